Source: an optimization exercise on an open RTL-to-GDS flow (aim: small area, a short achievable clock period and few clock cycles). Production flows keep margins and buffers that such runs may drop.
At most, simulation tests tie the RTL to the original design; equivalence was not proved.
The runs stand in the order in which they began. Some may have run side by side, so a run need not build on the results above it, and the first need not be the original design.
Some runs may be left out. An edit can pass the tests and still lose a function that they never use.
No functional check of the RTL was part of runs 2 to 8, 15, 16 and 21.
Power and IR drop assume default switching activity.

==> flow/design.v <==
module cc_core (
    input  wire        clk,
    input  wire        rst,
    input  wire        cfg_target_op,    
    input  wire        cfg_palette,      
    input  wire        cfg_tie_red,      
    input  wire        cfg_rot_left,     
    input  wire        cfg_blue_arith,   
    input  wire        cfg_acc_first,    
    input  wire [3:0]  cfg_arith_en,     
    input  wire        cell_valid,
    input  wire [31:0] cell_data,        
    input  wire        cell_last,
    output wire        cell_ready,
    input  wire        tick,
    output wire        out_valid,
    output wire [23:0] out_rgb,          
    input  wire        out_ready,
    output wire        done
);
    localparam S_FETCH = 2'd0, S_EMIT = 2'd1, S_WAIT = 2'd2, S_DONE = 2'd3;
    localparam E_RAMP = 2'd0, E_SET1 = 2'd1, E_SET2 = 2'd2, E_LAST = 2'd3;
    reg [1:0]  state;
    reg [1:0]  ephase;
    reg [23:0] acc;
    reg        first;
    reg [23:0] ocol;        
    reg [23:0] rtgt;        
    reg        rup;         
    reg [23:0] rcell;       
    reg        red_dom;
    reg        last_cell;
    reg [6:0]  wait_cnt;
    wire [7:0] c_r  = cell_data[31:24];
    wire [7:0] c_g  = cell_data[23:16];
    wire [7:0] c_b  = cell_data[15:8];
    wire [7:0] c_op = cell_data[7:0];
    wire op_delay = (c_op == 8'd0);
    wire op_add   = (c_op == 8'd1) & cfg_arith_en[0];
    wire op_sub   = (c_op == 8'd2) & cfg_arith_en[1];
    wire op_mul   = (c_op == 8'd3) & cfg_arith_en[2];
    wire op_div   = (c_op == 8'd4) & cfg_arith_en[3];
    wire op_set   = (c_op == 8'd5);
    wire op_rot   = (c_op == 8'd6);
    wire op_drain = (c_op == 8'd7);
    wire op_fill  = (c_op == 8'd8);
    wire op_ramp  = op_drain | op_fill;
    wire accept = (state == S_FETCH) & cell_valid;
    wire [23:0] acc_in = (first & cfg_acc_first) ? cell_data[31:8] : acc;
    wire        blue_on = cfg_blue_arith & ~cfg_palette;
    wire [23:0] operand = cell_data[31:8];
    wire [23:0] add_res, sub_res, mul_res, div_res;
    genvar k;
    generate
        for (k = 0; k < 3; k = k + 1) begin : lane
            wire [7:0] a = acc_in[8*k +: 8];
            wire [7:0] x = operand[8*k +: 8];
            wire [8:0] sum  = {1'b0, a} + {1'b0, x};
            wire [15:0] prod = a * x;
            assign add_res[8*k +: 8] = sum[8] ? 8'hFF : sum[7:0];
            assign sub_res[8*k +: 8] = (x > a) ? 8'h00 : (a - x);
            assign mul_res[8*k +: 8] = prod[7:0];
            assign div_res[8*k +: 8] = (x == 8'd0) ? a : (a / x);
        end
    endgenerate
    wire [23:0] add_acc = {add_res[23:8], blue_on ? add_res[7:0] : acc_in[7:0]};
    wire [23:0] sub_acc = {sub_res[23:8], blue_on ? sub_res[7:0] : acc_in[7:0]};
    wire [23:0] mul_acc = {mul_res[23:8], blue_on ? mul_res[7:0] : acc_in[7:0]};
    wire [23:0] div_acc = {div_res[23:8], blue_on ? div_res[7:0] : acc_in[7:0]};
    wire [23:0] rot_acc = cfg_rot_left ? {acc_in[15:0], acc_in[23:16]}
                                       : {acc_in[7:0], acc_in[23:8]};
    reg [23:0] acc_next;
    always @(*) begin
        if (op_add)                  acc_next = add_acc;
        else if (op_sub)             acc_next = sub_acc;
        else if (op_mul)             acc_next = mul_acc;
        else if (op_div)             acc_next = div_acc;
        else if (op_set | op_ramp)   acc_next = operand;
        else if (op_rot)             acc_next = rot_acc;
        else                         acc_next = acc_in;    
    end
    wire [8:0] delay_sum = {1'b0, c_r} + {1'b0, c_g} + {1'b0, c_b};
    wire [23:0] new_tgt = cfg_target_op ? operand : (op_fill ? 24'hFFFFFF : 24'h000000);
    wire [23:0] st_cur = accept ? acc_in  : ocol;
    wire [23:0] st_tgt = accept ? new_tgt : rtgt;
    wire        st_up  = accept ? op_fill : rup;
    wire [23:0] st_next;
    wire [2:0]  st_move;
    generate
        for (k = 0; k < 3; k = k + 1) begin : ramp
            wire [7:0] c = st_cur[8*k +: 8];
            wire [7:0] t = st_tgt[8*k +: 8];
            assign st_move[k] = st_up ? (c < t) : (c > t);
            assign st_next[8*k +: 8] = st_move[k] ? (st_up ? c + 8'd1 : c - 8'd1) : c;
        end
    endgenerate
    wire st_moving = |st_move;
    always @(posedge clk) begin
        if (rst) begin
            state     <= S_FETCH;
            ephase    <= E_LAST;
            acc       <= 24'd0;
            first     <= 1'b1;
            ocol      <= 24'd0;
            rtgt      <= 24'd0;
            rup       <= 1'b0;
            rcell     <= 24'd0;
            red_dom   <= 1'b0;
            last_cell <= 1'b0;
            wait_cnt  <= 7'd0;
        end else begin
            case (state)
                S_FETCH: if (cell_valid) begin
                    acc       <= acc_next;
                    first     <= 1'b0;
                    last_cell <= cell_last;
                    rcell     <= operand;
                    red_dom   <= (c_r > c_g) | ((c_r == c_g) & cfg_tie_red);
                    if (op_delay) begin
                        wait_cnt <= delay_sum[6:0];
                        if (delay_sum[6:0] == 7'd0)
                            state <= cell_last ? S_DONE : S_FETCH;
                        else
                            state <= S_WAIT;
                    end else if (op_ramp) begin
                        rtgt  <= new_tgt;
                        rup   <= op_fill;
                        state <= S_EMIT;
                        if (st_moving) begin
                            ocol   <= st_next;
                            ephase <= E_RAMP;
                        end else begin
                            ocol   <= acc_in;
                            ephase <= E_SET1;
                        end
                    end else begin
                        ocol   <= acc_next;
                        ephase <= E_LAST;
                        state  <= S_EMIT;
                    end
                end
                S_EMIT: if (out_ready) begin
                    case (ephase)
                        E_RAMP: if (st_moving) ocol <= st_next;
                                else           ephase <= E_SET1;
                        E_SET1: ephase <= E_SET2;
                        E_SET2: begin
                            ocol   <= rcell;
                            ephase <= E_LAST;
                        end
                        default: state <= last_cell ? S_DONE : S_FETCH;
                    endcase
                end
                S_WAIT: if (tick) begin
                    wait_cnt <= wait_cnt - 7'd1;
                    if (wait_cnt == 7'd1)
                        state <= last_cell ? S_DONE : S_FETCH;
                end
                default: ;
            endcase
        end
    end
    assign cell_ready = (state == S_FETCH);
    assign out_valid  = (state == S_EMIT);
    assign out_rgb    = !cfg_palette ? ocol
                      : red_dom ? {ocol[23:16], 16'h0000}
                                : {8'h00, ocol[15:8], 8'h00};
    assign done       = (state == S_DONE);
endmodule
module cc_pool #(
    parameter NCORES = 4         
) (
    input  wire                 clk,
    input  wire                 rst,
    input  wire                 cfg_target_op,
    input  wire                 cfg_palette,
    input  wire                 cfg_tie_red,
    input  wire                 cfg_rot_left,
    input  wire                 cfg_blue_arith,
    input  wire                 cfg_acc_first,
    input  wire [3:0]           cfg_arith_en,
    input  wire                 tick,
    input  wire [NCORES-1:0]    cell_valid,
    input  wire [32*NCORES-1:0] cell_data,
    input  wire [NCORES-1:0]    cell_last,
    output wire [NCORES-1:0]    cell_ready,
    output wire                 out_valid,
    output wire [1:0]           out_core,
    output wire [23:0]          out_rgb,
    input  wire                 out_ready,
    output wire [NCORES-1:0]    done
);
    wire [NCORES-1:0] c_valid;
    wire [NCORES-1:0] c_ready;
    wire [24*NCORES-1:0] c_rgb;
    genvar i;
    generate
        for (i = 0; i < NCORES; i = i + 1) begin : core
            cc_core u_core (
                .clk            (clk),
                .rst            (rst),
                .cfg_target_op  (cfg_target_op),
                .cfg_palette    (cfg_palette),
                .cfg_tie_red    (cfg_tie_red),
                .cfg_rot_left   (cfg_rot_left),
                .cfg_blue_arith (cfg_blue_arith),
                .cfg_acc_first  (cfg_acc_first),
                .cfg_arith_en   (cfg_arith_en),
                .cell_valid     (cell_valid[i]),
                .cell_data      (cell_data[32*i +: 32]),
                .cell_last      (cell_last[i]),
                .cell_ready     (cell_ready[i]),
                .tick           (tick),
                .out_valid      (c_valid[i]),
                .out_rgb        (c_rgb[24*i +: 24]),
                .out_ready      (c_ready[i]),
                .done           (done[i])
            );
        end
    endgenerate
    reg [1:0] rr;
    reg [1:0] grant;
    reg [1:0] cand;
    reg       any;
    integer   j;
    always @(*) begin
        grant = 2'd0;
        any   = 1'b0;
        for (j = NCORES - 1; j >= 0; j = j - 1) begin
            cand = rr + j[1:0];
            if (c_valid[cand]) begin
                grant = cand;
                any   = 1'b1;
            end
        end
    end
    always @(posedge clk) begin
        if (rst)
            rr <= 2'd0;
        else if (any & out_ready)
            rr <= grant + 2'd1;
    end
    assign out_valid = any;
    assign out_core  = grant;
    assign out_rgb   = c_rgb[24*grant +: 24];
    assign c_ready   = (any & out_ready) ? (1 << grant) : {NCORES{1'b0}};
endmodule
==> flow/run.sh <==
#!/bin/bash
# synth_recipe.tcl (not shown) runs the flow's synth.tcl, then flattens the netlist and writes it again
# the make line also repeats each setting of config.mk as NAME=value (left out here)
make -C /OpenROAD-flow-scripts/flow DESIGN_CONFIG=/design/flow/config.mk WORK_HOME=/design/flow/orfs CLKGATE_MAP_FILE= SYNTH_SCRIPT=/design/flow/synth_recipe.tcl finish
==> flow/config.mk <==
export PLATFORM = sky130hd
export DESIGN_NAME = cc_pool
export DESIGN_NICKNAME = cc_pool
export VERILOG_FILES = /design/flow/design.v
export SDC_FILE = /design/flow/constraint.sdc
export NUM_CORES = 4
export LEC_CHECK = 0
export CAP_MARGIN = 20
export CORE_MARGIN = 2
export CORE_UTILIZATION = 35
export SLEW_MARGIN = 20
==> flow/constraint.sdc <==
create_clock -name core_clock -period 15.5 [get_ports {clk}]
set_input_delay 3.1000 -clock core_clock [delete_from_list [all_inputs] [get_ports {clk}]]
set_output_delay 3.1000 -clock core_clock [all_outputs]
set_load 0.01 [all_outputs]
==> results of run 1 <==
## placed cells by master, fill, tap and decap left out, types with 39 or more instances in the layout
| cell | netlist | routed |
|---|---|---|
| a22oi_1 | 39 | 39 |
| a311oi_1 | 54 | 52 |
| nand2b_1 | 87 | 87 |
| buf_4 | 15 | 393 |
| xor2_1 | 121 | 121 |
| o21bai_1 | 60 | 59 |
| clkdlybuf4s50_1 | 0 | 180 |
| nor2_1 | 1183 | 1181 |
| xnor2_1 | 334 | 334 |
| mux2i_1 | 197 | 197 |
| fa_1 | 208 | 208 |
| nor3_1 | 272 | 265 |
| mux2_2 | 155 | 155 |
| ha_1 | 1140 | 1139 |
| a21o_1 | 159 | 159 |
| o22ai_1 | 66 | 66 |
| nand4_1 | 73 | 73 |
| nor2b_1 | 102 | 101 |
| o21ai_0 | 590 | 587 |
| nand3_1 | 127 | 127 |
| a221oi_1 | 110 | 110 |
| a21oi_1 | 994 | 990 |
| o31ai_1 | 72 | 71 |
| a211oi_1 | 234 | 233 |
| inv_1 | 737 | 736 |
| or3_1 | 41 | 41 |
| o21ai_1 | 44 | 40 |
| dfxtp_1 | 446 | 446 |
| and3_1 | 50 | 50 |
| clkbuf_16 | 0 | 56 |
| nand2_1 | 1169 | 1164 |
| o21a_1 | 222 | 222 |
| a31oi_1 | 97 | 93 |
| o211ai_1 | 114 | 114 |
## state kept, by name (all words and copies together), names as in the netlist
register	cells
core.u_core.ocol	96
core.u_core.last_cell	4
core.u_core.state	8
core.u_core.red_dom	4
rr	2
core.u_core.ephase	8
core.u_core.rtgt	96
core.u_core.wait_cnt	28
core.u_core.rcell	96
core.u_core.first	4
core.u_core.acc	96
core.u_core.rup	4
## cell type report
class,count,area share [%]
diodes,15,0.04427
clock buffers,74,1.827
well taps,2854,4.211
multi-input cells,8743,73.84
clock inverters,30,0.4810
repair buffers,575,5.631
flip-flops and latches,446,10.53
inverters,775,3.432
## metrics by stage
| step | cell area, um^2 | util, % | power (W) | setup TNS, ns |
|---|---|---|---|---|
| after global placement | 82610 | 38.08 | 0.01022 | -0.1986 |
| after detailed placement | 82610 | 38.08 | 0.01041 | -1.465 |
| final | 84790 | 39.08 | 0.01207 | 0 |
| after floorplan | 76390 | - | 0.007809 | 0 |
| after global routing | 84770 | 39.07 | 0.01300 | -0.1395 |
| after CTS | 84570 | 38.98 | 0.01189 | 0 |
## critical path, delay by kind of cell
kind            cells  cell delay [ns]
compound gates     24             4.77
fa+ha+maj           8             2.36
buf+inv             4             0.83
mux                 7             2.25
simple gates       10             2.10
## cell families after synthesis
family / count (synthesis)
buffers and inverters: 1340
DFF: 446
muxes: 368
AOI/OAI and AO/OA: 3238
adders and majority gates: 1348
xor gates and xnor gates: 463
and+or+nand+nor: 3326
## power groups by stage
stage	Combinational [W]	Clock [W]	Sequential [W]
detailed placement	0.00873	0	0.00168
global route	0.00982	0.00149	0.00168
CTS	0.00879	0.00145	0.00166
floorplan	0.00629	0	0.00152
global placement	0.00855	0	0.00168
finish	0.00896	0.00144	0.00167
## per-layer routing
layer	share of wire (%)	up-vias	routed length, um
li1	-	37811	-
met3	9.1	851	30000
met2	43	3955	141400
met4	6.0	14	19550
met5	0.033	-	107
met1	42	39129	136800
## timing repair
item / in CTS / in global routing
setup endpoints to repair: 0 / 21
gates resized for setup: 0 / 29
setup buffers: 0 / 9
## worst min path at each step
stage                                        from                 endpoint  slack [ns]  cells past startpoint
after floorplan            core[2].u_core.acc[16]   core[2].u_core.acc[16]        0.43                      2
after global placement     core[0].u_core.acc[17]   core[0].u_core.acc[17]        0.44                      2
after detailed placement  core[3].u_core.rcell[4]  core[3].u_core.rcell[4]        0.44                      2
after CTS                  core[2].u_core.acc[16]   core[2].u_core.acc[16]        0.45                      2
after global routing       core[2].u_core.acc[18]   core[2].u_core.acc[18]        0.47                      2
final                     core[3].u_core.rcell[4]  core[3].u_core.rcell[4]        0.45                      2
==> results_dict.tcl, run 1 <==
set metrics [dict create \
    status "no timing/DRC/antenna violations" \
    drt_iter0_drc 8579 \
    gr-max-usage-layer "met2" \
    hold_buffers 0 \
    hp-class "reg2reg" \
    end_kind "flip-flop" \
    post_drt_via_cell_ratio 6.051 \
    setup_viol 0 \
    crit_path_frequent_cell "o21a_1" \
    syn-cell-area_mm2 0.07639 \
    synth_compound_area_share_pct 27.46 \
    synthDistinctLibCells 117 \
    max_freq_mhz 67.11 \
    fillCellCount 22704 \
    worst_slew_pin_slew_ns 1.368 \
    ant_nets 0 \
    cap_violations 0 \
    hpwlAfterDp_um 248800 \
    synth_simple_gate_area_share_pct 19.29 \
    rr_startpoint "core[2].u_core.first" \
    start_util_pct 35.21 \
    clkSinkCount 446 \
    cts_made_buffers 56 \
    crit_type "in2reg" \
    power_frac_seq_pct 13.8 \
    antenna_found_initial 16 \
    core-area_mm2 0.2170 \
    critPathMaxStageDelay_ns 0.40 \
    postSynthAreaPerCell_um2 7.256 \
    grt_max_degree 101 \
    final_hold_viol_count 0 \
    yosys_warnings 2 \
    worstSetupEndpoint "core[2].u_core.ocol[8]" \
    cts_max_level 2 \
    cts_root_buf "clkbuf_16" \
    wirelength_um 327900 \
    synth_fa_ha_area_share_pct 24.12 \
    use_met2_pct 43.89 \
    crit_start "cfg_acc_first" \
    clkPwrFrac_pct 11.9 \
    clkLatencyLatePin_ns 0.71 \
    synth_seq_cells 446 \
    gr-usage-met3_pct 5.371 \
    sw_frac_of_total_pct 53.12 \
    ir_drop_mv 0.1160 \
    drc_errors 0 \
    synth_most_common_cell "nor2_1" \
    whs_ns 0.4509 \
    synthMuxAreaShare_pct 5.215 \
    reg2reg_slack_ns 2.74 \
    p_comb_share_pct 74.3 \
    wl_per_cell_um 24.27 \
    leakagePower_nw 37.22 \
    dr.pass1.iters 6 \
    synth_edf_count 0 \
    synthFlopType "dfxtp_1" \
    synth_top_area_share_pct 18.67 \
    cts_tree "built" \
    start_kind "primary input" \
    slew_viol_final 0 \
    pre_cts_ws_ns -0.3587 \
    synth-async-reset-ratio_pct 0 \
    fin_crit_sh_pct 96.13 \
    reg2reg_depth 52 \
    r2r-end "core[2].u_core.ocol[8]" \
    syn_inst 10529 \
    syn-num-nets 12027 \
    rsz0062_at_grt "true" \
    clk_pin_slew_ns 0.06 \
    dieArea_mm2 0.2220 \
    syn2layout_area_growth_pct 10.99 \
    synth_comb_area_leader "compound AO/OA/AOI/OAI gates" \
    gr-usage-met1_pct 36.84 \
    final-seq-area_mm2 0.008929 \
    yosys-top-cells-count "1183 x nor2_1, 1169 x nand2_1, 1140 x ha_1, 994 x a21oi_1, 737 x inv_1" \
    critPathRequiredTime_ns 16.05 \
    io_pins 185 \
    yosys.area.top_type "ha_1" \
    setup_slack_ns 0.6000 \
    io_buffer_count 184 \
    fp.dieH_um 471.2 \
    path_max_fanout 9 \
    skew_ns 0.05408 \
    dieWidth_um 471.2 \
    grt_overflow 0 \
    synth_xor_area_share_pct 5.452 \
    cp.arrival_ns 15.45 \
    p_int_w 0.005656 \
    grt_use_total_pct 28.19 \
    layout.cells.non_filler 13512 \
    grt_pass1_wl_um 489100 \
    clk_path_buf_depth 3 \
    finalCriticalPeriod_ns 14.90 \
    num_vias 81760 \
    rows 171 \
    grt_pass1_vias 78212 \
    yosys-top-cells-area "ha_1 19%, dfxtp_1 12%, a21oi_1 6.5%" \
    gp_congestion 0.9861 \
    dp.cells 13384 \
    nets 12095 \
    drive_gt1_share_pct 8.127 \
    slowest_stage "or4_1" \
    netSwitchingPower_w 0.006409 \
    yosysSeqAreaShare_pct 11.69 \
    multiInputGateArea_mm2 0.06261 \
    pwr_density_cell_mw_per_mm2 142.3 \
    max_slew_margin_pct 8.213 \
]
Testbench counts, summed over its fixed seeds: cycles 219,457.
==> run 2: changes to the inputs <==
==> flow/design.v (replaced) <==
module cc_core (
    input  wire [7:0] a,         
    input  wire [7:0] x,         
    input  wire       sub,       
    input  wire       up,        
    input  wire       tgt_op,    
    output wire [7:0] as_res,    
    output wire [7:0] step,      
    output wire       mv         
);
    wire [8:0] s = {1'b0, a} + {1'b0, x ^ {8{sub}}} + {8'd0, sub};
    assign as_res = (s[8] ^ sub) ? {8{~sub}} : s[7:0];
    wire [7:0] t = tgt_op ? x : {8{up}};
    assign mv   = up ? (a < t) : (a > t);
    assign step = mv ? (up ? a + 8'd1 : a - 8'd1) : a;
endmodule
module cc_pool #(
    parameter NCORES = 4         
) (
    input  wire                 clk,
    input  wire                 rst,
    input  wire                 cfg_target_op,
    input  wire                 cfg_palette,
    input  wire                 cfg_tie_red,
    input  wire                 cfg_rot_left,
    input  wire                 cfg_blue_arith,
    input  wire                 cfg_acc_first,
    input  wire [3:0]           cfg_arith_en,
    input  wire                 tick,
    input  wire [NCORES-1:0]    cell_valid,
    input  wire [32*NCORES-1:0] cell_data,
    input  wire [NCORES-1:0]    cell_last,
    output wire [NCORES-1:0]    cell_ready,
    output reg                  out_valid,
    output reg  [1:0]           out_core,
    output reg  [23:0]          out_rgb,
    input  wire                 out_ready,
    output wire [NCORES-1:0]    done
);
    localparam PH_ONE = 2'd0, PH_RAMP = 2'd1, PH_SET2 = 2'd2, PH_LAST = 2'd3;
    localparam PH_DLY = 2'd0, PH_WAIT = 2'd1, PH_MDQ = 2'd2, PH_FIN = 2'd3;
    localparam X_ADD = 3'd0, X_SUB = 3'd1, X_SET = 3'd2, X_ROT = 3'd3,
               X_NOP = 3'd4, X_MDR = 3'd5;
    reg       q_tgt_op, q_palette, q_tie_red, q_rot_left, q_blue_on, q_acc_first;
    reg [3:0] q_en;
    always @(posedge clk) begin
        q_tgt_op    <= cfg_target_op;
        q_palette   <= cfg_palette;
        q_tie_red   <= cfg_tie_red;
        q_rot_left  <= cfg_rot_left;
        q_blue_on   <= cfg_blue_arith & ~cfg_palette;
        q_acc_first <= cfg_acc_first;
        q_en        <= cfg_arith_en;
    end
    reg [95:0] acc;              
    reg [95:0] opd;              
    reg [3:0]  rdy;              
    reg [3:0]  nd;               
    reg [7:0]  ph;
    reg [11:0] opx;
    reg [3:0]  first, last, done_r;
    assign cell_ready = rdy;
    assign done       = done_r;
    reg  [1:0]  sel;
    reg         sel_v;
    wire        go   = ~out_valid | out_ready;
    wire        fire = sel_v & go;
    wire [23:0] eA   = acc[24*sel +: 24];
    wire [23:0] eX   = opd[24*sel +: 24];
    wire [1:0]  e_ph = ph[2*sel +: 2];
    wire [2:0]  e_ox = opx[3*sel +: 3];
    wire [23:0] as_res, step;
    wire [2:0]  mv;
    genvar l;
    generate
        for (l = 0; l < 3; l = l + 1) begin : lane
            cc_core u_lane (
                .a(eA[8*l +: 8]), .x(eX[8*l +: 8]),
                .sub(e_ox[0]), .up(e_ox[0]), .tgt_op(q_tgt_op),
                .as_res(as_res[8*l +: 8]), .step(step[8*l +: 8]), .mv(mv[l]));
        end
    endgenerate
    wire any_mv = |mv;
    wire [23:0] rot = q_rot_left ? {eA[15:0], eA[23:16]} : {eA[7:0], eA[23:8]};
    wire [23:0] cp_res;
    reg [23:0] res;
    always @(*) begin
        case (e_ph)
            PH_ONE:
                case (e_ox)
                    X_ADD, X_SUB: res = {as_res[23:8], q_blue_on ? as_res[7:0] : eA[7:0]};
                    X_SET:        res = eX;
                    X_ROT:        res = rot;
                    X_MDR:        res = cp_res;
                    default:      res = eA;
                endcase
            PH_RAMP: res = step;
            PH_SET2: res = eA;
            default: res = eX;       
        endcase
    end
    wire red_dom = (eX[23:16] > eX[15:8]) | ((eX[23:16] == eX[15:8]) & q_tie_red);
    wire [23:0] colour = ~q_palette ? res
                       : red_dom    ? {res[23:16], 16'h0000}
                                    : {8'h00, res[15:8], 8'h00};
    always @(posedge clk) begin
        if (rst)
            out_valid <= 1'b0;
        else if (go)
            out_valid <= sel_v;
        if (go) begin
            out_core <= sel;
            out_rgb  <= colour;
        end
    end
    localparam CP_IDLE = 2'd0, CP_LOAD = 2'd1, CP_RUN = 2'd2, CP_RES = 2'd3;
    reg  [1:0]  cp_st;
    reg  [1:0]  cp_id;
    reg         cp_div;
    reg  [2:0]  cp_cnt;
    reg  [23:0] cpA, cpR;
    wire [23:0] cX   = opd[24*cp_id +: 24];
    wire [23:0] cAcc = acc[24*cp_id +: 24];
    wire        cp_fin = (cp_st == CP_RUN) & (cp_cnt == 3'd7);
    assign cp_res = cpA;
    wire [23:0] cpA_step, cpR_step;
    wire [2:0]  cp_act;
    generate
        for (l = 0; l < 3; l = l + 1) begin : cplane
            wire [7:0] a = cpA[8*l +: 8];
            wire [7:0] r = cpR[8*l +: 8];
            wire [7:0] x = cX[8*l +: 8];
            wire       xb = x[cp_cnt];
            wire [8:0] t  = {r, a[7]};
            wire [9:0] op1 = cp_div ? {1'b0, t} : {2'b00, r};
            wire [9:0] op2 = cp_div ? ~{2'b00, x} : {2'b00, xb ? a : 8'h00};
            wire [9:0] s   = op1 + op2 + {9'd0, cp_div};
            wire       ge  = ~s[9];
            wire [7:0] r_n = (cp_div & ~ge) ? t[7:0] : s[7:0];
            assign cp_act[l] = (~cp_div | (|x)) & ((l != 0) | q_blue_on);
            assign cpR_step[8*l +: 8] = r_n;
            assign cpA_step[8*l +: 8] = cp_div ? {a[6:0], ge}
                                      : (cp_cnt == 3'd7) ? r_n : {a[6:0], 1'b0};
        end
    endgenerate
    wire [3:0] mdq;
    reg  [1:0] cp_pick;
    integer i, m;
    always @(*) begin
        cp_pick = 2'd0;
        for (i = 3; i >= 0; i = i - 1)
            if (mdq[i]) cp_pick = i[1:0];
    end
    always @(posedge clk) begin
        if (rst)
            cp_st <= CP_IDLE;
        else case (cp_st)
            CP_IDLE: if (|mdq) cp_st <= CP_LOAD;
            CP_LOAD: cp_st <= CP_RUN;
            CP_RUN:  if (cp_cnt == 3'd7) cp_st <= CP_RES;
            default: if (fire & (sel == cp_id)) cp_st <= CP_IDLE;
        endcase
        if (cp_st == CP_IDLE) begin
            cp_id  <= cp_pick;
            cp_div <= opx[3*cp_pick];
        end
        if (cp_st == CP_LOAD) begin
            cpA    <= cAcc;
            cpR    <= 24'd0;
            cp_cnt <= 3'd0;
        end else if (cp_st == CP_RUN) begin
            cp_cnt <= cp_cnt + 3'd1;
            for (m = 0; m < 3; m = m + 1)
                if (cp_act[m]) begin
                    cpA[8*m +: 8] <= cpA_step[8*m +: 8];
                    cpR[8*m +: 8] <= cpR_step[8*m +: 8];
                end
        end
    end
    wire [3:0] nd_d;
    genvar k;
    generate
        for (k = 0; k < 4; k = k + 1) begin : core
            wire [7:0] c_r  = cell_data[32*k+24 +: 8];
            wire [7:0] c_g  = cell_data[32*k+16 +: 8];
            wire [7:0] c_b  = cell_data[32*k+8  +: 8];
            wire [7:0] c_op = cell_data[32*k    +: 8];
            wire accept = rdy[k] & cell_valid[k];
            wire hi0    = (c_op[7:4] == 4'd0);
            wire o_dly  = (c_op == 8'd0);
            wire o_add  = (c_op == 8'd1) & q_en[0];
            wire o_sub  = (c_op == 8'd2) & q_en[1];
            wire o_mul  = (c_op == 8'd3) & q_en[2];
            wire o_div  = (c_op == 8'd4) & q_en[3];
            wire o_set  = (c_op == 8'd5);
            wire o_rot  = (c_op == 8'd6);
            wire o_drn  = (c_op == 8'd7);
            wire o_fil  = (c_op == 8'd8);
            wire [1:0] p  = ph[2*k +: 2];
            wire [6:0] dc = opd[24*k +: 7];
            wire [7:0] o_r = opd[24*k+16 +: 8];
            wire [7:0] o_g = opd[24*k+8  +: 8];
            wire [7:0] o_b = opd[24*k    +: 8];
            wire [6:0] dsum = o_r[6:0] + o_g[6:0] + o_b[6:0];
            wire in_dly  = ~rdy[k] & ~nd[k] & (p == PH_DLY);
            wire in_wait = ~rdy[k] & ~nd[k] & (p == PH_WAIT);
            wire in_fin  = ~rdy[k] & ~nd[k] & (p == PH_FIN);
            assign mdq[k] = ~rdy[k] & ~nd[k] & (p == PH_MDQ);
            wire [6:0] cnt   = in_dly ? dsum : dc;
            wire wait_end = (in_dly & (dsum == 7'd0)) |
                            ((in_dly | in_wait) & tick & (cnt == 7'd1));
            wire me      = fire & (sel == k);
            wire col_end = me & ((p == PH_LAST) | (p == PH_ONE));
            wire cell_end = col_end | wait_end;
            wire out_busy = out_valid & (out_core == k) & ~out_ready;
            reg        rdy_n, nd_n, first_n, last_n;
            reg [1:0]  ph_n;
            reg [2:0]  ox_n;
            always @(*) begin
                rdy_n = rdy[k]; nd_n = nd[k]; ph_n = p; ox_n = opx[3*k +: 3];
                first_n = first[k]; last_n = last[k];
                if (accept) begin
                    rdy_n = 1'b0; first_n = 1'b0; last_n = cell_last[k];
                    nd_n  = 1'b1; ph_n = PH_ONE; ox_n = X_NOP;
                    if (o_dly)             begin nd_n = 1'b0; ph_n = PH_DLY; end
                    else if (o_mul | o_div) begin nd_n = 1'b0; ph_n = PH_MDQ; ox_n = {2'b00, o_div}; end
                    else if (o_drn | o_fil) begin ph_n = PH_RAMP; ox_n = {2'b00, o_fil}; end
                    else if (o_add)        ox_n = X_ADD;
                    else if (o_sub)        ox_n = X_SUB;
                    else if (o_set)        ox_n = X_SET;
                    else if (o_rot)        ox_n = X_ROT;
                end else if (cell_end) begin
                    nd_n = 1'b0;
                    if (last[k]) ph_n = PH_FIN;
                    else         rdy_n = 1'b1;
                end else if (me) begin
                    if (p == PH_RAMP) begin
                        if (~any_mv) ph_n = PH_SET2;
                    end else
                        ph_n = PH_LAST;      
                end else if (in_dly) begin
                    ph_n = PH_WAIT;
                end else if (cp_fin & (cp_id == k)) begin
                    nd_n = 1'b1; ph_n = PH_ONE; ox_n = X_MDR;
                end
            end
            assign nd_d[k] = rst ? 1'b0 : nd_n;
            always @(posedge clk) begin
                if (rst) begin
                    rdy[k]    <= 1'b1;
                    nd[k]     <= 1'b0;
                    first[k]  <= 1'b1;
                    done_r[k] <= 1'b0;
                end else begin
                    rdy[k]    <= rdy_n;
                    nd[k]     <= nd_n;
                    first[k]  <= first_n;
                    done_r[k] <= done_r[k] | ((in_fin | (wait_end & last[k])) & ~out_busy);
                end
                ph[2*k +: 2]  <= ph_n;
                opx[3*k +: 3] <= ox_n;
                last[k]       <= last_n;
                if (me)
                    acc[24*k +: 24] <= res;
                else if (rdy[k] & first[k])
                    acc[24*k +: 24] <= q_acc_first ? cell_data[32*k+8 +: 24] : 24'd0;
                if (rdy[k])
                    opd[24*k +: 24] <= cell_data[32*k+8 +: 24];
                else if (in_dly | (in_wait & tick))
                    opd[24*k +: 7]  <= cnt - {6'd0, tick};
            end
        end
    endgenerate
    reg [1:0] nsel;
    reg [1:0] cand;
    integer j;
    always @(*) begin
        nsel = sel;
        for (j = 3; j >= 0; j = j - 1) begin
            cand = sel + 2'd1 + j[1:0];
            if (nd_d[cand]) nsel = cand;
        end
    end
    always @(posedge clk) begin
        sel_v <= |nd_d;
        sel   <= rst ? 2'd0 : nsel;
    end
endmodule
==> results_dict.tcl, run 2 <==
set metrics [dict create \
    fp.dieH_um 275.5 \
    core-area_mm2 0.07296 \
    io_buffer_count 184 \
    cap_violations 0 \
    ctsResizeCount 0 \
    path_max_fanout 14 \
    layout_common_cells "269 x edfxtp_1, 242 x o21ai_0, 201 x nor2_1, 184 x clkdlybuf4s50_1, 170 x nand2_1" \
    post-cts-setup-buffer-count 0 \
    dieWidth_um 275.5 \
    io_pins 185 \
    final.setup.tns_ns 0 \
    antenna_found_initial 2 \
    rr_startpoint "cp_id[1]" \
    cts_made_buffers 40 \
    clk_pin_slew_ns 0.06 \
    start_kind "primary input" \
    syn_inst 2590 \
    hp-class "reg2reg" \
    max_freq_mhz 160.2 \
    yosys.area.top_type "edfxtp_1" \
    grt_pass1_vias 22282 \
    yosys-top-cells-count "269 x edfxtp_1, 243 x o21ai_0, 201 x nor2_1, 170 x nand2_1, 157 x a21oi_1" \
    critPathRequiredTime_ns 15.95 \
    met1_length_um 39260 \
    dr.pass1.iters 6 \
    hold_buffers 0 \
    worstSetupEndpoint "sel[1]" \
    rsz0062_at_grt "false" \
    top_layer "met5" \
    clk_path_buf_depth 3 \
    yosysSeqAreaShare_pct 35.89 \
    grt_use_total_pct 26.36 \
    fillCellCount 7000 \
    clkSinkCount 328 \
    clkLatencyLatePin_ns 0.59 \
    drt_iter0_drc 2962 \
    slew_viol_final 0 \
    grt_overflow 0 \
    syn-num-nets 2925 \
    cp.arrival_ns 6.69 \
    skew_ns 0.02784 \
    layout_commonest_cell "edfxtp_1" \
    grt_pass1_wl_um 147000 \
    cts_tree "built" \
    synth-async-reset-ratio_pct 0 \
    yosys_warnings 1 \
    start_util_pct 35.36 \
    ant_nets 0 \
    crit_type "in2reg" \
    cts_root_buf "clkbuf_16" \
    drive_gt1_share_pct 10.38 \
    insertedDiodeCount 0 \
    wl_per_cell_um 27.69 \
    final_hold_viol_count 0 \
    synthDistinctLibCells 85 \
    nets 3022 \
    reg2reg_depth 17 \
    postSynthAreaPerCell_um2 9.962 \
    top_regs "acc (96), opd (96)" \
    reg2reg_slack_ns 9.39 \
    synth_top_area_share_pct 31.31 \
    yosys-top-cells-area "edfxtp_1 31%, mux4_2 9.1%, ha_1 7.0%" \
    num_vias 23093 \
    synth_edf_count 269 \
    r2r-end "cpA[22]" \
    grt_max_degree 97 \
    rows 99 \
    wl_met3_um 12130 \
    dieArea_mm2 0.07591 \
    status "no timing/DRC/antenna violations" \
    finalCriticalPeriod_ns 6.241 \
    drc_errors 0 \
    max_slew_margin_pct 19.98 \
    post_drt_via_cell_ratio 6.284 \
    cts_max_level 2 \
    route.met2.wl_um 44730 \
    wirelength_um 101800 \
    syn-cell-area_mm2 0.02580 \
    synthFlopType "edfxtp_1" \
    fin_crit_sh_pct 40.27 \
    synth_seq_cells 328 \
    setup_viol 0 \
    end_kind "flip-flop" \
    gp_congestion 0.9776 \
    synth_most_common_cell "edfxtp_1" \
    crit_start "tick" \
    syn2layout_area_growth_pct 15.54 \
    worst_slew_pin_slew_ns 1.188 \
    hpwlAfterDp_um 77280 \
]
[run 2: changes by cell type in the layout (fill, tap and decap cells not counted), moves of 271 or more]
cell and change:
xnor2_1 -271, ha_1 -995, buf_4 -359, nand2_1 -994
o21ai_0 -345, nor2_1 -980, inv_1 -640, a21oi_1 -833
dfxtp_1 -394
[run 2: layout make-up]
class                      count  area (um^2)  share of cell area (%)
tap                          959         1200                   4.025
inverter                      97        364.1                   1.221
clock buffer                  47         1049                   3.517
timing repair buffer         219         2117                   7.101
multi-input combinational   2001        15550                   52.18
sequential                   328         9270                   31.10
clock inverter                24        256.5                  0.8604
[run 2: worst min path at each step]
stage,depth (start not counted),startpoint,endpoint
global placement,1,first[3],first[3]
finish,1,first[3],first[3]
floorplan,1,first[2],first[2]
global route,1,first[0],first[0]
detailed placement,1,first[3],first[3]
CTS,1,first[3],first[3]
[run 2: worst max-delay path: stages]
cell and delay (ns):
clkdlybuf4s50_1 0.92, nand4b_1 0.17, o21a_1 0.21, a2111oi_0 0.60, and2_1 0.22, a31oi_1 0.06
a21boi_0 0.60, nor2_1 0.18, nor4_1 0.47, a221oi_1 0.16
[run 2: kinds of logic after synthesis]
family | after synthesis | share of synthesized area [%]
and+or+nand+nor | 698 | 12.96
AOI/OAI and AO/OA | 771 | 18.72
DFF | 328 | 35.89
muxes | 226 | 14.12
xor gates and xnor gates | 117 | 3.972
adders and majority gates | 189 | 10.29
buffers and inverters | 261 | 4.054
[run 2: routing by layer]
metal,GRT usage [%],vias to the layer above
li1,-,10038
met1,35.17,11352
met2,40.04,1445
met3,5.872,256
met4,13.73,2
met5,0,-
[run 2: metrics by stage]
stage	std cells	cell area [um^2]	setup slack [ns]	hold WS [ns]	utilization, %
6_report	3675	29810	9.259	0.4489	40.86
5_1_grt	3675	29810	9.099	0.4806	40.86
4_1_cts	3674	29770	8.749	0.4533	40.81
3_5_place_dp	3603	28470	8.134	0.4398	39.02
3_3_place_gp	3603	28470	8.349	0.4349	39.02
2_1_floorplan	2590	25800	9.747	0.4264	-
Power of run 2 is not shown: the default activity estimate is doubtful for this run.
==> run 3: changes to the inputs <==
==> flow/flow/run.sh (new file) <==
#!/bin/bash
# Standard ORFS layout, with timing repair aimed below the clock period.
bash standard.sh SETUP_SLACK_MARGIN=11 finish > standard.log 2>&1
==> flow/standard.sh (new file) <==
#!/bin/bash
# synth_recipe.tcl (not shown) runs the flow's synth.tcl, then flattens the netlist and writes it again
# the make line also repeats each setting of config.mk as NAME=value (left out here)
make -C /OpenROAD-flow-scripts/flow DESIGN_CONFIG=/design/flow/config.mk WORK_HOME=/design/flow/orfs CLKGATE_MAP_FILE= SYNTH_SCRIPT=/design/flow/synth_recipe.tcl "${@:-finish}"
removed: flow/run.sh
==> results_dict.tcl, run 3 <==
set metrics [dict create \
    status "no timing/DRC/antenna violations" \
    io_pins 185 \
    dieWidth_um 275.5 \
    ant_nets 0 \
    whs_ns 0.4524 \
    synth_most_common_cell "edfxtp_1" \
    cts_root_buf "clkbuf_16" \
    critPathRequiredTime_ns 15.84 \
    fp.dieH_um 275.5 \
    start_util_pct 35.36 \
    drive_gt1_share_pct 22.13 \
    synthDistinctLibCells 85 \
    clk_path_buf_depth 3 \
    drc_errors 0 \
    grt_use_total_pct 29.14 \
    clkLatencyLatePin_ns 0.61 \
    worst_slew_pin_slew_ns 1.201 \
    hold_buffers 0 \
    final_area_mm2 0.03301 \
    post_drt_via_cell_ratio 6.472 \
    synth_edf_count 269 \
    yosys.area.top_type "edfxtp_1" \
    drt_iter0_drc 3849 \
    layout_commonest_cell "edfxtp_1" \
    syn-cell-area_mm2 0.02580 \
    setup_viol 0 \
    fin_crit_sh_pct 30.29 \
    yosys-top-cells-count "269 x edfxtp_1, 243 x o21ai_0, 201 x nor2_1, 170 x nand2_1, 157 x a21oi_1" \
    max_slew_margin_pct 19.80 \
    hp-class "reg2reg" \
    postSynthAreaPerCell_um2 9.962 \
    wl_per_cell_um 29.45 \
    gp_congestion 0.9871 \
    grt_pass1_wl_um 161300 \
    dieArea_mm2 0.07591 \
    core-area_mm2 0.07296 \
    nets 3194 \
    rsz0062_at_grt "true" \
    wirelength_um 113500 \
    dr.pass1.iters 6 \
    crit_buf_inv 6 \
    path_max_fanout 7 \
    io_buffer_count 184 \
    skew_ns 0.04211 \
    grt_max_degree 97 \
    grt_overflow 0 \
    grt_pass1_vias 23697 \
    cp_cell_sequence "buf_12 > buf_12 > buf_16 > mux4_2 > mux4_2 > mux2i_1 > nor2_2 > buf_4 > nand2_1 > o21ai_0 > ha_1 > inv_1 > o21bai_1 > a21oi_2 > o21a_1 > nor2_4 > buf_12 > mux2i_2 > a211oi_1 > a21o_1" \
    cts_tree "built" \
    end_kind "flip-flop" \
    antenna_found_initial 4 \
    cts_made_buffers 41 \
    fillCellCount 6647 \
    hpwlAfterDp_um 78240 \
    crit_family "multiplexers" \
    max_freq_mhz 213.0 \
    cts_max_level 2 \
    crit_type "reg2reg" \
    syn2layout_area_growth_pct 27.95 \
    syn_inst 2590 \
    synth-async-reset-ratio_pct 0 \
    critPathMaxStageDelay_ns 0.55 \
    num_vias 24937 \
    clk_pin_slew_ns 0.06 \
    finalCriticalPeriod_ns 4.695 \
    cp.arrival_ns 5.03 \
    synth_top_area_share_pct 31.31 \
    final.setup.tns_ns 0 \
    synthFlopType "edfxtp_1" \
    placed_cell_area_mm2 0.02866 \
    synth_seq_cells 328 \
    start_kind "flip-flop" \
    syn-num-nets 2925 \
    yosys_warnings 1 \
    slowest_stage "mux4_2" \
    yosys-top-cells-area "edfxtp_1 31%, mux4_2 9.1%, ha_1 7.0%" \
    slew_viol_final 0 \
    rows 99 \
    yosysSeqAreaShare_pct 35.89 \
    clkSinkCount 328 \
    crit_path_frequent_cell "buf_12" \
    final_hold_viol_count 0 \
    cap_violations 0 \
    top_regs "acc (96), opd (96)" \
    layout_common_cells "269 x edfxtp_1, 209 x o21ai_0, 183 x nor2_1, 163 x nand2_1, 149 x buf_4" \
]
[run 3: final cells by class]
| class | instances | area, um^2 | area share, % |
|---|---|---|---|
| timing repair buffer | 383 | 3915 | 11.86 |
| clock inverter | 21 | 289.0 | 0.8755 |
| clock buffer | 55 | 1099 | 3.328 |
| sequential | 328 | 9280 | 28.11 |
| inverter | 97 | 380.4 | 1.152 |
| tap | 959 | 1200 | 3.635 |
| antenna | 2 | 5.005 | 0.01516 |
| multi-input combinational | 2008 | 16840 | 51.02 |
[run 3: worst register-to-register path, delay by kind of cell, from the launching register on]
| family | cells | cell delay [ns] |
|---|---|---|
| flops | 1 | 0.38 |
| compound gates | 6 | 1.02 |
| buf+inv | 6 | 0.83 |
| mux | 4 | 1.53 |
| fa+ha+maj | 1 | 0.40 |
| simple gates | 3 | 0.30 |
[run 3: path summary, 6_finish.rpt]
check | from | slack (ns) | cells past startpoint | to
setup / recovery | cp_id[0] | 10.80 | 20 | cpA[4]
hold / removal | first[1] | 0.45 | 1 | first[1]
hold reg to reg | first[1] | 0.45 | 1 | first[1]
setup reg to reg | cp_id[0] | 10.80 | 20 | cpA[4]
[run 3: metrics by stage]
stage	setup slack, ns	utilization [%]	cells
after floorplan	10.65	-	2590
after global placement	8.912	39.29	3606
after detailed placement	8.904	39.29	3606
after CTS	10.86	43.94	3807
after global routing	10.71	45.24	3851
final	10.80	45.25	3853
[run 3: repair_timing]
action                     4_1_cts  5_1_grt
hold endpoints to repair         0        0
resized for setup              237      145
setup buffers                  108       41
gates cloned                    17        3
pin swaps                       56       94
setup endpoints to repair      369      157
[run 3: per-layer routing]
metal / vias to the layer above / global-route usage, % / routed length (um) / part of all wire, %
li1: 10406 / - / - / -
met1: 12248 / 38.17 / 42190 / 37
met2: 1868 / 42.96 / 47850 / 42
met3: 413 / 7.647 / 14600 / 13
met4: 2 / 17.84 / 8810 / 7.8
met5: - / 0 / 11 / 0.0097
[run 3: kinds of logic after synthesis]
logic type	synth area share [%]
flops	35.89
mux	14.12
compound gates	18.72
buf+inv	4.054
fa+ha+maj	10.29
xor+xnor	3.972
simple gates	12.96
Power of run 3 is not shown: the default activity estimate is doubtful for this run.
==> run 4: changes to the inputs <==
==> flow/design.v (replaced) <==
module cc_core (
    input  wire [7:0] a,         
    input  wire [7:0] x,         
    input  wire       sub,       
    input  wire       up,        
    input  wire       tgt_op,    
    output wire [7:0] as_res,    
    output wire [7:0] step,      
    output wire       mv         
);
    wire [8:0] s = {1'b0, a} + {1'b0, x ^ {8{sub}}} + {8'd0, sub};
    assign as_res = (s[8] ^ sub) ? {8{~sub}} : s[7:0];
    wire [7:0] t = tgt_op ? x : {8{up}};
    assign mv   = up ? (a < t) : (a > t);
    assign step = mv ? (up ? a + 8'd1 : a - 8'd1) : a;
endmodule
module cc_pool #(
    parameter NCORES = 4         
) (
    input  wire                 clk,
    input  wire                 rst,
    input  wire                 cfg_target_op,
    input  wire                 cfg_palette,
    input  wire                 cfg_tie_red,
    input  wire                 cfg_rot_left,
    input  wire                 cfg_blue_arith,
    input  wire                 cfg_acc_first,
    input  wire [3:0]           cfg_arith_en,
    input  wire                 tick,
    input  wire [NCORES-1:0]    cell_valid,
    input  wire [32*NCORES-1:0] cell_data,
    input  wire [NCORES-1:0]    cell_last,
    output wire [NCORES-1:0]    cell_ready,
    output reg                  out_valid,
    output reg  [1:0]           out_core,
    output reg  [23:0]          out_rgb,
    input  wire                 out_ready,
    output wire [NCORES-1:0]    done
);
    localparam PH_ONE = 2'd0, PH_RAMP = 2'd1, PH_SET2 = 2'd2, PH_LAST = 2'd3;
    localparam PH_WAIT = 2'd0, PH_MDQ = 2'd1, PH_MDR = 2'd2, PH_FIN = 2'd3;
    localparam X_ADD = 3'd0, X_SUB = 3'd1, X_SET = 3'd2, X_ROT = 3'd3,
               X_NOP = 3'd4, X_DLY = 3'd5, X_MUL = 3'd6, X_DIV = 3'd7;
    reg       q_tgt_op, q_palette, q_tie_red, q_rot_left, q_blue_on, q_acc_first;
    reg [3:0] q_en;
    reg       tick_q;
    always @(posedge clk) begin
        q_tgt_op    <= cfg_target_op;
        q_palette   <= cfg_palette;
        q_tie_red   <= cfg_tie_red;
        q_rot_left  <= cfg_rot_left;
        q_blue_on   <= cfg_blue_arith & ~cfg_palette;
        q_acc_first <= cfg_acc_first;
        q_en        <= cfg_arith_en;
        tick_q      <= tick;
    end
    reg [95:0] acc;              
    reg [95:0] opd;              
    reg [3:0]  rdy;              
    reg [3:0]  nd;               
    reg [7:0]  ph;
    reg [11:0] opx;
    reg [3:0]  first, last, done_r;
    assign cell_ready = rdy;
    assign done       = done_r;
    reg  [1:0]  sel;
    reg         sel_v;
    wire        go   = ~out_valid | out_ready;
    wire        fire = sel_v & go;
    wire [23:0] eA   = acc[24*sel +: 24];
    wire [23:0] eX   = opd[24*sel +: 24];
    wire [1:0]  e_ph = ph[2*sel +: 2];
    wire [2:0]  e_ox = opx[3*sel +: 3];
    wire [23:0] as_res, step;
    wire [2:0]  mv;
    genvar l;
    generate
        for (l = 0; l < 3; l = l + 1) begin : lane
            cc_core u_lane (
                .a(eA[8*l +: 8]), .x(eX[8*l +: 8]),
                .sub(e_ox[0]), .up(e_ox[0]), .tgt_op(q_tgt_op),
                .as_res(as_res[8*l +: 8]), .step(step[8*l +: 8]), .mv(mv[l]));
        end
    endgenerate
    wire any_mv = |mv;
    wire [23:0] rot = q_rot_left ? {eA[15:0], eA[23:16]} : {eA[7:0], eA[23:8]};
    wire [23:0] cp_res;
    wire        e_md  = (e_ox[2:1] == 2'b11);        
    wire        e_quiet = (e_ph == PH_ONE) & ((e_ox == X_DLY) | e_md);
    reg [23:0] res;
    always @(*) begin
        case (e_ph)
            PH_ONE:
                case (e_ox)
                    X_ADD, X_SUB: res = {as_res[23:8], q_blue_on ? as_res[7:0] : eA[7:0]};
                    X_SET:        res = eX;
                    X_ROT:        res = rot;
                    default:      res = eA;
                endcase
            PH_RAMP: res = step;
            PH_SET2: res = eA;
            default: res = e_md ? cp_res : eX;       
        endcase
    end
    wire red_dom = (eX[23:16] > eX[15:8]) | ((eX[23:16] == eX[15:8]) & q_tie_red);
    wire [23:0] colour = ~q_palette ? res
                       : red_dom    ? {res[23:16], 16'h0000}
                                    : {8'h00, res[15:8], 8'h00};
    always @(posedge clk) begin
        if (rst)
            out_valid <= 1'b0;
        else if (go)
            out_valid <= sel_v & ~e_quiet;
        if (go) begin
            out_core <= sel;
            out_rgb  <= colour;
        end
    end
    wire [6:0] e_dsum = eX[22:16] + eX[14:8] + eX[6:0];
    localparam CP_IDLE = 2'd0, CP_RUN = 2'd1, CP_RES = 2'd2;
    reg  [1:0]  cp_st;
    reg  [1:0]  cp_id;
    reg         cp_div;
    reg  [2:0]  cp_cnt;
    reg  [23:0] cpA, cpR;
    wire [23:0] cX    = opd[24*cp_id +: 24];
    wire        cp_fin = (cp_st == CP_RUN) & (cp_cnt == 3'd7);
    wire        cp_take = fire & (e_ph == PH_ONE) & e_md & (cp_st == CP_IDLE);
    assign cp_res = cpA;
    wire [23:0] cpA_step, cpR_step;
    wire [2:0]  cp_act;
    generate
        for (l = 0; l < 3; l = l + 1) begin : cplane
            wire [7:0] a  = cpA[8*l +: 8];
            wire [7:0] r  = cpR[8*l +: 8];
            wire [7:0] x  = cX[8*l +: 8];
            wire       xb = x[~cp_cnt];              
            wire [8:0] p  = {r, cp_div & a[7]};
            wire [8:0] q  = cp_div ? ~{1'b0, x} : {1'b0, xb ? a : 8'h00};
            wire [9:0] s  = {1'b0, p} + {1'b0, q} + {9'd0, cp_div};
            wire       ge = s[9];
            wire [7:0] r_n = (cp_div & ~ge) ? p[7:0] : s[7:0];
            assign cp_act[l] = (~cp_div | (|x)) & ((l != 0) | q_blue_on);
            assign cpR_step[8*l +: 8] = r_n;
            assign cpA_step[8*l +: 8] = cp_div ? {a[6:0], ge}
                                      : (cp_cnt == 3'd7) ? r_n : a;
        end
    endgenerate
    integer m;
    always @(posedge clk) begin
        if (rst)
            cp_st <= CP_IDLE;
        else case (cp_st)
            CP_IDLE: if (cp_take) cp_st <= CP_RUN;
            CP_RUN:  if (cp_cnt == 3'd7) cp_st <= CP_RES;
            default: if (fire & (sel == cp_id) & (e_ph == PH_LAST)) cp_st <= CP_IDLE;
        endcase
        if (cp_take) begin
            cp_id  <= sel;
            cp_div <= e_ox[0];
            cpA    <= eA;
            cpR    <= 24'd0;
            cp_cnt <= 3'd0;
        end else if (cp_st == CP_RUN) begin
            cp_cnt <= cp_cnt + 3'd1;
            for (m = 0; m < 3; m = m + 1)
                if (cp_act[m]) begin
                    cpA[8*m +: 8] <= cpA_step[8*m +: 8];
                    cpR[8*m +: 8] <= cpR_step[8*m +: 8];
                end
        end
    end
    wire       cp_free = (cp_st == CP_RES) & fire & (sel == cp_id) & (e_ph == PH_LAST);
    wire [3:0] mdq;
    reg  [3:0] wake;
    integer i;
    always @(*) begin
        wake = 4'd0;
        for (i = 3; i >= 0; i = i - 1)
            if (mdq[i]) wake = 4'd1 << i;
        if (!cp_free) wake = 4'd0;
    end
    wire [3:0] nd_d;
    genvar k;
    generate
        for (k = 0; k < 4; k = k + 1) begin : core
            wire [7:0] c_op = cell_data[32*k +: 8];
            wire accept = rdy[k] & cell_valid[k];
            reg [1:0] dph;
            reg [2:0] dox;
            always @(*) begin
                dph = PH_ONE;
                dox = X_NOP;
                case (c_op)
                    8'd0: dox = X_DLY;
                    8'd1: if (q_en[0]) dox = X_ADD;
                    8'd2: if (q_en[1]) dox = X_SUB;
                    8'd3: if (q_en[2]) dox = X_MUL;
                    8'd4: if (q_en[3]) dox = X_DIV;
                    8'd5: dox = X_SET;
                    8'd6: dox = X_ROT;
                    8'd7: begin dph = PH_RAMP; dox = 3'd0; end
                    8'd8: begin dph = PH_RAMP; dox = 3'd1; end
                    default: ;
                endcase
            end
            wire [1:0] p   = ph[2*k +: 2];
            wire [2:0] ox  = opx[3*k +: 3];
            wire [6:0] dc  = opd[24*k +: 7];
            wire in_wait = ~rdy[k] & ~nd[k] & (p == PH_WAIT);
            wire in_fin  = ~rdy[k] & ~nd[k] & (p == PH_FIN);
            assign mdq[k] = ~rdy[k] & ~nd[k] & (p == PH_MDQ);
            wire me      = fire & (sel == k);
            wire s_dly   = (p == PH_ONE) & (ox == X_DLY);
            wire s_md    = (p == PH_ONE) & (ox[2:1] == 2'b11);
            wire s_end   = ((p == PH_ONE) & ~s_md & ~s_dly) | (p == PH_LAST);
            wire dly0    = (e_dsum == 7'd0);
            wire w_end   = in_wait & tick_q & (dc == 7'd1);
            wire c_end   = (me & (s_end | (s_dly & dly0))) | w_end;
            wire out_busy = out_valid & (out_core == k) & ~out_ready;
            wire stay = nd[k] & ~((sel == k) & sel_v &
                                  ((p == PH_ONE) | (p == PH_LAST)));
            assign nd_d[k] = ~rst & ((rdy[k] & cell_valid[k]) | (go ? stay : nd[k]) |
                                     wake[k] | (cp_fin & (cp_id == k)));
            always @(posedge clk) begin
                if (rst) begin
                    rdy[k]    <= 1'b1;
                    first[k]  <= 1'b1;
                    done_r[k] <= 1'b0;
                end else begin
                    if (accept) begin
                        rdy[k]   <= 1'b0;
                        first[k] <= 1'b0;
                    end else if (c_end & ~last[k])
                        rdy[k]   <= 1'b1;
                    done_r[k] <= done_r[k] | (in_fin & ~out_busy);
                end
                nd[k] <= nd_d[k];
                if (accept) begin
                    last[k]       <= cell_last[k];
                    ph[2*k +: 2]  <= dph;
                    opx[3*k +: 3] <= dox;
                end else if (c_end) begin
                    ph[2*k +: 2]  <= PH_FIN;         
                end else if (me) begin
                    if (s_dly)                      ph[2*k +: 2] <= PH_WAIT;
                    else if (s_md)                  ph[2*k +: 2] <= cp_take ? PH_MDR : PH_MDQ;
                    else if (p == PH_SET2)          ph[2*k +: 2] <= PH_LAST;
                    else if (~any_mv)               ph[2*k +: 2] <= PH_SET2;    
                end else if (wake[k]) begin
                    ph[2*k +: 2]  <= PH_ONE;
                end else if (cp_fin & (cp_id == k)) begin
                    ph[2*k +: 2]  <= PH_LAST;
                end
                if (me)
                    acc[24*k +: 24] <= res;
                else if (rdy[k] & first[k])
                    acc[24*k +: 24] <= q_acc_first ? cell_data[32*k+8 +: 24] : 24'd0;
                if (rdy[k])
                    opd[24*k +: 24] <= cell_data[32*k+8 +: 24];
                else if (me & s_dly)
                    opd[24*k +: 7]  <= e_dsum;
                else if (in_wait & tick_q)
                    opd[24*k +: 7]  <= dc - 7'd1;
            end
        end
    endgenerate
    reg [1:0] nsel;
    reg [1:0] cand;
    integer j;
    always @(*) begin
        nsel = sel;
        for (j = 3; j >= 0; j = j - 1) begin
            cand = sel + 2'd1 + j[1:0];
            if (nd_d[cand]) nsel = cand;
        end
    end
    always @(posedge clk) begin
        sel_v <= |nd_d;
        sel   <= rst ? 2'd0 : nsel;
    end
endmodule
==> flow/flow/run.sh (replaced) <==
#!/bin/bash
# Standard ORFS layout (standard.sh, unchanged synthesis), with the
# timing repair steps aimed at a setup slack of 11 ns instead of 0.
bash standard.sh SETUP_SLACK_MARGIN=11 finish > standard.log 2>&1
--- a/flow/config.mk
+++ b/flow/config.mk
@@ -7,5 +7,5 @@
 export LEC_CHECK = 0
 export CAP_MARGIN = 20
 export CORE_MARGIN = 2
-export CORE_UTILIZATION = 35
+export CORE_UTILIZATION = 60
 export SLEW_MARGIN = 20
==> results_dict.tcl, run 4 <==
set metrics [dict create \
    status "no timing/DRC/antenna violations" \
    synth_top_area_share_pct 34.08 \
    core-area_mm2 0.03883 \
    cts_root_buf "clkbuf_16" \
    clkLatencyLatePin_ns 0.61 \
    io_buffer_count 184 \
    layout_common_cells "269 x edfxtp_1, 265 x o21ai_0, 243 x nand2_1, 158 x nor2_1, 148 x clkdlybuf4s50_1" \
    yosys.area.top_type "edfxtp_1" \
    clk_path_buf_depth 3 \
    grt_pass1_wl_um 138800 \
    crit_family "simple AND/OR/NAND/NOR gates" \
    critPathMaxStageDelay_ns 0.50 \
    layout_commonest_cell "edfxtp_1" \
    rsz0062_at_grt "true" \
    skew_ns 0.03850 \
    yosysSeqAreaShare_pct 39.14 \
    crit_buf_inv 2 \
    grt_use_total_pct 45.76 \
    syn-num-nets 2760 \
    cts_made_buffers 37 \
    postSynthAreaPerCell_um2 9.632 \
    hpwlAfterDp_um 62960 \
    syn2layout_area_growth_pct 22.40 \
    end_kind "flip-flop" \
    cp_cell_sequence "buf_6 > nor2b_4 > clkinvlp_4 > and2_4 > nand4_4 > or4_4 > a31oi_4 > nand3b_1 > o31ai_4 > a2111oi_4" \
    grt_max_degree 97 \
    ant_nets 0 \
    grt_overflow 0 \
    pwr_density_cell_mw_per_mm2 200.4 \
    drive_gt1_share_pct 15.87 \
    leakagePower_nw 11.07 \
    dieWidth_um 202.8 \
    gp_congestion 1.019 \
    start_util_pct 61.05 \
    fp.dieH_um 202.8 \
    clk_pin_slew_ns 0.06 \
    met1_length_um 33370 \
    max_slew_margin_pct 29.32 \
    dieArea_mm2 0.04112 \
    synthFlopType "edfxtp_1" \
    post_drt_via_cell_ratio 7.207 \
    hold_buffers 0 \
    path_max_fanout 4 \
    nets 2960 \
    synth-async-reset-ratio_pct 0 \
    wirelength_um 96020 \
    synth_seq_cells 329 \
    yosys-top-cells-area "edfxtp_1 34%, mux4_2 7.9%, ha_1 6.9%" \
    start_kind "primary input" \
    rows 72 \
    final_area_mm2 0.02901 \
    drt_iter0_drc 3702 \
    cts_tree "built" \
    syn-cell-area_mm2 0.02371 \
    top_layer "met5" \
    wl_met3_um 14650 \
    synth_edf_count 269 \
    cts_max_level 2 \
    final_hold_viol_count 0 \
    slowest_stage "or4_4" \
    cp.arrival_ns 5.04 \
    max_freq_mhz 219.1 \
    ir_drop_mv 0.1244 \
    yosys-top-cells-count "307 x o21ai_0, 269 x edfxtp_1, 258 x nand2_1, 169 x a21oi_1, 163 x nor2_1" \
    whs_ns 0.4508 \
    antenna_found_initial 6 \
    post-route-util_pct 74.73 \
    clkSinkCount 329 \
    dr.pass1.iters 8 \
    slew_viol_final 0 \
    crit_type "in2reg" \
    fillCellCount 2666 \
    grt_pass1_vias 22218 \
    worst_slew_pin_slew_ns 1.060 \
    syn_inst 2461 \
    setup_viol 0 \
    hp-class "reg2reg" \
    critPathRequiredTime_ns 15.97 \
    io_pins 185 \
    finalCriticalPeriod_ns 4.565 \
    cap_violations 0 \
    num_vias 23155 \
    placed_cell_area_mm2 0.02602 \
    route.met2.wl_um 40040 \
    yosys_warnings 1 \
    synth_most_common_cell "o21ai_0" \
    top_regs "acc (96), opd (96)" \
    drc_errors 0 \
    fin_crit_sh_pct 29.45 \
    final.setup.tns_ns 0 \
    synthDistinctLibCells 80 \
    wl_per_cell_um 29.89 \
]
[run 4: changes by cell type after synthesis, sizes merged, moves of 29 or more]
| cell | delta |
|---|---|
| a211oi | -39 |
| a31oi | +30 |
| mux2 | -36 |
| nand2 | +88 |
| nand3 | +29 |
| nor2 | -37 |
| o21ai | +60 |
[run 4: power by group]
group	internal, W	switching [W]	leakage (nW)
clock network	0.000482	0.000401	0.574
registers	0.00121	0.000153	3.23
logic	0.00133	0.00223	7.26
total	0.00303	0.00279	11.1
[run 4: timing repair]
item / in CTS / in global routing
pin swaps: 25 / 21
setup endpoints to repair: 416 / 194
gates cloned: 9 / 3
setup buffers: 55 / 30
resized for setup: 161 / 79
[run 4: cells by family after synthesis]
group | after synthesis | synth area share (%)
DFF | 329 | 39.14
adders and majority gates | 150 | 8.508
xor gates and xnor gates | 91 | 3.394
and+or+nand+nor | 753 | 14.88
buffers and inverters | 228 | 3.922
muxes | 155 | 11.06
AOI/OAI and AO/OA | 755 | 19.09
[run 4: path summary, 6_finish.rpt]
| check | startpoint | to | slack, ns | depth (start not counted) |
|---|---|---|---|---|
| worst max-delay path | out_ready | sel[0] | 10.94 | 10 |
| worst min-delay path | first[1] | first[1] | 0.45 | 1 |
| worst max register to register | sel[1] | ph[1] | 10.98 | 14 |
| worst min register to register | first[1] | first[1] | 0.45 | 1 |
[run 4: layout make-up]
type                    instances  area [um^2]  share of cell area [%]
multi-input cells            1907        14420                   49.69
flip-flops and latches        329         9299                   32.05
clock buffers                  52         1012                   3.489
inverters                      80        331.6                   1.143
repair inverters                1        7.507                 0.02587
clock inverters                16        181.4                  0.6253
repair buffers                305         3104                   10.70
well taps                     518        648.1                   2.234
diodes                          5        12.51                 0.04312
[run 4: routing by layer]
| metal | vias to the layer above | GRT usage, % |
|---|---|---|
| met5 | - | 0 |
| met4 | 4 | 28.78 |
| met3 | 538 | 16.10 |
| met2 | 1959 | 66.78 |
| met1 | 10939 | 58.25 |
| li1 | 9715 | - |
[run 4: stage by stage]
stage               setup WS (ns)  std cells  power, W
global route                10.88       3208  0.006022
global placement            8.684       3043  0.004217
floorplan                   10.25       2461  0.003330
CTS                         10.93       3175  0.005453
detailed placement          8.381       3043  0.004295
finish                      10.94       3213  0.005815
==> run 5: changes to the inputs <==
--- a/flow/design.v
+++ b/flow/design.v
@@ -67,8 +67,9 @@
     reg         sel_v;
     wire        go   = ~out_valid | out_ready;
     wire        fire = sel_v & go;
-    wire [23:0] eA   = acc[24*sel +: 24];
     wire [23:0] eX   = opd[24*sel +: 24];
+    wire        e_first = first[sel];
+    wire [23:0] eA   = ~e_first ? acc[24*sel +: 24] : q_acc_first ? eX : 24'd0;
     wire [1:0]  e_ph = ph[2*sel +: 2];
     wire [2:0]  e_ox = opx[3*sel +: 3];
     wire [23:0] as_res, step;
@@ -122,8 +123,7 @@
     reg  [1:0]  cp_id;
     reg         cp_div;
     reg  [2:0]  cp_cnt;
-    reg  [23:0] cpA, cpR;
-    wire [23:0] cX    = opd[24*cp_id +: 24];
+    reg  [23:0] cpA, cpR, cpX;
     wire        cp_fin = (cp_st == CP_RUN) & (cp_cnt == 3'd7);
     wire        cp_take = fire & (e_ph == PH_ONE) & e_md & (cp_st == CP_IDLE);
     assign cp_res = cpA;
@@ -133,8 +133,8 @@
         for (l = 0; l < 3; l = l + 1) begin : cplane
             wire [7:0] a  = cpA[8*l +: 8];
             wire [7:0] r  = cpR[8*l +: 8];
-            wire [7:0] x  = cX[8*l +: 8];
-            wire       xb = x[~cp_cnt];              
+            wire [7:0] x  = cpX[8*l +: 8];
+            wire       xb = x[7];                    
             wire [8:0] p  = {r, cp_div & a[7]};
             wire [8:0] q  = cp_div ? ~{1'b0, x} : {1'b0, xb ? a : 8'h00};
             wire [9:0] s  = {1'b0, p} + {1'b0, q} + {9'd0, cp_div};
@@ -160,9 +160,12 @@
             cp_div <= e_ox[0];
             cpA    <= eA;
             cpR    <= 24'd0;
+            cpX    <= eX;
             cp_cnt <= 3'd0;
         end else if (cp_st == CP_RUN) begin
             cp_cnt <= cp_cnt + 3'd1;
+            if (~cp_div)
+                cpX <= cpX << 1;
             for (m = 0; m < 3; m = m + 1)
                 if (cp_act[m]) begin
                     cpA[8*m +: 8] <= cpA_step[8*m +: 8];
@@ -220,18 +223,20 @@
             wire out_busy = out_valid & (out_core == k) & ~out_ready;
             wire stay = nd[k] & ~((sel == k) & sel_v &
                                   ((p == PH_ONE) | (p == PH_LAST)));
-            assign nd_d[k] = ~rst & ((rdy[k] & cell_valid[k]) | (go ? stay : nd[k]) |
-                                     wake[k] | (cp_fin & (cp_id == k)));
+            wire woke = wake[k] | (cp_fin & (cp_id == k));
+            assign nd_d[k] = ~rst & (rdy[k] ? cell_valid[k]
+                                   : go     ? (stay | woke) : (nd[k] | woke));
             always @(posedge clk) begin
                 if (rst) begin
                     rdy[k]    <= 1'b1;
                     first[k]  <= 1'b1;
                     done_r[k] <= 1'b0;
                 end else begin
-                    if (accept) begin
+                    if (me)
+                        first[k] <= 1'b0;
+                    if (accept)
                         rdy[k]   <= 1'b0;
-                        first[k] <= 1'b0;
-                    end else if (c_end & ~last[k])
+                    else if (c_end & ~last[k])
                         rdy[k]   <= 1'b1;
                     done_r[k] <= done_r[k] | (in_fin & ~out_busy);
                 end
@@ -254,8 +259,6 @@
                 end
                 if (me)
                     acc[24*k +: 24] <= res;
-                else if (rdy[k] & first[k])
-                    acc[24*k +: 24] <= q_acc_first ? cell_data[32*k+8 +: 24] : 24'd0;
                 if (rdy[k])
                     opd[24*k +: 24] <= cell_data[32*k+8 +: 24];
                 else if (me & s_dly)
==> results_dict.tcl, run 5 <==
set metrics [dict create \
    synthFlopType "edfxtp_1" \
    slowest_stage "mux4_2" \
    cp.arrival_ns 4.86 \
    start_kind "flip-flop" \
    ant_nets 0 \
    synth_comb_area_leader "compound AO/OA/AOI/OAI gates" \
    synthMuxAreaShare_pct 8.394 \
    cts_tree "built" \
    fp.dieH_um 201.9 \
    io_pins 185 \
    nets 2899 \
    end_kind "flip-flop" \
    drive_gt1_share_pct 18.67 \
    cap_violations 0 \
    syn_inst 2336 \
    syn-cell-area_mm2 0.02349 \
    setup_viol 0 \
    start_util_pct 60.79 \
    yosys.area.top_type "edfxtp_1" \
    dieWidth_um 201.9 \
    worst_slew_pin_slew_ns 1.285 \
    hpwlAfterDp_um 55070 \
    grt_max_degree 55 \
    crit_type "reg2reg" \
    postSynthAreaPerCell_um2 10.06 \
    synth_xor_area_share_pct 3.536 \
    multiInputGateArea_mm2 0.01344 \
    synth_fa_ha_area_share_pct 8.628 \
    crit_family "adder cells" \
    synth-async-reset-ratio_pct 0 \
    final_hold_viol_count 0 \
    crit_buf_inv 4 \
    grt_overflow 0 \
    drc_errors 0 \
    leakagePower_nw 11.46 \
    ir_drop_mv 0.09756 \
    clkPwrFrac_pct 19.7 \
    layout_commonest_cell "edfxtp_1" \
    yosys-top-cells-area "edfxtp_1 37%, ha_1 6.9%, mux4_2 5.2%" \
    setup_slack_ns 10.94 \
    dr.pass1.iters 9 \
    cp_cell_sequence "buf_16 > buf_12 > buf_4 > mux4_2 > buf_4 > fa_1 > ha_1 > xor2_2 > and4b_2 > and4b_1 > a2111oi_4 > mux2i_2 > o31a_1" \
    antenna_found_initial 2 \
    clkSinkCount 353 \
    clk_path_buf_depth 3 \
    num_vias 21438 \
    p_int_w 0.002909 \
    critPathMaxStageDelay_ns 0.66 \
    slew_viol_final 0 \
    final.setup.tns_ns 0 \
    grt_pass1_wl_um 124000 \
    top_regs "acc (96), opd (96)" \
    clkLatencyLatePin_ns 0.58 \
    cts_max_level 2 \
    grt_use_total_pct 40.20 \
    max_slew_margin_pct 13.62 \
    wirelength_um 84700 \
    cts_root_buf "clkbuf_16" \
    path_max_fanout 8 \
    gp_congestion 1.039 \
    finalCriticalPeriod_ns 4.555 \
    cts_made_buffers 38 \
    critPathRequiredTime_ns 15.81 \
    power_frac_seq_pct 27.5 \
    netSwitchingPower_w 0.002052 \
    p_comb_share_pct 52.9 \
    rows 72 \
    post_drt_via_cell_ratio 6.810 \
    wl_per_cell_um 26.91 \
    yosysSeqAreaShare_pct 42.56 \
    grt_pass1_vias 20873 \
    max_freq_mhz 219.5 \
    hp-class "reg2reg" \
    hold_buffers 0 \
    yosys-top-cells-count "293 x edfxtp_1, 268 x nand2_1, 194 x o21ai_0, 187 x a21oi_1, 131 x nor2_1" \
    pre_cts_ws_ns 8.932 \
    sw_frac_of_total_pct 41.36 \
    core-area_mm2 0.03865 \
    syn-num-nets 2635 \
    rsz0062_at_grt "true" \
    skew_ns 0.02497 \
    synth_simple_gate_area_share_pct 14.17 \
    synth_edf_count 293 \
    synth_seq_cells 353 \
    dieArea_mm2 0.04075 \
    synth_top_area_share_pct 37.45 \
    synthDistinctLibCells 92 \
    final-seq-area_mm2 0.01001 \
    io_buffer_count 184 \
    pwr_density_cell_mw_per_mm2 169.6 \
    crit_path_frequent_cell "buf_4" \
    synth_compound_area_share_pct 18.41 \
    drt_iter0_drc 2809 \
    yosys_warnings 1 \
    syn2layout_area_growth_pct 24.52 \
    fin_crit_sh_pct 29.39 \
    fillCellCount 2607 \
    layout_common_cells "293 x edfxtp_1, 254 x nand2_1, 168 x a21oi_1, 159 x o21ai_0, 147 x clkdlybuf4s50_1" \
    status "no timing/DRC/antenna violations" \
    clk_pin_slew_ns 0.06 \
    insertedDiodeCount 0 \
    synth_most_common_cell "edfxtp_1" \
]
run 5: cell count changes after synthesis, sizes merged, moves of 24 or more:
cell / change
nor2: -33
mux4: -29
o21ai: -108
nand3: -86
edfxtp: +24
inv: +34
run 5: path summary, 6_finish.rpt:
| kind | slack [ns] | depth (start not counted) | end | startpoint |
|---|---|---|---|---|
| max | 10.94 | 13 | ph[6] | sel[0] |
| min | 0.44 | 1 | rdy[0] | last[0] |
| max reg2reg | 10.94 | 13 | ph[6] | sel[0] |
| min reg2reg | 0.44 | 1 | rdy[0] | last[0] |
run 5: power by group through the flow:
stage	Combinational [W]	Clock [W]	Sequential [W]
after floorplan	0.00147	0	0.00136
final	0.00262	0.000975	0.00136
after global routing	0.00276	0.00101	0.00138
after detailed placement	0.00212	0	0.00138
after CTS	0.00228	0.000979	0.00136
after global placement	0.00208	0	0.00137
run 5: cells by family (layout without fill, tap and decap cells):
group / Yosys count / in the layout
and+or+nand+nor: 696 / 698
AOI/OAI and AO/OA: 684 / 684
DFF: 353 / 353
buffers and inverters: 234 / 524
adders and majority gates: 151 / 151
muxes: 124 / 126
xor gates and xnor gates: 94 / 94
run 5: final cells by class:
class,instances,share of cell area [%]
multi-input combinational,1753,45.95
sequential,353,34.21
timing repair buffer,336,11.35
clock buffer,47,3.439
tap,518,2.216
inverter,115,1.672
clock inverter,23,1.099
timing repair inverter,3,0.05988
run 5: through the flow:
stage	std cells	hold slack, ns	power (W)	util, %	cell area (um^2)
after CTS	3081	0.4376	0.004619	73.04	28230
after floorplan	2336	0.4138	0.002830	-	23960
after detailed placement	2943	0.4301	0.003509	66.97	25880
after global placement	2943	0.4223	0.003456	66.96	25880
after global routing	3148	0.4462	0.005151	75.69	29250
final	3148	0.4370	0.004961	75.69	29250
run 5: worst register-to-register path, cell delays in order, from the launching register on:
cell	delay [ns]
dfxtp_4	0.41
buf_16	0.17
buf_12	0.16
buf_4	0.13
mux4_2	0.66
buf_4	0.28
fa_1	0.48
ha_1	0.38
xor2_2	0.20
and4b_2	0.30
and4b_1	0.24
a2111oi_4	0.43
mux2i_2	0.16
o31a_1	0.30
run 5: routing by layer:
layer	part of all wire [%]	track usage (%)	wire, um	vias to the layer above
li1	-	-	-	9311
met1	36	50.50	30730	10285
met2	47	64.86	39410	1452
met3	10	8.304	8841	386
met4	6.7	23.16	5702	4
met5	0.025	0	21	-
run 5: timing repair:
action / in CTS / in global routing
endpoints found under the setup margin: 437 / 135
gates cloned: 9 / 4
resized for setup: 130 / 104
pin swaps: 17 / 26
setup buffers: 59 / 63
==> run 6: changes to the inputs <==
==> flow/flow/run.sh (replaced) <==
#!/bin/bash
# Standard ORFS layout (standard.sh, unchanged synthesis), with the
# timing repair steps aimed at a setup slack of 10 ns instead of 0.
bash standard.sh SETUP_SLACK_MARGIN=10 finish > standard.log 2>&1
==> results_dict.tcl, run 6 <==
set metrics [dict create \
    grt_pass1_wl_um 118000 \
    synthFlopType "edfxtp_1" \
    wirelength_um 77830 \
    yosys_warnings 1 \
    core-area_mm2 0.03865 \
    grt_max_degree 75 \
    drive_gt1_share_pct 9.366 \
    nets 2779 \
    ant_nets 0 \
    final.setup.tns_ns 0 \
    dieWidth_um 201.9 \
    cap_violations 0 \
    yosys-top-cells-count "293 x edfxtp_1, 268 x nand2_1, 194 x o21ai_0, 187 x a21oi_1, 131 x nor2_1" \
    sw_frac_of_total_pct 41.13 \
    layout_commonest_cell "edfxtp_1" \
    cp.arrival_ns 5.61 \
    worst_slew_pin_slew_ns 1.190 \
    clkLatencyLatePin_ns 0.56 \
    pwr_density_cell_mw_per_mm2 167.3 \
    fin_crit_sh_pct 34.64 \
    clkSinkCount 353 \
    slew_viol_final 0 \
    start_util_pct 60.79 \
    syn-cell-area_mm2 0.02349 \
    wl_per_cell_um 25.69 \
    crit_type "reg2reg" \
    synth-async-reset-ratio_pct 0 \
    rows 72 \
    holdPathEnd "rdy[2]" \
    p_int_w 0.002676 \
    final_area_mm2 0.02717 \
    synth_xor_area_share_pct 3.536 \
    grt_pass1_vias 20034 \
    rsz0062_at_grt "true" \
    dp.cells 2947 \
    finalCriticalPeriod_ns 5.369 \
    syn2layout_area_growth_pct 15.67 \
    cts_max_level 2 \
    netSwitchingPower_w 0.001869 \
    hp-class "reg2reg" \
    r2r-end "ph[1]" \
    cts_root_buf "clkbuf_16" \
    drc_errors 0 \
    synth_simple_gate_area_share_pct 14.17 \
    antenna_found_initial 1 \
    clk_pin_slew_ns 0.06 \
    yosys.area.top_type "edfxtp_1" \
    leakagePower_nw 10.54 \
    num_vias 20282 \
    reg2reg_slack_ns 10.13 \
    rr_startpoint "sel[1]" \
    dr.pass1.iters 6 \
    setup_viol 0 \
    placed_cell_area_mm2 0.02564 \
    synth_most_common_cell "edfxtp_1" \
    io_buffer_count 184 \
    critPathRequiredTime_ns 15.74 \
    synth_edf_count 293 \
    drt_iter0_drc 2604 \
    grt_use_total_pct 37.99 \
    synth_top_area_share_pct 37.45 \
    hold_buffers 0 \
    hold_depth 1 \
    clk_path_buf_depth 3 \
    path_max_fanout 36 \
    synth_comb_area_leader "compound AO/OA/AOI/OAI gates" \
    synth_seq_cells 353 \
    p_comb_share_pct 49.2 \
    postSynthAreaPerCell_um2 10.06 \
    yosys-top-cells-area "edfxtp_1 37%, ha_1 6.9%, mux4_2 5.2%" \
    dieArea_mm2 0.04075 \
    power_frac_seq_pct 29.9 \
    ir_drop_mv 0.09742 \
    reg2reg_depth 15 \
    synthMuxAreaShare_pct 8.394 \
    end_kind "flip-flop" \
    fp.dieH_um 201.9 \
    syn-num-nets 2635 \
    synth_fa_ha_area_share_pct 8.628 \
    synthDistinctLibCells 92 \
    max_slew_margin_pct 20.57 \
    syn_inst 2336 \
    post_drt_via_cell_ratio 6.696 \
    final_hold_viol_count 0 \
    top_regs "acc (96), opd (96)" \
    status "no timing/DRC/antenna violations" \
    layout.cells.non_filler 3029 \
    synth_compound_area_share_pct 18.41 \
    worstHoldStart "last[2]" \
    yosysSeqAreaShare_pct 42.56 \
    max_freq_mhz 186.2 \
    cts_made_buffers 39 \
    grt_overflow 0 \
    gp_congestion 1.035 \
    clkPwrFrac_pct 20.8 \
    io_pins 185 \
    cts_tree "built" \
    skew_ns 0.01997 \
    start_kind "flip-flop" \
    layout_common_cells "293 x edfxtp_1, 266 x nand2_1, 190 x o21ai_0, 186 x a21oi_1, 184 x clkdlybuf4s50_1" \
    hpwlAfterDp_um 55010 \
]
[run 6: cell counts after synthesis]
No cell type changed its count.
[run 6: logic make-up after synthesis]
family                     Yosys count
AOI/OAI and AO/OA                  684
buffers and inverters              234
DFF                                353
xor gates and xnor gates            94
and+or+nand+nor                    696
adders and majority gates          151
muxes                              124
[run 6: final cells by class]
class                   instances  area, um^2
diodes                          2       5.005
clock buffers                  50        1049
clock inverters                20       245.2
fillers                      2884       11470
inverters                     115       435.4
multi-input cells            1750       12580
flip-flops and latches        353       10000
well taps                     518       648.1
repair buffers                220        2202
repair inverters                1       5.005
[run 6: power groups by stage]
stage	Sequential [W]	Clock (W)	Combinational, W
6_report	0.00136	0.000947	0.00224
5_1_grt	0.00137	0.000989	0.00239
4_1_cts	0.00136	0.000952	0.00215
3_5_place_dp	0.00138	0	0.00211
3_3_place_gp	0.00137	0	0.00208
2_1_floorplan	0.00136	0	0.00144
[run 6: worst max path at each step]
stage,start,end,slack (ns)
6_report,sel[1],ph[1],10.13
5_1_grt,out_ready,ph[6],9.99
4_1_cts,sel[1],acc[55],10.03
3_5_place_dp,out_ready,ph[2],9.02
3_3_place_gp,out_ready,ph[2],9.11
2_1_floorplan,out_ready,opd[24],10.13
[run 6: what timing repair did]
item	CTS	global route
setup buffers	3	4
resized for setup	13	19
gates cloned	2	1
setup endpoints to repair	127	78
pin swaps	0	1
[run 6: stage by stage]
stage                     util (%)  setup slack, ns  power, W  hold slack, ns
after global placement       66.33            9.114  0.003443          0.4377
after floorplan                  -            10.13  0.002796          0.4138
after CTS                    69.99            10.03  0.004461          0.4469
after global routing         70.30            9.991  0.004751          0.4799
after detailed placement     66.35            9.018  0.003492          0.4303
final                        70.32            10.13  0.004545          0.4497
[run 6: routing by layer]
metal	vias up	global-route usage (%)	share of wire [%]
met3	323	7.481	9.7
met2	1295	60.94	46
li1	9024	-	-
met1	9640	48.24	38
met5	-	0	0
met4	0	21.98	6.4
[run 6: critical path, cell delays in order (launching register included)]
cell and delay (ns):
dfxtp_2 0.42, buf_6 0.31, buf_8 0.36, mux4_2 0.59, and3_1 0.27, a21oi_2 0.33, inv_1 0.23, ha_1 0.34
nor2b_1 0.13, o211ai_1 0.17, a21oi_1 0.15, o21ai_0 0.38, nand2_1 0.32, or3_1 0.61, nor4b_1 0.22, o21bai_1 0.22
==> run 7: changes to the inputs <==
==> flow/flow/run.sh (replaced) <==
#!/bin/bash
# Standard ORFS layout (standard.sh, unchanged synthesis), with the
# timing repair steps aimed at a setup slack of 10.5 ns instead of 0.
bash standard.sh SETUP_SLACK_MARGIN=10.5 finish > standard.log 2>&1
==> results_dict.tcl, run 7 <==
set metrics [dict create \
    drc_errors 0 \
    hp-class "reg2reg" \
    syn2layout_area_growth_pct 18.29 \
    wl_per_cell_um 26.29 \
    grt_pass1_vias 20204 \
    rows 72 \
    fin_crit_sh_pct 32.21 \
    yosys.area.top_type "edfxtp_1" \
    layout_common_cells "293 x edfxtp_1, 262 x nand2_1, 190 x o21ai_0, 185 x a21oi_1, 183 x clkdlybuf4s50_1" \
    final_hold_viol_count 0 \
    start_kind "flip-flop" \
    synth_compound_area_share_pct 18.41 \
    finalCriticalPeriod_ns 4.993 \
    max_freq_mhz 200.3 \
    io_buffer_count 184 \
    dr.pass1.iters 6 \
    post_drt_via_cell_ratio 6.816 \
    syn_inst 2336 \
    critPathRequiredTime_ns 15.87 \
    p_comb_share_pct 50.2 \
    hpwlAfterDp_um 55110 \
    fillCellCount 2792 \
    final.setup.tns_ns 0 \
    clk_path_buf_depth 3 \
    synth_fa_ha_area_share_pct 8.628 \
    fp.dieH_um 201.9 \
    cp.arrival_ns 5.36 \
    status "no timing/DRC/antenna violations" \
    yosys_warnings 1 \
    cts_root_buf "clkbuf_16" \
    yosys-top-cells-area "edfxtp_1 37%, ha_1 6.9%, mux4_2 5.2%" \
    final-seq-area_mm2 0.01001 \
    netSwitchingPower_w 0.001908 \
    synthDistinctLibCells 92 \
    layout_commonest_cell "edfxtp_1" \
    power.total_w 0.004610 \
    clkSinkCount 353 \
    leakagePower_nw 10.82 \
    worst_slew_pin_slew_ns 1.282 \
    worstHoldStart "last[1]" \
    grt_overflow 0 \
    synth_seq_cells 353 \
    cap_violations 0 \
    antenna_found_initial 1 \
    synth-async-reset-ratio_pct 0 \
    post-route-util_pct 71.90 \
    drive_gt1_share_pct 11.84 \
    postSynthAreaPerCell_um2 10.06 \
    clkLatencyLatePin_ns 0.57 \
    pre_cts_ws_ns 8.824 \
    synth_xor_area_share_pct 3.536 \
    synth_edf_count 293 \
    top_regs "acc (96), opd (96)" \
    num_vias 20918 \
    end_kind "flip-flop" \
    setup_viol 0 \
    wirelength_um 80690 \
    insertedDiodeCount 0 \
    dieWidth_um 201.9 \
    grt_pass1_wl_um 119300 \
    cts_max_level 2 \
    start_util_pct 60.79 \
    setup_slack_ns 10.51 \
    reg2reg_depth 16 \
    layout.cells.non_filler 3069 \
    sw_frac_of_total_pct 41.38 \
    grt_use_total_pct 38.60 \
    max_slew_margin_pct 13.84 \
    cts_made_buffers 39 \
    ir_drop_mv 0.1061 \
    crit_type "reg2reg" \
    r2r-end "acc[81]" \
    synthFlopType "edfxtp_1" \
    p_int_w 0.002702 \
    io_pins 185 \
    yosys-top-cells-count "293 x edfxtp_1, 268 x nand2_1, 194 x o21ai_0, 187 x a21oi_1, 131 x nor2_1" \
    hold_depth 1 \
    holdPathEnd "rdy[1]" \
    drt_iter0_drc 2527 \
    synthMuxAreaShare_pct 8.394 \
    clk_pin_slew_ns 0.06 \
    skew_ns 0.03020 \
    multiInputGateArea_mm2 0.01273 \
    path_max_fanout 20 \
    synth_most_common_cell "edfxtp_1" \
    dieArea_mm2 0.04075 \
    synth_comb_area_leader "compound AO/OA/AOI/OAI gates" \
    syn-cell-area_mm2 0.02349 \
    rsz0062_at_grt "true" \
    rr_startpoint "sel[0]" \
    synth_top_area_share_pct 37.45 \
    ant_nets 0 \
    synth_simple_gate_area_share_pct 14.17 \
    syn-num-nets 2635 \
    gp_congestion 1.020 \
    yosysSeqAreaShare_pct 42.56 \
    pwr_density_cell_mw_per_mm2 165.9 \
    dp.cells 2947 \
    cts_tree "built" \
    reg2reg_slack_ns 10.51 \
    power_frac_seq_pct 29.6 \
    nets 2820 \
    core-area_mm2 0.03865 \
    grt_max_degree 55 \
    clkPwrFrac_pct 20.2 \
    slew_viol_final 0 \
]
-- run 7: cell counts after synthesis --
No cell type changed its count.
-- run 7: logic make-up after synthesis --
group,after synthesis
fa+ha+maj,151
xor+xnor,94
mux,124
flops,353
compound gates,684
buf+inv,234
simple gates,696
-- run 7: power by group through the flow --
stage	combinational, W	clock, W	sequential [W]
2_1_floorplan	0.00144	0	0.00136
3_5_place_dp	0.00211	0	0.00138
6_report	0.00231	0.000932	0.00136
3_3_place_gp	0.00206	0	0.00137
5_1_grt	0.00245	0.000974	0.00138
4_1_cts	0.00218	0.000939	0.00136
-- run 7: worst max path at each step --
| stage | slack (ns) | endpoint | cells past startpoint | from |
|---|---|---|---|---|
| 6_report | 10.51 | acc[81] | 16 | sel[0] |
| 5_1_grt | 10.43 | out_rgb[6] | 17 | sel[0] |
| 4_1_cts | 10.50 | ph[6] | 11 | out_ready |
| 3_5_place_dp | 8.82 | ph[6] | 11 | out_ready |
| 3_3_place_gp | 8.90 | ph[6] | 11 | out_ready |
| 2_1_floorplan | 10.49 | sel[0] | 10 | out_ready |
-- run 7: routing by layer --
layer / track usage (%) / up-vias / share of wire, % / wire [um]
met3: 7.901 / 337 / 10 / 8187
met4: 21.82 / 2 / 6.6 / 5331
met2: 61.75 / 1420 / 46 / 37080
li1: - / 9121 / - / -
met5: 0 / - / 0.015 / 12
met1: 49.14 / 10038 / 37 / 30070
-- run 7: critical path, stage by stage, from the launching register on --
cell and delay (ns):
dfxtp_4 0.46, buf_16 0.23, mux4_2 0.63, buf_4 0.20
and3_1 0.18, a21oi_1 0.14, buf_4 0.22, inv_1 0.17
ha_1 0.42, nor2b_1 0.22, o2111ai_1 0.14, and3_1 0.23
o21ai_1 0.47, a211oi_1 0.15, a311oi_1 0.39, o21ai_0 0.24
nand2_1 0.28
-- run 7: layout make-up --
cell class | instances | share of cell area (%)
clock buffer | 55 | 4.102
clock inverter | 16 | 0.4908
inverter | 115 | 1.657
multi-input combinational | 1751 | 45.81
sequential | 353 | 36.01
tap | 518 | 2.332
timing repair buffer | 258 | 9.545
timing repair inverter | 3 | 0.05403
-- run 7: metrics by stage --
stage / instance area [um^2] / hold slack (ns)
after floorplan: 23600 / 0.4138
after global placement: 25690 / 0.4255
after detailed placement: 25700 / 0.4340
after CTS: 27360 / 0.4403
after global routing: 27790 / 0.4623
final: 27790 / 0.4446
-- run 7: timing repair --
item                                   in CTS  in global routing
setup endpoints to repair                 376                 89
endpoints found under the hold margin       0                  0
hold buffers                                0                  0
setup buffers                              15                 25
cloned                                      6                  5
resized for setup                          37                 23
pin swaps                                   3                  0
==> run 8: changes to the inputs <==
--- a/flow/design.v
+++ b/flow/design.v
@@ -103,7 +103,8 @@
             default: res = e_md ? cp_res : eX;       
         endcase
     end
-    wire red_dom = (eX[23:16] > eX[15:8]) | ((eX[23:16] == eX[15:8]) & q_tie_red);
+    wire [8:0] e_rg    = {1'b0, eX[15:8]} - {1'b0, eX[23:16]} - {8'd0, q_tie_red};
+    wire       red_dom = e_rg[8];
     wire [23:0] colour = ~q_palette ? res
                        : red_dom    ? {res[23:16], 16'h0000}
                                     : {8'h00, res[15:8], 8'h00};
==> flow/flow/run.sh (replaced) <==
#!/bin/bash
# Standard ORFS layout (standard.sh, unchanged synthesis), with the
# timing repair steps aimed at a setup slack of 11 ns instead of 0.
bash standard.sh SETUP_SLACK_MARGIN=11 finish > standard.log 2>&1
==> results_dict.tcl, run 8 <==
set metrics [dict create \
    setup_slack_ns 10.90 \
    pre_cts_ws_ns 9.113 \
    drt_iter0_drc 3468 \
    final.setup.tns_ns 0 \
    max_freq_mhz 217.4 \
    final_area_mm2 0.02862 \
    worstSetupEndpoint "sel[1]" \
    num_vias 21238 \
    wirelength_um 84050 \
    synth_top_area_share_pct 38.08 \
    layout_common_cells "293 x edfxtp_1, 285 x nand2_1, 171 x a21oi_1, 171 x o21ai_0, 148 x clkdlybuf4s50_1" \
    syn_inst 2311 \
    critPathRequiredTime_ns 15.99 \
    dr.pass1.iters 7 \
    ir_drop_mv 0.1091 \
    synth_most_common_cell "nand2_1" \
    hpwlAfterDp_um 54370 \
    rsz0062_at_grt "true" \
    antenna_found_initial 1 \
    synth_seq_cells 353 \
    max_slew_margin_pct 21.41 \
    hold_depth 1 \
    cap_violations 0 \
    worst_slew_pin_slew_ns 1.177 \
    cts_max_level 2 \
    skew_ns 0.03124 \
    slew_viol_final 0 \
    final_hold_viol_count 0 \
    r2r-end "acc[24]" \
    grt_use_total_pct 40.72 \
    placed_cell_area_mm2 0.02567 \
    crit_type "in2reg" \
    crit_family "simple AND/OR/NAND/NOR gates" \
    synth-async-reset-ratio_pct 0 \
    cp.arrival_ns 5.09 \
    start_kind "primary input" \
    reg2reg_slack_ns 10.99 \
    yosys-top-cells-area "edfxtp_1 38%, ha_1 7.3%, dfxtp_1 5.2%" \
    rows 71 \
    clkLatencyLatePin_ns 0.60 \
    top_regs "acc (96), opd (96)" \
    yosys_warnings 1 \
    syn-num-nets 2615 \
    hold_buffers 0 \
    critPathMaxStageDelay_ns 0.54 \
    end_kind "flip-flop" \
    clk_pin_slew_ns 0.07 \
    path_max_fanout 4 \
    fin_crit_sh_pct 29.68 \
    cts_made_buffers 38 \
    grt_pass1_wl_um 123300 \
    hp-class "reg2reg" \
    drc_errors 0 \
    nets 2870 \
    fp.dieH_um 200.2 \
    cp.depth 9 \
    syn2layout_area_growth_pct 23.90 \
    cts_tree "built" \
    yosys.area.top_type "edfxtp_1" \
    io_pins 185 \
    leakagePower_nw 11.15 \
    setup_viol 0 \
    rr_startpoint "sel[1]" \
    crit_start "out_ready" \
    io_buffer_count 184 \
    slowest_stage "or4_4" \
    core-area_mm2 0.03776 \
    cp_cell_sequence "buf_8 > nand2b_4 > and2_4 > nand2_8 > o21a_1 > o41a_1 > or4_4 > or2_0 > a21oi_1" \
    dieWidth_um 200.2 \
    reg2reg_depth 16 \
    drive_gt1_share_pct 16.72 \
    clk_path_buf_depth 3 \
    start_util_pct 61.19 \
    power.total_w 0.005238 \
    post_drt_via_cell_ratio 6.833 \
    syn-cell-area_mm2 0.02310 \
    ant_nets 0 \
    synthFlopType "edfxtp_1" \
    grt_pass1_vias 20385 \
    cts_root_buf "clkbuf_16" \
    finalCriticalPeriod_ns 4.601 \
    status "no timing/DRC/antenna violations" \
    crit_buf_inv 1 \
    pwr_density_cell_mw_per_mm2 183.0 \
    synthDistinctLibCells 86 \
    layout_commonest_cell "edfxtp_1" \
    yosysSeqAreaShare_pct 43.28 \
    post-route-util_pct 75.81 \
    yosys-top-cells-count "296 x nand2_1, 293 x edfxtp_1, 191 x o21ai_0, 186 x a21oi_1, 140 x nor2_1" \
    grt_max_degree 61 \
    clkSinkCount 353 \
    synth_edf_count 293 \
    grt_overflow 0 \
    postSynthAreaPerCell_um2 9.997 \
    gp_congestion 1.073 \
    dieArea_mm2 0.04009 \
    wl_per_cell_um 27.04 \
]
==> run 8: power breakdown <==
part / internal (W) / switching, W
clock: 0.000557 / 0.000404
combinational: 0.00110 / 0.00176
sequential: 0.00131 / 0.000114
==> run 8: kinds of logic after synthesis <==
| group | after synthesis | share of synthesized area (%) |
|---|---|---|
| fa+ha+maj | 155 | 9.001 |
| compound gates | 669 | 17.93 |
| xor+xnor | 106 | 4.019 |
| flops | 353 | 43.28 |
| mux | 110 | 7.756 |
| simple gates | 680 | 13.84 |
| buf+inv | 238 | 4.165 |
==> run 8: final cells by class <==
cell class | count | area [um^2]
multi-input combinational | 1726 | 13010
sequential | 353 | 10010
fill | 2606 | 9131
timing repair buffer | 323 | 3158
clock buffer | 47 | 1059
tap | 511 | 639.4
inverter | 121 | 484.2
clock inverter | 23 | 239.0
timing repair inverter | 3 | 15.01
antenna | 1 | 2.502
==> run 8: repair_timing <==
action                                  in CTS  in global routing
gates cloned                                10                  4
endpoints found under the setup margin     460                162
gates resized for setup                    122                 75
pin swaps                                   16                 26
setup buffers                               51                 43
==> run 8: worst min-delay path by stage <==
stage,slack (ns),to,startpoint
after floorplan,0.41,rdy[2],last[2]
after global placement,0.44,rdy[2],last[2]
after detailed placement,0.44,rdy[1],last[1]
after CTS,0.45,rdy[1],last[1]
after global routing,0.46,rdy[2],last[2]
final,0.44,rdy[1],last[1]
==> run 8: routing by layer <==
layer	routed length [um]	global-route usage [%]	up-vias	part of all wire, %
met5	67	1.429	-	0.080
met4	6222	24.25	2	7.4
met3	9881	9.242	426	12
met2	38060	64.63	1659	45
met1	29820	51.07	10021	35
li1	-	-	9130	-
==> run 8: through the flow <==
step	hold slack (ns)	instances
2_1_floorplan	0.4129	2311
3_3_place_gp	0.4400	2929
4_1_cts	0.4455	3060
5_1_grt	0.4639	3107
6_report	0.4389	3108
3_5_place_dp	0.4396	2929
==> run 9: changes to the inputs <==
--- a/flow/design.v
+++ b/flow/design.v
@@ -4,6 +4,7 @@
     input  wire       sub,       
     input  wire       up,        
     input  wire       tgt_op,    
+    input  wire       en,        
     output wire [7:0] as_res,    
     output wire [7:0] step,      
     output wire       mv         
@@ -11,7 +12,7 @@
     wire [8:0] s = {1'b0, a} + {1'b0, x ^ {8{sub}}} + {8'd0, sub};
     assign as_res = (s[8] ^ sub) ? {8{~sub}} : s[7:0];
     wire [7:0] t = tgt_op ? x : {8{up}};
-    assign mv   = up ? (a < t) : (a > t);
+    assign mv   = en & (up ? (a < t) : (a > t));
     assign step = mv ? (up ? a + 8'd1 : a - 8'd1) : a;
 endmodule
 module cc_pool #(
@@ -79,7 +80,7 @@
         for (l = 0; l < 3; l = l + 1) begin : lane
             cc_core u_lane (
                 .a(eA[8*l +: 8]), .x(eX[8*l +: 8]),
-                .sub(e_ox[0]), .up(e_ox[0]), .tgt_op(q_tgt_op),
+                .sub(e_ox[0]), .up(e_ox[0]), .tgt_op(q_tgt_op), .en(e_ph == PH_RAMP),
                 .as_res(as_res[8*l +: 8]), .step(step[8*l +: 8]), .mv(mv[l]));
         end
     endgenerate
@@ -88,21 +89,15 @@
     wire [23:0] cp_res;
     wire        e_md  = (e_ox[2:1] == 2'b11);        
     wire        e_quiet = (e_ph == PH_ONE) & ((e_ox == X_DLY) | e_md);
-    reg [23:0] res;
-    always @(*) begin
-        case (e_ph)
-            PH_ONE:
-                case (e_ox)
-                    X_ADD, X_SUB: res = {as_res[23:8], q_blue_on ? as_res[7:0] : eA[7:0]};
-                    X_SET:        res = eX;
-                    X_ROT:        res = rot;
-                    default:      res = eA;
-                endcase
-            PH_RAMP: res = step;
-            PH_SET2: res = eA;
-            default: res = e_md ? cp_res : eX;       
-        endcase
-    end
+    wire r_as  = (e_ph == PH_ONE) & (e_ox[2:1] == 2'b00);
+    wire r_x   = ((e_ph == PH_ONE) & (e_ox == X_SET)) | ((e_ph == PH_LAST) & ~e_md);
+    wire r_rot = (e_ph == PH_ONE) & (e_ox == X_ROT);
+    wire r_cp  = (e_ph == PH_LAST) & e_md;
+    wire [23:0] res = r_as  ? {as_res[23:8], q_blue_on ? as_res[7:0] : eA[7:0]}
+                    : r_x   ? eX
+                    : r_rot ? rot
+                    : r_cp  ? cp_res
+                    : step;
     wire [8:0] e_rg    = {1'b0, eX[15:8]} - {1'b0, eX[23:16]} - {8'd0, q_tie_red};
     wire       red_dom = e_rg[8];
     wire [23:0] colour = ~q_palette ? res
@@ -160,18 +155,20 @@
             cp_id  <= sel;
             cp_div <= e_ox[0];
             cpA    <= eA;
-            cpR    <= 24'd0;
             cpX    <= eX;
-            cp_cnt <= 3'd0;
         end else if (cp_st == CP_RUN) begin
-            cp_cnt <= cp_cnt + 3'd1;
             if (~cp_div)
                 cpX <= cpX << 1;
             for (m = 0; m < 3; m = m + 1)
-                if (cp_act[m]) begin
+                if (cp_act[m])
                     cpA[8*m +: 8] <= cpA_step[8*m +: 8];
-                    cpR[8*m +: 8] <= cpR_step[8*m +: 8];
-                end
+        end
+        if (cp_st == CP_RUN) begin
+            cpR    <= cpR_step;
+            cp_cnt <= cp_cnt + 3'd1;
+        end else begin
+            cpR    <= 24'd0;
+            cp_cnt <= 3'd0;
         end
     end
     wire       cp_free = (cp_st == CP_RES) & fire & (sel == cp_id) & (e_ph == PH_LAST);
--- a/flow/config.mk
+++ b/flow/config.mk
@@ -8,4 +8,7 @@
 export CAP_MARGIN = 20
 export CORE_MARGIN = 2
 export CORE_UTILIZATION = 60
+export CTS_BUF_LIST = sky130_fd_sc_hd__clkbuf_8 sky130_fd_sc_hd__clkbuf_16
+export CTS_CLUSTER_DIAMETER = 50
+export CTS_CLUSTER_SIZE = 18
 export SLEW_MARGIN = 20
==> results_dict.tcl, run 9 <==
set metrics [dict create \
    cap_violations 0 \
    drive_gt1_share_pct 18.67 \
    cp_cell_sequence "buf_16 > mux4_2 > and3_4 > a21oi_2 > buf_4 > buf_4 > fa_1 > nor2b_1 > o21a_1 > o21ai_0 > a21oi_1 > o41ai_4 > o21a_1 > a211oi_4 > or4_4" \
    max_freq_mhz 218.6 \
    gp_congestion 1.026 \
    dr.pass1.iters 7 \
    layout_common_cells "293 x edfxtp_1, 211 x nand2_1, 171 x o21ai_0, 161 x nor2_1, 147 x clkdlybuf4s50_1" \
    reg2reg_depth 15 \
    dieArea_mm2 0.03961 \
    synth_edf_count 293 \
    crit_buf_inv 3 \
    grt_overflow 0 \
    num_vias 20729 \
    top_regs "acc (96), opd (96)" \
    final_hold_viol_count 0 \
    cts_made_buffers 37 \
    wirelength_um 81770 \
    max_slew_margin_pct 14.73 \
    synthDistinctLibCells 91 \
    reg2reg_slack_ns 10.93 \
    drc_errors 0 \
    rr_startpoint "sel[0]" \
    crit_type "reg2reg" \
    status "no timing/DRC/antenna violations" \
    dieWidth_um 199.0 \
    setup_viol 0 \
    yosys-top-cells-count "293 x edfxtp_1, 222 x nand2_1, 194 x o21ai_0, 164 x nor2_1, 152 x a21oi_1" \
    clk_path_buf_depth 3 \
    skew_ns 0.03992 \
    yosysSeqAreaShare_pct 43.82 \
    finalCriticalPeriod_ns 4.575 \
    grt_max_degree 67 \
    cts_max_level 2 \
    start_util_pct 60.73 \
    synth_top_area_share_pct 38.55 \
    critPathRequiredTime_ns 15.78 \
    r2r-end "acc[38]" \
    post_drt_via_cell_ratio 6.768 \
    synthFlopType "edfxtp_1" \
    path_max_fanout 8 \
    grt_pass1_wl_um 117200 \
    ant_nets 0 \
    hpwlAfterDp_um 52300 \
    syn_inst 2243 \
    synth_most_common_cell "edfxtp_1" \
    clkLatencyLatePin_ns 0.59 \
    io_buffer_count 184 \
    slowest_stage "mux4_2" \
    syn-num-nets 2547 \
    slew_viol_final 0 \
    crit_family "compound AO/OA/AOI/OAI gates" \
    critPathMaxStageDelay_ns 0.65 \
    cts_tree "built" \
    final.setup.tns_ns 0 \
    start_kind "flip-flop" \
    fin_crit_sh_pct 29.52 \
    yosys_warnings 1 \
    syn2layout_area_growth_pct 24.97 \
    syn-cell-area_mm2 0.02282 \
    grt_use_total_pct 40.11 \
    cp.arrival_ns 4.86 \
    hold_buffers 0 \
    grt_pass1_vias 19680 \
    worst_slew_pin_slew_ns 1.266 \
    fp.dieH_um 199.0 \
    wl_per_cell_um 26.70 \
    rsz0062_at_grt "true" \
    cts_root_buf "clkbuf_16" \
    worstHoldStart "last[2]" \
    layout_commonest_cell "edfxtp_1" \
    hold_depth 1 \
    core-area_mm2 0.03758 \
    yosys.area.top_type "edfxtp_1" \
    drt_iter0_drc 2556 \
    antenna_found_initial 7 \
    io_pins 185 \
    yosys-top-cells-area "edfxtp_1 39%, ha_1 7.4%, dfxtp_1 5.3%" \
    hp-class "reg2reg" \
    synth-async-reset-ratio_pct 0 \
    synth_seq_cells 353 \
    clk_pin_slew_ns 0.08 \
    holdPathEnd "rdy[2]" \
    clkSinkCount 353 \
    rows 71 \
    postSynthAreaPerCell_um2 10.17 \
    end_kind "flip-flop" \
    nets 2824 \
]
[run 9: layer usage]
metal	global-route usage [%]	up-vias	part of all wire [%]
li1	-	8943	-
met1	48.97	9876	36
met2	65.27	1488	46
met3	8.037	414	11
met4	25.43	8	7.5
met5	0	-	0.18
[run 9: cell type report]
cell class                      instances  area [um^2]
Clock inverter                         29        334.1
Antenna cell                            3        7.507
Fill cell                            2533         9057
Timing Repair Buffer                  338         3188
Sequential cell                       353        10010
Multi-Input combinational cell       1669        12890
Tap cell                              511        639.4
Inverter                              118        461.7
Timing Repair inverter                  3        15.01
Clock buffer                           39        964.7
[run 9: how the worst max path moves through the flow]
stage                     depth (start not counted)  slack [ns]       to  startpoint
after CTS                                        14       10.94    ph[0]      sel[0]
after floorplan                                  10       10.56   sel[1]   out_ready
after global routing                             15       10.87   acc[9]      sel[1]
after detailed placement                         10        9.00    ph[6]   out_ready
after global placement                           10        9.09    ph[6]   out_ready
final                                            15       10.93  acc[38]      sel[0]
[run 9: cell families after synthesis]
kind of cell | after synthesis | synth area share [%]
buf+inv | 228 | 4.282
flops | 353 | 43.82
mux | 101 | 7.363
simple gates | 703 | 15.09
fa+ha+maj | 154 | 9.068
xor+xnor | 90 | 3.487
compound gates | 614 | 16.89
[run 9: worst register-to-register path: cells and delay by family (launching register included)]
| kind | cells | cell delay (ns) |
|---|---|---|
| and+or+nand+nor | 3 | 0.89 |
| adders and majority gates | 1 | 0.30 |
| muxes | 1 | 0.66 |
| AOI/OAI and AO/OA | 7 | 1.42 |
| buffers and inverters | 3 | 0.56 |
| DFF | 1 | 0.44 |
[run 9: timing repair]
action	CTS	global route
setup buffers	49	78
pin swaps	6	43
setup endpoints to repair	409	149
gates resized for setup	133	115
cloned	12	3
[run 9: through the flow]
step                      hold slack (ns)  area (um^2)  utilization [%]  setup WS [ns]  instances
after floorplan                    0.3992        23030                -          10.56       2243
after global placement             0.4078        25060            66.70          9.090       2849
after detailed placement           0.4300        25060            66.70          8.995       2849
after CTS                          0.4309        27300            72.65          10.94       2978
after global routing               0.4440        28510            75.88          10.87       3060
final                              0.4359        28520            75.90          10.93       3063
Testbench counts for the RTL of run 9, summed over its fixed seeds: cycles 224,677.
Power of run 9 is not shown: the default activity estimate is doubtful for this run.
==> run 10: changes to the inputs <==
--- a/flow/config.mk
+++ b/flow/config.mk
@@ -8,7 +8,7 @@
 export CAP_MARGIN = 20
 export CORE_MARGIN = 2
 export CORE_UTILIZATION = 60
-export CTS_BUF_LIST = sky130_fd_sc_hd__clkbuf_8 sky130_fd_sc_hd__clkbuf_16
-export CTS_CLUSTER_DIAMETER = 50
-export CTS_CLUSTER_SIZE = 18
+export CTS_BUF_LIST = sky130_fd_sc_hd__clkbuf_16
+export CTS_CLUSTER_DIAMETER = 60
+export CTS_CLUSTER_SIZE = 25
 export SLEW_MARGIN = 20
==> results_dict.tcl, run 10 <==
set metrics [dict create \
    status "no timing/DRC/antenna violations" \
    start_kind "flip-flop" \
    r2r-end "acc[9]" \
    grt_overflow 0 \
    post_drt_via_cell_ratio 6.745 \
    holdPathEnd "rdy[2]" \
    hpwlAfterDp_um 52300 \
    reg2reg_slack_ns 10.92 \
    clkSinkCount 353 \
    final-seq-area_mm2 0.01001 \
    critPathRequiredTime_ns 15.82 \
    fin_crit_sh_pct 29.57 \
    fp.dieH_um 199.0 \
    syn-num-nets 2547 \
    fillCellCount 2664 \
    rsz0062_at_grt "true" \
    syn2layout_area_growth_pct 22.02 \
    finalCriticalPeriod_ns 4.583 \
    grt_use_total_pct 39.25 \
    dr.pass1.iters 6 \
    path_max_fanout 16 \
    cap_violations 0 \
    dieArea_mm2 0.03961 \
    grt_pass1_wl_um 115700 \
    dieWidth_um 199.0 \
    ant_nets 0 \
    skew_ns 0.01940 \
    synthDistinctLibCells 91 \
    postSynthAreaPerCell_um2 10.17 \
    max_freq_mhz 218.2 \
    drc_errors 0 \
    cts_max_level 1 \
    final_hold_viol_count 0 \
    cts_root_buf "clkbuf_16" \
    rr_startpoint "sel[0]" \
    hp-class "reg2reg" \
    yosys.area.top_type "edfxtp_1" \
    core-area_mm2 0.03758 \
    synth_top_area_share_pct 38.55 \
    yosys-top-cells-count "293 x edfxtp_1, 222 x nand2_1, 194 x o21ai_0, 164 x nor2_1, 152 x a21oi_1" \
    clk_path_buf_depth 3 \
    rows 71 \
    hold_depth 1 \
    max_slew_margin_pct 15.00 \
    crit_type "reg2reg" \
    syn-cell-area_mm2 0.02282 \
    multiInputGateArea_mm2 0.01269 \
    antenna_found_initial 10 \
    grt_max_degree 67 \
    synth_most_common_cell "edfxtp_1" \
    layout_commonest_cell "edfxtp_1" \
    synth-async-reset-ratio_pct 0 \
    grt_pass1_vias 19502 \
    layout_common_cells "293 x edfxtp_1, 211 x nand2_1, 172 x o21ai_0, 160 x nor2_1, 147 x clkdlybuf4s50_1" \
    top_regs "acc (96), opd (96)" \
    cts_tree "built" \
    io_pins 185 \
    num_vias 20450 \
    clkLatencyLatePin_ns 0.58 \
    yosys-top-cells-area "edfxtp_1 39%, ha_1 7.4%, dfxtp_1 5.3%" \
    final.setup.tns_ns 0 \
    worst_slew_pin_slew_ns 1.273 \
    end_kind "flip-flop" \
    yosys_warnings 1 \
    start_util_pct 60.73 \
    yosysSeqAreaShare_pct 43.82 \
    cp.arrival_ns 4.90 \
    synthFlopType "edfxtp_1" \
    setup_viol 0 \
    clk_pin_slew_ns 0.09 \
    nets 2800 \
    syn_inst 2243 \
    slew_viol_final 0 \
    reg2reg_depth 14 \
    wl_per_cell_um 26.14 \
    synth_seq_cells 353 \
    synth_edf_count 293 \
    whs_ns 0.4324 \
    gp_congestion 1.026 \
    wirelength_um 79270 \
    io_buffer_count 184 \
    cts_made_buffers 26 \
    drt_iter0_drc 2421 \
    drive_gt1_share_pct 16.49 \
    worstHoldStart "last[2]" \
]
run 10: layer usage:
layer	track usage, %	routed length, um
met2	64.16	36930
met5	0	36
met4	22.86	5298
met3	7.358	8261
met1	48.83	28740
run 10: logic make-up after synthesis:
family	count (synthesis)	synth area share (%)
DFF	353	43.82
buffers and inverters	228	4.282
and+or+nand+nor	703	15.09
xor gates and xnor gates	90	3.487
adders and majority gates	154	9.068
AOI/OAI and AO/OA	614	16.89
muxes	101	7.363
run 10: worst max path at each step:
stage,end,depth (start not counted),slack [ns],startpoint
2_1_floorplan,sel[1],10,10.56,out_ready
3_3_place_gp,ph[6],10,9.09,out_ready
3_5_place_dp,ph[6],10,9.00,out_ready
4_1_cts,acc[33],12,11.00,sel[0]
5_1_grt,acc[57],16,10.86,sel[0]
6_report,acc[9],14,10.92,sel[0]
run 10: layout make-up:
| cell class | instances | area share [%] |
|---|---|---|
| Multi-Input combinational cell | 1669 | 45.57 |
| Sequential cell | 353 | 35.96 |
| Timing Repair Buffer | 325 | 11.11 |
| Clock buffer | 27 | 2.426 |
| Tap cell | 511 | 2.296 |
| Inverter | 118 | 1.645 |
| Clock inverter | 21 | 0.8897 |
| Timing Repair inverter | 3 | 0.05392 |
| Antenna cell | 5 | 0.04493 |
run 10: metrics by stage:
step | instance area (um^2) | utilization, % | std cells | setup WS, ns
CTS | 26930 | 71.67 | 2961 | 11.00
floorplan | 23030 | - | 2243 | 10.56
finish | 27850 | 74.10 | 3032 | 10.92
detailed placement | 25060 | 66.70 | 2849 | 8.995
global route | 27840 | 74.08 | 3028 | 10.86
global placement | 25060 | 66.70 | 2849 | 9.090
run 10: repair_timing:
item | CTS | global route
setup buffers | 52 | 64
pin swaps | 6 | 20
cloned | 12 | 2
endpoints found under the hold margin | 0 | 0
setup endpoints to repair | 409 | 179
resized for setup | 128 | 77
hold buffers | 0 | 0
run 10: worst max-delay path, cell delays in order, from the launching register on:
cell,delay (ns)
dfxtp_4,0.42
buf_12,0.12
buf_16,0.17
mux4_2,0.63
and3_1,0.26
a21oi_4,0.28
inv_2,0.13
ha_1,0.33
o211ai_1,0.19
o2111ai_4,0.27
or3b_4,0.51
mux2i_1,0.15
a221o_1,0.34
a221oi_2,0.34
inv_1,0.14
Power of run 10 is not shown: the default activity estimate is doubtful for this run.
==> run 11: changes to the inputs <==
--- a/flow/config.mk
+++ b/flow/config.mk
@@ -5,6 +5,7 @@
 export SDC_FILE = /design/flow/constraint.sdc
 export NUM_CORES = 4
 export LEC_CHECK = 0
+export ABC_AREA = 1
 export CAP_MARGIN = 20
 export CORE_MARGIN = 2
 export CORE_UTILIZATION = 60
==> results_dict.tcl, run 11 <==
set metrics [dict create \
    reg2reg_slack_ns 11.14 \
    grt_overflow 0 \
    layout_commonest_cell "nand2_1" \
    grt_pass1_vias 21345 \
    yosys.area.top_type "edfxtp_1" \
    worstHoldStart "cp_cnt[0]" \
    syn-cell-area_mm2 0.02379 \
    start_util_pct 61.13 \
    slowest_stage "edfxtp_1" \
    drc_errors 0 \
    r2r-end "ph[4]" \
    wl_per_cell_um 22.28 \
    layout_common_cells "737 x nand2_1, 322 x inv_1, 293 x edfxtp_1, 200 x a21oi_1, 194 x nor2_1" \
    cts_tree "built" \
    wirelength_um 80580 \
    dieWidth_um 203.1 \
    synthFlopType "edfxtp_1" \
    syn2layout_area_growth_pct 18.17 \
    synth_top_area_share_pct 36.98 \
    clk_pin_slew_ns 0.08 \
    crit_type "reg2out" \
    clk_path_buf_depth 3 \
    cp.arrival_ns 1.36 \
    yosys_warnings 1 \
    syn-num-nets 3186 \
    final_hold_viol_count 0 \
    critPathRequiredTime_ns 12.40 \
    critPathMaxStageDelay_ns 0.47 \
    clkSinkCount 353 \
    dr.pass1.iters 8 \
    reg2reg_depth 17 \
    rsz0062_at_grt "true" \
    top_regs "acc (96), opd (96)" \
    cts_made_buffers 31 \
    cts_max_level 1 \
    synth_seq_cells 353 \
    grt_pass1_wl_um 120100 \
    grt_max_degree 95 \
    cap_violations 0 \
    slew_viol_final 0 \
    hpwlAfterDp_um 55050 \
    synthDistinctLibCells 73 \
    fp.dieH_um 203.1 \
    hp-class "reg2reg" \
    dieArea_mm2 0.04126 \
    rr_startpoint "sel[1]" \
    max_slew_margin_pct 30.32 \
    drt_iter0_drc 2881 \
    gp_congestion 0.9957 \
    rows 72 \
    path_max_fanout 2 \
    yosys-top-cells-count "745 x nand2_1, 330 x inv_1, 293 x edfxtp_1, 205 x nor2_1, 201 x a21oi_1" \
    drive_gt1_share_pct 10.26 \
    yosysSeqAreaShare_pct 42.03 \
    grt_use_total_pct 38.25 \
    final.setup.tns_ns 0 \
    yosys-top-cells-area "edfxtp_1 37%, nand2_1 12%, ha_1 7.1%" \
    cp_cell_sequence "clkdlybuf4s15_1" \
    post_drt_via_cell_ratio 6.124 \
    syn_inst 2882 \
    setup_viol 0 \
    antenna_found_initial 1 \
    clkLatencyLatePin_ns 0.63 \
    fin_crit_sh_pct 28.78 \
    skew_ns 0.03887 \
    cts_root_buf "clkbuf_16" \
    nets 3378 \
    synth-async-reset-ratio_pct 0 \
    core-area_mm2 0.03892 \
    crit_family "flip-flops" \
    worst_slew_pin_slew_ns 1.041 \
    postSynthAreaPerCell_um2 8.255 \
    crit_buf_inv 1 \
    synth_edf_count 293 \
    io_buffer_count 184 \
    io_pins 185 \
    start_kind "flip-flop" \
    holdPathEnd "cp_cnt[0]" \
    ant_nets 0 \
    hold_depth 1 \
    synth_most_common_cell "nand2_1" \
    end_kind "output pin" \
    fillCellCount 3071 \
    max_freq_mhz 224.2 \
    num_vias 22152 \
    insertedDiodeCount 0 \
    finalCriticalPeriod_ns 4.461 \
    status "no timing/DRC/antenna violations" \
]
[run 11: logic make-up (layout without fill, tap and decap cells)]
group	Yosys count	in the layout	synth area share (%)
buffers and inverters	454	666	8.373
DFF	353	353	42.03
xor gates and xnor gates	80	80	3.008
adders and majority gates	154	154	8.699
and+or+nand+nor	1254	1259	22.56
AOI/OAI and AO/OA	587	587	15.33
[run 11: final cells by class]
cell class / instances / area (um^2) / area share, %
clock buffers: 31 / 775.7 / 2.759
well taps: 518 / 648.1 / 2.305
repair inverters: 1 / 6.256 / 0.02225
flip-flops and latches: 353 / 10020 / 35.64
inverters: 357 / 1385 / 4.927
multi-input cells: 2080 / 12180 / 43.31
repair buffers: 250 / 2650 / 9.427
clock inverters: 27 / 451.7 / 1.607
[run 11: worst max path at each step]
stage                            from            end  slack [ns]  depth (start not counted)
final                     out_core[1]    out_core[1]       11.04                          1
after global routing           sel[0]        acc[67]       10.99                         21
after CTS                      rdy[2]  cell_ready[2]       11.00                          2
after detailed placement    out_ready         cpA[7]        9.50                         13
after global placement      out_ready         cpA[0]        9.60                         13
after floorplan             out_ready          ph[0]       10.71                         11
[run 11: what timing repair did]
action                     4_1_cts  5_1_grt
resized for setup              113       46
hold buffers                     0        0
setup endpoints to repair      332      144
cloned                          11        2
pin swaps                        9       12
setup buffers                   26       16
[run 11: routing by layer]
| layer | vias up | GRT usage [%] | part of all wire, % |
|---|---|---|---|
| li1 | 10169 | - | - |
| met2 | 1408 | 64.30 | 47 |
| met4 | 0 | 21.48 | 6.5 |
| met5 | - | 0 | 0 |
| met3 | 289 | 5.522 | 10 |
| met1 | 10286 | 47.49 | 36 |
[run 11: through the flow]
step	util [%]	cells	area (um^2)	hold WS, ns	worst slack (ns)
finish	72.24	3617	28110	0.4307	11.04
global route	72.24	3617	28110	0.4568	10.99
CTS	71.34	3599	27770	0.4403	11.00
detailed placement	66.44	3504	25850	0.4282	9.500
global placement	66.44	3504	25850	0.4070	9.599
floorplan	-	2882	23900	0.3992	10.71
Power of run 11 is not shown: the default activity estimate is doubtful for this run.
==> run 12: changes to the inputs <==
--- a/flow/config.mk
+++ b/flow/config.mk
@@ -13,3 +13,4 @@
 export CTS_CLUSTER_DIAMETER = 60
 export CTS_CLUSTER_SIZE = 25
 export SLEW_MARGIN = 20
+export TNS_END_PERCENT = 0
==> results_dict.tcl, run 12 <==
set metrics [dict create \
    dieWidth_um 203.1 \
    core-area_mm2 0.03892 \
    final_hold_viol_count 0 \
    synth_compound_area_share_pct 15.33 \
    final.setup.tns_ns 0 \
    cp.arrival_ns 1.58 \
    syn_inst 2882 \
    synthMuxAreaShare_pct 0 \
    syn-cell-area_mm2 0.02379 \
    rsz0062_at_grt "true" \
    placed_cell_area_mm2 0.02583 \
    finalCriticalPeriod_ns 4.681 \
    rr_startpoint "sel[0]" \
    cts_root_buf "clkbuf_16" \
    clk_path_buf_depth 3 \
    status "no timing/DRC/antenna violations" \
    synthDistinctLibCells 73 \
    fp.dieH_um 203.1 \
    hold_buffers 0 \
    postSynthAreaPerCell_um2 8.255 \
    start_kind "flip-flop" \
    cap_violations 0 \
    yosys_warnings 1 \
    start_util_pct 61.13 \
    post_drt_via_cell_ratio 6.066 \
    clk_pin_slew_ns 0.07 \
    end_kind "output pin" \
    whs_ns 0.4453 \
    cp_cell_sequence "clkdlybuf4s50_1" \
    dr.pass1.iters 6 \
    synth_top_area_share_pct 36.98 \
    setup_viol 0 \
    wl_per_cell_um 21.58 \
    critPathMaxStageDelay_ns 0.57 \
    critPathRequiredTime_ns 12.40 \
    gp_congestion 1.019 \
    layout_commonest_cell "nand2_1" \
    antenna_found_initial 0 \
    clkSinkCount 353 \
    io_pins 185 \
    synth-async-reset-ratio_pct 0 \
    top_regs "acc (96), opd (96)" \
    max_freq_mhz 213.6 \
    crit_type "reg2out" \
    nets 3354 \
    crit_start "out_valid" \
    max_slew_margin_pct 27.61 \
    clkLatencyLatePin_ns 0.57 \
    synth_edf_count 293 \
    syn2layout_area_growth_pct 16.12 \
    insertedDiodeCount 0 \
    slew_viol_final 0 \
    yosysSeqAreaShare_pct 42.03 \
    synth_most_common_cell "nand2_1" \
    synth_fa_ha_area_share_pct 8.699 \
    slowest_stage "clkdlybuf4s50_1" \
    rows 72 \
    layout_common_cells "737 x nand2_1, 327 x inv_1, 293 x edfxtp_1, 201 x a21oi_1, 197 x nor2_1" \
    fin_crit_sh_pct 30.20 \
    syn-num-nets 3186 \
    yosys-top-cells-count "745 x nand2_1, 330 x inv_1, 293 x edfxtp_1, 205 x nor2_1, 201 x a21oi_1" \
    synth_simple_gate_area_share_pct 22.56 \
    dieArea_mm2 0.04126 \
    final_area_mm2 0.02763 \
    hpwlAfterDp_um 55140 \
    yosys-top-cells-area "edfxtp_1 37%, nand2_1 12%, ha_1 7.1%" \
    grt_overflow 0 \
    skew_ns 0.03660 \
    drive_gt1_share_pct 8.943 \
    synthFlopType "edfxtp_1" \
    wirelength_um 77530 \
    num_vias 21794 \
    fillCellCount 3043 \
    crit_buf_inv 1 \
    grt_pass1_wl_um 116300 \
    hp-class "reg2reg" \
    grt_pass1_vias 20925 \
    drt_iter0_drc 2756 \
    path_max_fanout 4 \
    worst_slew_pin_slew_ns 1.082 \
    synth_xor_area_share_pct 3.008 \
    crit_family "buffers and inverters" \
    cts_tree "built" \
    grt_use_total_pct 36.86 \
    synth_comb_area_leader "simple AND/OR/NAND/NOR gates" \
    drc_errors 0 \
    ant_nets 0 \
    worstHoldStart "cp_cnt[0]" \
    grt_max_degree 91 \
    yosys.area.top_type "edfxtp_1" \
    synth_seq_cells 353 \
    cts_made_buffers 34 \
    cts_max_level 2 \
    io_buffer_count 184 \
]
run 12: cell count changes in the layout (fill, tap and decap cells not counted), moves of 5 or more:
cell | previous run | this run
o21ai_0 | 173 | 184
dlygate4sd2_1 | 30 | 3
clkdlybuf4s50_1 | 147 | 178
inv_16 | 7 | 0
buf_4 | 44 | 25
o21ai_1 | 54 | 43
inv_1 | 322 | 327
run 12: final cells by class:
cell class,instances,area [um^2],share of cell area [%]
Timing Repair Buffer,224,2301,8.329
Timing Repair inverter,2,12.51,0.04529
Inverter,357,1383,5.005
Sequential cell,353,10010,36.24
Tap cell,518,648.1,2.346
Clock inverter,26,354.1,1.282
Clock buffer,35,875.8,3.170
Multi-Input combinational cell,2078,12040,43.58
run 12: final timing paths:
check | endpoint | slack, ns | cells past startpoint
setup / recovery | out_valid | 10.82 | 1
hold / removal | cp_cnt[0] | 0.45 | 1
setup reg to reg | ph[7] | 10.94 | 17
hold reg to reg | cp_cnt[0] | 0.45 | 1
run 12: logic make-up after synthesis:
group                      after synthesis
AOI/OAI and AO/OA                      587
and+or+nand+nor                       1254
buffers and inverters                  454
adders and majority gates              154
DFF                                    353
xor gates and xnor gates                80
run 12: worst reg2reg max path, cell delays in order (launching register included):
cell and delay [ns]:
dfxtp_4 0.52, clkinv_8 0.27, buf_12 0.28, nand2_1 0.14, nand3_1 0.06, nand2_1 0.29, inv_1 0.13, fa_1 0.55
fa_1 0.55, xnor2_4 0.34, nand4_1 0.20, nor3_4 0.36, nand3_1 0.12, nand2_1 0.08, nand2_1 0.08, nand4_1 0.09
o21ai_0 0.11, inv_1 0.10
run 12: what timing repair did:
item	in CTS	in global routing
gates resized for setup	40	37
endpoints found under the setup margin	358	303
pin swaps	3	5
setup buffers	9	14
cloned	4	2
run 12: per-layer routing:
metal  share of wire [%]  GRT usage, %
met3                 9.7         6.035
met2                  47         61.00
met4                 5.7         19.86
met1                  38         46.42
met5                   0             0
run 12: metrics by stage:
step / worst slack, ns / util, % / std cells
after floorplan: 10.71 / - / 2882
after global placement: 9.512 / 66.36 / 3503
after detailed placement: 9.475 / 66.36 / 3503
after CTS: 10.80 / 70.24 / 3577
after global routing: 10.77 / 70.98 / 3593
final: 10.82 / 70.98 / 3593
Power of run 12 is not shown: the default activity estimate is doubtful for this run.
==> run 13: changes to the inputs <==
--- a/flow/config.mk
+++ b/flow/config.mk
@@ -13,4 +13,4 @@
 export CTS_CLUSTER_DIAMETER = 60
 export CTS_CLUSTER_SIZE = 25
 export SLEW_MARGIN = 20
-export TNS_END_PERCENT = 0
+export TNS_END_PERCENT = 20
==> results_dict.tcl, run 13 <==
set metrics [dict create \
    status "no timing/DRC/antenna violations" \
    layout_common_cells "730 x nand2_1, 325 x inv_1, 293 x edfxtp_1, 200 x a21oi_1, 197 x nor2_1" \
    io_buffer_count 184 \
    drc_errors 0 \
    synthMuxAreaShare_pct 0 \
    syn_inst 2882 \
    wl_per_cell_um 22.14 \
    antenna_found_initial 1 \
    clkSinkCount 353 \
    grt_use_total_pct 37.93 \
    post-route-util_pct 72.06 \
    cp_cell_sequence "clkdlybuf4s50_1" \
    top_regs "acc (96), opd (96)" \
    start_util_pct 61.13 \
    fin_crit_sh_pct 29.93 \
    cts_max_level 1 \
    insertedDiodeCount 0 \
    grt_pass1_vias 21314 \
    worst_slew_pin_slew_ns 1.008 \
    post_drt_via_cell_ratio 6.148 \
    rows 72 \
    skew_ns 0.03307 \
    cp.arrival_ns 1.54 \
    nets 3382 \
    dr.pass1.iters 9 \
    holdPathEnd "cp_cnt[0]" \
    clk_pin_slew_ns 0.07 \
    synth_xor_area_share_pct 3.008 \
    finalCriticalPeriod_ns 4.638 \
    final.setup.tns_ns 0 \
    end_kind "output pin" \
    syn2layout_area_growth_pct 17.88 \
    wirelength_um 80140 \
    num_vias 22257 \
    synth_compound_area_share_pct 15.33 \
    path_max_fanout 2 \
    dieWidth_um 203.1 \
    worstHoldStart "cp_cnt[0]" \
    start_kind "flip-flop" \
    r2r-end "acc[22]" \
    syn-cell-area_mm2 0.02379 \
    final_hold_viol_count 0 \
    drive_gt1_share_pct 10.28 \
    syn-num-nets 3186 \
    synth_fa_ha_area_share_pct 8.699 \
    synth_simple_gate_area_share_pct 22.56 \
    hp-class "reg2reg" \
    synth_top_area_share_pct 36.98 \
    slew_viol_final 0 \
    max_freq_mhz 215.6 \
    crit_buf_inv 1 \
    synth_edf_count 293 \
    cap_violations 0 \
    critPathRequiredTime_ns 12.40 \
    clk_path_buf_depth 3 \
    max_slew_margin_pct 32.75 \
    dieArea_mm2 0.04126 \
    gp_congestion 1.004 \
    synth_comb_area_leader "simple AND/OR/NAND/NOR gates" \
    ant_nets 0 \
    grt_max_degree 67 \
    io_pins 185 \
    clkLatencyLatePin_ns 0.61 \
    layout.cells.non_filler 3620 \
    slowest_stage "clkdlybuf4s50_1" \
    synthFlopType "edfxtp_1" \
    synthDistinctLibCells 73 \
    pre_cts_ws_ns 9.268 \
    core-area_mm2 0.03892 \
    setup_viol 0 \
    dp.cells 3503 \
    grt_overflow 0 \
    fp.dieH_um 203.1 \
    reg2reg_slack_ns 10.90 \
    hold_depth 1 \
    critPathMaxStageDelay_ns 0.57 \
    drt_iter0_drc 2684 \
    yosys-top-cells-count "745 x nand2_1, 330 x inv_1, 293 x edfxtp_1, 205 x nor2_1, 201 x a21oi_1" \
    cts_root_buf "clkbuf_16" \
    layout_commonest_cell "nand2_1" \
    reg2reg_depth 21 \
    synth_seq_cells 353 \
    yosysSeqAreaShare_pct 42.03 \
    synth-async-reset-ratio_pct 0 \
    cts_made_buffers 30 \
    yosys.area.top_type "edfxtp_1" \
    rr_startpoint "sel[0]" \
    postSynthAreaPerCell_um2 8.255 \
    crit_type "reg2out" \
    yosys_warnings 1 \
    setup_slack_ns 10.86 \
    yosys-top-cells-area "edfxtp_1 37%, nand2_1 12%, ha_1 7.1%" \
    synth_most_common_cell "nand2_1" \
    rsz0062_at_grt "true" \
    hpwlAfterDp_um 54390 \
    crit_family "buffers and inverters" \
    grt_pass1_wl_um 119600 \
    cts_tree "built" \
]
run 13: cell families after synthesis:
logic type / after synthesis
and+or+nand+nor: 1254
AOI/OAI and AO/OA: 587
buffers and inverters: 454
DFF: 353
adders and majority gates: 154
xor gates and xnor gates: 80
run 13: cell type report:
type	instances	area, um^2
clock buffer	31	775.7
clock inverter	25	341.6
fill	3029	10870
tap	518	648.1
inverter	357	1406
timing repair buffer	254	2665
sequential	353	10020
multi-input combinational	2080	12170
timing repair inverter	2	15.01
run 13: through the flow:
stage	instance area, um^2	hold WS [ns]
6_report	28040	0.4307
5_1_grt	28040	0.4508
4_1_cts	27520	0.4268
3_5_place_dp	25830	0.4172
3_3_place_gp	25830	0.4069
2_1_floorplan	23880	0.3992
run 13: per-layer routing:
layer / vias to the layer above / wire (um) / global-route usage, %
li1: 10150 / - / -
met1: 10407 / 29560 / 46.98
met2: 1400 / 36990 / 63.33
met5: - / 12 / 0
met3: 298 / 8474 / 6.485
met4: 2 / 5094 / 20.80
run 13: worst max path at each step:
stage,start,endpoint,slack [ns],cells past startpoint
floorplan,out_ready,ph[0],10.71,11
global placement,out_ready,cpA[0],9.31,14
detailed placement,out_ready,cpA[7],9.27,14
CTS,out_ready,opd[72],10.80,7
global route,sel[1],acc[46],10.74,19
finish,rdy[1],cell_ready[1],10.86,1
run 13: repair_timing:
item | in CTS | in global routing
setup endpoints to repair | 347 | 245
cloned | 9 | 4
hold buffers | 0 | 0
resized for setup | 70 | 52
pin swaps | 6 | 20
setup buffers | 16 | 32
run 13: worst register-to-register path: stages (launching register included):
cell,delay [ns]
dfxtp_4,0.52
clkinv_8,0.21
buf_16,0.24
nand2_1,0.13
nand3_2,0.29
nand3_4,0.27
inv_1,0.11
nand2_2,0.09
nand2_2,0.15
inv_1,0.30
fa_1,0.28
o21ai_0,0.14
nand2_1,0.09
nand2_1,0.05
a21oi_1,0.19
nor2_1,0.06
o21ai_0,0.33
nand2_1,0.12
nand2_1,0.18
inv_1,0.12
o21ai_0,0.31
nand2_1,0.17
Power of run 13 is not shown: the default activity estimate is doubtful for this run.
==> run 14: changes to the inputs <==
--- a/flow/design.v
+++ b/flow/design.v
@@ -69,8 +69,8 @@
     wire        go   = ~out_valid | out_ready;
     wire        fire = sel_v & go;
     wire [23:0] eX   = opd[24*sel +: 24];
+    wire [23:0] eA   = acc[24*sel +: 24];
     wire        e_first = first[sel];
-    wire [23:0] eA   = ~e_first ? acc[24*sel +: 24] : q_acc_first ? eX : 24'd0;
     wire [1:0]  e_ph = ph[2*sel +: 2];
     wire [2:0]  e_ox = opx[3*sel +: 3];
     wire [23:0] as_res, step;
@@ -89,12 +89,13 @@
     wire [23:0] cp_res;
     wire        e_md  = (e_ox[2:1] == 2'b11);        
     wire        e_quiet = (e_ph == PH_ONE) & ((e_ox == X_DLY) | e_md);
-    wire r_as  = (e_ph == PH_ONE) & (e_ox[2:1] == 2'b00);
-    wire r_x   = ((e_ph == PH_ONE) & (e_ox == X_SET)) | ((e_ph == PH_LAST) & ~e_md);
-    wire r_rot = (e_ph == PH_ONE) & (e_ox == X_ROT);
-    wire r_cp  = (e_ph == PH_LAST) & e_md;
+    wire r_as  = ~e_first & (e_ph == PH_ONE) & (e_ox[2:1] == 2'b00);
+    wire r_x   = e_first | ((e_ph == PH_ONE) & (e_ox == X_SET)) | ((e_ph == PH_LAST) & ~e_md);
+    wire r_rot = ~e_first & (e_ph == PH_ONE) & (e_ox == X_ROT);
+    wire r_cp  = ~e_first & (e_ph == PH_LAST) & e_md;
+    wire [23:0] xv  = (e_first & ~q_acc_first) ? 24'd0 : eX;
     wire [23:0] res = r_as  ? {as_res[23:8], q_blue_on ? as_res[7:0] : eA[7:0]}
-                    : r_x   ? eX
+                    : r_x   ? xv
                     : r_rot ? rot
                     : r_cp  ? cp_res
                     : step;
@@ -107,7 +108,7 @@
         if (rst)
             out_valid <= 1'b0;
         else if (go)
-            out_valid <= sel_v & ~e_quiet;
+            out_valid <= sel_v & ~e_quiet & ~e_first;
         if (go) begin
             out_core <= sel;
             out_rgb  <= colour;
@@ -121,7 +122,7 @@
     reg  [2:0]  cp_cnt;
     reg  [23:0] cpA, cpR, cpX;
     wire        cp_fin = (cp_st == CP_RUN) & (cp_cnt == 3'd7);
-    wire        cp_take = fire & (e_ph == PH_ONE) & e_md & (cp_st == CP_IDLE);
+    wire        cp_take = fire & ~e_first & (e_ph == PH_ONE) & e_md & (cp_st == CP_IDLE);
     assign cp_res = cpA;
     wire [23:0] cpA_step, cpR_step;
     wire [2:0]  cp_act;
@@ -212,14 +213,15 @@
             wire in_fin  = ~rdy[k] & ~nd[k] & (p == PH_FIN);
             assign mdq[k] = ~rdy[k] & ~nd[k] & (p == PH_MDQ);
             wire me      = fire & (sel == k);
+            wire me_n    = me & ~first[k];           
             wire s_dly   = (p == PH_ONE) & (ox == X_DLY);
             wire s_md    = (p == PH_ONE) & (ox[2:1] == 2'b11);
             wire s_end   = ((p == PH_ONE) & ~s_md & ~s_dly) | (p == PH_LAST);
             wire dly0    = (e_dsum == 7'd0);
             wire w_end   = in_wait & tick_q & (dc == 7'd1);
-            wire c_end   = (me & (s_end | (s_dly & dly0))) | w_end;
+            wire c_end   = (me_n & (s_end | (s_dly & dly0))) | w_end;
             wire out_busy = out_valid & (out_core == k) & ~out_ready;
-            wire stay = nd[k] & ~((sel == k) & sel_v &
+            wire stay = nd[k] & ~((sel == k) & sel_v & ~first[k] &
                                   ((p == PH_ONE) | (p == PH_LAST)));
             wire woke = wake[k] | (cp_fin & (cp_id == k));
             assign nd_d[k] = ~rst & (rdy[k] ? cell_valid[k]
@@ -245,7 +247,7 @@
                     opx[3*k +: 3] <= dox;
                 end else if (c_end) begin
                     ph[2*k +: 2]  <= PH_FIN;         
-                end else if (me) begin
+                end else if (me_n) begin
                     if (s_dly)                      ph[2*k +: 2] <= PH_WAIT;
                     else if (s_md)                  ph[2*k +: 2] <= cp_take ? PH_MDR : PH_MDQ;
                     else if (p == PH_SET2)          ph[2*k +: 2] <= PH_LAST;
@@ -259,7 +261,7 @@
                     acc[24*k +: 24] <= res;
                 if (rdy[k])
                     opd[24*k +: 24] <= cell_data[32*k+8 +: 24];
-                else if (me & s_dly)
+                else if (me_n & s_dly)
                     opd[24*k +: 7]  <= e_dsum;
                 else if (in_wait & tick_q)
                     opd[24*k +: 7]  <= dc - 7'd1;
--- a/flow/config.mk
+++ b/flow/config.mk
@@ -5,7 +5,6 @@
 export SDC_FILE = /design/flow/constraint.sdc
 export NUM_CORES = 4
 export LEC_CHECK = 0
-export ABC_AREA = 1
 export CAP_MARGIN = 20
 export CORE_MARGIN = 2
 export CORE_UTILIZATION = 60
@@ -13,4 +12,3 @@
 export CTS_CLUSTER_DIAMETER = 60
 export CTS_CLUSTER_SIZE = 25
 export SLEW_MARGIN = 20
-export TNS_END_PERCENT = 20
==> results_dict.tcl, run 14 <==
set metrics [dict create \
    status "no timing/DRC/antenna violations" \
    antenna_found_initial 2 \
    gp_congestion 0.9501 \
    start_kind "primary input" \
    cts_max_level 1 \
    drc_errors 0 \
    syn-num-nets 2454 \
    top_regs "acc (96), opd (96)" \
    cts_root_buf "clkbuf_16" \
    post_drt_via_cell_ratio 6.531 \
    setup_viol 0 \
    yosys-top-cells-area "edfxtp_1 40%, ha_1 7.6%, dfxtp_1 5.4%" \
    clk_path_buf_depth 3 \
    rows 70 \
    skew_ns 0.01459 \
    hp-class "reg2reg" \
    reg2reg_slack_ns 10.97 \
    syn2layout_area_growth_pct 21.10 \
    yosys_warnings 1 \
    grt_pass1_wl_um 106100 \
    synth_top_area_share_pct 39.56 \
    cts_made_buffers 29 \
    final_hold_viol_count 0 \
    start_util_pct 60.90 \
    grt_overflow 0 \
    synth_most_common_cell "edfxtp_1" \
    multiInputGateArea_mm2 0.01204 \
    finalCriticalPeriod_ns 4.688 \
    yosys.area.top_type "edfxtp_1" \
    drt_iter0_drc 2011 \
    drive_gt1_share_pct 13.75 \
    max_slew_margin_pct 22.40 \
    dieArea_mm2 0.03863 \
    layout.cells.non_filler 2878 \
    critPathRequiredTime_ns 16.02 \
    synthFlopType "edfxtp_1" \
    fin_crit_sh_pct 30.25 \
    cts_tree "built" \
    dp.cells 2738 \
    rr_startpoint "opx[3]" \
    end_kind "flip-flop" \
    yosysSeqAreaShare_pct 44.96 \
    core-area_mm2 0.03652 \
    worstHoldStart "cp_cnt[0]" \
    synth_edf_count 293 \
    placed_cell_area_mm2 0.02465 \
    final.setup.tns_ns 0 \
    hold_buffers 0 \
    leakagePower_nw 10.54 \
    nets 2689 \
    grt_max_degree 49 \
    io_buffer_count 184 \
    post-route-util_pct 73.75 \
    wirelength_um 72580 \
    syn-cell-area_mm2 0.02224 \
    wl_per_cell_um 25.22 \
    final-seq-area_mm2 0.01002 \
    dieWidth_um 196.5 \
    clk_pin_slew_ns 0.08 \
    num_vias 18797 \
    synth-async-reset-ratio_pct 0 \
    fp.dieH_um 196.5 \
    reg2reg_depth 16 \
    path_max_fanout 5 \
    fillCellCount 2605 \
    grt_use_total_pct 36.64 \
    io_pins 185 \
    layout_common_cells "293 x edfxtp_1, 215 x nand2_1, 181 x nor2_1, 181 x o21ai_0, 148 x a21oi_1" \
    ir_drop_mv 0.09277 \
    cap_violations 0 \
    synthDistinctLibCells 99 \
    holdPathEnd "cp_cnt[0]" \
    yosys-top-cells-count "293 x edfxtp_1, 219 x nand2_1, 195 x o21ai_0, 192 x nor2_1, 156 x a21oi_1" \
    postSynthAreaPerCell_um2 10.35 \
    syn_inst 2150 \
    clkLatencyLatePin_ns 0.61 \
    max_freq_mhz 213.3 \
    worst_slew_pin_slew_ns 1.160 \
    grt_pass1_vias 18215 \
    hpwlAfterDp_um 48220 \
    clkSinkCount 353 \
    pwr_density_cell_mw_per_mm2 140.6 \
    layout_commonest_cell "edfxtp_1" \
    ant_nets 0 \
    rsz0062_at_grt "true" \
    crit_type "in2reg" \
    cp.arrival_ns 5.21 \
    r2r-end "out_rgb[1]" \
    whs_ns 0.4384 \
    hold_depth 1 \
    slew_viol_final 0 \
    dr.pass1.iters 8 \
    synth_seq_cells 353 \
    final_area_mm2 0.02694 \
]
## run 14: cell count changes after synthesis, sizes merged, moves of 38 or more
cell and change:
a21oi -46, inv -245, mux2i +72, mux4 +51, nand2 -558, nand3 -152
nor2b +39, o21ai -42, xnor2 +38
## run 14: cell families after synthesis
logic type / share of synthesized area (%)
xor gates and xnor gates: 4.005
buffers and inverters: 3.561
DFF: 44.96
adders and majority gates: 9.349
AOI/OAI and AO/OA: 14.51
and+or+nand+nor: 14.74
muxes: 8.877
## run 14: cell type report
type	instances	area share [%]
diodes	2	0.01858
clock buffers	29	2.694
clock inverters	25	1.240
inverters	109	1.519
multi-input cells	1608	44.70
flip-flops and latches	353	37.18
well taps	468	2.174
repair buffers	284	10.47
## run 14: where the power goes
part | internal, W | switching [W] | leakage (nW)
clock network | 0.000396 | 0.000423 | 0.521
logic | 0.000685 | 0.00105 | 6.66
registers | 0.00118 | 0.0000552 | 3.35
## run 14: metrics by stage
stage          total power, W  worst slack, ns
2_1_floorplan        0.002284            10.37
3_3_place_gp         0.002728            9.131
3_5_place_dp         0.002775            9.018
4_1_cts              0.003664            10.82
5_1_grt              0.003936            10.80
6_report             0.003787            10.81
## run 14: worst max-delay path by stage
stage,slack [ns],from,endpoint
after floorplan,10.37,out_ready,sel[1]
after global placement,9.13,out_ready,cpX[4]
after detailed placement,9.02,out_ready,cpX[2]
after CTS,10.82,out_ready,sel[1]
after global routing,10.80,out_ready,sel[1]
final,10.81,out_ready,sel[1]
## run 14: per-layer routing
| metal | up-vias | GRT usage, % | routed length, um |
|---|---|---|---|
| li1 | 8416 | - | - |
| met1 | 8929 | 45.96 | 26970 |
| met2 | 1145 | 59.61 | 33310 |
| met3 | 307 | 6.143 | 7091 |
| met4 | 0 | 22.84 | 5213 |
| met5 | - | 0 | 0 |
## run 14: what timing repair did
item | CTS | global route
setup buffers | 42 | 29
cloned | 8 | 5
endpoints found under the setup margin | 366 | 182
pin swaps | 15 | 20
gates resized for setup | 90 | 48
## run 14: critical path: stages
cell and delay [ns]:
buf_12 0.10, nand2b_4 0.16, buf_6 0.14, nand3b_1 0.22, nor4_4 0.07, a21o_1 0.19, o31a_1 0.33, or4_4 0.55
or2_0 0.21, a21oi_1 0.14
Testbench counts for the RTL of run 14, summed over its fixed seeds: cycles 225,125.
==> run 15: changes to the inputs <==
--- a/flow/design.v
+++ b/flow/design.v
@@ -120,9 +120,11 @@
     reg  [1:0]  cp_id;
     reg         cp_div;
     reg  [2:0]  cp_cnt;
-    reg  [23:0] cpA, cpR, cpX;
+    reg  [23:0] cpA, cpR;
+    wire [23:0] cpX = opd[24*cp_id +: 24];
     wire        cp_fin = (cp_st == CP_RUN) & (cp_cnt == 3'd7);
-    wire        cp_take = fire & ~e_first & (e_ph == PH_ONE) & e_md & (cp_st == CP_IDLE);
+    wire        cp_ld   = sel_v & ~e_first & (e_ph == PH_ONE) & e_md & (cp_st == CP_IDLE);
+    wire        cp_take = cp_ld & go;
     assign cp_res = cpA;
     wire [23:0] cpA_step, cpR_step;
     wire [2:0]  cp_act;
@@ -131,7 +133,7 @@
             wire [7:0] a  = cpA[8*l +: 8];
             wire [7:0] r  = cpR[8*l +: 8];
             wire [7:0] x  = cpX[8*l +: 8];
-            wire       xb = x[7];                    
+            wire       xb = x[~cp_cnt];              
             wire [8:0] p  = {r, cp_div & a[7]};
             wire [8:0] q  = cp_div ? ~{1'b0, x} : {1'b0, xb ? a : 8'h00};
             wire [9:0] s  = {1'b0, p} + {1'b0, q} + {9'd0, cp_div};
@@ -150,16 +152,13 @@
         else case (cp_st)
             CP_IDLE: if (cp_take) cp_st <= CP_RUN;
             CP_RUN:  if (cp_cnt == 3'd7) cp_st <= CP_RES;
-            default: if (fire & (sel == cp_id) & (e_ph == PH_LAST)) cp_st <= CP_IDLE;
+            default: if (cp_free) cp_st <= CP_IDLE;
         endcase
-        if (cp_take) begin
+        if (cp_ld) begin
             cp_id  <= sel;
             cp_div <= e_ox[0];
             cpA    <= eA;
-            cpX    <= eX;
         end else if (cp_st == CP_RUN) begin
-            if (~cp_div)
-                cpX <= cpX << 1;
             for (m = 0; m < 3; m = m + 1)
                 if (cp_act[m])
                     cpA[8*m +: 8] <= cpA_step[8*m +: 8];
@@ -172,17 +171,19 @@
             cp_cnt <= 3'd0;
         end
     end
-    wire       cp_free = (cp_st == CP_RES) & fire & (sel == cp_id) & (e_ph == PH_LAST);
+    wire       cp_rel  = (cp_st == CP_RES) & sel_v & (sel == cp_id) & (e_ph == PH_LAST);
+    wire       cp_free = cp_rel & go;
     wire [3:0] mdq;
-    reg  [3:0] wake;
+    reg  [3:0] wake_p;      
     integer i;
     always @(*) begin
-        wake = 4'd0;
+        wake_p = 4'd0;
         for (i = 3; i >= 0; i = i - 1)
-            if (mdq[i]) wake = 4'd1 << i;
-        if (!cp_free) wake = 4'd0;
-    end
-    wire [3:0] nd_d;
+            if (mdq[i]) wake_p = 4'd1 << i;
+        if (!cp_rel) wake_p = 4'd0;
+    end
+    wire [3:0] wake = go ? wake_p : 4'd0;
+    wire [3:0] nd_d, nd1, nd0;
     genvar k;
     generate
         for (k = 0; k < 4; k = k + 1) begin : core
@@ -223,9 +224,10 @@
             wire out_busy = out_valid & (out_core == k) & ~out_ready;
             wire stay = nd[k] & ~((sel == k) & sel_v & ~first[k] &
                                   ((p == PH_ONE) | (p == PH_LAST)));
-            wire woke = wake[k] | (cp_fin & (cp_id == k));
-            assign nd_d[k] = ~rst & (rdy[k] ? cell_valid[k]
-                                   : go     ? (stay | woke) : (nd[k] | woke));
+            wire fin_k = cp_fin & (cp_id == k);
+            assign nd1[k] = rdy[k] ? cell_valid[k] : (stay | wake_p[k] | fin_k);
+            assign nd0[k] = rdy[k] ? cell_valid[k] : (nd[k] | fin_k);
+            assign nd_d[k] = ~rst & (go ? nd1[k] : nd0[k]);
             always @(posedge clk) begin
                 if (rst) begin
                     rdy[k]    <= 1'b1;
@@ -268,18 +270,23 @@
             end
         end
     endgenerate
-    reg [1:0] nsel;
-    reg [1:0] cand;
-    integer j;
-    always @(*) begin
-        nsel = sel;
-        for (j = 3; j >= 0; j = j - 1) begin
-            cand = sel + 2'd1 + j[1:0];
-            if (nd_d[cand]) nsel = cand;
-        end
-    end
-    always @(posedge clk) begin
-        sel_v <= |nd_d;
-        sel   <= rst ? 2'd0 : nsel;
+    function [1:0] rr;
+        input [3:0] need;
+        input [1:0] last;
+        integer j;
+        reg [1:0] cand;
+        begin
+            rr = last;
+            for (j = 3; j >= 0; j = j - 1) begin
+                cand = last + 2'd1 + j[1:0];
+                if (need[cand]) rr = cand;
+            end
+        end
+    endfunction
+    wire [1:0] nsel1 = rr(nd1, sel);
+    wire [1:0] nsel0 = rr(nd0, sel);
+    always @(posedge clk) begin
+        sel_v <= ~rst & (go ? |nd1 : |nd0);
+        sel   <= rst ? 2'd0 : go ? nsel1 : nsel0;
     end
 endmodule
==> results_dict.tcl, run 15 <==
set metrics [dict create \
    status "no timing/DRC/antenna violations" \
    cp.depth 2 \
    yosysSeqAreaShare_pct 41.75 \
    synth_top_area_share_pct 36.35 \
    crit_buf_inv 2 \
    final_hold_viol_count 0 \
    hold_depth 1 \
    critPathMaxStageDelay_ns 0.40 \
    power.total_w 0.006044 \
    slew_viol_final 0 \
    dieWidth_um 196.5 \
    end_kind "output pin" \
    drc_errors 0 \
    finalCriticalPeriod_ns 4.473 \
    fin_crit_sh_pct 28.86 \
    start_kind "flip-flop" \
    grt_use_total_pct 37.31 \
    yosys-top-cells-count "269 x edfxtp_1, 202 x nor2_1, 189 x nand2_1, 170 x o21ai_0, 145 x a21oi_1" \
    clk_path_buf_depth 3 \
    layout_common_cells "269 x edfxtp_1, 193 x nor2_1, 188 x nand2_1, 152 x o21ai_0, 144 x clkdlybuf4s50_1" \
    critPathRequiredTime_ns 12.40 \
    dp.cells 2709 \
    skew_ns 0.02774 \
    hp-class "reg2reg" \
    synth-async-reset-ratio_pct 0 \
    layout_commonest_cell "edfxtp_1" \
    max_freq_mhz 223.6 \
    grt_pass1_vias 18536 \
    io_pins 185 \
    antenna_found_initial 0 \
    cts_max_level 2 \
    grt_max_degree 42 \
    crit_type "reg2out" \
    io_buffer_count 184 \
    synth_seq_cells 329 \
    fp.dieH_um 196.5 \
    clkSinkCount 329 \
    yosys-top-cells-area "edfxtp_1 36%, mux4_2 8.3%, ha_1 7.6%" \
    worst_slew_pin_slew_ns 1.054 \
    synth_most_common_cell "edfxtp_1" \
    syn-cell-area_mm2 0.02222 \
    clk_pin_slew_ns 0.07 \
    dr.pass1.iters 6 \
    syn-num-nets 2434 \
    syn_inst 2131 \
    postSynthAreaPerCell_um2 10.43 \
    pwr_density_cell_mw_per_mm2 224.5 \
    layout.cells.non_filler 2839 \
    post_drt_via_cell_ratio 6.666 \
    cts_made_buffers 34 \
    core-area_mm2 0.03652 \
    crit_family "buffers and inverters" \
    cts_tree "built" \
    slowest_stage "dfxtp_4" \
    cap_violations 0 \
    path_max_fanout 10 \
    grt_overflow 0 \
    gp_congestion 0.9586 \
    leakagePower_nw 10.44 \
    reg2reg_depth 14 \
    dieArea_mm2 0.03859 \
    rsz0062_at_grt "false" \
    fillCellCount 2601 \
    drt_iter0_drc 2139 \
    start_util_pct 60.85 \
    wirelength_um 72550 \
    synthDistinctLibCells 93 \
    max_slew_margin_pct 29.57 \
    clkLatencyLatePin_ns 0.57 \
    hpwlAfterDp_um 51480 \
    cp_cell_sequence "buf_12 > dlygate4sd2_1" \
    grt_pass1_wl_um 108100 \
    whs_ns 0.4398 \
    yosys_warnings 1 \
    num_vias 18924 \
    final.setup.tns_ns 0 \
    insertedDiodeCount 0 \
    synthFlopType "edfxtp_1" \
    synth_edf_count 269 \
    cts_root_buf "clkbuf_16" \
    top_regs "acc (96), opd (96)" \
    ant_nets 0 \
    nets 2649 \
    drive_gt1_share_pct 14.68 \
    cp.arrival_ns 1.37 \
    rows 70 \
    yosys.area.top_type "edfxtp_1" \
    wl_per_cell_um 25.55 \
    setup_viol 0 \
    syn2layout_area_growth_pct 21.17 \
    ir_drop_mv 0.1990 \
]
-- run 15: cell types whose count changed in the layout (fill, tap and decap cells not counted), sizes merged, moves of 9 or more --
cell / delta
a211o: +12
nand3: -12
a21oi: -12
buf: -10
nor3: -25
inv: -12
a31oi: +14
edfxtp: -24
xor2: +9
nand2: -31
mux4: +30
and2: -11
o21ai: -25
-- run 15: cell type report --
cell class              count  area, um^2  area share, %
flip-flops and latches    329        9296          34.52
repair buffers            275        2776          10.31
well taps                 468       585.6          2.175
inverters                 101       415.4          1.543
clock buffers              37       925.9          3.438
multi-input cells        1603       12640          46.94
repair inverters            2       17.52        0.06505
clock inverters            24       271.5          1.008
-- run 15: final timing paths --
| path | startpoint | endpoint | slack (ns) |
|---|---|---|---|
| max | rdy[3] | cell_ready[3] | 11.03 |
| min | last[1] | rdy[1] | 0.44 |
| max reg2reg | sel[0] | ph[7] | 11.10 |
| min reg2reg | last[1] | rdy[1] | 0.44 |
-- run 15: timing repair --
action	in CTS	in global routing
endpoints found under the setup margin	374	124
gates cloned	6	2
setup buffers	36	24
gates resized for setup	104	55
pin swaps	12	12
hold buffers	0	0
-- run 15: cell families after synthesis --
kind of cell	share of synthesized area, %
multiplexers	12.29
adder cells (fa/ha/maj)	9.357
XOR/XNOR	3.980
AND/OR/NAND/NOR	14.02
buffers and inverters	3.614
flip-flops	41.75
AO/OA/AOI/OAI	14.99
-- run 15: routing by layer --
layer	GRT usage, %	vias up	wire length [um]
met1	46.61	9079	26980
met4	21.21	0	4631
met5	0	-	0
met3	6.109	278	6441
met2	62.02	1135	34500
li1	-	8432	-
-- run 15: report_power, final --
group          switching [W]  internal (W)
Sequential         0.0000839       0.00119
Clock               0.000413      0.000464
Combinational        0.00231       0.00158
-- run 15: through the flow --
stage	utilization, %	worst slack, ns	area [um^2]
floorplan	-	10.78	22480
global placement	67.26	9.432	24560
detailed placement	67.27	9.341	24570
CTS	72.45	11.00	26460
global route	73.73	10.95	26930
finish	73.73	11.03	26930
==> run 16: changes to the inputs <==
--- a/flow/config.mk
+++ b/flow/config.mk
@@ -5,6 +5,7 @@
 export SDC_FILE = /design/flow/constraint.sdc
 export NUM_CORES = 4
 export LEC_CHECK = 0
+export ABC_AREA = 1
 export CAP_MARGIN = 20
 export CORE_MARGIN = 2
 export CORE_UTILIZATION = 60
==> results_dict.tcl, run 16 <==
set metrics [dict create \
    cp.depth 1 \
    cts_made_buffers 31 \
    dieWidth_um 201.5 \
    core-area_mm2 0.03856 \
    synth_comb_area_leader "simple AND/OR/NAND/NOR gates" \
    yosys_warnings 1 \
    post_drt_via_cell_ratio 6.269 \
    grt_pass1_wl_um 124900 \
    rows 72 \
    hp-class "reg2reg" \
    synth_edf_count 269 \
    yosys-top-cells-count "906 x nand2_1, 338 x inv_1, 269 x edfxtp_1, 226 x nand3_1, 222 x nor2_1" \
    syn_inst 3059 \
    io_buffer_count 184 \
    hpwlAfterDp_um 59150 \
    grt_overflow 0 \
    wirelength_um 84000 \
    grt_use_total_pct 39.70 \
    clkSinkCount 329 \
    postSynthAreaPerCell_um2 7.654 \
    drc_errors 0 \
    synthDistinctLibCells 57 \
    dieArea_mm2 0.04062 \
    critPathRequiredTime_ns 12.40 \
    fp.dieH_um 201.5 \
    route.met2.wl_um 38590 \
    setup_viol 0 \
    io_pins 185 \
    wl_met3_um 9355 \
    start_kind "flip-flop" \
    final_hold_viol_count 0 \
    num_vias 23671 \
    worst_slew_pin_slew_ns 1.096 \
    syn-num-nets 3362 \
    cp_cell_sequence "dlygate4sd2_1" \
    synth_top_area_share_pct 34.50 \
    drt_iter0_drc 2992 \
    clkLatencyLatePin_ns 0.61 \
    layout_commonest_cell "nand2_1" \
    max_slew_margin_pct 26.85 \
    critPathMaxStageDelay_ns 0.45 \
    dr.pass1.iters 8 \
    start_util_pct 60.72 \
    gp_congestion 1.022 \
    cp.arrival_ns 1.39 \
    crit_buf_inv 1 \
    hold_depth 2 \
    met1_length_um 30330 \
    syn-cell-area_mm2 0.02341 \
    reg2reg_depth 18 \
    syn2layout_area_growth_pct 18.00 \
    top_regs "acc (96), opd (96)" \
    grt_max_degree 102 \
    crit_type "reg2out" \
    nets 3534 \
    synthFlopType "edfxtp_1" \
    synth_seq_cells 329 \
    ant_nets 0 \
    grt_pass1_vias 22419 \
    clk_pin_slew_ns 0.08 \
    synth_simple_gate_area_share_pct 26.01 \
    clk_path_buf_depth 3 \
    synthMuxAreaShare_pct 0 \
    slowest_stage "edfxtp_1" \
    layout_common_cells "889 x nand2_1, 335 x inv_1, 269 x edfxtp_1, 220 x nand3_1, 211 x nor2_1" \
    status "no timing/DRC/antenna violations" \
    synth-async-reset-ratio_pct 0 \
    antenna_found_initial 4 \
    path_max_fanout 1 \
    skew_ns 0.02006 \
    cts_root_buf "clkbuf_16" \
    synth_compound_area_share_pct 14.02 \
    cts_max_level 1 \
    cts_tree "built" \
    cap_violations 0 \
    drive_gt1_share_pct 8.141 \
    synth_most_common_cell "nand2_1" \
    synth_xor_area_share_pct 3.474 \
    yosys.area.top_type "edfxtp_1" \
    end_kind "output pin" \
    finalCriticalPeriod_ns 4.489 \
    rsz0062_at_grt "false" \
    yosysSeqAreaShare_pct 39.63 \
    top_layer "met5" \
    slew_viol_final 0 \
    max_freq_mhz 222.8 \
    yosys-top-cells-area "edfxtp_1 35%, nand2_1 15%, ha_1 7.2%" \
    wl_per_cell_um 22.25 \
    final.setup.tns_ns 0 \
    synth_fa_ha_area_share_pct 8.753 \
    crit_family "flip-flops" \
    fin_crit_sh_pct 28.96 \
]
==> run 16: final cells by class <==
cell class	count	area [um^2]
multi-input cells	2268	12700
fillers	3148	10930
flip-flops and latches	329	9291
repair buffers	245	2434
inverters	354	1378
clock buffers	31	775.7
well taps	518	648.1
clock inverters	26	372.9
repair inverters	2	18.77
diodes	3	7.507
==> run 16: logic make-up (layout without fill, tap and decap cells) <==
logic type	after synthesis	count (layout)
XOR/XNOR	92	92
buffers and inverters	466	658
other	0	3
adder cells (fa/ha/maj)	153	153
AO/OA/AOI/OAI	555	555
AND/OR/NAND/NOR	1464	1468
flip-flops	329	329
==> run 16: metrics by stage <==
stage / worst slack (ns) / area [um^2] / utilization (%) / instances / hold WS (ns)
finish: 11.01 / 27630 / 71.66 / 3776 / 0.4562
CTS: 11.00 / 27170 / 70.46 / 3744 / 0.4571
global placement: 9.832 / 25560 / 66.28 / 3667 / 0.4404
floorplan: 10.90 / 23470 / - / 3059 / 0.4496
global route: 10.97 / 27630 / 71.65 / 3775 / 0.4885
detailed placement: 9.596 / 25560 / 66.28 / 3667 / 0.4451
==> run 16: what timing repair did <==
action,4_1_cts,5_1_grt
resized for setup,106,59
gates cloned,5,3
endpoints found under the hold margin,0,0
setup endpoints to repair,282,208
pin swaps,5,4
setup buffers,15,26
hold buffers,0,0
==> run 16: layer usage <==
metal | vias to the layer above | global-route usage (%)
li1 | 10669 | -
met1 | 10959 | 49.47
met2 | 1659 | 64.88
met3 | 382 | 7.370
met4 | 2 | 22.95
met5 | - | 0
==> run 16: path summary, 6_finish.rpt <==
| kind | start | to | slack [ns] |
|---|---|---|---|
| min reg2reg | done_r[2] | done_r[2] | 0.46 |
| max reg2reg | sel[0] | ph[1] | 11.17 |
| max | out_rgb[8] | out_rgb[8] | 11.01 |
| min | done_r[2] | done_r[2] | 0.46 |
Power of run 16 is not shown: the default activity estimate is doubtful for this run.
==> run 17: changes to the inputs <==
==> flow/design.v: back to that of run 14 <==
==> results_dict.tcl, run 17 <==
set metrics [dict create \
    yosysSeqAreaShare_pct 44.10 \
    gp_congestion 0.9993 \
    final_hold_viol_count 0 \
    cts_root_buf "clkbuf_16" \
    yosys.area.top_type "edfxtp_1" \
    synthFlopType "edfxtp_1" \
    io_buffer_count 184 \
    max_slew_margin_pct 28.95 \
    antenna_found_initial 1 \
    drive_gt1_share_pct 7.297 \
    grt_use_total_pct 38.00 \
    synth_top_area_share_pct 38.80 \
    end_kind "output pin" \
    path_max_fanout 4 \
    critPathMaxStageDelay_ns 0.45 \
    layout_commonest_cell "nand2_1" \
    slowest_stage "edfxtp_1" \
    syn-cell-area_mm2 0.02268 \
    rsz0062_at_grt "true" \
    yosys_warnings 1 \
    synth_edf_count 293 \
    worst_slew_pin_slew_ns 1.066 \
    critPathRequiredTime_ns 12.40 \
    cap_violations 0 \
    syn_inst 2760 \
    crit_family "flip-flops" \
    layout_common_cells "724 x nand2_1, 321 x inv_1, 293 x edfxtp_1, 214 x nand3_1, 176 x a21oi_1" \
    start_util_pct 60.63 \
    fillCellCount 2982 \
    wl_per_cell_um 21.83 \
    syn-num-nets 3064 \
    top_regs "acc (96), opd (96)" \
    fp.dieH_um 198.4 \
    status "no timing/DRC/antenna violations" \
    final.setup.tns_ns 0 \
    synth_seq_cells 353 \
    crit_buf_inv 1 \
    slew_viol_final 0 \
    wirelength_um 75780 \
    whs_ns 0.4197 \
    syn2layout_area_growth_pct 17.62 \
    yosys-top-cells-count "742 x nand2_1, 327 x inv_1, 293 x edfxtp_1, 219 x nand3_1, 176 x a21oi_1" \
    dieArea_mm2 0.03937 \
    cts_tree "built" \
    hp-class "reg2reg" \
    post_drt_via_cell_ratio 6.044 \
    hpwlAfterDp_um 53840 \
    core-area_mm2 0.03740 \
    start_kind "flip-flop" \
    cts_made_buffers 31 \
    crit_type "reg2out" \
    nets 3240 \
    ant_nets 0 \
    cts_max_level 1 \
    grt_overflow 0 \
    synth_most_common_cell "nand2_1" \
    dr.pass1.iters 8 \
    dieWidth_um 198.4 \
    io_pins 185 \
    grt_pass1_wl_um 113200 \
    skew_ns 0.03238 \
    clkSinkCount 353 \
    clkLatencyLatePin_ns 0.61 \
    drt_iter0_drc 2409 \
    num_vias 20986 \
    cp_cell_sequence "dlygate4sd2_1" \
    setup_viol 0 \
    synth-async-reset-ratio_pct 0 \
    grt_pass1_vias 20135 \
    max_freq_mhz 224.1 \
    finalCriticalPeriod_ns 4.463 \
    grt_max_degree 90 \
    drc_errors 0 \
    fin_crit_sh_pct 28.79 \
    clk_pin_slew_ns 0.08 \
    postSynthAreaPerCell_um2 8.216 \
    yosys-top-cells-area "edfxtp_1 39%, nand2_1 12%, ha_1 7.4%" \
    synthDistinctLibCells 55 \
    cp.arrival_ns 1.36 \
    clk_path_buf_depth 3 \
    post-route-util_pct 71.32 \
    rows 71 \
]
==> run 17: changes by cell type after synthesis, moves of 11 or more <==
cell	delta
nor2_1	-72
a31oi_1	-15
xor2_1	+20
o21ai_0	+27
inv_1	-11
a221oi_1	-15
o21bai_1	+16
nor3_1	-11
edfxtp_1	+24
a21oi_1	-26
nand2_1	-164
xnor2_1	-11
o22ai_1	+11
==> run 17: cell families (layout without fill, tap and decap cells) <==
| kind of cell | count (synthesis) | count (layout) | share of synthesized area (%) |
|---|---|---|---|
| AOI/OAI and AO/OA | 533 | 533 | 13.57 |
| xor gates and xnor gates | 100 | 100 | 3.862 |
| adders and majority gates | 154 | 154 | 9.126 |
| buffers and inverters | 436 | 632 | 7.642 |
| DFF | 353 | 353 | 44.10 |
| other | 0 | 1 | 0 |
| and+or+nand+nor | 1184 | 1188 | 21.71 |
==> run 17: final cells by class <==
cell class | instances | area (um^2) | area share (%)
clock inverters | 26 | 344.1 | 1.290
repair buffers | 235 | 2352 | 8.819
multi-input cells | 1975 | 11240 | 42.13
well taps | 511 | 639.4 | 2.397
inverters | 340 | 1304 | 4.888
clock buffers | 31 | 775.7 | 2.908
diodes | 1 | 2.502 | 0.009382
flip-flops and latches | 353 | 10020 | 37.56
==> run 17: path summary, 6_finish.rpt <==
path,from,endpoint,slack [ns],cells after the start
worst max register to register,sel[0],ph[7],11.22,19
worst min register to register,cp_cnt[0],cp_cnt[0],0.42,1
worst max-delay path,out_core[1],out_core[1],11.04,1
worst min-delay path,cp_cnt[0],cp_cnt[0],0.42,1
==> run 17: worst register-to-register path, stage by stage, from the launching register on <==
cell and delay [ns]:
dfxtp_4 0.39, buf_4 0.17, buf_6 0.15, a21oi_1 0.16, o21ai_0 0.16, nand2_2 0.24, inv_1 0.14, fa_1 0.50
ha_1 0.43, a21oi_1 0.16, nand2_1 0.10, nand2_1 0.08, nand2_1 0.06, a21oi_1 0.17, nand3_1 0.12, nand2_2 0.22
nand2_1 0.23, o21ai_2 0.28, o32ai_2 0.12, inv_1 0.11
==> run 17: timing repair <==
action	CTS	global route
endpoints found under the setup margin	401	192
gates resized for setup	84	28
setup buffers	17	14
endpoints found under the hold margin	0	0
hold buffers	0	0
pin swaps	4	9
gates cloned	6	1
==> run 17: metal layers <==
layer  up-vias  GRT usage (%)  share of wire [%]
li1       9701              -                  -
met1      9746          47.50                 37
met2      1239          62.82                 46
met3       300          6.714                 10
met4         0          20.98                6.6
met5         -              0                  0
==> run 17: stage by stage <==
stage | area, um^2 | setup slack (ns) | cells
3_5_place_dp | 24960 | 9.188 | 3376
4_1_cts | 26430 | 11.01 | 3456
2_1_floorplan | 22810 | 10.50 | 2760
5_1_grt | 26670 | 10.95 | 3471
3_3_place_gp | 24960 | 9.225 | 3376
6_report | 26670 | 11.04 | 3472
Testbench counts for the RTL of run 17, summed over its fixed seeds: cycles 225,125.
Power of run 17 is not shown: the default activity estimate is doubtful for this run.
==> run 18: changes to the inputs <==
--- a/flow/config.mk
+++ b/flow/config.mk
@@ -10,6 +10,6 @@
 export CORE_MARGIN = 2
 export CORE_UTILIZATION = 60
 export CTS_BUF_LIST = sky130_fd_sc_hd__clkbuf_16
-export CTS_CLUSTER_DIAMETER = 60
-export CTS_CLUSTER_SIZE = 25
+export CTS_CLUSTER_DIAMETER = 90
+export CTS_CLUSTER_SIZE = 32
 export SLEW_MARGIN = 20
==> results_dict.tcl, run 18 <==
set metrics [dict create \
    ant_nets 0 \
    pre_cts_ws_ns 9.188 \
    synth_seq_cells 353 \
    syn-num-nets 3064 \
    syn-cell-area_mm2 0.02268 \
    crit_type "in2reg" \
    syn2layout_area_growth_pct 15.60 \
    layout_common_cells "725 x nand2_1, 320 x inv_1, 293 x edfxtp_1, 212 x nand3_1, 175 x a21oi_1" \
    dieArea_mm2 0.03937 \
    critPathRequiredTime_ns 15.94 \
    start_kind "primary input" \
    drt_iter0_drc 2513 \
    start_util_pct 60.63 \
    slowest_stage "clkinvlp_4" \
    critPathMaxStageDelay_ns 0.17 \
    grt_max_degree 90 \
    rsz0062_at_grt "false" \
    max_freq_mhz 223.9 \
    fin_crit_sh_pct 28.81 \
    worst_slew_pin_slew_ns 1.151 \
    setup_slack_ns 11.03 \
    synthFlopType "edfxtp_1" \
    wirelength_um 74870 \
    gr-usage-met1_pct 47.60 \
    dr.pass1.iters 8 \
    clkLatencyLatePin_ns 0.56 \
    gr-max-usage-layer "met2" \
    cts_root_buf "clkbuf_16" \
    synthDistinctLibCells 55 \
    drive_gt1_share_pct 6.348 \
    grt_pass1_vias 19938 \
    synth_edf_count 293 \
    gp_congestion 0.9993 \
    yosys.area.top_type "edfxtp_1" \
    num_vias 20990 \
    hp-class "reg2reg" \
    drc_errors 0 \
    path_max_fanout 6 \
    cp.arrival_ns 4.91 \
    io_pins 185 \
    slew_viol_final 0 \
    layout_commonest_cell "nand2_1" \
    cts_tree "built" \
    yosys-top-cells-count "742 x nand2_1, 327 x inv_1, 293 x edfxtp_1, 219 x nand3_1, 176 x a21oi_1" \
    final.setup.tns_ns 0 \
    rows 71 \
    post_drt_via_cell_ratio 6.098 \
    end_kind "flip-flop" \
    clk_pin_slew_ns 0.09 \
    cap_violations 0 \
    core-area_mm2 0.03740 \
    syn_inst 2760 \
    gr-usage-met3_pct 5.832 \
    max_slew_margin_pct 23.24 \
    antenna_found_initial 0 \
    cp_cell_sequence "buf_2 > clkinvlp_4 > nand2_8 > nand2_8 > nor2_4 > nand2_4 > o21ai_2 > nand3_1 > nand2_1 > nand2_1 > nand2_4 > nand2_1 > nand3_1 > nand2_1 > inv_1 > nand2_1 > a21oi_2 > nor2_1" \
    yosys_warnings 1 \
    hold_buffers 0 \
    synth_top_area_share_pct 38.80 \
    grt_pass1_wl_um 112000 \
    cts_max_level 1 \
    use_met2_pct 62.63 \
    grt_overflow 0 \
    grt_use_total_pct 37.44 \
    clkSinkCount 353 \
    top_regs "acc (96), opd (96)" \
    wl_per_cell_um 21.75 \
    nets 3223 \
    cts_made_buffers 20 \
    yosys-top-cells-area "edfxtp_1 39%, nand2_1 12%, ha_1 7.4%" \
    crit_path_frequent_cell "nand2_1" \
    io_buffer_count 184 \
    synth_most_common_cell "nand2_1" \
    hpwlAfterDp_um 53840 \
    dieWidth_um 198.4 \
    fp.dieH_um 198.4 \
    status "no timing/DRC/antenna violations" \
    setup_viol 0 \
    yosysSeqAreaShare_pct 44.10 \
    finalCriticalPeriod_ns 4.466 \
    clk_path_buf_depth 3 \
    final_hold_viol_count 0 \
    synth-async-reset-ratio_pct 0 \
    postSynthAreaPerCell_um2 8.216 \
    skew_ns 0.04866 \
]
## run 18: cell counts after synthesis
Identical to the previous run, type by type.
## run 18: repair_timing
item,CTS,global route
resized for setup,89,28
setup buffers,15,10
gates cloned,6,1
setup endpoints to repair,402,172
pin swaps,4,6
hold endpoints to repair,0,0
## run 18: logic make-up (layout without fill, tap and decap cells)
family                     after synthesis  count (layout)  share of synthesized area [%]
buffers and inverters                  436             602                          7.642
adders and majority gates              154             154                          9.126
AOI/OAI and AO/OA                      533             533                          13.57
other                                    0               1                              0
xor gates and xnor gates               100             100                          3.862
and+or+nand+nor                       1184            1188                          21.71
DFF                                    353             353                          44.10
## run 18: layout make-up
cell class,instances,area [um^2]
multi-input combinational,1975,11250
fill,3037,11190
sequential,353,10020
timing repair buffer,229,2300
inverter,340,1304
tap,511,639.4
clock buffer,21,525.5
clock inverter,12,171.4
antenna,1,2.502
## run 18: worst max-delay path, delay by kind of cell
| kind | cells | cell delay (ns) |
|---|---|---|
| AND/OR/NAND/NOR | 13 | 1.19 |
| buffers and inverters | 3 | 0.36 |
| AO/OA/AOI/OAI | 2 | 0.26 |
## run 18: final timing paths
path | from | to | slack (ns) | depth (start not counted)
hold reg to reg | cp_cnt[0] | cp_cnt[0] | 0.43 | 1
setup reg to reg | sel[1] | out_rgb[17] | 11.19 | 20
setup / recovery | out_ready | sel[0] | 11.03 | 18
hold / removal | cp_cnt[0] | cp_cnt[0] | 0.43 | 1
## run 18: layer usage
metal	vias up	wire length [um]
met5	-	0
met1	9757	28070
li1	9650	-
met2	1308	34660
met3	275	7671
met4	0	4459
## run 18: stage by stage
stage	cells	cell area (um^2)	utilization, %	hold WS, ns
after floorplan	2760	22810	-	0.3992
after global placement	3376	24960	66.74	0.4065
after detailed placement	3376	24960	66.74	0.4139
after CTS	3430	26020	69.57	0.4264
after global routing	3441	26210	70.08	0.4549
final	3442	26210	70.09	0.4263
Power of run 18 is not shown: the default activity estimate is doubtful for this run.
==> run 19: changes to the inputs <==
--- a/flow/config.mk
+++ b/flow/config.mk
@@ -8,8 +8,8 @@
 export ABC_AREA = 1
 export CAP_MARGIN = 20
 export CORE_MARGIN = 2
-export CORE_UTILIZATION = 60
+export CORE_UTILIZATION = 50
 export CTS_BUF_LIST = sky130_fd_sc_hd__clkbuf_16
-export CTS_CLUSTER_DIAMETER = 90
-export CTS_CLUSTER_SIZE = 32
+export CTS_CLUSTER_DIAMETER = 60
+export CTS_CLUSTER_SIZE = 25
 export SLEW_MARGIN = 20
==> results_dict.tcl, run 19 <==
set metrics [dict create \
    gp_congestion 0.9814 \
    hpwlAfterDp_um 55800 \
    status "no timing/DRC/antenna violations" \
    max_slew_margin_pct 41.79 \
    synth_top_area_share_pct 38.80 \
    clkSinkCount 353 \
    grt_pass1_wl_um 116700 \
    yosysSeqAreaShare_pct 44.10 \
    skew_ns 0.02761 \
    yosys.area.top_type "edfxtp_1" \
    fin_crit_sh_pct 28.82 \
    synth_most_common_cell "nand2_1" \
    setup_viol 0 \
    insertedDiodeCount 0 \
    synth_seq_cells 353 \
    placed_cell_area_mm2 0.02508 \
    cts_tree "built" \
    synthDistinctLibCells 55 \
    whs_ns 0.4214 \
    worst_slew_pin_slew_ns 0.8722 \
    cts_made_buffers 35 \
    grt_use_total_pct 32.67 \
    path_max_fanout 11 \
    nets 3244 \
    clk_path_buf_depth 3 \
    core-area_mm2 0.04509 \
    dr.pass1.iters 5 \
    start_kind "flip-flop" \
    yosys_warnings 1 \
    grt_pass1_vias 19736 \
    cp.arrival_ns 1.37 \
    clk_pin_slew_ns 0.06 \
    synth_edf_count 293 \
    rsz0062_at_grt "false" \
    grt_overflow 0 \
    yosys-top-cells-area "edfxtp_1 39%, nand2_1 12%, ha_1 7.4%" \
    top_regs "acc (96), opd (96)" \
    start_util_pct 50.29 \
    crit_type "reg2out" \
    io_pins 185 \
    drc_errors 0 \
    drt_iter0_drc 2265 \
    end_kind "output pin" \
    slew_viol_final 0 \
    fp.dieH_um 217.0 \
    ant_nets 0 \
    dieArea_mm2 0.04707 \
    synthFlopType "edfxtp_1" \
    finalCriticalPeriod_ns 4.467 \
    clkLatencyLatePin_ns 0.58 \
    syn-cell-area_mm2 0.02268 \
    syn_inst 2760 \
    postSynthAreaPerCell_um2 8.216 \
    max_freq_mhz 223.9 \
    synth-async-reset-ratio_pct 0 \
    final.setup.tns_ns 0 \
    cts_max_level 2 \
    rr_startpoint "sel[1]" \
    syn-num-nets 3064 \
    wl_per_cell_um 21.84 \
    drive_gt1_share_pct 7.819 \
    post_drt_via_cell_ratio 5.793 \
    grt_max_degree 73 \
    dieWidth_um 217.0 \
    post-route-util_pct 59.90 \
    cap_violations 0 \
    cts_root_buf "clkbuf_16" \
    num_vias 20665 \
    crit_start "rdy[2]" \
    rows 78 \
    antenna_found_initial 1 \
    final_area_mm2 0.02701 \
    layout_commonest_cell "nand2_1" \
    layout_common_cells "719 x nand2_1, 321 x inv_1, 293 x edfxtp_1, 211 x nand3_1, 176 x a21oi_1" \
    final_hold_viol_count 0 \
    io_buffer_count 184 \
    yosys-top-cells-count "742 x nand2_1, 327 x inv_1, 293 x edfxtp_1, 219 x nand3_1, 176 x a21oi_1" \
    worstHoldStart "cp_cnt[0]" \
    wirelength_um 77910 \
    hp-class "reg2reg" \
    critPathRequiredTime_ns 12.40 \
    syn2layout_area_growth_pct 19.11 \
]
-- run 19: cell counts after synthesis --
No cell type changed its count.
-- run 19: cells by family after synthesis --
| family | count (synthesis) | share of synthesized area [%] |
|---|---|---|
| DFF | 353 | 44.10 |
| AOI/OAI and AO/OA | 533 | 13.57 |
| xor gates and xnor gates | 100 | 3.862 |
| adders and majority gates | 154 | 9.126 |
| buffers and inverters | 436 | 7.642 |
| and+or+nand+nor | 1184 | 21.71 |
-- run 19: per-stage QoR --
stage	worst slack, ns	instances
3_5_place_dp	9.230	3467
4_1_cts	11.00	3560
3_3_place_gp	9.221	3467
2_1_floorplan	10.50	2760
6_report	11.03	3567
5_1_grt	11.00	3567
-- run 19: repair_timing --
action                     in CTS  in global routing
setup buffers                  21                  6
hold buffers                    0                  0
resized for setup              95                 38
pin swaps                       4                  6
setup endpoints to repair     389                197
cloned                          8                  1
-- run 19: per-layer routing --
metal  vias up  GRT usage [%]  part of all wire, %
li1       9712              -                    -
met1      9889          41.16                   40
met2       858          55.42                   48
met3       204          4.822                  6.8
met4         2          15.21                  5.1
met5         -              0                0.017
-- run 19: critical path, stage by stage (launching register included) --
cell and delay, ns:
dfxtp_4 0.36, buf_12 0.15, dlygate4sd2_1 0.28
-- run 19: worst paths after layout --
path	cells after the start	slack, ns	end
setup / recovery	2	11.03	cell_ready[2]
setup reg to reg	15	11.19	ph[7]
hold / removal	1	0.42	cp_cnt[0]
hold reg to reg	1	0.42	cp_cnt[0]
-- run 19: final cells by class --
cell class | count | area [um^2]
timing repair buffer | 235 | 2417
tap | 600 | 750.7
multi-input combinational | 1975 | 11290
sequential | 353 | 10020
inverter | 340 | 1311
clock inverter | 27 | 297.8
fill | 4030 | 18080
clock buffer | 37 | 925.9
Power of run 19 is not shown: the default activity estimate is doubtful for this run.
==> run 20: changes to the inputs <==
--- a/flow/config.mk
+++ b/flow/config.mk
@@ -8,7 +8,7 @@
 export ABC_AREA = 1
 export CAP_MARGIN = 20
 export CORE_MARGIN = 2
-export CORE_UTILIZATION = 50
+export CORE_UTILIZATION = 72
 export CTS_BUF_LIST = sky130_fd_sc_hd__clkbuf_16
 export CTS_CLUSTER_DIAMETER = 60
 export CTS_CLUSTER_SIZE = 25
==> results_dict.tcl, run 20 <==
set metrics [dict create \
    antenna_found_initial 0 \
    hp-class "reg2reg" \
    finalCriticalPeriod_ns 4.504 \
    final-seq-area_mm2 0.01001 \
    synth_fa_ha_area_share_pct 9.126 \
    critPathRequiredTime_ns 15.81 \
    dr.pass1.iters 9 \
    start_kind "flip-flop" \
    synthDistinctLibCells 55 \
    hold_buffers 0 \
    drc_errors 0 \
    fin_crit_sh_pct 29.06 \
    synthMuxAreaShare_pct 0 \
    synth_comb_area_leader "simple AND/OR/NAND/NOR gates" \
    clkLatencyLatePin_ns 0.61 \
    cp.arrival_ns 4.81 \
    drt_iter0_drc 4057 \
    syn-cell-area_mm2 0.02268 \
    layout_commonest_cell "nand2_1" \
    post_drt_via_cell_ratio 6.751 \
    fp.dieH_um 181.5 \
    dieArea_mm2 0.03293 \
    final_hold_viol_count 0 \
    grt_overflow 0 \
    synthFlopType "edfxtp_1" \
    yosys-top-cells-count "742 x nand2_1, 327 x inv_1, 293 x edfxtp_1, 219 x nand3_1, 176 x a21oi_1" \
    clkSinkCount 353 \
    cp_cell_sequence "buf_8 > nand3_1 > nand2_1 > inv_1 > fa_1 > ha_1 > a21oi_1 > nand2_1 > nand2_1 > nand2_1 > a21oi_1 > nand3_1 > nand2_2 > nand2_1 > o21ai_2 > o32ai_1 > inv_1" \
    layout_common_cells "719 x nand2_1, 319 x inv_1, 293 x edfxtp_1, 212 x nand3_1, 176 x a21oi_1" \
    multiInputGateArea_mm2 0.01130 \
    yosys_warnings 1 \
    syn-num-nets 3064 \
    grt_pass1_wl_um 118700 \
    slew_viol_final 0 \
    yosys-top-cells-area "edfxtp_1 39%, nand2_1 12%, ha_1 7.4%" \
    critPathMaxStageDelay_ns 0.50 \
    fillCellCount 1721 \
    wl_per_cell_um 23.63 \
    synth_simple_gate_area_share_pct 21.71 \
    ant_nets 0 \
    crit_path_frequent_cell "nand2_1" \
    clk_path_buf_depth 3 \
    dieWidth_um 181.5 \
    cts_root_buf "clkbuf_16" \
    syn2layout_area_growth_pct 16.67 \
    num_vias 22615 \
    grt_pass1_vias 21575 \
    synth_compound_area_share_pct 13.57 \
    synth_xor_area_share_pct 3.862 \
    yosys.area.top_type "edfxtp_1" \
    rows 64 \
    nets 3234 \
    top_regs "acc (96), opd (96)" \
    slowest_stage "fa_1" \
    cts_tree "built" \
    gp_congestion 1.031 \
    io_buffer_count 184 \
    postSynthAreaPerCell_um2 8.216 \
    synth_top_area_share_pct 38.80 \
    end_kind "flip-flop" \
    grt_use_total_pct 46.94 \
    synth-async-reset-ratio_pct 0 \
    max_slew_margin_pct 33.22 \
    io_pins 185 \
    setup_viol 0 \
    cts_max_level 1 \
    crit_type "reg2reg" \
    path_max_fanout 60 \
    insertedDiodeCount 0 \
    synth_seq_cells 353 \
    syn_inst 2760 \
    final.setup.tns_ns 0 \
    drive_gt1_share_pct 7.312 \
    max_freq_mhz 222.0 \
    clk_pin_slew_ns 0.09 \
    synth_edf_count 293 \
    cap_violations 0 \
    status "no timing/DRC/antenna violations" \
    grt_max_degree 77 \
    worst_slew_pin_slew_ns 0.9993 \
    core-area_mm2 0.03083 \
    rsz0062_at_grt "true" \
    cts_made_buffers 30 \
    skew_ns 0.04156 \
    wirelength_um 79170 \
    synth_most_common_cell "nand2_1" \
    yosysSeqAreaShare_pct 44.10 \
    hpwlAfterDp_um 53980 \
    start_util_pct 73.56 \
]
## run 20: cell counts after synthesis
No cell type changed its count.
## run 20: critical path: cells and delay by family, from the launching register on
| kind | cells | cell delay (ns) |
|---|---|---|
| and+or+nand+nor | 8 | 1.43 |
| AOI/OAI and AO/OA | 4 | 0.78 |
| DFF | 1 | 0.39 |
| adders and majority gates | 2 | 0.92 |
| buffers and inverters | 3 | 0.68 |
## run 20: final cells by class
type / count / area share (%)
multi-input cells: 1975 / 42.71
flip-flops and latches: 353 / 37.83
repair buffers: 229 / 8.465
inverters: 340 / 4.942
clock buffers: 31 / 2.932
well taps: 396 / 1.873
clock inverters: 25 / 1.225
repair inverters: 1 / 0.01892
## run 20: final timing paths
check,startpoint,to,slack (ns),depth (start not counted)
setup reg to reg,sel[1],ph[7],11.00,17
hold reg to reg,cp_cnt[0],cp_cnt[0],0.44,1
hold / removal,cp_cnt[0],cp_cnt[0],0.44,1
setup / recovery,sel[1],ph[7],11.00,17
## run 20: cell families (layout without fill, tap and decap cells)
kind of cell	Yosys count	after routing
compound gates	533	533
xor+xnor	100	100
fa+ha+maj	154	154
buf+inv	436	626
flops	353	353
simple gates	1184	1188
## run 20: per-layer routing
metal	part of all wire [%]	wire, um	global-route usage (%)	vias up
li1	-	-	-	9681
met1	32	25460	55.28	10174
met2	45	35380	75.30	2149
met3	14	11270	12.54	611
met4	8.9	7063	32.78	0
met5	0	0	0	-
## run 20: timing repair
action                     in CTS  in global routing
hold endpoints to repair        0                  0
setup endpoints to repair     402                188
resized for setup              74                 48
setup buffers                  15                 12
gates cloned                    4                  1
pin swaps                       4                  7
## run 20: stage by stage
stage	cell area [um^2]	cells	util [%]	hold slack, ns	setup WS [ns]
6_report	26460	3350	85.82	0.4352	11.00
5_1_grt	26460	3350	85.82	0.4592	10.93
4_1_cts	26160	3336	84.87	0.4346	11.01
3_5_place_dp	24820	3261	80.49	0.4238	9.099
3_3_place_gp	24820	3261	80.49	0.4062	9.222
2_1_floorplan	22810	2760	-	0.3992	10.50
Power of run 20 is not shown: the default activity estimate is doubtful for this run.
==> run 21: changes to the inputs <==
==> flow/design.v: back to that of run 15 <==
==> flow/flow/run.sh (replaced) <==
#!/bin/bash
# Standard ORFS layout (standard.sh, unchanged synthesis), with the
# timing repair steps aimed at a setup slack of 11.2 ns instead of 0.
bash standard.sh SETUP_SLACK_MARGIN=11.2 finish > standard.log 2>&1
--- a/flow/config.mk
+++ b/flow/config.mk
@@ -8,7 +8,7 @@
 export ABC_AREA = 1
 export CAP_MARGIN = 20
 export CORE_MARGIN = 2
-export CORE_UTILIZATION = 72
+export CORE_UTILIZATION = 60
 export CTS_BUF_LIST = sky130_fd_sc_hd__clkbuf_16
 export CTS_CLUSTER_DIAMETER = 60
 export CTS_CLUSTER_SIZE = 25
==> results_dict.tcl, run 21 <==
set metrics [dict create \
    gp_congestion 1.012 \
    setup_viol 0 \
    core-area_mm2 0.03856 \
    reg2reg_depth 15 \
    synthDistinctLibCells 57 \
    final.setup.tns_ns 0 \
    cts_root_buf "clkbuf_16" \
    hpwlAfterDp_um 58580 \
    syn-cell-area_mm2 0.02341 \
    num_vias 23603 \
    crit_type "reg2out" \
    drt_iter0_drc 2913 \
    layout_commonest_cell "nand2_1" \
    max_slew_margin_pct 26.86 \
    critPathMaxStageDelay_ns 0.46 \
    clk_pin_slew_ns 0.08 \
    worstHoldStart "done_r[2]" \
    clk_path_buf_depth 3 \
    postSynthAreaPerCell_um2 7.654 \
    synth-async-reset-ratio_pct 0 \
    synth_seq_cells 329 \
    hp-class "reg2reg" \
    start_kind "flip-flop" \
    grt_use_total_pct 39.67 \
    path_max_fanout 2 \
    cp.arrival_ns 1.24 \
    cap_violations 0 \
    yosys.area.top_type "edfxtp_1" \
    holdPathEnd "done_r[2]" \
    finalCriticalPeriod_ns 4.338 \
    syn_inst 3059 \
    hold_depth 2 \
    slowest_stage "edfxtp_1" \
    reg2reg_slack_ns 11.25 \
    fillCellCount 2997 \
    syn-num-nets 3362 \
    use_met2_pct 65.90 \
    yosys-top-cells-count "906 x nand2_1, 338 x inv_1, 269 x edfxtp_1, 226 x nand3_1, 222 x nor2_1" \
    rsz0062_at_grt "true" \
    clkSinkCount 329 \
    pre_cts_ws_ns 9.620 \
    slew_viol_final 0 \
    gr-max-usage-layer "met2" \
    drc_errors 0 \
    synth_most_common_cell "nand2_1" \
    max_freq_mhz 230.5 \
    end_kind "output pin" \
    post_drt_via_cell_ratio 6.211 \
    drive_gt1_share_pct 12.10 \
    start_util_pct 60.72 \
    ant_nets 0 \
    yosys-top-cells-area "edfxtp_1 35%, nand2_1 15%, ha_1 7.2%" \
    io_pins 185 \
    critPathRequiredTime_ns 12.40 \
    crit_family "flip-flops" \
    crit_buf_inv 1 \
    status "no timing/DRC/antenna violations" \
    final_hold_viol_count 0 \
    cp.depth 1 \
    yosys_warnings 1 \
    rr_startpoint "cp_id[0]" \
    layout_common_cells "876 x nand2_1, 330 x inv_1, 269 x edfxtp_1, 220 x nand3_1, 200 x nor2_1" \
    synthFlopType "edfxtp_1" \
    grt_overflow 0 \
    yosysSeqAreaShare_pct 39.63 \
    synth_top_area_share_pct 34.50 \
    antenna_found_initial 3 \
    worst_slew_pin_slew_ns 1.091 \
    cts_tree "built" \
    cts_max_level 1 \
    skew_ns 0.02331 \
    grt_pass1_wl_um 124400 \
    cp_cell_sequence "buf_2" \
    grt_pass1_vias 22241 \
    hold_buffers 0 \
    gr-usage-met3_pct 7.807 \
    wl_per_cell_um 22.34 \
    nets 3558 \
    fin_crit_sh_pct 27.99 \
    wirelength_um 84890 \
    io_buffer_count 184 \
    top_regs "acc (96), opd (96)" \
    fp.dieH_um 201.5 \
    cts_made_buffers 31 \
    dieWidth_um 201.5 \
    grt_max_degree 102 \
    synth_edf_count 269 \
    setup_slack_ns 11.16 \
    rows 72 \
    dr.pass1.iters 9 \
    clkLatencyLatePin_ns 0.62 \
    dieArea_mm2 0.04062 \
    syn2layout_area_growth_pct 20.64 \
    r2r-end "cpA[2]" \
    gr-usage-met1_pct 49.13 \
]
run 21: cell types whose count changed after synthesis, sizes merged, moves of 15 or more:
cell,delta
nand2,+169
o21bai,-16
xor2,-19
a21oi,+24
a31oi,+15
nor2,+76
inv,+16
edfxtp,-24
a221oi,+15
o21ai,-32
run 21: how the worst max path moves through the flow:
stage	from	endpoint	slack (ns)
global placement	sel[1]	acc[20]	9.71
finish	out_core[1]	out_core[1]	11.16
floorplan	out_ready	ph[4]	10.94
detailed placement	sel[1]	acc[20]	9.62
CTS	out_core[1]	out_core[1]	11.18
global route	cp_id[0]	cpA[3]	11.12
run 21: cell type report:
| cell class | instances | area (um^2) | share of cell area, % |
|---|---|---|---|
| Inverter | 354 | 1371 | 4.855 |
| Antenna cell | 2 | 5.005 | 0.01772 |
| Multi-Input combinational cell | 2271 | 13120 | 46.45 |
| Clock inverter | 27 | 406.6 | 1.440 |
| Tap cell | 518 | 648.1 | 2.294 |
| Timing Repair Buffer | 266 | 2599 | 9.200 |
| Clock buffer | 31 | 775.7 | 2.746 |
| Sequential cell | 329 | 9301 | 32.93 |
| Timing Repair inverter | 2 | 18.77 | 0.06644 |
run 21: tightest hold or removal path, delay by kind of cell, from the launching register on:
| kind | cells | cell delay [ns] |
|---|---|---|
| AO/OA/AOI/OAI | 1 | 0.05 |
| buffers and inverters | 1 | 0.05 |
| flip-flops | 1 | 0.32 |
run 21: cells by family (layout without fill, tap and decap cells):
| family | after synthesis | count (layout) | synth area share [%] |
|---|---|---|---|
| buffers and inverters | 466 | 680 | 8.112 |
| AO/OA/AOI/OAI | 555 | 555 | 14.02 |
| flip-flops | 329 | 329 | 39.63 |
| AND/OR/NAND/NOR | 1464 | 1471 | 26.01 |
| other | 0 | 2 | 0 |
| XOR/XNOR | 92 | 92 | 3.474 |
| adder cells (fa/ha/maj) | 153 | 153 | 8.753 |
run 21: layer usage:
| layer | part of all wire, % | vias up |
|---|---|---|
| met5 | 0 | - |
| met4 | 6.5 | 0 |
| met3 | 11 | 378 |
| met2 | 46 | 1603 |
| met1 | 36 | 10930 |
| li1 | - | 10692 |
run 21: what timing repair did:
action,CTS,global route
gates resized for setup,227,150
gates cloned,8,8
pin swaps,8,27
setup buffers,28,29
setup endpoints to repair,313,209
run 21: metrics by stage:
stage / cells / utilization (%) / hold WS (ns) / instance area (um^2)
finish: 3800 / 73.26 / 0.4647 / 28250
CTS: 3761 / 71.02 / 0.4634 / 27380
detailed placement: 3667 / 66.46 / 0.4484 / 25630
floorplan: 3059 / - / 0.4496 / 23550
global route: 3798 / 73.25 / 0.4834 / 28240
global placement: 3667 / 66.46 / 0.4400 / 25630
Power of run 21 is not shown: the default activity estimate is doubtful for this run.
==> run 22: changes to the inputs <==
==> flow/design.v: back to that of run 14 <==
==> flow/flow/run.sh (replaced) <==
#!/bin/bash
# Standard ORFS layout (standard.sh, unchanged synthesis), with the
# timing repair steps aimed at a setup slack of 11 ns instead of 0.
bash standard.sh SETUP_SLACK_MARGIN=11 finish > standard.log 2>&1
--- a/flow/config.mk
+++ b/flow/config.mk
@@ -6,10 +6,10 @@
 export NUM_CORES = 4
 export LEC_CHECK = 0
 export ABC_AREA = 1
-export CAP_MARGIN = 20
+export CAP_MARGIN = 10
 export CORE_MARGIN = 2
 export CORE_UTILIZATION = 60
 export CTS_BUF_LIST = sky130_fd_sc_hd__clkbuf_16
 export CTS_CLUSTER_DIAMETER = 60
 export CTS_CLUSTER_SIZE = 25
-export SLEW_MARGIN = 20
+export SLEW_MARGIN = 10
==> results_dict.tcl, run 22 <==
set metrics [dict create \
    worst_slew_pin_slew_ns 1.066 \
    syn2layout_area_growth_pct 17.62 \
    final_hold_viol_count 0 \
    synthFlopType "edfxtp_1" \
    reg2reg_depth 19 \
    nets 3240 \
    synth_edf_count 293 \
    start_util_pct 60.63 \
    yosys.area.top_type "edfxtp_1" \
    drive_gt1_share_pct 7.297 \
    critPathRequiredTime_ns 12.40 \
    synth-async-reset-ratio_pct 0 \
    synthDistinctLibCells 55 \
    hold_depth 1 \
    yosys_warnings 1 \
    cts_root_buf "clkbuf_16" \
    num_vias 20986 \
    grt_pass1_vias 20135 \
    cp_cell_sequence "dlygate4sd2_1" \
    synth_most_common_cell "nand2_1" \
    slowest_stage "edfxtp_1" \
    hp-class "reg2reg" \
    layout_common_cells "724 x nand2_1, 321 x inv_1, 293 x edfxtp_1, 214 x nand3_1, 176 x a21oi_1" \
    cp.depth 1 \
    cts_tree "built" \
    antenna_found_initial 1 \
    fin_crit_sh_pct 28.79 \
    syn-num-nets 3064 \
    fp.dieH_um 198.4 \
    crit_family "flip-flops" \
    post_drt_via_cell_ratio 6.044 \
    cap_violations 0 \
    core-area_mm2 0.03740 \
    clkSinkCount 353 \
    synth_seq_cells 353 \
    max_freq_mhz 224.1 \
    grt_overflow 0 \
    wl_per_cell_um 21.83 \
    cts_max_level 1 \
    path_max_fanout 4 \
    cp.arrival_ns 1.36 \
    drc_errors 0 \
    gp_congestion 0.9993 \
    dieArea_mm2 0.03937 \
    skew_ns 0.03238 \
    final.setup.tns_ns 0 \
    clkLatencyLatePin_ns 0.61 \
    setup_viol 0 \
    slew_viol_final 0 \
    critPathMaxStageDelay_ns 0.45 \
    grt_max_degree 90 \
    hpwlAfterDp_um 53840 \
    grt_pass1_wl_um 113200 \
    dieWidth_um 198.4 \
    grt_use_total_pct 38.00 \
    yosysSeqAreaShare_pct 44.10 \
    synth_top_area_share_pct 38.80 \
    wirelength_um 75780 \
    start_kind "flip-flop" \
    status "no timing/DRC/antenna violations" \
    crit_type "reg2out" \
    drt_iter0_drc 2409 \
    rows 71 \
    end_kind "output pin" \
    postSynthAreaPerCell_um2 8.216 \
    clk_pin_slew_ns 0.08 \
    max_slew_margin_pct 28.95 \
    rsz0062_at_grt "true" \
    io_buffer_count 184 \
    dr.pass1.iters 8 \
    ant_nets 0 \
    clk_path_buf_depth 3 \
    crit_buf_inv 1 \
    io_pins 185 \
    yosys-top-cells-count "742 x nand2_1, 327 x inv_1, 293 x edfxtp_1, 219 x nand3_1, 176 x a21oi_1" \
    syn_inst 2760 \
    syn-cell-area_mm2 0.02268 \
    top_regs "acc (96), opd (96)" \
    finalCriticalPeriod_ns 4.463 \
    layout_commonest_cell "nand2_1" \
    yosys-top-cells-area "edfxtp_1 39%, nand2_1 12%, ha_1 7.4%" \
    cts_made_buffers 31 \
]
run 22: cell count changes in the layout (fill, tap and decap cells not counted), moves of 17 or more:
| cell | previous run | this run |
|---|---|---|
| nand2_1 | 876 | 724 |
| o21ai_0 | 112 | 168 |
| nor2_1 | 200 | 139 |
| buf_2 | 31 | 1 |
| buf_4 | 65 | 39 |
| dlygate4sd2_1 | 0 | 34 |
| xor2_1 | 58 | 77 |
| o21ai_2 | 20 | 3 |
| edfxtp_1 | 269 | 293 |
run 22: per-layer routing:
metal	vias to the layer above	part of all wire [%]	GRT usage, %
met3	300	10	6.714
met4	0	6.6	20.98
li1	9701	-	-
met2	1239	46	62.82
met5	-	0	0
met1	9746	37	47.50
run 22: cell type report:
| type | count | area (um^2) |
|---|---|---|
| Tap cell | 511 | 639.4 |
| Sequential cell | 353 | 10020 |
| Inverter | 340 | 1304 |
| Fill cell | 2982 | 10730 |
| Antenna cell | 1 | 2.502 |
| Timing Repair Buffer | 235 | 2352 |
| Clock buffer | 31 | 775.7 |
| Multi-Input combinational cell | 1975 | 11240 |
| Clock inverter | 26 | 344.1 |
run 22: cell families after synthesis:
family | count (synthesis) | share of synthesized area (%)
DFF | 353 | 44.10
adders and majority gates | 154 | 9.126
xor gates and xnor gates | 100 | 3.862
and+or+nand+nor | 1184 | 21.71
AOI/OAI and AO/OA | 533 | 13.57
buffers and inverters | 436 | 7.642
run 22: repair_timing:
| item | in CTS | in global routing |
|---|---|---|
| hold buffers | 0 | 0 |
| gates cloned | 6 | 1 |
| resized for setup | 84 | 28 |
| pin swaps | 4 | 9 |
| setup buffers | 17 | 14 |
| setup endpoints to repair | 401 | 192 |
run 22: path summary, 6_finish.rpt:
path                    start          end  slack, ns
hold / removal      cp_cnt[0]    cp_cnt[0]       0.42
setup reg to reg       sel[0]        ph[7]      11.22
setup / recovery  out_core[1]  out_core[1]      11.04
hold reg to reg     cp_cnt[0]    cp_cnt[0]       0.42
run 22: stage by stage:
stage	instance area [um^2]	utilization [%]	hold WS (ns)	cells	worst slack, ns
3_5_place_dp	24960	66.74	0.4139	3376	9.188
2_1_floorplan	22810	-	0.3992	2760	10.50
4_1_cts	26430	70.68	0.4242	3456	11.01
3_3_place_gp	24960	66.74	0.4065	3376	9.225
6_report	26670	71.32	0.4197	3472	11.04
5_1_grt	26670	71.31	0.4527	3471	10.95
Testbench counts for the RTL of run 22, summed over its fixed seeds: cycles 225,125.
Power of run 22 is not shown: the default activity estimate is doubtful for this run.
==> run 23: changes to the inputs <==
--- a/flow/config.mk
+++ b/flow/config.mk
@@ -6,10 +6,12 @@
 export NUM_CORES = 4
 export LEC_CHECK = 0
 export ABC_AREA = 1
-export CAP_MARGIN = 10
+export CAP_MARGIN = 20
 export CORE_MARGIN = 2
 export CORE_UTILIZATION = 60
 export CTS_BUF_LIST = sky130_fd_sc_hd__clkbuf_16
 export CTS_CLUSTER_DIAMETER = 60
 export CTS_CLUSTER_SIZE = 25
-export SLEW_MARGIN = 10
+export GPL_ROUTABILITY_DRIVEN = 0
+export GPL_TIMING_DRIVEN = 0
+export SLEW_MARGIN = 20
==> results_dict.tcl, run 23 <==
set metrics [dict create \
    yosys-top-cells-count "742 x nand2_1, 327 x inv_1, 293 x edfxtp_1, 219 x nand3_1, 176 x a21oi_1" \
    grt_use_total_pct 38.18 \
    yosys-top-cells-area "edfxtp_1 39%, nand2_1 12%, ha_1 7.4%" \
    clk_path_buf_depth 3 \
    syn_inst 2760 \
    drive_gt1_share_pct 9.106 \
    start_util_pct 60.63 \
    clkLatencyLatePin_ns 0.62 \
    max_freq_mhz 224.1 \
    hp-class "reg2reg" \
    slowest_stage "edfxtp_1" \
    cts_made_buffers 28 \
    synthDistinctLibCells 55 \
    nets 3313 \
    setup_viol 0 \
    status "no timing/DRC/antenna violations" \
    slew_viol_final 0 \
    synthFlopType "edfxtp_1" \
    cts_tree "built" \
    synth_seq_cells 353 \
    crit_type "reg2out" \
    postSynthAreaPerCell_um2 8.216 \
    layout_commonest_cell "nand2_1" \
    rsz0062_at_grt "true" \
    hold_buffers 0 \
    worst_slew_pin_slew_ns 0.9443 \
    synth_edf_count 293 \
    yosys_warnings 1 \
    grt_pass1_wl_um 113300 \
    crit_family "flip-flops" \
    syn-num-nets 3064 \
    clk_pin_slew_ns 0.09 \
    rows 71 \
    cp_cell_sequence "clkdlybuf4s15_1" \
    syn2layout_area_growth_pct 19.38 \
    io_buffer_count 183 \
    io_pins 185 \
    cts_root_buf "clkbuf_16" \
    wirelength_um 75560 \
    top_regs "acc (96), opd (96)" \
    dr.pass1.iters 12 \
    fin_crit_sh_pct 28.79 \
    yosys.area.top_type "edfxtp_1" \
    antenna_found_initial 1 \
    syn-cell-area_mm2 0.02268 \
    yosysSeqAreaShare_pct 44.10 \
    ant_nets 0 \
    core-area_mm2 0.03740 \
    skew_ns 0.04120 \
    post_drt_via_cell_ratio 6.029 \
    drc_errors 0 \
    hpwlAfterDp_um 56740 \
    cap_violations 0 \
    dieWidth_um 198.4 \
    fp.dieH_um 198.4 \
    crit_buf_inv 1 \
    clkSinkCount 353 \
    dieArea_mm2 0.03937 \
    end_kind "output pin" \
    final.setup.tns_ns 0 \
    wl_per_cell_um 21.33 \
    drt_iter0_drc 2476 \
    max_slew_margin_pct 37.05 \
    synth_most_common_cell "nand2_1" \
    finalCriticalPeriod_ns 4.463 \
    grt_overflow 0 \
    grt_max_degree 28 \
    critPathMaxStageDelay_ns 0.47 \
    synth_top_area_share_pct 38.80 \
    critPathRequiredTime_ns 12.40 \
    num_vias 21362 \
    path_max_fanout 4 \
    final_hold_viol_count 0 \
    cts_max_level 1 \
    synth-async-reset-ratio_pct 0 \
    layout_common_cells "711 x nand2_1, 321 x inv_1, 293 x edfxtp_1, 208 x nand3_1, 176 x a21oi_1" \
    start_kind "flip-flop" \
    grt_pass1_vias 20460 \
    cp.arrival_ns 1.36 \
]
## run 23: stage by stage
step                setup WS (ns)  hold WS, ns  utilization [%]  instances  area [um^2]
detailed placement          9.156       0.4288            67.67       3455        25310
floorplan                   10.50       0.3992                -       2760        22810
CTS                         11.00       0.4405            71.49       3529        26740
global placement            9.153       0.4063            67.60       3454        25280
finish                      11.04       0.4329            72.38       3543        27070
global route                10.93       0.4555            72.38       3542        27070
## run 23: area by class of cell
type                       count  area, um^2
buffer                        96       685.7
tap                          511       639.4
clock buffer                  28       700.7
inverter                     340        1290
sequential                   353       10020
fill                        2930       10330
clock inverter                24       337.8
timing repair buffer         214        2032
antenna                        1       2.502
multi-input combinational   1976       11360
## run 23: routing by layer
layer	vias up	share of wire, %	global-route usage [%]	routed length [um]
li1	9861	-	-	-
met1	9818	37	47.37	27810
met2	1307	46	62.60	34640
met3	376	10	7.426	7710
met4	0	7.1	21.95	5400
met5	-	0	0	0
## run 23: path summary, 6_finish.rpt
kind | start | end | slack, ns | cells past startpoint
worst max-delay path | out_core[0] | out_core[0] | 11.04 | 1
worst min-delay path | cp_cnt[0] | cp_cnt[0] | 0.43 | 1
worst max register to register | sel[1] | ph[2] | 11.08 | 19
worst min register to register | cp_cnt[0] | cp_cnt[0] | 0.43 | 1
## run 23: timing repair
| action | 4_1_cts | 5_1_grt |
|---|---|---|
| endpoints found under the setup margin | 387 | 206 |
| pin swaps | 10 | 14 |
| resized for setup | 131 | 83 |
| gates cloned | 5 | 0 |
| setup buffers | 17 | 13 |
## run 23: kinds of logic (layout without fill, tap and decap cells)
group,Yosys count,count (layout),share of synthesized area [%]
AOI/OAI and AO/OA,533,534,13.57
xor gates and xnor gates,100,100,3.862
adders and majority gates,154,154,9.126
buffers and inverters,436,702,7.642
DFF,353,353,44.10
other,0,1,0
and+or+nand+nor,1184,1188,21.71
Power of run 23 is not shown: the default activity estimate is doubtful for this run.

==> what the ideal ports hide <==
Ports are ideal in the flow. The routed layouts listed here were re-timed in OpenROAD.
Step 1: set_driving_cell puts a clkbuf_16 on clk and a buf_2 on each other input, an assumption about the parent block.
Step 2 times the ports against the registers' clock, not the clock port: input delays grow and output delays shrink by t, the midpoint of the rising clock arrivals with the driver on.
a / b / c = ideal / step 1 / step 2; a / b = the first two.
run	t (ns)	slack for setup (ns)	worst setup path after step 2	worst slew at a driven data input, ns	pins driven straight from the clock port
run 1	0.767	0.600 / 0.662 / -0.105	input to register	0.15	1
run 2	0.639	9.259 / 9.261 / 8.622	input to register	0.06	1
run 3	0.648	10.804 / 10.804 / 10.360	input to register	0.06	1
run 4	0.645	10.935 / 10.956 / 10.311	input to register	0.06	1
run 5	0.625	10.945 / 10.945 / 10.396	input to register	0.07	1
run 6	0.610	10.131 / 10.131 / 9.588	input to register	0.06	1
run 7	0.613	10.507 / 10.486 / 10.170	input to register	0.07	1
run 8	0.641	10.899 / 10.906 / 10.265	input to register	0.05	1
run 9	0.625	10.925 / 10.925 / 10.432	input to register	0.05	1
run 10	0.629	10.917 / 10.917 / 10.453	input to register	0.06	1
run 11	0.670	11.040 / 10.979 / 10.402	input to register	0.05	1
run 12	0.609	10.819 / 10.761 / 10.301	input to register	0.05	1
run 13	0.657	10.862 / 10.802 / 10.327	input to register	0.06	1
run 14	0.655	10.812 / 10.823 / 10.167	input to register	0.08	1
run 15	0.617	11.027 / 10.967 / 10.490	input to register	0.07	1
run 16	0.656	11.011 / 10.954 / 10.487	input to register	0.07	1
run 17	0.645	11.037 / 10.981 / 10.455	input to register	0.07	1
run 18	0.595	11.034 / 11.000 / 10.458	input to register	0.08	1
run 19	0.629	11.033 / 10.971 / 10.512	input to register	0.07	1
run 20	0.645	10.996 / 10.971 / 10.394	input to register	0.06	1
run 21	0.673	11.162 / 11.101 / 10.605	input to register	0.06	1
run 22	0.645	11.037 / 10.981 / 10.455	input to register	0.07	1
run 23	0.655	11.037 / 10.981 / 10.434	input to register	0.08	1
Met with ideal ports but missed after step 2: setup timing in run 1. For run 1, which loses most, drivers alone change the setup slack by +0.062 ns; drivers and shift together by -0.705 ns.
